What follows belongs to an exercise in optimizing a design on an open flow for a short achievable clock period and few clock cycles; a production flow would make more cautious choices. At most, simulation tests tie the RTL to the original design; equivalence was not proved. Order is by start time. A run may have started before the one above it ended, and the first run may already hold edits. Not every run is shown, and edits may drop behaviour that the tests do not exercise. Function not checked in run 2: the RTL went through the layout flow alone. Power is estimated from default activity; no workload was simulated.

--- design/flow/run.sh ---
#!/bin/bash
# synth_recipe.tcl (not shown) runs the flow's synth.tcl, then flattens the netlist and writes it again
# the make line also repeats each setting of config.mk as NAME=value (left out here)
make -C /OpenROAD-flow-scripts/flow DESIGN_CONFIG=/design/flow/config.mk WORK_HOME=/design/flow/orfs CLKGATE_MAP_FILE= SYNTH_SCRIPT=/design/flow/synth_recipe.tcl finish
--- design/flow/config.mk ---
export PLATFORM = sky130hd
export DESIGN_NAME = delta_stage
export DESIGN_NICKNAME = delta_stage
export VERILOG_FILES = /design/flow/design.v
export SDC_FILE = /design/flow/constraint.sdc
export NUM_CORES = 4
export LEC_CHECK = 0
export CAP_MARGIN = 20
export CORE_MARGIN = 2
export CORE_UTILIZATION = 30
export SLEW_MARGIN = 20
--- design/flow/constraint.sdc ---
create_clock -name core_clock -period 5.5 [get_ports {clk}]
set_input_delay 1.1000 -clock core_clock [delete_from_list [all_inputs] [get_ports {clk}]]
set_output_delay 1.1000 -clock core_clock [all_outputs]
set_load 0.01 [all_outputs]
--- design/flow/design.v ---
module delta_encoder (
    input  wire        clk,
    input  wire        rst,
    input  wire        in_valid,
    output wire        in_ready,
    input  wire [63:0] in_prev,
    input  wire [63:0] in_cur,
    input  wire        in_last,
    output wire        out_valid,
    input  wire        out_ready,
    output wire [7:0]  out_data,
    output wire        out_last,
    output wire [23:0] out_dirty
);
    localparam S_ACCEPT = 1'b0;
    localparam S_FLUSH  = 1'b1;
    reg        state;
    reg [7:0]  hdr;            
    reg [7:0]  pay [0:47];     
    reg [5:0]  npay;           
    reg [2:0]  slot;           
    reg [5:0]  rd;             
    reg        frame_end;      
    reg [23:0] dirty_cnt;      
    wire dirty = (in_prev[23:0]  != in_cur[23:0]) ||
                 (in_prev[55:32] != in_cur[55:32]);
    wire [47:0] rgb = {in_cur[55:32], in_cur[23:0]};
    assign in_ready  = (state == S_ACCEPT);
    assign out_valid = (state == S_FLUSH);
    assign out_data  = (rd == 6'd0) ? hdr : pay[rd - 6'd1];
    assign out_last  = frame_end && (rd == npay);
    assign out_dirty = dirty_cnt;
    integer i;
    always @(posedge clk) begin
        if (rst) begin
            state     <= S_ACCEPT;
            hdr       <= 8'd0;
            npay      <= 6'd0;
            slot      <= 3'd0;
            rd        <= 6'd0;
            frame_end <= 1'b0;
            dirty_cnt <= 24'd0;
        end else begin
            case (state)
                S_ACCEPT: begin
                    if (in_valid) begin
                        if (dirty) begin
                            hdr[3'd7 - slot] <= 1'b1;
                            for (i = 0; i < 6; i = i + 1)
                                pay[npay + i] <= rgb[8*i +: 8];
                            npay      <= npay + 6'd6;
                            dirty_cnt <= dirty_cnt + 24'd1;
                        end
                        slot <= slot + 3'd1;
                        if (slot == 3'd7 || in_last) begin
                            state     <= S_FLUSH;
                            rd        <= 6'd0;
                            frame_end <= in_last;
                        end
                    end
                end
                S_FLUSH: begin
                    if (out_ready) begin
                        if (rd == npay) begin
                            state <= S_ACCEPT;
                            hdr   <= 8'd0;
                            npay  <= 6'd0;
                            slot  <= 3'd0;
                            if (frame_end)
                                dirty_cnt <= 24'd0;
                        end else begin
                            rd <= rd + 6'd1;
                        end
                    end
                end
            endcase
        end
    end
endmodule
module delta_apply_parser (
    input  wire        clk,
    input  wire        rst,
    input  wire        in_valid,
    output wire        in_ready,
    input  wire [7:0]  in_data,
    input  wire        in_last,
    input  wire [31:0] cap,         
    output wire        out_valid,
    input  wire        out_ready,
    output wire        out_end,
    output wire [23:0] out_pair,
    output wire [47:0] out_rgb,
    output wire [1:0]  out_err,
    output wire [23:0] out_info,
    output wire [23:0] out_count
);
    localparam [2:0] S_HDR   = 3'd0;
    localparam [2:0] S_PAY   = 3'd1;
    localparam [2:0] S_EMIT  = 3'd2;
    localparam [2:0] S_DRAIN = 3'd3;
    localparam [2:0] S_END   = 3'd4;
    localparam [1:0] E_OK        = 2'd0;
    localparam [1:0] E_TRUNCATED = 2'd1;
    localparam [1:0] E_BUF_SMALL = 2'd2;
    reg [2:0]  state;
    reg [7:0]  mask;        
    reg [23:0] base;        
    reg [23:0] k;           
    reg [23:0] pos;         
    reg [23:0] hpos;        
    reg [47:0] q;           
    reg [2:0]  qn;          
    reg        seen_last;   
    reg [23:0] cnt;         
    reg [1:0]  err;
    reg [23:0] info;
    function [2:0] lead;
        input [7:0] h;
        begin
            if      (h[7]) lead = 3'd0;
            else if (h[6]) lead = 3'd1;
            else if (h[5]) lead = 3'd2;
            else if (h[4]) lead = 3'd3;
            else if (h[3]) lead = 3'd4;
            else if (h[2]) lead = 3'd5;
            else if (h[1]) lead = 3'd6;
            else           lead = 3'd7;
        end
    endfunction
    wire [2:0]  in_lead   = lead(in_data);
    wire [2:0]  mask_lead = lead(mask);
    wire [28:0] cap_pairs = cap[31:3];
    assign in_ready  = (state == S_HDR) || (state == S_PAY) || (state == S_DRAIN);
    assign out_valid = (state == S_EMIT) || (state == S_END);
    assign out_end   = (state == S_END);
    assign out_pair  = k;
    assign out_rgb   = q;
    assign out_err   = err;
    assign out_info  = info;
    assign out_count = cnt;
    always @(posedge clk) begin
        if (rst) begin
            state     <= S_HDR;
            mask      <= 8'd0;
            base      <= 24'd0;
            k         <= 24'd0;
            pos       <= 24'd0;
            hpos      <= 24'd0;
            qn        <= 3'd0;
            seen_last <= 1'b0;
            cnt       <= 24'd0;
            err       <= E_OK;
            info      <= 24'd0;
        end else begin
            case (state)
                S_HDR: begin
                    if (in_valid) begin
                        pos  <= pos + 24'd1;
                        hpos <= pos;
                        if (in_data == 8'd0) begin
                            base <= base + 24'd8;
                            if (in_last)
                                state <= S_END;
                        end else begin
                            k    <= base + {21'd0, in_lead};
                            mask <= in_data & ~(8'h80 >> in_lead);
                            qn   <= 3'd0;
                            if (in_last) begin
                                err   <= E_TRUNCATED;
                                info  <= pos;
                                state <= S_END;
                            end else begin
                                state <= S_PAY;
                            end
                        end
                    end
                end
                S_PAY: begin
                    if (in_valid) begin
                        pos <= pos + 24'd1;
                        q[8*qn +: 8] <= in_data;
                        qn <= qn + 3'd1;
                        if (qn == 3'd5) begin
                            if ({5'd0, k} >= cap_pairs) begin
                                err   <= E_BUF_SMALL;
                                info  <= k;
                                state <= in_last ? S_END : S_DRAIN;
                            end else begin
                                seen_last <= in_last;
                                state     <= S_EMIT;
                            end
                        end else if (in_last) begin
                            err   <= E_TRUNCATED;
                            info  <= hpos;
                            state <= S_END;
                        end
                    end
                end
                S_EMIT: begin
                    if (out_ready) begin
                        cnt <= cnt + 24'd1;
                        if (mask != 8'd0) begin
                            k    <= base + {21'd0, mask_lead};
                            mask <= mask & ~(8'h80 >> mask_lead);
                            qn   <= 3'd0;
                            if (seen_last) begin
                                err   <= E_TRUNCATED;
                                info  <= hpos;
                                state <= S_END;
                            end else begin
                                state <= S_PAY;
                            end
                        end else begin
                            base  <= base + 24'd8;
                            state <= seen_last ? S_END : S_HDR;
                        end
                    end
                end
                S_DRAIN: begin
                    if (in_valid && in_last)
                        state <= S_END;
                end
                S_END: begin
                    if (out_ready) begin
                        state     <= S_HDR;
                        mask      <= 8'd0;
                        base      <= 24'd0;
                        pos       <= 24'd0;
                        seen_last <= 1'b0;
                        cnt       <= 24'd0;
                        err       <= E_OK;
                        info      <= 24'd0;
                    end
                end
                default: state <= S_HDR;
            endcase
        end
    end
endmodule
module delta_stage (
    input  wire        clk,
    input  wire        rst,
    input  wire        enc_in_valid,
    output wire        enc_in_ready,
    input  wire [63:0] enc_in_prev,
    input  wire [63:0] enc_in_cur,
    input  wire        enc_in_last,
    output wire        enc_out_valid,
    input  wire        enc_out_ready,
    output wire [7:0]  enc_out_data,
    output wire        enc_out_last,
    output wire [23:0] enc_out_dirty,
    input  wire        dec_in_valid,
    output wire        dec_in_ready,
    input  wire [7:0]  dec_in_data,
    input  wire        dec_in_last,
    input  wire [31:0] dec_cap,
    output wire        dec_out_valid,
    input  wire        dec_out_ready,
    output wire        dec_out_end,
    output wire [23:0] dec_out_pair,
    output wire [47:0] dec_out_rgb,
    output wire [1:0]  dec_out_err,
    output wire [23:0] dec_out_info,
    output wire [23:0] dec_out_count
);
    delta_encoder u_enc (
        .clk       (clk),
        .rst       (rst),
        .in_valid  (enc_in_valid),
        .in_ready  (enc_in_ready),
        .in_prev   (enc_in_prev),
        .in_cur    (enc_in_cur),
        .in_last   (enc_in_last),
        .out_valid (enc_out_valid),
        .out_ready (enc_out_ready),
        .out_data  (enc_out_data),
        .out_last  (enc_out_last),
        .out_dirty (enc_out_dirty)
    );
    delta_apply_parser u_dec (
        .clk       (clk),
        .rst       (rst),
        .in_valid  (dec_in_valid),
        .in_ready  (dec_in_ready),
        .in_data   (dec_in_data),
        .in_last   (dec_in_last),
        .cap       (dec_cap),
        .out_valid (dec_out_valid),
        .out_ready (dec_out_ready),
        .out_end   (dec_out_end),
        .out_pair  (dec_out_pair),
        .out_rgb   (dec_out_rgb),
        .out_err   (dec_out_err),
        .out_info  (dec_out_info),
        .out_count (dec_out_count)
    );
endmodule
==> run notes, run 1 <==
register area share after synthesis 0.4160; CTS clk-pin slew, worst paths 0.06 ns; CP arrival 4.36 ns; buffers added on ports 300; Worst R2R Setup Slack 1.26 ns; Cells after Synth 4,471; CTS tree built; FF+latch count, synth 638; number of max-cap violations 0; fin crit share 0.9922; final worst slack 0.04316 ns; core area 135,800 um2; CTS Buf Count 74; FILL cells 13,790; critical path peak fanout 46; DRC 0; Pre-antenna DRT Iters 9; Crit. End Element primary output; Critical Path RT 4.40 ns; largest net degree at the start of global routing 85; antenna violations before repair 22; Mapped Area 41,100 um2; commonest non-fill, non-tap cell in the layout nand2_1; Wirelength per Cell 32.27 um; Post-DRT Antenna Nets 0; async set or reset register ratio after synthesis 0; syn avg cell area 9.193 um2; skew final 0.03587 ns; WHS Endpoint u_dec.hpos[19]; Area Growth Syn to Fin 18.21%; Setup CP Type reg2out; routability cong. 1.094; fmax 0.1833 GHz; slew margin rel. 0.1603; area of the die 140,000 um2; worst skew pair latency 0.72 ns; worst hold margin 0.4537 ns; pwr/cell area 258.0 nW/um2; status complete, no violations; Worst Hold Class reg2reg; Final min period 5.457 ns; Fin. Hold Viols 0; most frequent cells in the layout 577 x nand2_1, 432 x edfxtp_1, 423 x nor2_1, 280 x clkdlybuf4s50_1, 261 x o21ai_0; Slew Limit Fails 0; setup violators final 0; pre-CTS setup slack 0.3724 ns; Worst-Margin Slew 1.255 ns; Layout Nets 4,818; Hold Path Origin u_dec.hpos[19]; boundary pin count 336; Worst R2R Start u_enc.npay[3]; vias 40,620; largest buffer count on any clock path 3; Synth cell types 87; Worst R2R End u_enc.pay[36][6]; Critical Path Source Type flop; Synth Warn # 2; EDFF count, synth 432; Core Rows 135; total gr overflow 0; Root Buffer clkbuf_16; Initial Util 0.3027; Sinks on Clock Net 638; DP HPWL 145.7 mm; layout cell share with drive strength beyond 1 0.1157; Worst VDD drop 0.2165 mV; CTS Hold Buffers Added 0; first-pass GRT wire length 287.8 mm; ys flop type edfxtp_1; All-Layer GR Usage 0.2852; Detailed Route Iter0 Violations 6,036; Post-Route WL 207.8 mm; hold path cells 2; vias in the first global route 37,560; htree depth 3; die width 374.1 um; vias per inst 6.306; Reg2Reg Depth 9; Die H 374.1 um; Leakage Power 15.94 nW
[layout make-up]
cell class / count / area (um2) / area share
clock buffer: 100 / 2018 / 0.04154
sequential: 638 / 17100 / 0.3519
inverter: 66 / 247.7 / 0.005099
antenna: 11 / 27.53 / 0.0005665
tap: 1781 / 2228 / 0.04586
timing repair buffer: 520 / 4674 / 0.09621
multi-input combinational: 3290 / 21870 / 0.4502
clock inverter: 35 / 417.9 / 0.008601
[flip-flops by register name, summed over array words and instances (netlist names), 21 cells and up]
register         flops
u_dec.info          24
u_dec.hpos          24
u_enc.pay          384
u_dec.cnt           24
u_dec.q             48
u_enc.dirty_cnt     24
u_dec.pos           24
u_dec.base          21
u_dec.k             24
[logic make-up (layout without fill, tap and decap cells)]
| family | after synthesis | count (layout) | share of synthesized area |
|---|---|---|---|
| buffers and inverters | 543 | 721 | 0.05641 |
| XOR/XNOR | 165 | 165 | 0.03516 |
| AO/OA/AOI/OAI | 1297 | 1297 | 0.2133 |
| other | 1 | 12 | 0.00009124 |
| multiplexers | 219 | 219 | 0.08992 |
| AND/OR/NAND/NOR | 1556 | 1556 | 0.1733 |
| adder cells (fa/ha/maj) | 52 | 52 | 0.01583 |
| flip-flops | 638 | 638 | 0.4160 |
[metrics by stage]
| stage | total power, W | cells | util | setup TNS, ns | instance area (um2) |
|---|---|---|---|---|---|
| floorplan | 0.006499 | 4471 | - | 0 | 41100 |
| global placement | 0.007451 | 6295 | 0.3391 | 0 | 46050 |
| detailed placement | 0.007466 | 6295 | 0.3391 | 0 | 46060 |
| CTS | 0.01247 | 6430 | 0.3573 | 0 | 48520 |
| global route | 0.01281 | 6430 | 0.3576 | -0.01083 | 48560 |
| finish | 0.01253 | 6441 | 0.3578 | 0 | 48590 |
[critical path: stages (launching register included)]
cell	delay, ns
dfxtp_4	0.43
inv_1	0.13
ha_4	0.32
buf_12	0.24
mux4_2	0.49
mux4_2	0.55
mux2i_2	0.37
nand2_1	0.10
o21ai_0	0.13
o21ai_1	0.21
clkdlybuf4s50_1	0.57
[power breakdown]
group          internal, W  switching, W  total [W]
combinational     0.000694       0.00148    0.00217
clock              0.00281       0.00223    0.00504
sequential         0.00525     0.0000730    0.00532
[layer usage]
layer	GRT usage	share of wire	vias up
met1	0.3609	0.38	19740
met2	0.4127	0.42	2969
li1	-	-	17100
met5	0.002058	0.00061	-
met4	0.1740	0.071	20
met3	0.1031	0.13	790
[synthesized netlist by cell type, types with 97 or more instances]
cell type / number / share of area
a21oi_1: 213 / 0.026
a22oi_1: 167 / 0.031
a31oi_1: 102 / 0.016
buf_2: 136 / 0.017
clkbuf_1: 287 / 0.026
dfxtp_1: 206 / 0.10
edfxtp_1: 432 / 0.32
mux2i_1: 97 / 0.024
mux4_2: 120 / 0.066
nand2_1: 577 / 0.053
nand3_1: 150 / 0.018
nor2_1: 427 / 0.039
o21ai_0: 269 / 0.033
xnor2_1: 100 / 0.021
[what timing repair did]
item	4_1_cts	5_1_grt
endpoints found under the setup margin	7	8
setup buffers	0	0
resized for setup	10	8
gates cloned	0	0
[worst max-delay path by stage]
stage | to | cells past startpoint | start | slack [ns]
floorplan | u_dec.q[0] | 6 | dec_out_ready | 0.94
global placement | u_enc.pay[6][5] | 9 | enc_in_cur[39] | 0.42
detailed placement | u_enc.pay[5][4] | 8 | enc_in_cur[34] | 0.37
CTS | enc_out_data[7] | 10 | u_enc.rd[0] | 0.007
global route | enc_out_data[0] | 10 | u_enc.rd[0] | -0.01
finish | enc_out_data[1] | 10 | u_enc.rd[0] | 0.04
Testbench counts, summed over its fixed seeds: cycles 205,093.
==> run 2, diff against run 1 <==
==> design/flow/design.v (replaced) <==
module delta_encoder #(
    parameter PAW = 6,         
    parameter HAW = 6          
) (
    input  wire        clk,
    input  wire        rst,
    input  wire        in_valid,
    output wire        in_ready,
    input  wire [63:0] in_prev,
    input  wire [63:0] in_cur,
    input  wire        in_last,
    output wire        out_valid,
    input  wire        out_ready,
    output wire [7:0]  out_data,
    output wire        out_last,
    output wire [23:0] out_dirty
);
    localparam PD = 1 << PAW;
    localparam HD = 1 << HAW;
    reg        rdy;
    reg        s_v;
    reg        s_last;
    reg [47:0] s_p, s_c;
    assign in_ready = rdy;
    always @(posedge clk) begin
        s_p    <= {in_prev[55:32], in_prev[23:0]};
        s_c    <= {in_cur[55:32],  in_cur[23:0]};
        s_last <= in_last;
        if (rst)
            s_v <= 1'b0;
        else
            s_v <= in_valid && rdy;
    end
    reg [47:0]    pmem [0:PD-1];
    reg [PAW:0]   pw, pr;
    reg [12:0]    hmem [0:HD-1];     
    reg [HAW:0]   hw, hr;
    reg [2:0]     slot;
    reg [7:0]     hdr;
    reg [3:0]     gcnt;
    wire       dirty    = s_v && (s_p != s_c);
    wire [7:0] hdr_n    = hdr | ({dirty, 7'd0} >> slot);
    wire [3:0] gcnt_n   = gcnt + {3'd0, dirty};
    wire       grp_done = s_v && (slot == 3'd7 || s_last);
    always @(posedge clk) begin
        if (s_v)
            pmem[pw[PAW-1:0]] <= s_c;
        if (grp_done)
            hmem[hw[HAW-1:0]] <= {s_last, gcnt_n, hdr_n};
        if (rst) begin
            pw   <= 0;
            hw   <= 0;
            slot <= 3'd0;
            hdr  <= 8'd0;
            gcnt <= 4'd0;
        end else begin
            if (dirty)
                pw <= pw + 1'b1;
            if (grp_done) begin
                hw   <= hw + 1'b1;
                slot <= 3'd0;
                hdr  <= 8'd0;
                gcnt <= 4'd0;
            end else if (s_v) begin
                slot <= slot + 3'd1;
                hdr  <= hdr_n;
                gcnt <= gcnt_n;
            end
        end
    end
    wire [PAW:0] pfill = pw - pr;
    wire [HAW:0] hfill = hw - hr;
    always @(posedge clk) begin
        if (rst)
            rdy <= 1'b0;
        else
            rdy <= (pfill <= PD - 3) && (hfill <= HD - 3);
    end
    reg [47:0] sh;          
    reg [2:0]  nb;          
    reg [3:0]  rem;         
    reg        glast;       
    reg [23:0] fdirty;      
    wire        room;
    wire [12:0] hhead = hmem[hr[HAW-1:0]];
    wire [47:0] phead = pmem[pr[PAW-1:0]];
    wire        have  = (nb != 3'd0) || (hfill != 0);
    wire        go    = room && have;
    wire        at_hdr = (nb == 3'd0);
    wire        load   = at_hdr ? (hhead[11:8] != 4'd0)
                                : (nb == 3'd1 && rem != 4'd0);
    wire        e_last = at_hdr ? (hhead[11:8] == 4'd0 && hhead[12])
                                : (nb == 3'd1 && rem == 4'd0 && glast);
    wire [7:0]  e_data = at_hdr ? hhead[7:0] : sh[7:0];
    always @(posedge clk) begin
        if (rst) begin
            nb     <= 3'd0;
            rem    <= 4'd0;
            glast  <= 1'b0;
            fdirty <= 24'd0;
            pr     <= 0;
            hr     <= 0;
        end else if (go) begin
            if (at_hdr) begin
                hr    <= hr + 1'b1;
                glast <= hhead[12];
            end
            if (load) begin
                sh     <= phead;
                nb     <= 3'd6;
                pr     <= pr + 1'b1;
                rem    <= at_hdr ? hhead[11:8] - 4'd1 : rem - 4'd1;
            end else if (!at_hdr) begin
                sh     <= {8'd0, sh[47:8]};
                nb     <= nb - 3'd1;
            end
            if (e_last)
                fdirty <= 24'd0;
            else if (load)
                fdirty <= fdirty + 24'd1;
        end
    end
    delta_ofifo #(.W(33), .AW(2)) u_out (
        .clk       (clk),
        .rst       (rst),
        .push      (go),
        .din       ({fdirty, e_last, e_data}),
        .room      (room),
        .out_valid (out_valid),
        .out_ready (out_ready),
        .dout      ({out_dirty, out_last, out_data})
    );
endmodule
module delta_apply_parser (
    input  wire        clk,
    input  wire        rst,
    input  wire        in_valid,
    output wire        in_ready,
    input  wire [7:0]  in_data,
    input  wire        in_last,
    input  wire [31:0] cap,         
    output wire        out_valid,
    input  wire        out_ready,
    output wire        out_end,
    output wire [23:0] out_pair,
    output wire [47:0] out_rgb,
    output wire [1:0]  out_err,
    output wire [23:0] out_info,
    output wire [23:0] out_count
);
    localparam [1:0] S_HDR   = 2'd0;
    localparam [1:0] S_PAY   = 2'd1;
    localparam [1:0] S_DRAIN = 2'd2;
    localparam [1:0] E_OK        = 2'd0;
    localparam [1:0] E_TRUNCATED = 2'd1;
    localparam [1:0] E_BUF_SMALL = 2'd2;
    reg        rdy;
    reg        s_v;
    reg [7:0]  s_d;
    reg        s_last;
    reg [28:0] s_cp;
    assign in_ready = rdy;
    always @(posedge clk) begin
        s_d    <= in_data;
        s_last <= in_last;
        s_cp   <= cap[31:3];
        if (rst)
            s_v <= 1'b0;
        else
            s_v <= in_valid && rdy;
    end
    reg [37:0] imem [0:3];      
    reg [2:0]  iw, ir;
    wire [2:0] ifill = iw - ir;
    wire       take;
    always @(posedge clk) begin
        if (s_v)
            imem[iw[1:0]] <= {s_cp, s_last, s_d};
        if (rst) begin
            iw  <= 3'd0;
            ir  <= 3'd0;
            rdy <= 1'b0;
        end else begin
            if (s_v)
                iw <= iw + 3'd1;
            if (take)
                ir <= ir + 3'd1;
            rdy <= (ifill <= 3'd1);
        end
    end
    wire [37:0] ihead = imem[ir[1:0]];
    wire [7:0]  b     = ihead[7:0];
    wire        blast = ihead[8];
    wire [28:0] bcp   = ihead[37:9];
    reg [1:0]  state;
    reg [7:0]  mask;        
    reg [20:0] grp;         
    reg [2:0]  slot;        
    reg [23:0] pos;         
    reg [23:0] hpos;        
    reg [47:0] q;           
    reg [2:0]  qn;          
    reg [23:0] cnt;         
    reg        e_pend;      
    reg [1:0]  e_err;
    reg [23:0] e_info;
    reg [23:0] e_cnt;
    wire        room;
    function [2:0] lead;
        input [7:0] h;
        begin
            if      (h[7]) lead = 3'd0;
            else if (h[6]) lead = 3'd1;
            else if (h[5]) lead = 3'd2;
            else if (h[4]) lead = 3'd3;
            else if (h[3]) lead = 3'd4;
            else if (h[2]) lead = 3'd5;
            else if (h[1]) lead = 3'd6;
            else           lead = 3'd7;
        end
    endfunction
    wire [2:0]  b_lead = lead(b);
    wire [2:0]  m_lead = lead(mask);
    wire [23:0] k      = {grp, slot};
    wire        k_out  = ({5'd0, k} >= bcp);
    wire [47:0] q_n    = {b, q[47:8]};
    assign take = room && (ifill != 3'd0);
    reg        rec;         
    reg        fin;         
    reg [1:0]  f_err;
    reg [23:0] f_info;
    always @(*) begin
        rec    = 1'b0;
        fin    = 1'b0;
        f_err  = E_OK;
        f_info = 24'd0;
        case (state)
            S_HDR: begin
                if (b != 8'd0 && blast) begin
                    fin    = 1'b1;
                    f_err  = E_TRUNCATED;
                    f_info = pos;
                end else if (blast) begin
                    fin    = 1'b1;
                end
            end
            S_PAY: begin
                if (qn == 3'd5) begin
                    if (k_out) begin
                        fin    = 1'b1;
                        f_err  = E_BUF_SMALL;
                        f_info = k;
                    end else begin
                        rec = 1'b1;
                        if (blast) begin
                            fin = 1'b1;
                            if (mask != 8'd0) begin
                                f_err  = E_TRUNCATED;
                                f_info = hpos;
                            end
                        end
                    end
                end else if (blast) begin
                    fin    = 1'b1;
                    f_err  = E_TRUNCATED;
                    f_info = hpos;
                end
            end
            default: ;
        endcase
    end
    wire        push = e_pend || (take && rec);
    wire [23:0] cnt_n = cnt + 24'd1;
    always @(posedge clk) begin
        if (take && state == S_PAY)
            q <= q_n;
        if (rst) begin
            state  <= S_HDR;
            mask   <= 8'd0;
            grp    <= 21'd0;
            slot   <= 3'd0;
            pos    <= 24'd0;
            hpos   <= 24'd0;
            qn     <= 3'd0;
            cnt    <= 24'd0;
            e_pend <= 1'b0;
            e_err  <= E_OK;
            e_info <= 24'd0;
            e_cnt  <= 24'd0;
        end else begin
            e_pend <= 1'b0;
            if (take) begin
                pos <= pos + 24'd1;
                if (rec)
                    cnt <= cnt_n;
                case (state)
                    S_HDR: begin
                        hpos <= pos;
                        if (b == 8'd0) begin
                            grp <= grp + 21'd1;
                        end else begin
                            slot  <= b_lead;
                            mask  <= b & ~(8'h80 >> b_lead);
                            qn    <= 3'd0;
                            state <= S_PAY;
                        end
                    end
                    S_PAY: begin
                        qn <= qn + 3'd1;
                        if (qn == 3'd5) begin
                            if (k_out) begin
                                state <= S_DRAIN;
                            end else if (mask != 8'd0) begin
                                slot <= m_lead;
                                mask <= mask & ~(8'h80 >> m_lead);
                                qn   <= 3'd0;
                            end else begin
                                grp   <= grp + 21'd1;
                                state <= S_HDR;
                            end
                        end
                    end
                    default: ;
                endcase
                if (fin) begin
                    e_pend <= 1'b1;
                    e_err  <= f_err;
                    e_info <= f_info;
                    e_cnt  <= rec ? cnt_n : cnt;
                end
                if (blast) begin
                    state <= S_HDR;
                    mask  <= 8'd0;
                    grp   <= 21'd0;
                    pos   <= 24'd0;
                    cnt   <= 24'd0;
                end
            end
        end
    end
    wire [1:0]  o_err;
    wire [23:0] o_info, o_cnt;
    delta_ofifo #(.W(123), .AW(2)) u_out (
        .clk       (clk),
        .rst       (rst),
        .push      (push),
        .din       (e_pend ? {1'b1, 24'd0, 48'd0, e_err, e_info, e_cnt}
                           : {1'b0, k, q_n, 2'd0, 24'd0, 24'd0}),
        .room      (room),
        .out_valid (out_valid),
        .out_ready (out_ready),
        .dout      ({out_end, out_pair, out_rgb, o_err, o_info, o_cnt})
    );
    assign out_err   = o_err;
    assign out_info  = o_info;
    assign out_count = o_cnt;
endmodule
module delta_stage (
    input  wire        clk,
    input  wire        rst,
    input  wire        enc_in_valid,
    output wire        enc_in_ready,
    input  wire [63:0] enc_in_prev,
    input  wire [63:0] enc_in_cur,
    input  wire        enc_in_last,
    output wire        enc_out_valid,
    input  wire        enc_out_ready,
    output wire [7:0]  enc_out_data,
    output wire        enc_out_last,
    output wire [23:0] enc_out_dirty,
    input  wire        dec_in_valid,
    output wire        dec_in_ready,
    input  wire [7:0]  dec_in_data,
    input  wire        dec_in_last,
    input  wire [31:0] dec_cap,
    output wire        dec_out_valid,
    input  wire        dec_out_ready,
    output wire        dec_out_end,
    output wire [23:0] dec_out_pair,
    output wire [47:0] dec_out_rgb,
    output wire [1:0]  dec_out_err,
    output wire [23:0] dec_out_info,
    output wire [23:0] dec_out_count
);
    delta_encoder u_enc (
        .clk       (clk),
        .rst       (rst),
        .in_valid  (enc_in_valid),
        .in_ready  (enc_in_ready),
        .in_prev   (enc_in_prev),
        .in_cur    (enc_in_cur),
        .in_last   (enc_in_last),
        .out_valid (enc_out_valid),
        .out_ready (enc_out_ready),
        .out_data  (enc_out_data),
        .out_last  (enc_out_last),
        .out_dirty (enc_out_dirty)
    );
    delta_apply_parser u_dec (
        .clk       (clk),
        .rst       (rst),
        .in_valid  (dec_in_valid),
        .in_ready  (dec_in_ready),
        .in_data   (dec_in_data),
        .in_last   (dec_in_last),
        .cap       (dec_cap),
        .out_valid (dec_out_valid),
        .out_ready (dec_out_ready),
        .out_end   (dec_out_end),
        .out_pair  (dec_out_pair),
        .out_rgb   (dec_out_rgb),
        .out_err   (dec_out_err),
        .out_info  (dec_out_info),
        .out_count (dec_out_count)
    );
endmodule
module delta_ofifo #(
    parameter W  = 8,
    parameter AW = 2
) (
    input  wire         clk,
    input  wire         rst,
    input  wire         push,
    input  wire [W-1:0] din,
    output reg          room,
    output reg          out_valid,
    input  wire         out_ready,
    output reg  [W-1:0] dout
);
    localparam D = 1 << AW;
    reg [W-1:0] mem [0:D-1];
    reg [AW:0]  wp, rp;
    wire [AW:0] cnt  = wp - rp;
    wire        pop  = (cnt != 0) && (!out_valid || out_ready);
    wire [AW:0] cnt2 = cnt + {{AW{1'b0}}, push} - {{AW{1'b0}}, pop};
    always @(posedge clk) begin
        if (push)
            mem[wp[AW-1:0]] <= din;
        if (pop)
            dout <= mem[rp[AW-1:0]];
        if (rst) begin
            wp        <= 0;
            rp        <= 0;
            room      <= 1'b0;
            out_valid <= 1'b0;
        end else begin
            if (push)
                wp <= wp + 1'b1;
            if (pop)
                rp <= rp + 1'b1;
            if (pop)
                out_valid <= 1'b1;
            else if (out_ready)
                out_valid <= 1'b0;
            room <= (cnt2 <= D - 2);
        end
    end
endmodule
==> run 2 against run 1 <==
Net effect:
- clock power rose to 7.3 times the previous value
- maximum frequency up 16%
- synthesized cell count up 100%
- sequential share of layout area up 31 points
- clock skew up 0.051 ns
- wire length rose to 2.6 times the previous value
- sequential power rose to 8.8 times the previous value
- register-to-register slack worse by 0.48 ns
- cell count rose to 3.0 times the previous value
- global-route usage down 13 points
- critical path depth up 2
- first-iteration DRC count up 89%
- largest cell class is now flip-flops and latches
==> run notes, run 2 <==
status complete, no violations; most frequent cells in the layout 4,924 x edfxtp_1, 1,427 x mux4_2, 581 x clkbuf_16, 344 x dfxtp_1, 299 x clkdlybuf4s50_1; setup TNS 0 ns; All-Layer GR Usage 0.1514; critical path's slowest cell nor4_1; boundary pin count 336; Synth area leader edfxtp_1; Root Buffer clkbuf_16; Area contributors post-synth edfxtp_1 73%, mux4_2 16%, dfxtp_1 4.1%; pwr/cell area 413.1 nW/um2; Post-CTS Setup Bufs 0; setup violators final 0; skew final 0.08735 ns; Pre-antenna DRT Iters 7; Synth cell types 92; Post-DRT Antenna Nets 0; critical path peak fanout 36; FF+latch count, synth 5,334; worst skew pair latency 1.09 ns; vias in the first global route 95,990; M2 GR Usage 0.2480; most frequent cells after synthesis 4,924 x edfxtp_1, 1,427 x mux4_2, 410 x dfxtp_1; CTS Hold Buffers Added 0; async set or reset register ratio after synthesis 0; CP max stage delay 0.98 ns; layout cell share with drive strength beyond 1 0.2747; Core Rows 301; Wirelength per Cell 27.54 um; Worst VDD drop 0.4420 mV; Initial Util 0.3010; CTS Buf Count 571; htree depth 6; design area 237,400 um2; post-place instance area 219,600 um2; first-pass GRT wire length 746.9 mm; Hold Path Origin u_dec.q[21]; antenna violations before repair 28; Critical Path Source Type flop; Largest register FFs 3,072; CTS clk-pin slew, worst paths 0.06 ns; Die H 825.1 um; CP arrival 5.66 ns; hold path cells 0; Mapped Area 202,300 um2; crit-path cells buf_4 -> buf_4 -> mux4_2 -> nand2_1 -> nand3_1 -> nor3_1 -> nor4_1 -> inv_1 -> o22ai_2 -> o21a_1 -> nor2_4 -> a221o_1; Crit path top cell by count buf_4; syn avg cell area 22.08 um2; die width 825.1 um; fmax 0.2119 GHz; Critical Path RT 6.44 ns; RSZ-0062 raised after global routing false; Yosys top cell area share 0.7310; Crit. End Element flop; total gr overflow 0; largest net degree at the start of global routing 90; Reg2Reg Depth 12; buffers added on ports 300; fin crit share 0.8579; Setup CP Type reg2reg; register area share after synthesis 0.7716; met3 usage 0.02497; CTS tree built; Layout Nets 10,210; DP HPWL 307.7 mm; slew margin rel. 0.1967; Post-Route WL 533.2 mm; largest buffer count on any clock path 4; Sinks on Clock Net 5,334; Worst R2R Setup Slack 0.78 ns; most used routing layer met2; DRC 0; Leakage Power 71.56 nW; area of the die 680,800 um2; routability cong. 0.8054; Worst Hold Class reg2reg; vias per inst 5.017; cell with the most instances after synthesis edfxtp_1; number of max-cap violations 0; core area 671,900 um2; Area Growth Syn to Fin 17.36%; Detailed Route Iter0 Violations 11,420; post-CTS sizing 0; vias 97,130; Synth Warn # 4; WHS Endpoint u_dec.q[13]; EDFF count, synth 4,924; Final min period 4.718 ns; Fin. Hold Viols 0; routing usage on met1 0.2093; Slew Limit Fails 0; Cells after Synth 9,160; ys flop type edfxtp_1; Worst-Margin Slew 1.202 ns; Worst R2R End u_enc.fdirty[2]; commonest non-fill, non-tap cell in the layout edfxtp_1
[run 2: cells by family after synthesis]
family,after synthesis,share of synthesized area
adder cells (fa/ha/maj),83,0.005394
buffers and inverters,551,0.01099
XOR/XNOR,159,0.006885
multiplexers,1532,0.1647
AO/OA/AOI/OAI,464,0.01529
flip-flops,5334,0.7716
AND/OR/NAND/NOR,1037,0.02515
[run 2: layer usage]
metal	wire length [um]	part of all wire
met4	16150	0.030
met3	37470	0.070
met5	13	0.000024
met1	221700	0.42
met2	257900	0.48
[run 2: cell type report]
cell class / count / area [um2]
diodes: 26 / 65.06
clock inverters: 280 / 2467
fillers: 61650 / 434500
well taps: 8938 / 11180
repair buffers: 680 / 7159
inverters: 89 / 334.1
multi-input cells: 3275 / 44780
flip-flops and latches: 5334 / 156200
clock buffers: 739 / 15210
[run 2: how the worst max path moves through the flow]
stage | startpoint | endpoint | slack, ns | cells after the start
detailed placement | flop | u_enc.fdirty[0] | 0.81 | 12
finish | flop | u_enc.fdirty[2] | 0.78 | 12
floorplan | u_dec.u_out.rp[1] | u_dec.u_out.room | 0.04 | 16
global route | flop | u_dec.e_info[5] | 0.56 | 14
global placement | flop | u_dec.grp[20] | 0.81 | 13
CTS | flop | u_enc.fdirty[0] | 0.78 | 12
[run 2: where the power goes]
group	total [W]	switching, W	leakage, nW	internal [W]
Clock	0.0367	0.0160	8.57	0.0207
Combinational	0.0147	0.00737	15.0	0.00729
Sequential	0.0467	0.000834	47.9	0.0459
[run 2: critical path: cells and delay by family (launching register included)]
| kind | cells | cell delay [ns] |
|---|---|---|
| AND/OR/NAND/NOR | 5 | 1.31 |
| flip-flops | 1 | 0.82 |
| multiplexers | 1 | 0.34 |
| buffers and inverters | 3 | 0.99 |
| AO/OA/AOI/OAI | 3 | 1.01 |
[run 2: metrics by stage]
stage | worst slack (ns) | hold WS (ns) | cells | total power [W] | util
6_report | 0.7818 | 0.4385 | 19360 | 0.09807 | 0.3533
5_1_grt | 0.5587 | 0.3812 | 19350 | 0.1016 | 0.3533
4_1_cts | 0.7752 | 0.3434 | 19330 | 0.09919 | 0.3531
3_5_place_dp | 0.8061 | 0.4243 | 18310 | 0.06250 | 0.3268
3_3_place_gp | 0.8125 | 0.4228 | 18310 | 0.06241 | 0.3267
2_1_floorplan | 0.04008 | 0.4180 | 9160 | 0.05694 | -
==> run 3, diff against run 2 <==
--- a/design/flow/design.v
+++ b/design/flow/design.v
@@ -1,6 +1,6 @@
 module delta_encoder #(
-    parameter PAW = 6,         
-    parameter HAW = 6          
+    parameter PAW = 5,         
+    parameter HAW = 5          
 ) (
     input  wire        clk,
     input  wire        rst,
@@ -20,12 +20,14 @@
     reg        rdy;
     reg        s_v;
     reg        s_last;
-    reg [47:0] s_p, s_c;
+    reg        s_dirty;
+    reg [47:0] s_c;
     assign in_ready = rdy;
     always @(posedge clk) begin
-        s_p    <= {in_prev[55:32], in_prev[23:0]};
-        s_c    <= {in_cur[55:32],  in_cur[23:0]};
-        s_last <= in_last;
+        s_c     <= {in_cur[55:32], in_cur[23:0]};
+        s_last  <= in_last;
+        s_dirty <= (in_prev[23:0]  != in_cur[23:0]) ||
+                   (in_prev[55:32] != in_cur[55:32]);
         if (rst)
             s_v <= 1'b0;
         else
@@ -38,15 +40,13 @@
     reg [2:0]     slot;
     reg [7:0]     hdr;
     reg [3:0]     gcnt;
-    wire       dirty    = s_v && (s_p != s_c);
+    wire       dirty    = s_v && s_dirty;
     wire [7:0] hdr_n    = hdr | ({dirty, 7'd0} >> slot);
     wire [3:0] gcnt_n   = gcnt + {3'd0, dirty};
     wire       grp_done = s_v && (slot == 3'd7 || s_last);
     always @(posedge clk) begin
-        if (s_v)
-            pmem[pw[PAW-1:0]] <= s_c;
-        if (grp_done)
-            hmem[hw[HAW-1:0]] <= {s_last, gcnt_n, hdr_n};
+        pmem[pw[PAW-1:0]] <= s_c;
+        hmem[hw[HAW-1:0]] <= {s_last, gcnt_n, hdr_n};
         if (rst) begin
             pw   <= 0;
             hw   <= 0;
@@ -68,55 +68,88 @@
             end
         end
     end
-    wire [PAW:0] pfill = pw - pr;
+    wire [PAW:0] pfill = pw - pr;     
     wire [HAW:0] hfill = hw - hr;
+    wire         pne   = (pw != pr);
+    wire         hne   = (hw != hr);
     always @(posedge clk) begin
         if (rst)
             rdy <= 1'b0;
         else
-            rdy <= (pfill <= PD - 3) && (hfill <= HD - 3);
+            rdy <= (pfill <= PD - 4) && (hfill <= HD - 4);
+    end
+    reg        hh_v, ph_v;
+    reg [12:0] hh;          
+    reg [47:0] ph;          
+    wire       hh_pop, ph_pop;
+    always @(posedge clk) begin
+        if ((!hh_v || hh_pop) && hne)
+            hh <= hmem[hr[HAW-1:0]];
+        if ((!ph_v || ph_pop) && pne)
+            ph <= pmem[pr[PAW-1:0]];
+        if (rst) begin
+            hh_v <= 1'b0;
+            ph_v <= 1'b0;
+            hr   <= 0;
+            pr   <= 0;
+        end else begin
+            if ((!hh_v || hh_pop) && hne) begin
+                hh_v <= 1'b1;
+                hr   <= hr + 1'b1;
+            end else if (hh_pop) begin
+                hh_v <= 1'b0;
+            end
+            if ((!ph_v || ph_pop) && pne) begin
+                ph_v <= 1'b1;
+                pr   <= pr + 1'b1;
+            end else if (ph_pop) begin
+                ph_v <= 1'b0;
+            end
+        end
     end
-    reg [47:0] sh;          
     reg [2:0]  nb;          
     reg [3:0]  rem;         
     reg        glast;       
     reg [23:0] fdirty;      
     wire        room;
-    wire [12:0] hhead = hmem[hr[HAW-1:0]];
-    wire [47:0] phead = pmem[pr[PAW-1:0]];
-    wire        have  = (nb != 3'd0) || (hfill != 0);
-    wire        go    = room && have;
     wire        at_hdr = (nb == 3'd0);
-    wire        load   = at_hdr ? (hhead[11:8] != 4'd0)
+    wire        start  = at_hdr ? (hh[11:8] != 4'd0)
                                 : (nb == 3'd1 && rem != 4'd0);
-    wire        e_last = at_hdr ? (hhead[11:8] == 4'd0 && hhead[12])
+    wire        e_last = at_hdr ? (hh[11:8] == 4'd0 && hh[12])
                                 : (nb == 3'd1 && rem == 4'd0 && glast);
-    wire [7:0]  e_data = at_hdr ? hhead[7:0] : sh[7:0];
+    reg  [7:0]  e_data;
+    always @(*) begin
+        case (nb)
+            3'd6:    e_data = ph[7:0];
+            3'd5:    e_data = ph[15:8];
+            3'd4:    e_data = ph[23:16];
+            3'd3:    e_data = ph[31:24];
+            3'd2:    e_data = ph[39:32];
+            3'd1:    e_data = ph[47:40];
+            default: e_data = hh[7:0];
+        endcase
+    end
+    wire        go     = room && (at_hdr ? hh_v : ph_v);
+    assign hh_pop = go && at_hdr;
+    assign ph_pop = go && (nb == 3'd1);
     always @(posedge clk) begin
         if (rst) begin
             nb     <= 3'd0;
             rem    <= 4'd0;
             glast  <= 1'b0;
             fdirty <= 24'd0;
-            pr     <= 0;
-            hr     <= 0;
         end else if (go) begin
-            if (at_hdr) begin
-                hr    <= hr + 1'b1;
-                glast <= hhead[12];
-            end
-            if (load) begin
-                sh     <= phead;
-                nb     <= 3'd6;
-                pr     <= pr + 1'b1;
-                rem    <= at_hdr ? hhead[11:8] - 4'd1 : rem - 4'd1;
+            if (at_hdr)
+                glast <= hh[12];
+            if (start) begin
+                nb  <= 3'd6;
+                rem <= at_hdr ? hh[11:8] - 4'd1 : rem - 4'd1;
             end else if (!at_hdr) begin
-                sh     <= {8'd0, sh[47:8]};
-                nb     <= nb - 3'd1;
+                nb  <= nb - 3'd1;
             end
             if (e_last)
                 fdirty <= 24'd0;
-            else if (load)
+            else if (start)
                 fdirty <= fdirty + 24'd1;
         end
     end
@@ -154,44 +187,58 @@
     localparam [1:0] E_OK        = 2'd0;
     localparam [1:0] E_TRUNCATED = 2'd1;
     localparam [1:0] E_BUF_SMALL = 2'd2;
+    function [2:0] lead;
+        input [7:0] h;
+        begin
+            if      (h[7]) lead = 3'd0;
+            else if (h[6]) lead = 3'd1;
+            else if (h[5]) lead = 3'd2;
+            else if (h[4]) lead = 3'd3;
+            else if (h[3]) lead = 3'd4;
+            else if (h[2]) lead = 3'd5;
+            else if (h[1]) lead = 3'd6;
+            else           lead = 3'd7;
+        end
+    endfunction
     reg        rdy;
-    reg        s_v;
-    reg [7:0]  s_d;
-    reg        s_last;
-    reg [28:0] s_cp;
-    assign in_ready = rdy;
-    always @(posedge clk) begin
-        s_d    <= in_data;
-        s_last <= in_last;
-        s_cp   <= cap[31:3];
-        if (rst)
-            s_v <= 1'b0;
-        else
-            s_v <= in_valid && rdy;
-    end
-    reg [37:0] imem [0:3];      
+    reg [41:0] imem [0:3];      
     reg [2:0]  iw, ir;
-    wire [2:0] ifill = iw - ir;
+    reg        hd_v;
+    reg [41:0] hd;
     wire       take;
+    assign in_ready = rdy;
+    wire       i_wr  = in_valid && rdy;
+    wire [2:0] ifill = iw - ir;
+    wire       i_rd  = (!hd_v || take) && (ifill != 3'd0);
+    wire [2:0] ifill_n = ifill + {2'd0, i_wr} - {2'd0, i_rd};
     always @(posedge clk) begin
-        if (s_v)
-            imem[iw[1:0]] <= {s_cp, s_last, s_d};
+        if (i_wr)
+            imem[iw[1:0]] <= {cap[31:3], in_last, in_data == 8'd0,
+                              lead(in_data), in_data};
+        if (i_rd)
+            hd <= imem[ir[1:0]];
         if (rst) begin
-            iw  <= 3'd0;
-            ir  <= 3'd0;
-            rdy <= 1'b0;
+            iw   <= 3'd0;
+            ir   <= 3'd0;
+            hd_v <= 1'b0;
+            rdy  <= 1'b0;
         end else begin
-            if (s_v)
+            if (i_wr)
                 iw <= iw + 3'd1;
-            if (take)
+            if (i_rd)
                 ir <= ir + 3'd1;
-            rdy <= (ifill <= 3'd1);
+            if (i_rd)
+                hd_v <= 1'b1;
+            else if (take)
+                hd_v <= 1'b0;
+            rdy <= (ifill_n <= 3'd3);
         end
     end
-    wire [37:0] ihead = imem[ir[1:0]];
-    wire [7:0]  b     = ihead[7:0];
-    wire        blast = ihead[8];
-    wire [28:0] bcp   = ihead[37:9];
+    wire [7:0]  b      = hd[7:0];
+    wire [2:0]  b_lead = hd[10:8];
+    wire        bzero  = hd[11];
+    wire        blast  = hd[12];
+    wire [28:0] bcp    = hd[41:13];
     reg [1:0]  state;
     reg [7:0]  mask;        
     reg [20:0] grp;         
@@ -206,25 +253,14 @@
     reg [23:0] e_info;
     reg [23:0] e_cnt;
     wire        room;
-    function [2:0] lead;
-        input [7:0] h;
-        begin
-            if      (h[7]) lead = 3'd0;
-            else if (h[6]) lead = 3'd1;
-            else if (h[5]) lead = 3'd2;
-            else if (h[4]) lead = 3'd3;
-            else if (h[3]) lead = 3'd4;
-            else if (h[2]) lead = 3'd5;
-            else if (h[1]) lead = 3'd6;
-            else           lead = 3'd7;
-        end
-    endfunction
-    wire [2:0]  b_lead = lead(b);
     wire [2:0]  m_lead = lead(mask);
     wire [23:0] k      = {grp, slot};
-    wire        k_out  = ({5'd0, k} >= bcp);
+    reg         k_out;
+    always @(posedge clk)
+        if (take)
+            k_out <= ({5'd0, k} >= bcp);
     wire [47:0] q_n    = {b, q[47:8]};
-    assign take = room && (ifill != 3'd0);
+    assign take = room && hd_v;
     reg        rec;         
     reg        fin;         
     reg [1:0]  f_err;
@@ -236,7 +272,7 @@
         f_info = 24'd0;
         case (state)
             S_HDR: begin
-                if (b != 8'd0 && blast) begin
+                if (!bzero && blast) begin
                     fin    = 1'b1;
                     f_err  = E_TRUNCATED;
                     f_info = pos;
@@ -296,7 +332,7 @@
                 case (state)
                     S_HDR: begin
                         hpos <= pos;
-                        if (b == 8'd0) begin
+                        if (bzero) begin
                             grp <= grp + 21'd1;
                         end else begin
                             slot  <= b_lead;
@@ -338,22 +374,23 @@
             end
         end
     end
-    wire [1:0]  o_err;
-    wire [23:0] o_info, o_cnt;
-    delta_ofifo #(.W(123), .AW(2)) u_out (
+    wire [71:0] o_d;
+    delta_ofifo #(.W(73), .AW(2)) u_out (
         .clk       (clk),
         .rst       (rst),
         .push      (push),
-        .din       (e_pend ? {1'b1, 24'd0, 48'd0, e_err, e_info, e_cnt}
-                           : {1'b0, k, q_n, 2'd0, 24'd0, 24'd0}),
+        .din       (e_pend ? {1'b1, e_info, 22'd0, e_err, e_cnt}
+                           : {1'b0, k, q_n}),
         .room      (room),
         .out_valid (out_valid),
         .out_ready (out_ready),
-        .dout      ({out_end, out_pair, out_rgb, o_err, o_info, o_cnt})
+        .dout      ({out_end, o_d})
     );
-    assign out_err   = o_err;
-    assign out_info  = o_info;
-    assign out_count = o_cnt;
+    assign out_pair  = o_d[71:48];
+    assign out_rgb   = o_d[47:0];
+    assign out_info  = o_d[71:48];
+    assign out_err   = o_d[25:24];
+    assign out_count = o_d[23:0];
 endmodule
 module delta_stage (
     input  wire        clk,
--- a/design/flow/config.mk
+++ b/design/flow/config.mk
@@ -7,5 +7,6 @@
 export LEC_CHECK = 0
 export CAP_MARGIN = 20
 export CORE_MARGIN = 2
-export CORE_UTILIZATION = 30
+export CORE_UTILIZATION = 45
+export SETUP_SLACK_MARGIN = 2.7
 export SLEW_MARGIN = 20
==> run 3 against run 2 <==
Net effect:
- still clean
- wire length shrank 45%
- design area shrank 41%
- sequential cell count shrank 2231
- non-clock buffer count shrank 190
==> run notes, run 3 <==
status complete, no violations; CP arrival 3.40 ns; Largest register FFs 1,536; Sinks on Clock Net 3,103; Critical Path RT 6.06 ns; RSZ-0062 raised after global routing true; Critical Path Source Type flop; Pre-antenna DRT Iters 8; routability cong. 0.7952; vias 60,170; fin crit share 0.5180; Area Growth Syn to Fin 15.79%; commonest non-fill, non-tap cell in the layout edfxtp_1; Synth area leader edfxtp_1; skew final 0.09723 ns; setup TNS 0 ns; critical path's slowest cell nor2_4; Synth cell types 85; Initial Util 0.4531; Post-DRT Antenna Nets 0; Worst VDD drop 0.3469 mV; total gr overflow 0; Slew Limit Fails 0; Final min period 2.849 ns; DP HPWL 159.2 mm; placed insts 9,709; critical path peak fanout 29; CTS Hold Buffers Added 0; syn avg cell area 19.65 um2; layout cell share with drive strength beyond 1 0.2366; most frequent cells in the layout 2,794 x edfxtp_1, 697 x mux4_2, 327 x clkbuf_16, 311 x nand2_1, 275 x dfxtp_1; cell with the most instances after synthesis edfxtp_1; Crit. End Element flop; final cell count without fillers 10,370; crit-path cells nand2b_1 -> nor2_4 -> buf_12; Layout Nets 6,831; vias in the first global route 59,540; CTS tree built; pre-CTS setup slack 2.069 ns; Core Rows 189; ys flop type edfxtp_1; Worst Hold Class reg2reg; EDFF count, synth 2,794; htree depth 5; design area 139,200 um2; Fin. Hold Viols 0; boundary pin count 336; async set or reset register ratio after synthesis 0; FF+latch count, synth 3,103; Setup CP Type reg2reg; Post-Route WL 290.9 mm; Synth Warn # 4; post-place instance area 127,700 um2; Wirelength per Cell 28.07 um; DRC 0; most frequent cells after synthesis 2,794 x edfxtp_1, 697 x mux4_2, 312 x nand2_1; vias per inst 5.805; setup violators final 0; final worst slack 2.651 ns; All-Layer GR Usage 0.2105; Cells after Synth 6,117; Root Buffer clkbuf_16; CTS clk-pin slew, worst paths 0.06 ns; pwr/cell area 436.1 nW/um2; CP max stage delay 1.03 ns; Yosys top cell area share 0.6979; Leakage Power 44.29 nW; CTS Buf Count 322; Detailed Route Iter0 Violations 6,156; Worst-Margin Slew 1.202 ns; worst skew pair latency 0.93 ns; Area contributors post-synth edfxtp_1 70%, mux4_2 13%, dfxtp_1 5.1%; first-pass GRT wire length 418.4 mm; Mapped Area 120,200 um2; fmax 0.3510 GHz; Die H 520.9 um; largest net degree at the start of global routing 88; register area share after synthesis 0.7494; worst hold margin 0.4452 ns; slew margin rel. 0.1975; largest buffer count on any clock path 4; antenna violations before repair 14; number of max-cap violations 0; core area 265,300 um2; die width 520.9 um; buffers added on ports 300; area of the die 271,300 um2
## run 3: path summary, 6_finish.rpt
path	start	endpoint	slack, ns	depth (start not counted)
worst min register to register	u_dec.q[46]	u_dec.q[38]	0.45	0
worst max register to register	u_enc.pw[2]	u_enc.pmem[7][21]	2.65	3
worst min-delay path	u_dec.q[46]	u_dec.q[38]	0.45	0
worst max-delay path	u_enc.pw[2]	u_enc.pmem[7][21]	2.65	3
## run 3: layout make-up
type,count,area (um2)
Timing Repair inverter,1,7.507
Inverter,86,345.3
Tap cell,3533,4420
Clock inverter,160,1750
Sequential cell,3103,90160
Timing Repair Buffer,490,5036
Multi-Input combinational cell,2561,28660
Antenna cell,3,7.507
Clock buffer,428,8811
Fill cell,20810,126100
## run 3: logic make-up (layout without fill, tap and decap cells)
| family | after synthesis | count (layout) | synth area share |
|---|---|---|---|
| mux | 821 | 821 | 0.1414 |
| compound gates | 528 | 529 | 0.03154 |
| other cells | 0 | 3 | 0 |
| fa+ha+maj | 90 | 90 | 0.009742 |
| buf+inv | 463 | 1165 | 0.01795 |
| xor+xnor | 145 | 145 | 0.01091 |
| flops | 3103 | 3103 | 0.7494 |
| simple gates | 967 | 976 | 0.03904 |
## run 3: metal layers
metal	GRT usage	vias up	routed length [um]
li1	-	25760	-
met1	0.2994	31760	123400
met2	0.3409	2252	140300
met3	0.03478	393	20230
met4	0.05307	8	6923
met5	0	-	59
## run 3: repair_timing
action / 4_1_cts / 5_1_grt
gates resized for setup: 281 / 31
setup buffers: 20 / 28
gates cloned: 15 / 2
pin swaps: 10 / 22
setup endpoints to repair: 912 / 447
## run 3: through the flow
stage	power, W	utilization
floorplan	0.03589	-
global placement	0.03949	0.4809
detailed placement	0.03960	0.4813
CTS	0.06116	0.5229
global route	0.06292	0.5246
finish	0.06070	0.5246
## run 3: report_power, final
group          total (W)  leakage (nW)  internal [W]  switching, W
Combinational     0.0106          11.1       0.00506       0.00555
Sequential        0.0285          28.0        0.0275       0.00102
Clock             0.0216          5.14        0.0124       0.00923
Total             0.0607          44.3        0.0449        0.0158
## run 3: worst max-delay path: cells and delay by family, from the launching register on
| kind | cells | cell delay, ns |
|---|---|---|
| DFF | 1 | 0.50 |
| and+or+nand+nor | 2 | 1.55 |
| buffers and inverters | 1 | 0.41 |
Testbench counts for the RTL of run 3, summed over its fixed seeds: cycles 164,330.
==> run 4, diff against run 3 <==
--- a/design/flow/config.mk
+++ b/design/flow/config.mk
@@ -7,6 +7,6 @@
 export LEC_CHECK = 0
 export CAP_MARGIN = 20
 export CORE_MARGIN = 2
-export CORE_UTILIZATION = 45
-export SETUP_SLACK_MARGIN = 2.7
+export CORE_UTILIZATION = 60
+export SETUP_SLACK_MARGIN = 3.0
 export SLEW_MARGIN = 20
==> run 4 against run 3 <==
Net effect:
- largest power group unchanged
- sequential power about the same
- via count increased by 1.6%
- still clean on timing, DRC and antenna
- cell count fell by 8.1%
- critical path type unchanged
==> run notes, run 4 <==
status complete, no violations; most frequent cells in the layout 2,794 x edfxtp_1, 697 x mux4_2, 328 x clkbuf_16, 311 x nand2_1, 279 x dfxtp_1; largest net degree at the start of global routing 132; EDFF count, synth 2,794; placed insts 8,851; setup TNS 0 ns; critical path peak fanout 4; Wirelength per Cell 30.60 um; most frequent cells after synthesis 2,794 x edfxtp_1, 697 x mux4_2, 312 x nand2_1; Largest register FFs 1,536; DRC 0; buffers added on ports 300; Leakage Power 44.18 nW; total gr overflow 0; routability cong. 0.8014; slew margin rel. 0.2378; area of the die 203,900 um2; Worst VDD drop 0.3956 mV; Comb power frac 0.182; internal power 0.04438 W; All-Layer GR Usage 0.2858; htree depth 5; crit-path cells inv_2 -> ha_4 -> fa_2 -> xnor3_2 -> a31oi_4 -> ha_1 -> inv_1 -> ha_1 -> inv_1 -> fa_2 -> xnor2_2 -> xnor2_1 -> nor3_1; final worst slack 2.779 ns; Area contributors post-synth edfxtp_1 70%, mux4_2 13%, dfxtp_1 5.1%; Worst R2R End u_dec.u_out.room; antenna violations before repair 11; Critical Path Source Type flop; Synth Warn # 4; Final min period 2.721 ns; Reg2Reg Depth 13; vias in the first global route 60,510; fmax 0.3676 GHz; Post-DRT Antenna Nets 0; Fin. Hold Viols 0; FILL cells 12,760; Die H 451.6 um; final cell count without fillers 9,529; Worst Hold Class reg2reg; core area 199,500 um2; first-pass GRT wire length 419.2 mm; Worst-Margin Slew 1.142 ns; Detailed Route Iter0 Violations 6,498; Worst R2R Setup Slack 2.78 ns; cell with the most instances after synthesis edfxtp_1; CP max stage delay 0.37 ns; Post-Route WL 291.6 mm; DP HPWL 158.6 mm; layout cell share with drive strength beyond 1 0.2598; Slew Limit Fails 0; async set or reset register ratio after synthesis 0; CTS Buf Count 321; Synth cell types 85; CTS clk-pin slew, worst paths 0.06 ns; pwr/cell area 430.8 nW/um2; Cells after Synth 6,117; skew final 0.03081 ns; syn avg cell area 19.65 um2; P_sw 0.01493 W; boundary pin count 336; register area share after synthesis 0.7494; Sinks on Clock Net 3,103; commonest non-fill, non-tap cell in the layout edfxtp_1; Crit. End Element flop; Reg power frac 0.477; CP arrival 3.51 ns; Core Rows 164; number of max-cap violations 0; CTS tree built; FF+latch count, synth 3,103; Worst R2R Start u_dec.u_out.wp[0]; fin crit share 0.4946; pre-CTS setup slack 1.667 ns; vias 61,130; Setup CP Type reg2reg; Switching Fraction 0.2517; die width 451.6 um; Yosys top cell area share 0.6979; Mapped Area 120,200 um2; Hold Path Origin u_dec.q[44]; ys flop type edfxtp_1; setup violators final 0; Initial Util 0.6027; Root Buffer clkbuf_16; critical path's slowest cell dfxtp_4; largest buffer count on any clock path 4; RSZ-0062 raised after global routing true; WHS Endpoint u_dec.q[36]; hold path cells 0; CTS Hold Buffers Added 0; Layout Nets 6,900; power share of the clock group 0.341; Synth area leader edfxtp_1; worst skew pair latency 0.95 ns; Area Growth Syn to Fin 14.51%; Critical Path RT 6.29 ns; Pre-antenna DRT Iters 7; vias per inst 6.415
==> run 4: changes by cell type in the layout (fill, tap and decap cells not counted), moves of 8 or more <==
cell,change
clkinv_2,-11
clkbuf_1,+10
dfxtp_2,-8
clkbuf_8,-12
buf_2,+137
buf_6,+14
dlygate4sd2_1,-120
clkdlybuf4s15_1,-16
clkinv_1,+18
buf_4,+42
nor2_1,-8
clkinvlp_4,-9
nor2_2,+10
clkinv_16,-10
==> run 4: final cells by class <==
type                            instances  area, um2  share of cell area
Antenna cell                            6      15.01           0.0001091
Clock buffer                          430       8732             0.06343
Clock inverter                        126      917.1            0.006662
Inverter                               86      382.9            0.002781
Multi-Input combinational cell       2564      28830              0.2094
Sequential cell                      3103      90170              0.6550
Tap cell                             2656       3323             0.02414
Timing Repair Buffer                  557       5281             0.03837
Timing Repair inverter                  1      11.26          0.00008180
==> run 4: routing by layer <==
metal  global-route usage  part of all wire  wire length [um]
met3              0.04899             0.077             22400
met1               0.4001              0.39            115100
met5                    0           0.00013                37
met4              0.09929             0.035             10250
met2               0.4623              0.49            143800
==> run 4: cell families after synthesis <==
group,share of synthesized area
simple gates,0.03904
mux,0.1414
fa+ha+maj,0.009742
flops,0.7494
compound gates,0.03154
buf+inv,0.01795
xor+xnor,0.01091
==> run 4: worst max path at each step <==
stage	slack [ns]	depth (start not counted)	from	endpoint
2_1_floorplan	1.45	13	u_dec.u_out.wp[0]	u_dec.u_out.room
3_3_place_gp	0.89	5	enc_in_cur[4]	u_enc.s_dirty
3_5_place_dp	1.67	7	u_enc.nb[0]	u_enc.fdirty[6]
4_1_cts	2.73	2	u_dec.u_out.dout[23]	dec_out_count[23]
5_1_grt	2.66	13	u_dec.u_out.wp[0]	u_dec.u_out.room
6_report	2.78	13	u_dec.u_out.wp[0]	u_dec.u_out.room
==> run 4: through the flow <==
stage	utilization	area [um2]	power, W	hold slack (ns)
3_5_place_dp	0.6358	126800	0.03942	0.4323
5_1_grt	0.6901	137600	0.06149	0.4553
2_1_floorplan	-	120400	0.03588	0.4180
3_3_place_gp	0.6346	126600	0.03928	0.4270
6_report	0.6902	137700	0.05931	0.4508
4_1_cts	0.6882	137300	0.05964	0.4464
==> run 4: critical path, delay by kind of cell, from the launching register on <==
kind / cells / cell delay [ns]
xor+xnor: 3 / 0.58
simple gates: 1 / 0.06
flops: 1 / 0.37
buf+inv: 3 / 0.16
fa+ha+maj: 5 / 1.19
compound gates: 1 / 0.21
==> run 4: timing repair <==
item / CTS / global route
pin swaps: 30 / 14
gates resized for setup: 755 / 47
gates cloned: 19 / 4
endpoints found under the setup margin: 1512 / 532
setup buffers: 77 / 13
==> run 4: power by group through the flow <==
stage / clock (W) / combinational (W) / sequential (W)
after global placement: 0 / 0.0102 / 0.0290
final: 0.0202 / 0.0108 / 0.0283
after CTS: 0.0206 / 0.0108 / 0.0283
after floorplan: 0 / 0.00725 / 0.0286
after global routing: 0.0215 / 0.0116 / 0.0284
after detailed placement: 0 / 0.0103 / 0.0291
==> run 5, diff against run 4 <==
--- a/design/flow/design.v
+++ b/design/flow/design.v
@@ -37,6 +37,10 @@
     reg [PAW:0]   pw, pr;
     reg [12:0]    hmem [0:HD-1];     
     reg [HAW:0]   hw, hr;
+    reg [PD-1:0]  pwh;               
+    reg [HD-1:0]  hwh;               
+    reg [PD-1:0]  prh;               
+    reg [HD-1:0]  hrh;               
     reg [2:0]     slot;
     reg [7:0]     hdr;
     reg [3:0]     gcnt;
@@ -44,20 +48,30 @@
     wire [7:0] hdr_n    = hdr | ({dirty, 7'd0} >> slot);
     wire [3:0] gcnt_n   = gcnt + {3'd0, dirty};
     wire       grp_done = s_v && (slot == 3'd7 || s_last);
+    integer i;
     always @(posedge clk) begin
-        pmem[pw[PAW-1:0]] <= s_c;
-        hmem[hw[HAW-1:0]] <= {s_last, gcnt_n, hdr_n};
+        for (i = 0; i < PD; i = i + 1)
+            if (pwh[i])
+                pmem[i] <= s_c;
+        for (i = 0; i < HD; i = i + 1)
+            if (hwh[i])
+                hmem[i] <= {s_last, gcnt_n, hdr_n};
         if (rst) begin
             pw   <= 0;
             hw   <= 0;
+            pwh  <= 1;
+            hwh  <= 1;
             slot <= 3'd0;
             hdr  <= 8'd0;
             gcnt <= 4'd0;
         end else begin
-            if (dirty)
-                pw <= pw + 1'b1;
+            if (dirty) begin
+                pw  <= pw + 1'b1;
+                pwh <= {pwh[PD-2:0], pwh[PD-1]};
+            end
             if (grp_done) begin
                 hw   <= hw + 1'b1;
+                hwh  <= {hwh[HD-2:0], hwh[HD-1]};
                 slot <= 3'd0;
                 hdr  <= 8'd0;
                 gcnt <= 4'd0;
@@ -82,26 +96,42 @@
     reg [12:0] hh;          
     reg [47:0] ph;          
     wire       hh_pop, ph_pop;
+    reg [12:0] hmem_rd;
+    reg [47:0] pmem_rd;
+    always @(*) begin
+        hmem_rd = 13'd0;
+        for (i = 0; i < HD; i = i + 1)
+            hmem_rd = hmem_rd | (hmem[i] & {13{hrh[i]}});
+        pmem_rd = 48'd0;
+        for (i = 0; i < PD; i = i + 1)
+            pmem_rd = pmem_rd | (pmem[i] & {48{prh[i]}});
+    end
+    wire hh_ld = (!hh_v || hh_pop) && hne;
+    wire ph_ld = (!ph_v || ph_pop) && pne;
     always @(posedge clk) begin
-        if ((!hh_v || hh_pop) && hne)
-            hh <= hmem[hr[HAW-1:0]];
-        if ((!ph_v || ph_pop) && pne)
-            ph <= pmem[pr[PAW-1:0]];
+        if (hh_ld)
+            hh <= hmem_rd;
+        if (ph_ld)
+            ph <= pmem_rd;
         if (rst) begin
             hh_v <= 1'b0;
             ph_v <= 1'b0;
             hr   <= 0;
             pr   <= 0;
+            hrh  <= 1;
+            prh  <= 1;
         end else begin
-            if ((!hh_v || hh_pop) && hne) begin
+            if (hh_ld) begin
                 hh_v <= 1'b1;
                 hr   <= hr + 1'b1;
+                hrh  <= {hrh[HD-2:0], hrh[HD-1]};
             end else if (hh_pop) begin
                 hh_v <= 1'b0;
             end
-            if ((!ph_v || ph_pop) && pne) begin
+            if (ph_ld) begin
                 ph_v <= 1'b1;
                 pr   <= pr + 1'b1;
+                prh  <= {prh[PD-2:0], prh[PD-1]};
             end else if (ph_pop) begin
                 ph_v <= 1'b0;
             end
@@ -153,7 +183,7 @@
                 fdirty <= fdirty + 24'd1;
         end
     end
-    delta_ofifo #(.W(33), .AW(2)) u_out (
+    delta_ofifo #(.W(33)) u_out (
         .clk       (clk),
         .rst       (rst),
         .push      (go),
@@ -209,8 +239,7 @@
     assign in_ready = rdy;
     wire       i_wr  = in_valid && rdy;
     wire [2:0] ifill = iw - ir;
-    wire       i_rd  = (!hd_v || take) && (ifill != 3'd0);
-    wire [2:0] ifill_n = ifill + {2'd0, i_wr} - {2'd0, i_rd};
+    wire       i_rd  = (!hd_v || take) && (iw != ir);
     always @(posedge clk) begin
         if (i_wr)
             imem[iw[1:0]] <= {cap[31:3], in_last, in_data == 8'd0,
@@ -231,7 +260,7 @@
                 hd_v <= 1'b1;
             else if (take)
                 hd_v <= 1'b0;
-            rdy <= (ifill_n <= 3'd3);
+            rdy <= (ifill <= 3'd1);
         end
     end
     wire [7:0]  b      = hd[7:0];
@@ -375,7 +404,7 @@
         end
     end
     wire [71:0] o_d;
-    delta_ofifo #(.W(73), .AW(2)) u_out (
+    delta_ofifo #(.W(73)) u_out (
         .clk       (clk),
         .rst       (rst),
         .push      (push),
@@ -452,8 +481,7 @@
     );
 endmodule
 module delta_ofifo #(
-    parameter W  = 8,
-    parameter AW = 2
+    parameter W = 8
 ) (
     input  wire         clk,
     input  wire         rst,
@@ -464,32 +492,30 @@
     input  wire         out_ready,
     output reg  [W-1:0] dout
 );
-    localparam D = 1 << AW;
-    reg [W-1:0] mem [0:D-1];
-    reg [AW:0]  wp, rp;
-    wire [AW:0] cnt  = wp - rp;
-    wire        pop  = (cnt != 0) && (!out_valid || out_ready);
-    wire [AW:0] cnt2 = cnt + {{AW{1'b0}}, push} - {{AW{1'b0}}, pop};
+    reg [W-1:0] mem [0:3];
+    reg [2:0]   wp, rp;
+    wire [2:0] cnt = wp - rp;
+    wire       pop = (wp != rp) && (!out_valid || out_ready);
     always @(posedge clk) begin
         if (push)
-            mem[wp[AW-1:0]] <= din;
+            mem[wp[1:0]] <= din;
         if (pop)
-            dout <= mem[rp[AW-1:0]];
+            dout <= mem[rp[1:0]];
         if (rst) begin
-            wp        <= 0;
-            rp        <= 0;
+            wp        <= 3'd0;
+            rp        <= 3'd0;
             room      <= 1'b0;
             out_valid <= 1'b0;
         end else begin
             if (push)
-                wp <= wp + 1'b1;
+                wp <= wp + 3'd1;
             if (pop)
-                rp <= rp + 1'b1;
+                rp <= rp + 3'd1;
             if (pop)
                 out_valid <= 1'b1;
             else if (out_ready)
                 out_valid <= 1'b0;
-            room <= (cnt2 <= D - 2);
+            room <= (cnt <= 3'd1);
         end
     end
 endmodule
--- a/design/flow/config.mk
+++ b/design/flow/config.mk
@@ -7,6 +7,6 @@
 export LEC_CHECK = 0
 export CAP_MARGIN = 20
 export CORE_MARGIN = 2
-export CORE_UTILIZATION = 60
-export SETUP_SLACK_MARGIN = 3.0
+export CORE_UTILIZATION = 55
+export SETUP_SLACK_MARGIN = 3.2
 export SLEW_MARGIN = 20
==> run 5 against run 4 <==
Net effect:
- design area rose by 1.0%
- utilization fell by 4.1 points
- count of clock-buffer cells in the layout rose by 29
- highest routed layer unchanged
==> run notes, run 5 <==
boundary pin count 336; layout cell share with drive strength beyond 1 0.1959; Die H 467.9 um; buffers added on ports 300; critical path's slowest cell edfxtp_1; Cells after Synth 6,972; CTS Hold Buffers Added 0; Core Rows 170; Worst-Margin Slew 1.255 ns; Critical Path RT 4.40 ns; antenna violations before repair 22; Detailed Route Iter0 Violations 10,980; fin crit share 0.4770; Leakage Power 44.98 nW; Mapped Area 118,400 um2; total gr overflow 0; Sinks on Clock Net 3,231; area of the die 219,000 um2; vias 71,540; largest net degree at the start of global routing 132; Synth area leader edfxtp_1; critical path peak fanout 2; RSZ-0062 raised after global routing true; Worst R2R Start u_dec.mask[7]; htree depth 5; CTS Buf Count 335; setup TNS 0 ns; Switching Fraction 0.2491; EDFF count, synth 2,794; power share of the clock group 0.377; internal power 0.04392 W; setup violators final 0; worst skew pair latency 0.96 ns; Area contributors post-synth edfxtp_1 71%, dfxtp_1 7.4%, a22oi_1 4.7%; CP max stage delay 0.41 ns; Reg power frac 0.496; cell with the most instances after synthesis edfxtp_1; Fin. Hold Viols 0; fmax 0.3812 GHz; first-pass GRT wire length 515.3 mm; pwr/cell area 420.7 nW/um2; FF+latch count, synth 3,231; Wirelength per Cell 35.56 um; final worst slack 2.876 ns; syn avg cell area 16.98 um2; Post-DRT Antenna Nets 0; crit-path leading delay family flip-flops; hold path cells 0; CP arrival 1.52 ns; skew final 0.05146 ns; number of max-cap violations 0; Setup CP Type reg2out; Area Growth Syn to Fin 17.45%; core area 214,200 um2; Root Buffer clkbuf_16; Reg2Reg Depth 10; die width 467.9 um; All-Layer GR Usage 0.3378; most frequent cells after synthesis 2,794 x edfxtp_1, 741 x a22oi_1, 437 x dfxtp_1; Worst Hold Class reg2reg; WHS Endpoint u_dec.q[32]; Worst R2R End u_dec.e_info[10]; Yosys top cell area share 0.7087; slew margin rel. 0.1621; Final min period 2.624 ns; status complete, no violations; vias in the first global route 67,240; Critical Path Source Type flop; Hold Path Origin u_dec.q[40]; routability cong. 0.8364; DRC 0; crit-path cells buf_2; post-place instance area 124,800 um2; CTS tree built; Pre-antenna DRT Iters 6; Post-Route WL 379.2 mm; vias per inst 6.710; CTS clk-pin slew, worst paths 0.06 ns; largest buffer count on any clock path 4; ys flop type edfxtp_1; P_sw 0.01457 W; Slew Limit Fails 0; commonest non-fill, non-tap cell in the layout edfxtp_1; Initial Util 0.5527; Worst VDD drop 0.3724 mV; design area 139,000 um2; Synth cell types 78; WP buf/inv 1; Largest register FFs 1,536; Synth Warn # 6; Crit. End Element primary output; FILL cells 14,930; Layout Nets 7,815; async set or reset register ratio after synthesis 0; most frequent cells in the layout 2,794 x edfxtp_1, 741 x a22oi_1, 417 x nand2_1, 346 x clkbuf_16, 316 x dfxtp_1; DP HPWL 188.5 mm; Worst R2R Setup Slack 3.05 ns; register area share after synthesis 0.7826; pre-CTS setup slack 1.894 ns; Comb power frac 0.127; total chip power 0.05849 W
-- run 5: kinds of logic (layout without fill, tap and decap cells) --
logic type,after synthesis,in the layout,synth area share
flip-flops,3231,3231,0.7826
AO/OA/AOI/OAI,1439,1445,0.08832
AND/OR/NAND/NOR,1320,1336,0.05510
buffers and inverters,513,1333,0.01809
multiplexers,219,219,0.03473
XOR/XNOR,172,174,0.01272
adder cells (fa/ha/maj),78,78,0.008434
other,0,8,0
-- run 5: stage by stage --
| stage | hold slack, ns | std cells | utilization |
|---|---|---|---|
| floorplan | 0.4180 | 6972 | - |
| global placement | 0.4293 | 9827 | 0.5823 |
| detailed placement | 0.4301 | 9828 | 0.5824 |
| CTS | 0.4505 | 10580 | 0.6429 |
| global route | 0.4644 | 10660 | 0.6491 |
| finish | 0.4501 | 10660 | 0.6492 |
-- run 5: power groups by stage --
stage / registers [W] / clock network, W / logic, W
global placement: 0.0296 / 0 / 0.00589
finish: 0.0290 / 0.0221 / 0.00740
CTS: 0.0291 / 0.0222 / 0.00695
detailed placement: 0.0297 / 0 / 0.00596
global route: 0.0291 / 0.0231 / 0.00778
floorplan: 0.0292 / 0 / 0.00342
-- run 5: worst max path at each step --
stage,startpoint,depth (start not counted),slack (ns),to
after detailed placement,u_enc.nb[1],9,1.89,u_enc.hh[9]
final,u_dec.u_out.dout[67],1,2.88,dec_out_info[19]
after global routing,u_dec.u_out.dout[9],1,2.83,dec_out_rgb[9]
after CTS,u_dec.u_out.dout[9],1,2.82,dec_out_count[9]
after global placement,enc_in_cur[40],5,1.04,u_enc.s_dirty
after floorplan,dec_out_ready,5,2.59,u_dec.u_out.rp[2]
-- run 5: layout make-up --
| class | count | area (um2) | share of cell area |
|---|---|---|---|
| multi-input combinational | 3252 | 25060 | 0.1802 |
| antenna | 8 | 20.02 | 0.0001440 |
| sequential | 3231 | 93000 | 0.6688 |
| timing repair inverter | 2 | 17.52 | 0.0001260 |
| clock buffer | 459 | 9205 | 0.06620 |
| tap | 2838 | 3551 | 0.02554 |
| timing repair buffer | 663 | 6555 | 0.04714 |
| inverter | 76 | 322.8 | 0.002322 |
| clock inverter | 133 | 1316 | 0.009466 |
-- run 5: timing repair --
action / CTS / global route
gates cloned: 32 / 10
pin swaps: 86 / 62
resized for setup: 949 / 125
setup endpoints to repair: 1573 / 598
setup buffers: 125 / 67
-- run 5: layer usage --
| layer | routed length (um) | global-route usage | part of all wire | vias to the layer above |
|---|---|---|---|---|
| li1 | - | - | - | 29150 |
| met1 | 140700 | 0.4610 | 0.37 | 36710 |
| met2 | 176200 | 0.5348 | 0.46 | 4739 |
| met3 | 43590 | 0.07152 | 0.11 | 942 |
| met4 | 18560 | 0.1348 | 0.049 | 12 |
| met5 | 92 | 0 | 0.00024 | - |
Testbench counts for the RTL of run 5, summed over its fixed seeds: cycles 164,330.
==> run 6, diff against run 5 <==
--- a/design/flow/design.v
+++ b/design/flow/design.v
@@ -1,6 +1,6 @@
 module delta_encoder #(
-    parameter PAW = 5,         
-    parameter HAW = 5          
+    parameter PAW = 4,         
+    parameter HAW = 4          
 ) (
     input  wire        clk,
     input  wire        rst,
==> run 6 against run 5 <==
Net effect:
- still clean on timing, DRC and antenna
- design area is 32% lower
- critical path depth is 1 higher
- synthesized area is 31% lower
- synthesized cell count is 31% lower
- count of clock-buffer cells in the layout is 142 lower
- die area is 31% lower
- critical path type unchanged
==> run notes, run 6 <==
critical path peak fanout 2; vias per inst 6.172; largest net degree at the start of global routing 75; Worst VDD drop 0.2988 mV; Yosys top cell area share 0.6701; setup violators final 0; CP arrival 1.48 ns; Synth cell types 83; number of max-cap violations 0; Synth Warn # 6; crit-path leading delay family flip-flops; Crit. End Element primary output; crit-path cells buf_6 -> buf_6; pwr/cell area 430.5 nW/um2; commonest non-fill, non-tap cell in the layout edfxtp_1; Leakage Power 30.93 nW; FILL cells 10,510; DRC 0; Post-Route WL 200.9 mm; most frequent cells in the layout 1,818 x edfxtp_1, 313 x dfxtp_1, 270 x nor2_1, 245 x a221oi_1, 244 x a22o_1; final worst slack 2.922 ns; CTS Hold Buffers Added 0; Post-DRT Antenna Nets 0; Core Rows 141; vias in the first global route 43,700; buffers added on ports 300; Slew Limit Fails 0; skew final 0.03076 ns; Wirelength per Cell 27.50 um; Initial Util 0.5524; Crit path top cell by count buf_6; Final min period 2.578 ns; Reg power frac 0.503; status complete, no violations; total gr overflow 0; antenna violations before repair 9; Area contributors post-synth edfxtp_1 67%, dfxtp_1 9.1%, mux4_2 4.1%; syn avg cell area 16.96 um2; Sinks on Clock Net 2,187; Worst-Margin Slew 1.167 ns; Critical Path Source Type flop; CTS Buf Count 214; ys flop type edfxtp_1; Switching Fraction 0.2553; Area Growth Syn to Fin 15.79%; register area share after synthesis 0.7608; Setup CP Type reg2out; P_sw 0.01037 W; Synth area leader edfxtp_1; CTS clk-pin slew, worst paths 0.06 ns; Cells after Synth 4,802; critical path's slowest cell edfxtp_1; area of the die 151,200 um2; Die H 388.9 um; die width 388.9 um; Layout Nets 5,441; final antenna diode count 0; EDFF count, synth 1,818; pre-CTS setup slack 1.902 ns; largest buffer count on any clock path 3; CP max stage delay 0.42 ns; Largest register FFs 768; power share of the clock group 0.353; slew margin rel. 0.2222; Root Buffer clkbuf_16; htree depth 4; vias 45,100; WP buf/inv 2; Critical Path RT 4.40 ns; Fin. Hold Viols 0; internal power 0.03024 W; FF+latch count, synth 2,187; All-Layer GR Usage 0.2616; worst skew pair latency 0.85 ns; Mapped Area 81,470 um2; fmax 0.3879 GHz; layout cell share with drive strength beyond 1 0.1923; async set or reset register ratio after synthesis 0; DP HPWL 107.8 mm; Comb power frac 0.143; CTS tree built; routability cong. 0.7790; Pre-antenna DRT Iters 7; first-pass GRT wire length 290.8 mm; Worst Hold Class reg2reg; boundary pin count 336; core area 147,500 um2; cell with the most instances after synthesis edfxtp_1; setup TNS 0 ns; fin crit share 0.4687; RSZ-0062 raised after global routing true; most frequent cells after synthesis 1,818 x edfxtp_1, 369 x dfxtp_1, 273 x nor2_1; Detailed Route Iter0 Violations 4,576
run 6: cell count changes after synthesis, sizes merged, moves of 32 or more:
cell | previous run | this run
edfxtp | 2794 | 1818
clkbuf | 310 | 224
nand3 | 180 | 68
nand4 | 172 | 104
nor2 | 239 | 275
a22o | 122 | 244
a22oi | 741 | 9
buf | 127 | 95
dfxtp | 437 | 369
a221oi | 131 | 246
nand2 | 422 | 219
a21oi | 253 | 148
or4 | 71 | 2
run 6: cells by family after synthesis:
kind of cell               Yosys count  synth area share
AOI/OAI and AO/OA                  844           0.08123
adders and majority gates           76           0.01195
xor gates and xnor gates           177           0.01903
muxes                              247           0.05392
DFF                               2187            0.7608
and+or+nand+nor                    874           0.05219
buffers and inverters              397           0.02087
run 6: power by group through the flow:
stage / sequential [W] / clock, W / combinational (W)
final: 0.0204 / 0.0144 / 0.00582
after global placement: 0.0207 / 0 / 0.00557
after detailed placement: 0.0208 / 0 / 0.00562
after CTS: 0.0204 / 0.0146 / 0.00562
after global routing: 0.0205 / 0.0153 / 0.00626
after floorplan: 0.0205 / 0 / 0.00330
run 6: final cells by class:
class                           count  area [um2]  area share
Inverter                           78       304.0    0.003223
Timing Repair inverter              1       5.005  0.00005306
Timing Repair Buffer              480        4051     0.04295
Tap cell                         1930        2415     0.02560
Multi-Input combinational cell   2227       18490      0.1960
Sequential cell                  2187       62080      0.6582
Clock buffer                      317        6215     0.06588
Clock inverter                     87       768.2    0.008144
run 6: layer usage:
layer  vias to the layer above  track usage  wire [um]
met5                         -            0         25
met4                         4      0.06927       4244
met3                       281      0.05100      16740
met2                      1783       0.4007      92770
met1                     23190       0.3884      87160
li1                      19830            -          -
run 6: through the flow:
stage / util / cells / cell area, um2 / total power [W] / hold slack [ns]
after global placement: 0.5855 / 6792 / 86350 / 0.02632 / 0.4246
after CTS: 0.6336 / 7257 / 93450 / 0.04066 / 0.4455
after floorplan: - / 4802 / 81630 / 0.02377 / 0.4180
final: 0.6396 / 7307 / 94330 / 0.04061 / 0.4433
after detailed placement: 0.5855 / 6792 / 86360 / 0.02640 / 0.4306
after global routing: 0.6396 / 7307 / 94330 / 0.04205 / 0.4525
run 6: worst paths after layout:
path | cells past startpoint | start | slack, ns | endpoint
worst min-delay path | 0 | u_dec.q[45] | 0.44 | u_dec.q[37]
worst max-delay path | 2 | u_dec.u_out.dout[13] | 2.92 | dec_out_rgb[13]
worst min register to register | 0 | u_dec.q[45] | 0.44 | u_dec.q[37]
worst max register to register | 10 | u_enc.nb[0] | 3.06 | u_enc.fdirty[23]
run 6: timing repair:
action	in CTS	in global routing
gates resized for setup	734	98
setup buffers	53	43
pin swaps	14	36
gates cloned	8	7
setup endpoints to repair	1243	662
run 6: worst register-to-register path: cells and delay by family (launching register included):
family / cells / cell delay (ns)
compound gates: 2 / 0.59
flops: 1 / 0.37
mux: 1 / 0.30
simple gates: 3 / 0.57
buf+inv: 3 / 0.31
fa+ha+maj: 1 / 0.20
Testbench counts for the RTL of run 6, summed over its fixed seeds: cycles 167,155.
==> run 7, diff against run 6 <==
--- a/design/flow/design.v
+++ b/design/flow/design.v
@@ -137,31 +137,21 @@
             end
         end
     end
+    reg [47:0] sh;          
     reg [2:0]  nb;          
     reg [3:0]  rem;         
     reg        glast;       
     reg [23:0] fdirty;      
     wire        room;
     wire        at_hdr = (nb == 3'd0);
-    wire        start  = at_hdr ? (hh[11:8] != 4'd0)
+    wire        load   = at_hdr ? (hh[11:8] != 4'd0)
                                 : (nb == 3'd1 && rem != 4'd0);
     wire        e_last = at_hdr ? (hh[11:8] == 4'd0 && hh[12])
                                 : (nb == 3'd1 && rem == 4'd0 && glast);
-    reg  [7:0]  e_data;
-    always @(*) begin
-        case (nb)
-            3'd6:    e_data = ph[7:0];
-            3'd5:    e_data = ph[15:8];
-            3'd4:    e_data = ph[23:16];
-            3'd3:    e_data = ph[31:24];
-            3'd2:    e_data = ph[39:32];
-            3'd1:    e_data = ph[47:40];
-            default: e_data = hh[7:0];
-        endcase
-    end
-    wire        go     = room && (at_hdr ? hh_v : ph_v);
+    wire [7:0]  e_data = at_hdr ? hh[7:0] : sh[7:0];
+    wire        go     = room && (at_hdr ? hh_v : 1'b1) && (!load || ph_v);
     assign hh_pop = go && at_hdr;
-    assign ph_pop = go && (nb == 3'd1);
+    assign ph_pop = go && load;
     always @(posedge clk) begin
         if (rst) begin
             nb     <= 3'd0;
@@ -171,15 +161,17 @@
         end else if (go) begin
             if (at_hdr)
                 glast <= hh[12];
-            if (start) begin
+            if (load) begin
+                sh  <= ph;
                 nb  <= 3'd6;
                 rem <= at_hdr ? hh[11:8] - 4'd1 : rem - 4'd1;
             end else if (!at_hdr) begin
+                sh  <= {8'd0, sh[47:8]};
                 nb  <= nb - 3'd1;
             end
             if (e_last)
                 fdirty <= 24'd0;
-            else if (start)
+            else if (load)
                 fdirty <= fdirty + 24'd1;
         end
     end
@@ -191,7 +183,8 @@
         .room      (room),
         .out_valid (out_valid),
         .out_ready (out_ready),
-        .dout      ({out_dirty, out_last, out_data})
+        .dout      ({out_dirty, out_last, out_data}),
+        .dnext     ()
     );
 endmodule
 module delta_apply_parser (
@@ -403,7 +396,11 @@
             end
         end
     end
-    wire [71:0] o_d;
+    wire [72:0] o_n;
+    reg         o_end;
+    reg  [23:0] o_pair, o_info, o_count;
+    reg  [47:0] o_rgb;
+    reg  [1:0]  o_err;
     delta_ofifo #(.W(73)) u_out (
         .clk       (clk),
         .rst       (rst),
@@ -413,13 +410,23 @@
         .room      (room),
         .out_valid (out_valid),
         .out_ready (out_ready),
-        .dout      ({out_end, o_d})
+        .dout      (),
+        .dnext     (o_n)
     );
-    assign out_pair  = o_d[71:48];
-    assign out_rgb   = o_d[47:0];
-    assign out_info  = o_d[71:48];
-    assign out_err   = o_d[25:24];
-    assign out_count = o_d[23:0];
+    always @(posedge clk) begin
+        o_end   <= o_n[72];
+        o_pair  <= o_n[72] ? 24'd0 : o_n[71:48];
+        o_rgb   <= o_n[72] ? 48'd0 : o_n[47:0];
+        o_info  <= o_n[72] ? o_n[71:48] : 24'd0;
+        o_err   <= o_n[72] ? o_n[25:24] : 2'd0;
+        o_count <= o_n[72] ? o_n[23:0]  : 24'd0;
+    end
+    assign out_end   = o_end;
+    assign out_pair  = o_pair;
+    assign out_rgb   = o_rgb;
+    assign out_info  = o_info;
+    assign out_err   = o_err;
+    assign out_count = o_count;
 endmodule
 module delta_stage (
     input  wire        clk,
@@ -490,32 +497,42 @@
     output reg          room,
     output reg          out_valid,
     input  wire         out_ready,
-    output reg  [W-1:0] dout
+    output reg  [W-1:0] dout,
+    output wire [W-1:0] dnext       
 );
     reg [W-1:0] mem [0:3];
     reg [2:0]   wp, rp;
-    wire [2:0] cnt = wp - rp;
-    wire       pop = (wp != rp) && (!out_valid || out_ready);
+    reg         hv;
+    reg [W-1:0] head;
+    wire [2:0]   cnt    = wp - rp;
+    wire         pop    = (wp != rp) && (!hv || out_ready);
+    wire [W-1:0] head_n = pop ? mem[rp[1:0]] : head;
+    wire         hv_n   = pop || (hv && !out_ready);
+    assign dnext = head_n;
     always @(posedge clk) begin
         if (push)
             mem[wp[1:0]] <= din;
-        if (pop)
-            dout <= mem[rp[1:0]];
+        dout <= head_n;
         if (rst) begin
             wp        <= 3'd0;
             rp        <= 3'd0;
             room      <= 1'b0;
+            hv        <= 1'b0;
             out_valid <= 1'b0;
+            head      <= {W{1'b0}};
         end else begin
+            if (pop)
+                head <= mem[rp[1:0]];
             if (push)
                 wp <= wp + 3'd1;
             if (pop)
                 rp <= rp + 3'd1;
             if (pop)
-                out_valid <= 1'b1;
+                hv <= 1'b1;
             else if (out_ready)
-                out_valid <= 1'b0;
-            room <= (cnt <= 3'd1);
+                hv <= 1'b0;
+            out_valid <= hv_n;
+            room      <= (cnt <= 3'd1);
         end
     end
 endmodule
--- a/design/flow/config.mk
+++ b/design/flow/config.mk
@@ -8,5 +8,7 @@
 export CAP_MARGIN = 20
 export CORE_MARGIN = 2
 export CORE_UTILIZATION = 55
+export CTS_CLUSTER_DIAMETER = 80
+export CTS_CLUSTER_SIZE = 24
 export SETUP_SLACK_MARGIN = 3.2
 export SLEW_MARGIN = 20
==> run 7 against run 6 <==
Net effect:
- synthesized cell count increased by 12%
- wire length increased by 9.7%
- sequential power increased by 8%
==> run notes, run 7 <==
Detailed Route Iter0 Violations 5,340; critical path peak fanout 8; Setup CP Type reg2reg; Largest register FFs 768; vias 48,870; Crit path top cell by count buf_6; htree depth 3; Synth area leader edfxtp_1; Fin. Hold Viols 0; worst setup path start u_enc.rem[0]; number of max-cap violations 0; ys flop type edfxtp_1; fin crit share 0.4510; final worst slack 3.020 ns; boundary pin count 336; Mapped Area 87,010 um2; Worst Hold Class reg2reg; design area 99,110 um2; largest buffer count on any clock path 3; CTS tree built; area of the die 161,400 um2; crit-path cells nor4_4 -> o22ai_4 -> buf_6 -> a21oi_4 -> buf_6 -> nand2_4 -> nor2_4 -> buf_12 -> clkbuf_16; most frequent cells in the layout 1,760 x edfxtp_1, 479 x dfxtp_1, 407 x nor2_1, 286 x nand2_1, 246 x a221oi_1; die width 401.7 um; Critical Path Source Type flop; DP HPWL 119.0 mm; Initial Util 0.5551; most frequent cells after synthesis 1,760 x edfxtp_1, 637 x dfxtp_1, 411 x nor2_1; Pre-antenna DRT Iters 5; Worst VDD drop 0.3570 mV; post-place instance area 92,460 um2; register area 65,840 um2; skew final 0.03557 ns; Sinks on Clock Net 2,397; RSZ-0062 raised after global routing true; Post-Route WL 220.4 mm; CP max stage delay 0.56 ns; status complete, no violations; Root Buffer clkbuf_16; register area share after synthesis 0.7540; Synth cell types 75; Slew Limit Fails 0; Worst R2R Start u_enc.rem[0]; All-Layer GR Usage 0.2639; Area Growth Syn to Fin 13.90%; vias in the first global route 46,240; buffers added on ports 300; Critical Path RT 5.99 ns; Worst-Margin Slew 1.180 ns; setup violators final 0; Post-DRT Antenna Nets 0; CTS clk-pin slew, worst paths 0.10 ns; antenna violations before repair 7; first-pass GRT wire length 315.2 mm; Hold Path Origin u_dec.hpos[19]; Cells after Synth 5,376; async set or reset register ratio after synthesis 0; Area contributors post-synth edfxtp_1 61%, dfxtp_1 15%, mux4_2 3.8%; EDFF count, synth 1,760; Crit. End Element flop; FILL cells 11,510; layout cell share with drive strength beyond 1 0.1945; Leakage Power 33.36 nW; Final min period 2.480 ns; syn avg cell area 16.18 um2; Synth Warn # 6; cell with the most instances after synthesis edfxtp_1; pwr/cell area 408.6 nW/um2; largest net degree at the start of global routing 86; Layout Nets 6,005; CTS Buf Count 118; CP arrival 2.97 ns; FF+latch count, synth 2,397; Core Rows 145; WP buf/inv 4; Die H 401.7 um; worst skew pair latency 0.78 ns; DRC 0; critical path's slowest cell nor4_4; final antenna diode count 0; Worst R2R Setup Slack 3.02 ns; slew margin rel. 0.2131; Yosys top cell area share 0.6074; fmax 0.4032 GHz; core area 156,800 um2; total gr overflow 0; pre-CTS setup slack 1.748 ns; commonest non-fill, non-tap cell in the layout edfxtp_1; setup TNS 0 ns; crit-path leading delay family simple AND/OR/NAND/NOR gates; vias per inst 6.175; Wirelength per Cell 27.86 um; routability cong. 0.7789; area of the multi-input gates 20,890 um2
run 7: stage by stage:
stage	util	hold slack, ns	power, W	instances
final	0.6323	0.4489	0.04049	7914
after global routing	0.6323	0.4692	0.04200	7914
after CTS	0.6223	0.4490	0.03992	7841
after detailed placement	0.5898	0.4260	0.02929	7523
after global placement	0.5898	0.4214	0.02919	7523
after floorplan	-	0.4180	0.02637	5376
run 7: final timing paths:
kind / cells past startpoint / end
hold / removal: 2 / u_dec.e_info[19]
hold reg to reg: 2 / u_dec.e_info[19]
setup reg to reg: 9 / u_enc.sh[23]
setup / recovery: 9 / u_enc.sh[23]
run 7: area by class of cell:
type,count,area share
flip-flops and latches,2397,0.6643
multi-input cells,2620,0.2108
repair buffers,541,0.05792
clock buffers,186,0.03439
well taps,2058,0.02598
clock inverters,35,0.003219
inverters,75,0.003219
repair inverters,2,0.0001767
run 7: logic make-up after synthesis:
logic type               after synthesis  share of synthesized area
AO/OA/AOI/OAI                        836                    0.07309
flip-flops                          2397                     0.7540
AND/OR/NAND/NOR                     1158                    0.06314
multiplexers                         372                    0.06583
buffers and inverters                373                    0.01635
XOR/XNOR                             166                    0.01671
adder cells (fa/ha/maj)               74                    0.01090
run 7: power by group:
part           internal, W  total (W)  switching (W)
Clock              0.00442     0.0101        0.00569
Sequential          0.0212     0.0221       0.000937
Combinational      0.00378    0.00827        0.00449
Total               0.0294     0.0405         0.0111
run 7: worst reg2reg max path, cell delays in order (launching register included):
cell	delay [ns]
dfxtp_1	0.38
nor4_4	0.56
o22ai_4	0.18
buf_6	0.15
a21oi_4	0.23
buf_6	0.14
nand2_4	0.05
nor2_4	0.10
buf_12	0.20
clkbuf_16	0.22
run 7: layer usage:
| layer | GRT usage | wire length, um | part of all wire | vias to the layer above |
|---|---|---|---|---|
| li1 | - | - | - | 21520 |
| met1 | 0.4046 | 98820 | 0.45 | 25290 |
| met2 | 0.4069 | 101500 | 0.46 | 1831 |
| met3 | 0.03772 | 16260 | 0.074 | 222 |
| met4 | 0.05323 | 3830 | 0.017 | 8 |
| met5 | 0 | 51 | 0.00023 | - |
run 7: timing repair:
| action | 4_1_cts | 5_1_grt |
|---|---|---|
| pin swaps | 31 | 49 |
| hold buffers | 0 | 0 |
| endpoints found under the hold margin | 0 | 0 |
| cloned | 21 | 17 |
| gates resized for setup | 898 | 192 |
| setup buffers | 76 | 54 |
| endpoints found under the setup margin | 1408 | 900 |
Testbench counts for the RTL of run 7, summed over its fixed seeds: cycles 166,921.
==> run 8, diff against run 7 <==
--- a/design/flow/design.v
+++ b/design/flow/design.v
@@ -1,6 +1,6 @@
 module delta_encoder #(
-    parameter PAW = 4,         
-    parameter HAW = 4          
+    parameter PAW = 5,         
+    parameter HAW = 5          
 ) (
     input  wire        clk,
     input  wire        rst,
==> run 8 against run 7 <==
Net effect:
- largest power group unchanged
- highest routed layer unchanged
- maximum frequency rose by 2.1%
- via count rose by 47%
- synthesized cell count rose by 39%
- synthesized area rose by 43%
- first-iteration DRC count rose by 95%
- critical endpoint is now enc_in_ready
- sequential cell count rose by 1044
- register-to-register slack improved by 0.14 ns
- count of clock-buffer cells in the layout rose by 102
- clock skew rose by 0.0082 ns
- clock power rose by 41%
- sequential share of layout area rose by 3.0 points
- still clean
==> run notes, run 8 <==
setup TNS 0 ns; Slew Limit Fails 0; CTS tree built; Layout Nets 8,075; crit-path cells buf_6; Synth area leader edfxtp_1; first-pass GRT wire length 512.8 mm; most frequent cells in the layout 2,736 x edfxtp_1, 761 x a22oi_1, 538 x dfxtp_1, 430 x nor2_1, 357 x nand2_1; FF+latch count, synth 3,441; ys flop type edfxtp_1; Cells after Synth 7,449; Sinks on Clock Net 3,441; Wirelength per Cell 34.01 um; vias 71,910; die width 479.1 um; vias in the first global route 67,590; WP buf/inv 1; boundary pin count 336; routability cong. 0.8117; EDFF count, synth 2,736; Worst VDD drop 0.3618 mV; Synth cell types 85; Initial Util 0.5525; Fin. Hold Viols 0; design area 139,100 um2; htree depth 4; fmax 0.4118 GHz; Critical Path Source Type flop; worst setup path start u_enc.rdy; CTS Buf Count 166; setup violators final 0; Final min period 2.428 ns; skew final 0.04379 ns; CTS clk-pin slew, worst paths 0.09 ns; CTS Hold Buffers Added 0; most frequent cells after synthesis 2,736 x edfxtp_1, 761 x a22oi_1, 705 x dfxtp_1; Worst-Margin Slew 1.246 ns; Die H 479.1 um; Post-Route WL 372.8 mm; Core Rows 174; core area 224,700 um2; All-Layer GR Usage 0.3169; DRC 0; FILL cells 16,390; buffers added on ports 300; layout cell share with drive strength beyond 1 0.1586; total gr overflow 0; async set or reset register ratio after synthesis 0; crit-path leading delay family flip-flops; total chip power 0.05308 W; DP HPWL 188.2 mm; status complete, no violations; largest net degree at the start of global routing 88; largest buffer count on any clock path 3; register area share after synthesis 0.7755; Post-DRT Antenna Nets 0; critical path peak fanout 2; Critical Path RT 4.40 ns; CP max stage delay 0.35 ns; Crit. End Element primary output; Detailed Route Iter0 Violations 10,430; slew margin rel. 0.1685; cell with the most instances after synthesis edfxtp_1; Worst Hold Class reg2reg; Leakage Power 45.20 nW; Pre-antenna DRT Iters 6; Root Buffer clkbuf_16; fin crit share 0.4415; commonest non-fill, non-tap cell in the layout edfxtp_1; worst skew pair latency 0.86 ns; Yosys top cell area share 0.6618; Worst R2R Start u_enc.prh[31]; Hold Path Origin u_dec.q[45]; critical path's slowest cell dfxtp_2; number of max-cap violations 0; post-place instance area 130,800 um2; Mapped Area 124,100 um2; area of the die 229,500 um2; RSZ-0062 raised after global routing true; Largest register FFs 1,536; syn avg cell area 16.67 um2; vias per inst 6.560; Area contributors post-synth edfxtp_1 66%, dfxtp_1 11%, a22oi_1 4.6%; pwr/cell area 381.5 nW/um2; Synth Warn # 6; Area Growth Syn to Fin 12.08%; CP arrival 1.33 ns; antenna violations before repair 16; Setup CP Type reg2out; Worst R2R Setup Slack 3.16 ns; Util after Layout 0.6193
## run 8: cell count changes in the layout (fill, tap and decap cells not counted), sizes merged, moves of 25 or more
cell / delta
buf: +60
a22oi: +757
and3: +34
nand2: +68
a21oi: +68
clkbuf: +100
dfxtp: +68
nand3: +87
or4: +58
nand4: +55
a22o: -122
a221oi: -123
nor3b: -25
edfxtp: +976
## run 8: path summary, 6_finish.rpt
kind / to / cells past startpoint
min reg2reg: u_dec.q[37] / 0
max: enc_in_ready / 1
min: u_dec.q[37] / 0
max reg2reg: u_enc.ph[31] / 5
## run 8: cells by family after synthesis
| kind of cell | synth area share |
|---|---|
| AOI/OAI and AO/OA | 0.08317 |
| adders and majority gates | 0.007842 |
| and+or+nand+nor | 0.05860 |
| buffers and inverters | 0.01551 |
| muxes | 0.04778 |
| xor gates and xnor gates | 0.01157 |
| DFF | 0.7755 |
## run 8: cell type report
| class | instances | area [um2] | share of cell area |
|---|---|---|---|
| diodes | 7 | 17.52 | 0.0001259 |
| multi-input cells | 3539 | 26890 | 0.1933 |
| flip-flops and latches | 3441 | 96660 | 0.6947 |
| repair inverters | 2 | 20.02 | 0.0001439 |
| clock buffers | 288 | 4796 | 0.03447 |
| clock inverters | 19 | 244.0 | 0.001754 |
| inverters | 73 | 309.0 | 0.002221 |
| well taps | 2992 | 3744 | 0.02691 |
| repair buffers | 600 | 6459 | 0.04642 |
## run 8: layer usage
layer / track usage / vias up / wire length (um)
met3: 0.05331 / 777 / 38820
met2: 0.5115 / 4154 / 176600
met1: 0.4341 / 36930 / 140300
met4: 0.1238 / 4 / 17090
met5: 0 / - / 23
li1: - / 30040 / -
## run 8: timing repair
| item | in CTS | in global routing |
|---|---|---|
| setup endpoints to repair | 1679 | 965 |
| gates cloned | 21 | 10 |
| resized for setup | 937 | 151 |
| pin swaps | 13 | 23 |
| setup buffers | 86 | 61 |
## run 8: power breakdown
part           switching, W  leakage (nW)  internal, W
logic               0.00468          12.2      0.00348
registers          0.000977          30.6       0.0298
clock network       0.00801          2.40      0.00618
total                0.0137          45.2       0.0394
## run 8: stage by stage
step	worst slack [ns]	instances	hold slack [ns]
after floorplan	2.844	7449	0.4180
final	3.072	10960	0.4471
after global routing	3.016	10960	0.4576
after global placement	1.666	10470	0.4267
after CTS	2.914	10880	0.4445
after detailed placement	1.744	10470	0.4300
Testbench counts for the RTL of run 8, summed over its fixed seeds: cycles 164,230.
==> run 9, diff against run 8 <==
--- a/design/flow/design.v
+++ b/design/flow/design.v
@@ -1,6 +1,6 @@
 module delta_encoder #(
-    parameter PAW = 5,         
-    parameter HAW = 5          
+    parameter PAW = 4,         
+    parameter HAW = 4          
 ) (
     input  wire        clk,
     input  wire        rst,
@@ -35,7 +35,7 @@
     end
     reg [47:0]    pmem [0:PD-1];
     reg [PAW:0]   pw, pr;
-    reg [12:0]    hmem [0:HD-1];     
+    reg [14:0]    hmem [0:HD-1];     
     reg [HAW:0]   hw, hr;
     reg [PD-1:0]  pwh;               
     reg [HD-1:0]  hwh;               
@@ -55,7 +55,7 @@
                 pmem[i] <= s_c;
         for (i = 0; i < HD; i = i + 1)
             if (hwh[i])
-                hmem[i] <= {s_last, gcnt_n, hdr_n};
+                hmem[i] <= {gcnt_n > 4'd1, gcnt_n != 4'd0, s_last, gcnt_n, hdr_n};
         if (rst) begin
             pw   <= 0;
             hw   <= 0;
@@ -93,15 +93,15 @@
             rdy <= (pfill <= PD - 4) && (hfill <= HD - 4);
     end
     reg        hh_v, ph_v;
-    reg [12:0] hh;          
+    reg [14:0] hh;          
     reg [47:0] ph;          
     wire       hh_pop, ph_pop;
-    reg [12:0] hmem_rd;
+    reg [14:0] hmem_rd;
     reg [47:0] pmem_rd;
     always @(*) begin
-        hmem_rd = 13'd0;
+        hmem_rd = 15'd0;
         for (i = 0; i < HD; i = i + 1)
-            hmem_rd = hmem_rd | (hmem[i] & {13{hrh[i]}});
+            hmem_rd = hmem_rd | (hmem[i] & {15{hrh[i]}});
         pmem_rd = 48'd0;
         for (i = 0; i < PD; i = i + 1)
             pmem_rd = pmem_rd | (pmem[i] & {48{prh[i]}});
@@ -139,40 +139,54 @@
     end
     reg [47:0] sh;          
     reg [2:0]  nb;          
+    reg        at_hdr;      
+    reg        nb1;         
     reg [3:0]  rem;         
+    reg        rem_nz;      
     reg        glast;       
+    reg        inc;         
     reg [23:0] fdirty;      
     wire        room;
-    wire        at_hdr = (nb == 3'd0);
-    wire        load   = at_hdr ? (hh[11:8] != 4'd0)
-                                : (nb == 3'd1 && rem != 4'd0);
-    wire        e_last = at_hdr ? (hh[11:8] == 4'd0 && hh[12])
-                                : (nb == 3'd1 && rem == 4'd0 && glast);
+    wire        load   = at_hdr ? hh[13] : (nb1 && rem_nz);
+    wire        e_last = at_hdr ? (!hh[13] && hh[12])
+                                : (nb1 && !rem_nz && glast);
     wire [7:0]  e_data = at_hdr ? hh[7:0] : sh[7:0];
-    wire        go     = room && (at_hdr ? hh_v : 1'b1) && (!load || ph_v);
+    wire        go     = room && (!at_hdr || hh_v);
     assign hh_pop = go && at_hdr;
     assign ph_pop = go && load;
     always @(posedge clk) begin
+        if (go && (load || !at_hdr))
+            sh <= load ? ph : {8'd0, sh[47:8]};
         if (rst) begin
             nb     <= 3'd0;
+            at_hdr <= 1'b1;
+            nb1    <= 1'b0;
             rem    <= 4'd0;
+            rem_nz <= 1'b0;
             glast  <= 1'b0;
+            inc    <= 1'b0;
             fdirty <= 24'd0;
-        end else if (go) begin
-            if (at_hdr)
-                glast <= hh[12];
-            if (load) begin
-                sh  <= ph;
-                nb  <= 3'd6;
-                rem <= at_hdr ? hh[11:8] - 4'd1 : rem - 4'd1;
-            end else if (!at_hdr) begin
-                sh  <= {8'd0, sh[47:8]};
-                nb  <= nb - 3'd1;
+        end else begin
+            inc <= go && load;
+            if (go) begin
+                if (at_hdr)
+                    glast <= hh[12];
+                if (load) begin
+                    nb     <= 3'd6;
+                    at_hdr <= 1'b0;
+                    nb1    <= 1'b0;
+                    rem    <= at_hdr ? hh[11:8] - 4'd1 : rem - 4'd1;
+                    rem_nz <= at_hdr ? hh[14] : (rem != 4'd1);
+                end else if (!at_hdr) begin
+                    nb     <= nb - 3'd1;
+                    at_hdr <= nb1;
+                    nb1    <= (nb == 3'd2);
+                end
             end
-            if (e_last)
+            if (go && e_last)
                 fdirty <= 24'd0;
-            else if (load)
-                fdirty <= fdirty + 24'd1;
+            else
+                fdirty <= fdirty + {23'd0, inc};
         end
     end
     delta_ofifo #(.W(33)) u_out (
@@ -204,9 +218,6 @@
     output wire [23:0] out_info,
     output wire [23:0] out_count
 );
-    localparam [1:0] S_HDR   = 2'd0;
-    localparam [1:0] S_PAY   = 2'd1;
-    localparam [1:0] S_DRAIN = 2'd2;
     localparam [1:0] E_OK        = 2'd0;
     localparam [1:0] E_TRUNCATED = 2'd1;
     localparam [1:0] E_BUF_SMALL = 2'd2;
@@ -224,19 +235,22 @@
         end
     endfunction
     reg        rdy;
-    reg [41:0] imem [0:3];      
+    reg [53:0] imem [0:3];
     reg [2:0]  iw, ir;
     reg        hd_v;
-    reg [41:0] hd;
+    reg [53:0] hd;
     wire       take;
     assign in_ready = rdy;
-    wire       i_wr  = in_valid && rdy;
-    wire [2:0] ifill = iw - ir;
-    wire       i_rd  = (!hd_v || take) && (iw != ir);
+    wire [2:0] in_lead  = lead(in_data);
+    wire [7:0] in_rest  = in_data & ~(8'h80 >> in_lead);
+    wire       i_wr     = in_valid && rdy;
+    wire [2:0] ifill    = iw - ir;
+    wire       i_rd     = (!hd_v || take) && (iw != ir);
     always @(posedge clk) begin
         if (i_wr)
-            imem[iw[1:0]] <= {cap[31:3], in_last, in_data == 8'd0,
-                              lead(in_data), in_data};
+            imem[iw[1:0]] <= {cap[31:3], in_last, lead(in_rest),
+                              in_rest != 8'd0, in_rest, in_lead,
+                              in_data == 8'd0, in_data};
         if (i_rd)
             hd <= imem[ir[1:0]];
         if (rst) begin
@@ -256,130 +270,132 @@
             rdy <= (ifill <= 3'd1);
         end
     end
-    wire [7:0]  b      = hd[7:0];
-    wire [2:0]  b_lead = hd[10:8];
-    wire        bzero  = hd[11];
-    wire        blast  = hd[12];
-    wire [28:0] bcp    = hd[41:13];
-    reg [1:0]  state;
+    wire [7:0]  b       = hd[7:0];
+    wire        bzero   = hd[8];
+    wire [2:0]  b_lead  = hd[11:9];
+    wire [7:0]  b_rest  = hd[19:12];
+    wire        b_rnz   = hd[20];
+    wire [2:0]  b_lead2 = hd[23:21];
+    wire        blast   = hd[24];
+    wire [28:0] bcp     = hd[53:25];
+    reg        st_hdr;      
+    reg        st_pay;      
+    reg        st_drain;    
     reg [7:0]  mask;        
+    reg        mask_nz;     
+    reg [2:0]  m_lead;      
     reg [20:0] grp;         
     reg [2:0]  slot;        
     reg [23:0] pos;         
     reg [23:0] hpos;        
     reg [47:0] q;           
-    reg [2:0]  qn;          
+    reg [5:0]  qh;          
     reg [23:0] cnt;         
     reg        e_pend;      
     reg [1:0]  e_err;
     reg [23:0] e_info;
     reg [23:0] e_cnt;
     wire        room;
-    wire [2:0]  m_lead = lead(mask);
     wire [23:0] k      = {grp, slot};
     reg         k_out;
     always @(posedge clk)
         if (take)
             k_out <= ({5'd0, k} >= bcp);
     wire [47:0] q_n    = {b, q[47:8]};
+    wire [7:0]  m_rest = mask & ~(8'h80 >> m_lead);
     assign take = room && hd_v;
-    reg        rec;         
+    wire       pay_end = st_pay && qh[5];             
+    wire       rec     = pay_end && !k_out;           
     reg        fin;         
     reg [1:0]  f_err;
     reg [23:0] f_info;
     always @(*) begin
-        rec    = 1'b0;
         fin    = 1'b0;
         f_err  = E_OK;
         f_info = 24'd0;
-        case (state)
-            S_HDR: begin
-                if (!bzero && blast) begin
-                    fin    = 1'b1;
-                    f_err  = E_TRUNCATED;
-                    f_info = pos;
-                end else if (blast) begin
-                    fin    = 1'b1;
-                end
+        if (st_hdr) begin
+            if (!bzero && blast) begin
+                fin    = 1'b1;
+                f_err  = E_TRUNCATED;
+                f_info = pos;
+            end else if (blast) begin
+                fin    = 1'b1;
             end
-            S_PAY: begin
-                if (qn == 3'd5) begin
-                    if (k_out) begin
-                        fin    = 1'b1;
-                        f_err  = E_BUF_SMALL;
-                        f_info = k;
-                    end else begin
-                        rec = 1'b1;
-                        if (blast) begin
-                            fin = 1'b1;
-                            if (mask != 8'd0) begin
-                                f_err  = E_TRUNCATED;
-                                f_info = hpos;
-                            end
-                        end
-                    end
-                end else if (blast) begin
-                    fin    = 1'b1;
+        end else if (st_pay) begin
+            if (pay_end && k_out) begin
+                fin    = 1'b1;
+                f_err  = E_BUF_SMALL;
+                f_info = k;
+            end else if (blast) begin
+                fin = 1'b1;
+                if (!pay_end || mask_nz) begin
                     f_err  = E_TRUNCATED;
                     f_info = hpos;
                 end
             end
-            default: ;
-        endcase
+        end
     end
-    wire        push = e_pend || (take && rec);
+    wire        push  = e_pend || (take && rec);
     wire [23:0] cnt_n = cnt + 24'd1;
     always @(posedge clk) begin
-        if (take && state == S_PAY)
+        if (take && st_pay)
             q <= q_n;
         if (rst) begin
-            state  <= S_HDR;
-            mask   <= 8'd0;
-            grp    <= 21'd0;
-            slot   <= 3'd0;
-            pos    <= 24'd0;
-            hpos   <= 24'd0;
-            qn     <= 3'd0;
-            cnt    <= 24'd0;
-            e_pend <= 1'b0;
-            e_err  <= E_OK;
-            e_info <= 24'd0;
-            e_cnt  <= 24'd0;
+            st_hdr   <= 1'b1;
+            st_pay   <= 1'b0;
+            st_drain <= 1'b0;
+            mask     <= 8'd0;
+            mask_nz  <= 1'b0;
+            m_lead   <= 3'd0;
+            grp      <= 21'd0;
+            slot     <= 3'd0;
+            pos      <= 24'd0;
+            hpos     <= 24'd0;
+            qh       <= 6'd1;
+            cnt      <= 24'd0;
+            e_pend   <= 1'b0;
+            e_err    <= E_OK;
+            e_info   <= 24'd0;
+            e_cnt    <= 24'd0;
         end else begin
             e_pend <= 1'b0;
             if (take) begin
                 pos <= pos + 24'd1;
                 if (rec)
                     cnt <= cnt_n;
-                case (state)
-                    S_HDR: begin
-                        hpos <= pos;
-                        if (bzero) begin
-                            grp <= grp + 21'd1;
-                        end else begin
-                            slot  <= b_lead;
-                            mask  <= b & ~(8'h80 >> b_lead);
-                            qn    <= 3'd0;
-                            state <= S_PAY;
-                        end
+                if (st_hdr) begin
+                    hpos <= pos;
+                    if (bzero) begin
+                        grp <= grp + 21'd1;
+                    end else begin
+                        slot    <= b_lead;
+                        mask    <= b_rest;
+                        mask_nz <= b_rnz;
+                        m_lead  <= b_lead2;
+                        qh      <= 6'd1;
+                        st_hdr  <= 1'b0;
+                        st_pay  <= 1'b1;
                     end
-                    S_PAY: begin
-                        qn <= qn + 3'd1;
-                        if (qn == 3'd5) begin
-                            if (k_out) begin
-                                state <= S_DRAIN;
-                            end else if (mask != 8'd0) begin
-                                slot <= m_lead;
-                                mask <= mask & ~(8'h80 >> m_lead);
-                                qn   <= 3'd0;
-                            end else begin
-                                grp   <= grp + 21'd1;
-                                state <= S_HDR;
-                            end
+                end
+                if (st_pay) begin
+                    qh <= {qh[4:0], 1'b0};
+                    if (qh[5]) begin
+                        if (k_out) begin
+                            st_pay   <= 1'b0;
+                            st_drain <= 1'b1;
+                        end else if (mask_nz) begin
+                            slot    <= m_lead;
+                            mask    <= m_rest;
+                            mask_nz <= (m_rest != 8'd0);
+                            m_lead  <= lead(m_rest);
+                            qh      <= 6'd1;
+                        end else begin
+                            grp    <= grp + 21'd1;
+                            st_pay <= 1'b0;
+                            st_hdr <= 1'b1;
                         end
                     end
-                    default: ;
-                endcase
+                end
                 if (fin) begin
                     e_pend <= 1'b1;
                     e_err  <= f_err;
@@ -387,11 +403,14 @@
                     e_cnt  <= rec ? cnt_n : cnt;
                 end
                 if (blast) begin
-                    state <= S_HDR;
-                    mask  <= 8'd0;
-                    grp   <= 21'd0;
-                    pos   <= 24'd0;
-                    cnt   <= 24'd0;
+                    st_hdr   <= 1'b1;
+                    st_pay   <= 1'b0;
+                    st_drain <= 1'b0;
+                    mask     <= 8'd0;
+                    mask_nz  <= 1'b0;
+                    grp      <= 21'd0;
+                    pos      <= 24'd0;
+                    cnt      <= 24'd0;
                 end
             end
         end
==> run 9 against run 8 <==
Net effect:
- global-route usage is 5.5 points lower
- first-iteration DRC count is 46% lower
- clock power is 23% lower
- sequential power is 24% lower
- sequential share of layout area is 1.8 points lower
- count of clock-buffer cells in the layout is 91 lower
- utilization is 0.12 points lower
- register-to-register slack better by 0.07 ns
- non-clock buffer count is 153 lower
==> run notes, run 9 <==
commonest non-fill, non-tap cell in the layout edfxtp_1; hold path cells 0; Crit. End Element primary output; routability cong. 0.7733; Cells after Synth 5,524; die width 410.5 um; area of the die 168,500 um2; Final min period 2.406 ns; Synth area leader edfxtp_1; vias per inst 6.162; post-place instance area 96,520 um2; FF+latch count, synth 2,502; Root Buffer clkbuf_16; final cell count without fillers 8,093; CP arrival 1.31 ns; syn avg cell area 16.45 um2; Critical Path Source Type flop; Fin. Hold Viols 0; vias in the first global route 47,490; WP buf/inv 1; placed insts 7,791; crit-path leading delay family flip-flops; Core Rows 149; Worst-Margin Slew 1.207 ns; antenna violations before repair 6; Worst R2R Setup Slack 3.23 ns; power share of the clock group 0.267; vias 49,870; fmax 0.4156 GHz; CTS Hold Buffers Added 0; Yosys top cell area share 0.6125; ys flop type edfxtp_1; All-Layer GR Usage 0.2622; Critical Path RT 4.40 ns; Switching Fraction 0.2690; Comb power frac 0.172; EDFF count, synth 1,854; most frequent cells after synthesis 1,854 x edfxtp_1, 648 x dfxtp_1, 423 x nor2_1; Reg power frac 0.561; slew margin rel. 0.1943; fraction of the mapped netlist area in adder cells 0.01043; number of max-cap violations 0; Setup CP Type reg2out; htree depth 4; Pre-antenna DRT Iters 8; CTS Buf Count 132; Simple-Gate Fraction of Synth Area 0.05691; layout cell share with drive strength beyond 1 0.1708; crit-path cells buf_6; setup violators final 0; largest family of logic cells by synthesized area compound AO/OA/AOI/OAI gates; largest buffer count on any clock path 3; setup TNS 0 ns; post-synthesis mux area share 0.06686; Reg2Reg Depth 9; worst skew pair latency 0.82 ns; pwr/cell area 406.7 nW/um2; skew final 0.04066 ns; Worst Hold Class reg2reg; Leakage Power 34.05 nW; Detailed Route Iter0 Violations 5,612; total gr overflow 0; Post-DRT Antenna Nets 0; XOR/XNOR Fraction of Synth Area 0.01609; most frequent cells in the layout 1,854 x edfxtp_1, 503 x dfxtp_1, 419 x nor2_1, 256 x a22o_1, 255 x a221oi_1; Worst VDD drop 0.3476 mV; largest net degree at the start of global routing 80; Sinks on Clock Net 2,502; critical path peak fanout 2; worst hold margin 0.4521 ns; Mapped Area 90,900 um2; CP max stage delay 0.40 ns; P_sw 0.01113 W; design area 101,700 um2; Synth Warn # 6; Die H 410.5 um; Post-Route WL 224.6 mm; core area 164,600 um2; RSZ-0062 raised after global routing true; Largest register FFs 768; register area share after synthesis 0.7552; Critical Path Stages 1; internal power 0.03025 W; status complete, no violations; fin crit share 0.4375; Synth cell types 84; boundary pin count 336; critical path's slowest cell dfxtp_4; cell with the most instances after synthesis edfxtp_1; DP HPWL 124.5 mm; Area contributors post-synth edfxtp_1 61%, dfxtp_1 14%, mux4_2 4.0%; compound-gate portion of the synthesized area 0.07751; FILL cells 12,210; Slew Limit Fails 0; DRC 0; CTS clk-pin slew, worst paths 0.09 ns; buffers added on ports 300; first-pass GRT wire length 324.3 mm; Wirelength per Cell 27.75 um; async set or reset register ratio after synthesis 0; Initial Util 0.5522; Layout Nets 6,045; Area Growth Syn to Fin 11.94%; CTS tree built
run 9: cell count changes after synthesis, moves of 39 or more:
cell	before	now
edfxtp_1	2736	1854
a22oi_1	761	12
a22o_1	122	256
a221oi_1	123	255
nand2_1	361	231
nand3_1	157	49
a21oi_1	228	166
dfxtp_1	705	648
or4_1	62	8
nand4_1	171	119
clkbuf_1	298	259
run 9: path summary, 6_finish.rpt:
path,from,endpoint
hold / removal,u_dec.q[31],u_dec.q[23]
setup reg to reg,u_dec.u_out.wp[0],u_dec.u_out.head[15]
setup / recovery,u_enc.rdy,enc_in_ready
hold reg to reg,u_dec.q[31],u_dec.q[23]
run 9: repair_timing:
item,4_1_cts,5_1_grt
gates resized for setup,863,109
cloned,9,7
endpoints found under the setup margin,1185,773
pin swaps,13,11
setup buffers,27,16
run 9: cell families (layout without fill, tap and decap cells):
logic type | count (synthesis) | in the layout
flip-flops | 2502 | 2502
AND/OR/NAND/NOR | 1080 | 1085
AO/OA/AOI/OAI | 914 | 917
buffers and inverters | 395 | 763
multiplexers | 391 | 391
XOR/XNOR | 167 | 167
adder cells (fa/ha/maj) | 74 | 74
other | 1 | 5
run 9: final cells by class:
| type | count | area, um2 | area share |
|---|---|---|---|
| clock inverter | 45 | 435.4 | 0.004280 |
| tap | 2189 | 2739 | 0.02692 |
| sequential | 2502 | 68860 | 0.6768 |
| timing repair buffer | 447 | 4285 | 0.04212 |
| timing repair inverter | 1 | 11.26 | 0.0001107 |
| antenna | 1 | 2.502 | 0.00002459 |
| inverter | 73 | 307.8 | 0.003025 |
| multi-input combinational | 2638 | 21340 | 0.2097 |
| clock buffer | 197 | 3760 | 0.03695 |
run 9: layer usage:
layer	track usage	wire [um]	share of wire
met1	0.3965	99860	0.44
met2	0.4079	104700	0.47
met3	0.03743	15590	0.069
met4	0.05825	4421	0.020
met5	0	28	0.00012
run 9: power by group through the flow:
stage	Sequential, W	Clock (W)	Combinational, W
global placement	0.0235	0	0.00667
floorplan	0.0232	0	0.00419
finish	0.0232	0.0110	0.00713
CTS	0.0232	0.0112	0.00701
global route	0.0234	0.0119	0.00772
detailed placement	0.0236	0	0.00674
run 9: through the flow:
| stage | util | power (W) | setup slack [ns] |
|---|---|---|---|
| after floorplan | - | 0.02736 | 2.942 |
| after global placement | 0.5860 | 0.03021 | 1.596 |
| after detailed placement | 0.5863 | 0.03033 | 1.561 |
| after CTS | 0.6141 | 0.04141 | 2.968 |
| after global routing | 0.6181 | 0.04297 | 3.040 |
| final | 0.6181 | 0.04138 | 3.094 |
Testbench counts for the RTL of run 9, summed over its fixed seeds: cycles 166,921.
==> run 10, diff against run 9 <==
--- a/design/flow/design.v
+++ b/design/flow/design.v
@@ -1,6 +1,6 @@
 module delta_encoder #(
-    parameter PAW = 4,         
-    parameter HAW = 4          
+    parameter PAW = 5,         
+    parameter HAW = 5          
 ) (
     input  wire        clk,
     input  wire        rst,
==> run 10 against run 9 <==
Net effect:
- still clean on timing, DRC and antenna
- synthesized cell count grew 40%
- clock skew shrank 0.0053 ns
- critical path depth is the same
- sequential cell count grew 1076
- count of clock-buffer cells in the layout grew 91
- critical path type unchanged
- largest power group unchanged
==> run notes, run 10 <==
XOR/XNOR Fraction of Synth Area 0.01134; largest buffer count on any clock path 3; Util after Layout 0.6160; largest net degree at the start of global routing 161; Post-DRT Antenna Nets 0; commonest non-fill, non-tap cell in the layout edfxtp_1; Reg power frac 0.589; CTS clk-pin slew, worst paths 0.09 ns; pwr/cell area 381.5 nW/um2; Simple-Gate Fraction of Synth Area 0.05660; All-Layer GR Usage 0.3157; CTS tree built; Final min period 2.456 ns; placed insts 10,900; vias in the first global route 69,660; critical path's slowest cell dfxtp_4; syn avg cell area 16.65 um2; Wirelength per Cell 33.82 um; RSZ-0062 raised after global routing true; Switching Fraction 0.2586; Synth Warn # 6; largest family of logic cells by synthesized area compound AO/OA/AOI/OAI gates; total chip power 0.05475 W; die width 488.3 um; Worst VDD drop 0.3092 mV; Cells after Synth 7,747; core area 233,000 um2; most frequent cells in the layout 2,862 x edfxtp_1, 770 x a22oi_1, 531 x dfxtp_1, 426 x nor2_1, 395 x nand2_1; fraction of the mapped netlist area in adder cells 0.007546; total gr overflow 0; Mapped Area 129,000 um2; FF+latch count, synth 3,578; Leakage Power 46.28 nW; compound-gate portion of the synthesized area 0.08456; Worst Hold Class reg2reg; setup TNS 0 ns; Yosys top cell area share 0.6662; skew final 0.03537 ns; async set or reset register ratio after synthesis 0; CP arrival 1.36 ns; vias per inst 6.584; Core Rows 177; DRC 0; vias 74,840; Root Buffer clkbuf_16; Critical Path RT 4.40 ns; Fin. Hold Viols 0; register area share after synthesis 0.7773; EDFF count, synth 2,862; slew margin rel. 0.1938; routability cong. 0.8132; setup violators final 0; first-pass GRT wire length 529.7 mm; Pre-antenna DRT Iters 8; fin crit share 0.4465; Post-Route WL 384.5 mm; critical path peak fanout 1; Synth area leader edfxtp_1; WP buf/inv 1; Initial Util 0.5537; Die H 488.3 um; Synth cell types 80; worst skew pair latency 0.88 ns; cell with the most instances after synthesis edfxtp_1; crit-path leading delay family flip-flops; boundary pin count 336; Detailed Route Iter0 Violations 11,520; ys flop type edfxtp_1; internal power 0.04059 W; post-synthesis mux area share 0.04586; htree depth 4; DP HPWL 198.5 mm; CTS Hold Buffers Added 0; Sinks on Clock Net 3,578; Layout Nets 8,335; Crit. End Element primary output; Area Growth Syn to Fin 11.25%; buffers added on ports 300; final cell count without fillers 11,370; Worst-Margin Slew 1.209 ns; number of max-cap violations 0; most frequent cells after synthesis 2,862 x edfxtp_1, 770 x a22oi_1, 716 x dfxtp_1; Slew Limit Fails 0; power share of the clock group 0.266; antenna violations before repair 21; Largest register FFs 1,536; CP max stage delay 0.38 ns; Setup CP Type reg2out; area of the die 238,400 um2; P_sw 0.01416 W; fmax 0.4072 GHz; Critical Path Source Type flop; CTS Buf Count 171; Area contributors post-synth edfxtp_1 67%, dfxtp_1 11%, a22oi_1 4.5%; layout cell share with drive strength beyond 1 0.1523; crit-path cells buf_6; status complete, no violations; Comb power frac 0.145
-- run 10: area by class of cell --
| cell class | instances | area (um2) |
|---|---|---|
| Antenna cell | 4 | 10.01 |
| Clock buffer | 288 | 4751 |
| Clock inverter | 34 | 389.1 |
| Fill cell | 17190 | 89460 |
| Inverter | 91 | 415.4 |
| Multi-Input combinational cell | 3634 | 27180 |
| Sequential cell | 3578 | 100700 |
| Tap cell | 3132 | 3919 |
| Timing Repair Buffer | 605 | 6108 |
| Timing Repair inverter | 2 | 20.02 |
-- run 10: power groups by stage --
stage,combinational [W],sequential [W],clock (W)
after floorplan,0.00457,0.0324,0
after global placement,0.00723,0.0328,0
after detailed placement,0.00733,0.0329,0
after CTS,0.00764,0.0322,0.0147
after global routing,0.00854,0.0324,0.0156
final,0.00795,0.0322,0.0146
-- run 10: final timing paths --
kind                              start             to  slack [ns]  cells after the start
setup reg to reg           u_enc.hrh[8]    u_enc.hh[6]        3.22                      5
setup / recovery  u_enc.u_out.out_valid  enc_out_valid        3.04                      1
hold reg to reg             u_dec.q[23]    u_dec.q[15]        0.46                      0
hold / removal              u_dec.q[23]    u_dec.q[15]        0.46                      0
-- run 10: per-stage QoR --
stage                     instance area, um2  worst slack, ns  hold slack [ns]
after floorplan                       129400            2.872           0.4180
after global placement                136000            1.766           0.4311
after detailed placement              136000            1.756           0.4383
after CTS                             142400            2.967           0.4599
after global routing                  143500            2.975           0.4704
final                                 143500            3.044           0.4565
-- run 10: cell families (layout without fill, tap and decap cells) --
logic type,count (synthesis),after routing
AOI/OAI and AO/OA,1495,1497
xor gates and xnor gates,167,169
adders and majority gates,76,76
buffers and inverters,551,1020
DFF,3578,3578
muxes,375,375
other,1,8
and+or+nand+nor,1504,1513
-- run 10: timing repair --
item                                     CTS  global route
cloned                                    14             7
pin swaps                                  5            12
endpoints found under the setup margin  1335           673
setup buffers                             60            57
hold endpoints to repair                   0             0
resized for setup                        924           110
-- run 10: metal layers --
metal,vias up,part of all wire,global-route usage
li1,31140,-,-
met1,38570,0.39,0.4545
met2,4384,0.46,0.4945
met3,723,0.11,0.05320
met4,22,0.040,0.1041
met5,-,0.00041,0
Testbench counts for the RTL of run 10, summed over its fixed seeds: cycles 164,230.
==> run 11, diff against run 10 <==
--- a/design/flow/config.mk
+++ b/design/flow/config.mk
@@ -7,7 +7,7 @@
 export LEC_CHECK = 0
 export CAP_MARGIN = 20
 export CORE_MARGIN = 2
-export CORE_UTILIZATION = 55
+export CORE_UTILIZATION = 70
 export CTS_CLUSTER_DIAMETER = 80
 export CTS_CLUSTER_SIZE = 24
 export SETUP_SLACK_MARGIN = 3.2
==> run 11 against run 10 <==
Net effect:
- still clean on timing, DRC and antenna
- non-clock buffer count fell by 10
- die area fell by 21%
- setup slack got worse by 0.019 ns
- wire length fell by 6.3%
- sequential power barely moved
- critical path depth did not move
- synthesized cell count did not move
- global-route usage rose by 6.1 points
- power fell by 0.97%
- largest cell class unchanged
==> run notes, run 11 <==
largest buffer count on any clock path 3; Critical Path RT 4.40 ns; FF+latch count, synth 3,578; Cells after Synth 7,747; layout cell share with drive strength beyond 1 0.1486; Synth cell types 80; critical path peak fanout 1; Comb power frac 0.147; top routing layer in use met5; async set or reset register ratio after synthesis 0; area of the die 187,700 um2; CTS tree built; setup violators final 0; WP buf/inv 1; DRC 0; Root Buffer clkbuf_16; post-place instance area 135,300 um2; boundary pin count 336; Crit. End Element primary output; vias in the first global route 71,240; final worst slack 3.025 ns; buffers added on ports 300; Largest register FFs 1,536; fin crit share 0.4500; Wirelength per Cell 33.73 um; post-synthesis mux area share 0.04586; Leakage Power 46.08 nW; commonest non-fill, non-tap cell in the layout edfxtp_1; Util after Layout 0.7770; Post-Route WL 360.0 mm; CTS clk-pin slew, worst paths 0.09 ns; Critical Path Source Type flop; Setup CP Type reg2out; Worst-Margin Slew 1.321 ns; largest family of logic cells by synthesized area compound AO/OA/AOI/OAI gates; first-pass GRT wire length 499.6 mm; Final min period 2.475 ns; M1 wire length 121.9 mm; crit-path cells buf_6; Synth area leader edfxtp_1; Reg power frac 0.593; design area 142,300 um2; Detailed Route Iter0 Violations 12,690; placed insts 10,250; fraction of the mapped netlist area in adder cells 0.007546; Initial Util 0.7046; core area 183,100 um2; Layout Nets 8,328; final cell count without fillers 10,680; RSZ-0062 raised after global routing true; compound-gate portion of the synthesized area 0.08456; pwr/cell area 381.1 nW/um2; Worst Hold Class reg2reg; syn avg cell area 16.65 um2; register area share after synthesis 0.7773; htree depth 4; number of max-cap violations 0; met2 WL 165.0 mm; critical path's slowest cell dfxtp_4; CP arrival 1.38 ns; die width 433.3 um; skew final 0.03962 ns; status complete, no violations; Worst VDD drop 0.2971 mV; crit-path leading delay family flip-flops; Fin. Hold Viols 0; ys flop type edfxtp_1; Pre-antenna DRT Iters 7; All-Layer GR Usage 0.3763; Yosys top cell area share 0.6662; power share of the clock group 0.260; Simple-Gate Fraction of Synth Area 0.05660; Slew Limit Fails 0; slew margin rel. 0.1182; Core Rows 157; internal power 0.04058 W; most frequent cells in the layout 2,862 x edfxtp_1, 770 x a22oi_1, 537 x dfxtp_1, 425 x nor2_1, 394 x nand2_1; routability cong. 0.8379; P_sw 0.01364 W; Synth Warn # 6; Area contributors post-synth edfxtp_1 67%, dfxtp_1 11%, a22oi_1 4.5%; vias 75,780; worst skew pair latency 0.89 ns; fmax 0.4040 GHz; met3 wire length 51.18 mm; FILL cells 10,270; vias per inst 7.099; cell with the most instances after synthesis edfxtp_1; Mapped Area 129,000 um2; Sinks on Clock Net 3,578; Switching Fraction 0.2516; Area Growth Syn to Fin 10.27%; CTS Buf Count 168; XOR/XNOR Fraction of Synth Area 0.01134; Die H 433.3 um; total gr overflow 0; Post-DRT Antenna Nets 0; EDFF count, synth 2,862; most frequent cells after synthesis 2,862 x edfxtp_1, 770 x a22oi_1, 716 x dfxtp_1; pre-CTS setup slack 1.781 ns; antenna violations before repair 9; setup TNS 0 ns; CP max stage delay 0.41 ns; DP HPWL 190.9 mm; largest net degree at the start of global routing 129
## run 11: power by group through the flow
| stage | Combinational [W] | Sequential, W | Clock [W] |
|---|---|---|---|
| 5_1_grt | 0.00849 | 0.0323 | 0.0150 |
| 4_1_cts | 0.00749 | 0.0321 | 0.0141 |
| 3_3_place_gp | 0.00703 | 0.0327 | 0 |
| 2_1_floorplan | 0.00457 | 0.0324 | 0 |
| 6_report | 0.00798 | 0.0322 | 0.0141 |
| 3_5_place_dp | 0.00722 | 0.0327 | 0 |
## run 11: per-stage QoR
| step | hold slack [ns] | total power (W) |
|---|---|---|
| after floorplan | 0.4180 | 0.03693 |
| after global placement | 0.4233 | 0.03969 |
| after detailed placement | 0.4235 | 0.03995 |
| after CTS | 0.4439 | 0.05373 |
| after global routing | 0.4534 | 0.05575 |
| final | 0.4425 | 0.05422 |
## run 11: cell type report
type / count / area [um2] / area share
diodes: 3 / 7.507 / 0.00005277
clock buffers: 293 / 4801 / 0.03375
clock inverters: 9 / 126.4 / 0.0008883
inverters: 91 / 442.9 / 0.003114
multi-input cells: 3638 / 27290 / 0.1919
flip-flops and latches: 3578 / 100700 / 0.7078
well taps: 2464 / 3083 / 0.02167
repair buffers: 595 / 5778 / 0.04062
repair inverters: 4 / 37.54 / 0.0002639
## run 11: cell families (layout without fill, tap and decap cells)
group	after synthesis	after routing
flops	3578	3578
simple gates	1504	1514
compound gates	1495	1500
buf+inv	551	992
mux	375	375
xor+xnor	167	169
fa+ha+maj	76	76
other cells	1	7
## run 11: worst paths after layout
check,endpoint,cells after the start,slack (ns),start
max,enc_out_data[6],1,3.02,u_enc.u_out.dout[6]
min,u_enc.s_v,2,0.44,u_enc.rdy
max reg2reg,u_enc.ph[35],5,3.15,u_enc.prh[20]
min reg2reg,u_enc.s_v,2,0.44,u_enc.rdy
## run 11: timing repair
action | CTS | global route
endpoints found under the setup margin | 1261 | 844
setup buffers | 37 | 59
cloned | 16 | 11
hold buffers | 0 | 0
pin swaps | 12 | 13
hold endpoints to repair | 0 | 0
resized for setup | 909 | 142
## run 11: routing by layer
| metal | up-vias | track usage |
|---|---|---|
| met5 | - | 0 |
| met4 | 6 | 0.1869 |
| met3 | 1177 | 0.09000 |
| met2 | 5922 | 0.5770 |
| met1 | 37590 | 0.5140 |
| li1 | 31090 | - |
## run 11: worst min-delay path, delay by kind of cell (launching register included)
family	cells	cell delay [ns]
DFF	1	0.34
and+or+nand+nor	2	0.08
==> run 12, diff against run 11 <==
--- a/design/flow/design.v
+++ b/design/flow/design.v
@@ -1,6 +1,6 @@
 module delta_encoder #(
-    parameter PAW = 5,         
-    parameter HAW = 5          
+    parameter PAW = 4,         
+    parameter HAW = 4          
 ) (
     input  wire        clk,
     input  wire        rst,
==> run 12 against run 11 <==
Net effect:
- sequential cell count is 1076 lower
- design area fell by 30%
- setup slack improved by 0.076 ns
- global-route usage decreased by 6.5 points
- power down 26%
- combinational power decreased by 13%
- via count down 33%
- critical endpoint is now enc_in_ready
- maximum frequency rose by 3.2%
- synthesized cell count fell by 29%
- hold slack better by 0.0073 ns
- clock skew up 0.0027 ns
- highest routed layer unchanged
- non-clock buffer count down 192
==> run notes, run 12 <==
status complete, no violations; number of max-cap violations 0; RSZ-0062 raised after global routing true; largest buffer count on any clock path 3; syn avg cell area 16.45 um2; fin crit share 0.4362; pwr/cell area 399.1 nW/um2; Die H 364.4 um; internal power 0.02934 W; register area share after synthesis 0.7552; All-Layer GR Usage 0.3115; most frequent cells after synthesis 1,854 x edfxtp_1, 648 x dfxtp_1, 423 x nor2_1; Worst VDD drop 0.3593 mV; Leakage Power 33.48 nW; critical path's slowest cell dfxtp_4; die width 364.4 um; Setup CP Type reg2out; crit-path cells buf_6; setup TNS 0 ns; ys flop type edfxtp_1; critical path peak fanout 2; Synth Warn # 6; CP max stage delay 0.41 ns; CP arrival 1.30 ns; placed insts 7,306; Switching Fraction 0.2646; DRC 0; Root Buffer clkbuf_16; fmax 0.4168 GHz; Post-DRT Antenna Nets 0; Crit. End Element primary output; EDFF count, synth 1,854; core area 129,200 um2; cell with the most instances after synthesis edfxtp_1; Fin. Hold Viols 0; buffers added on ports 300; Slew Limit Fails 0; vias per inst 6.670; Initial Util 0.7038; Post-Route WL 210.0 mm; design area 99,980 um2; total gr overflow 0; Area contributors post-synth edfxtp_1 61%, dfxtp_1 14%, mux4_2 4.0%; largest net degree at the start of global routing 154; Area Growth Syn to Fin 9.995%; Core Rows 132; Critical Path RT 4.40 ns; power share of the clock group 0.244; layout cell share with drive strength beyond 1 0.1528; slew margin rel. 0.1771; FF+latch count, synth 2,502; worst skew pair latency 0.78 ns; Largest register FFs 768; Layout Nets 5,982; Sinks on Clock Net 2,502; CTS clk-pin slew, worst paths 0.09 ns; Yosys top cell area share 0.6125; first-pass GRT wire length 304.8 mm; WP buf/inv 1; boundary pin count 336; setup violators final 0; P_sw 0.01056 W; Final min period 2.399 ns; antenna violations before repair 7; area of the die 132,800 um2; Worst-Margin Slew 1.233 ns; Pre-antenna DRT Iters 8; skew final 0.04229 ns; Cells after Synth 5,524; CTS tree built; CTS Buf Count 115; DP HPWL 114.7 mm; commonest non-fill, non-tap cell in the layout edfxtp_1; Critical Path Source Type flop; most frequent cells in the layout 1,854 x edfxtp_1, 505 x dfxtp_1, 419 x nor2_1, 256 x a22o_1, 255 x a221oi_1; Comb power frac 0.173; async set or reset register ratio after synthesis 0; htree depth 3; CTS Hold Buffers Added 0; Reg power frac 0.583; Synth cell types 84; vias 50,540; Synth area leader edfxtp_1; post-place instance area 95,680 um2; Detailed Route Iter0 Violations 6,371; crit-path leading delay family flip-flops; vias in the first global route 47,260; Worst Hold Class reg2reg; Mapped Area 90,900 um2; final cell count without fillers 7,577; routability cong. 0.8052; Wirelength per Cell 27.71 um
[run 12: cell types whose count changed in the layout (fill, tap and decap cells not counted), sizes merged, moves of 88 or more]
cell,previous run,this run
a221oi,128,255
buf,447,257
a22o,130,256
edfxtp,2862,1854
clkbuf,301,213
nand3,170,50
a22oi,770,12
nand2,398,231
[run 12: power by group through the flow]
stage	clock network [W]	logic, W	registers, W
2_1_floorplan	0	0.00419	0.0232
3_3_place_gp	0	0.00644	0.0236
3_5_place_dp	0	0.00658	0.0236
4_1_cts	0.00981	0.00671	0.0232
5_1_grt	0.0104	0.00744	0.0234
6_report	0.00972	0.00691	0.0233
[run 12: timing repair]
action,CTS,global route
gates cloned,6,7
gates resized for setup,851,104
endpoints found under the setup margin,1129,761
pin swaps,11,7
setup buffers,21,16
[run 12: worst paths after layout]
check | start | end | slack (ns) | cells after the start
worst min register to register | u_dec.q[40] | u_dec.q[32] | 0.45 | 0
worst max register to register | u_enc.s_dirty | u_enc.hmem[5][13] | 3.26 | 7
worst max-delay path | u_enc.rdy | enc_in_ready | 3.10 | 1
worst min-delay path | u_dec.q[40] | u_dec.q[32] | 0.45 | 0
[run 12: worst register-to-register path, cell delays in order, from the launching register on]
cell and delay [ns]:
dfxtp_4 0.39, nand2_8 0.11, clkinv_8 0.13, ha_4 0.22
ha_4 0.18, xor2_4 0.21, or3_4 0.43, or2_4 0.30
[run 12: final cells by class]
class	instances	area, um2
Multi-Input combinational cell	2637	21320
Clock buffer	205	3311
Antenna cell	2	5.005
Tap cell	1742	2180
Clock inverter	13	141.4
Fill cell	7339	29170
Timing Repair Buffer	403	3851
Inverter	73	294.0
Sequential cell	2502	68870
[run 12: cell families after synthesis]
family,synth area share
multiplexers,0.06686
other,0.00004126
adder cells (fa/ha/maj),0.01043
AO/OA/AOI/OAI,0.07751
AND/OR/NAND/NOR,0.05691
XOR/XNOR,0.01609
flip-flops,0.7552
buffers and inverters,0.01694
[run 12: routing by layer]
metal  GRT usage  vias to the layer above  wire length, um
li1            -                    21900                -
met1      0.4761                    25670            85360
met2      0.4830                     2659            98860
met3     0.04866                      307            21330
met4     0.07227                        4             4409
met5           0                        -               25
[run 12: per-stage QoR]
step | hold WS [ns] | util | setup WS [ns] | power [W]
after detailed placement | 0.4313 | 0.7408 | 1.810 | 0.03020
after floorplan | 0.4180 | - | 2.942 | 0.02736
after global routing | 0.4714 | 0.7741 | 3.054 | 0.04129
after CTS | 0.4615 | 0.7692 | 3.058 | 0.03975
final | 0.4498 | 0.7741 | 3.101 | 0.03990
after global placement | 0.4274 | 0.7408 | 1.819 | 0.03001
Testbench counts for the RTL of run 12, summed over its fixed seeds: cycles 166,921.
==> run 13, diff against run 12 <==
--- a/design/flow/config.mk
+++ b/design/flow/config.mk
@@ -7,7 +7,7 @@
 export LEC_CHECK = 0
 export CAP_MARGIN = 20
 export CORE_MARGIN = 2
-export CORE_UTILIZATION = 70
+export CORE_UTILIZATION = 80
 export CTS_CLUSTER_DIAMETER = 80
 export CTS_CLUSTER_SIZE = 24
 export SETUP_SLACK_MARGIN = 3.2
==> run 13 against run 12 <==
Net effect:
- still clean on timing, DRC and antenna
- synthesized cell count unchanged
- critical path depth increased by 4
- die area decreased by 12%
- sequential cell count unchanged
- maximum frequency decreased by 2.7%
- sequential power about the same
- critical path type is now in2reg
- largest power group unchanged
==> run notes, run 13 <==
CTS clk-pin slew, worst paths 0.10 ns; vias per inst 7.354; setup violators final 0; CTS Buf Count 114; critical path's slowest cell and3_4; FF+latch count, synth 2,502; Simple-Gate Fraction of Synth Area 0.05691; Slew Limit Fails 0; number of max-cap violations 0; Synth Warn # 6; XOR/XNOR Fraction of Synth Area 0.01609; setup TNS 0 ns; buffers added on ports 300; Core Rows 123; Mapped Area 90,900 um2; antenna violations before repair 4; Root Buffer clkbuf_16; final antenna diode count 0; vias in the first global route 53,070; Synth cell types 84; All-Layer GR Usage 0.3961; Area contributors post-synth edfxtp_1 61%, dfxtp_1 14%, mux4_2 4.0%; Sinks on Clock Net 2,502; commonest non-fill, non-tap cell in the layout edfxtp_1; Worst Hold Class reg2reg; register area share after synthesis 0.7552; fmax 0.4056 GHz; largest net degree at the start of global routing 88; Layout Nets 5,989; htree depth 3; Area Growth Syn to Fin 9.746%; Post-Route WL 235.6 mm; RSZ-0062 raised after global routing true; Worst-Margin Slew 1.238 ns; Final min period 2.465 ns; async set or reset register ratio after synthesis 0; Post-DRT Antenna Nets 0; layout cell share with drive strength beyond 1 0.1563; Crit. End Element flop; ys flop type edfxtp_1; skew final 0.02919 ns; Cells after Synth 5,524; area of the die 116,300 um2; core area 112,700 um2; fin crit share 0.4482; largest buffer count on any clock path 3; DP HPWL 119.1 mm; WP buf/inv 2; Critical Path Source Type primary input; DRC 0; total gr overflow 0; Worst VDD drop 0.4541 mV; final worst slack 3.035 ns; CTS Hold Buffers Added 0; CP arrival 3.07 ns; Synth area leader edfxtp_1; fraction of the mapped netlist area in adder cells 0.01043; syn avg cell area 16.45 um2; design area 99,750 um2; Initial Util 0.8069; Detailed Route Iter0 Violations 9,252; EDFF count, synth 1,854; CTS tree built; compound-gate portion of the synthesized area 0.07751; critical path peak fanout 38; most frequent cells in the layout 1,854 x edfxtp_1, 501 x dfxtp_1, 419 x nor2_1, 256 x a22o_1, 255 x a221oi_1; CP max stage delay 0.65 ns; status complete, no violations; slew margin rel. 0.1735; post-place instance area 95,370 um2; Setup CP Type in2reg; Leakage Power 33.41 nW; pre-CTS setup slack 1.830 ns; first-pass GRT wire length 338.5 mm; Wirelength per Cell 32.10 um; die width 341.1 um; most frequent cells after synthesis 1,854 x edfxtp_1, 648 x dfxtp_1, 423 x nor2_1; crit-path cells clkdlybuf4s50_1 -> and3_4 -> buf_4 -> xnor2_1 -> nor2_1; Largest register FFs 768; post-synthesis mux area share 0.06686; largest family of logic cells by synthesized area compound AO/OA/AOI/OAI gates; Critical Path RT 6.11 ns; Fin. Hold Viols 0; worst skew pair latency 0.77 ns; boundary pin count 336; Yosys top cell area share 0.6125; worst hold margin 0.4640 ns; Pre-antenna DRT Iters 9; pwr/cell area 406.0 nW/um2; routability cong. 0.8304; Die H 341.1 um; vias 53,980; crit-path leading delay family buffers and inverters; cell with the most instances after synthesis edfxtp_1
[run 13: cell types whose count changed in the layout (fill, tap and decap cells not counted), moves of 8 or more]
cell       previous run  this run
mux2i_1             100        86
mux2i_4               1         9
clkbuf_16           125       116
buf_4                75        85
dfxtp_4              20        28
clkbuf_1             85        94
buf_2                68        60
[run 13: worst reg2reg max path, stage by stage (launching register included)]
cell     delay [ns]
dfxtp_1        0.64
ha_1           0.27
and3_4         0.60
buf_4          0.44
xnor2_1        0.18
nor2_1         0.08
[run 13: cells by family (layout without fill, tap and decap cells)]
group                      Yosys count  count (layout)
AOI/OAI and AO/OA                  914             918
xor gates and xnor gates           167             167
adders and majority gates           74              74
buffers and inverters              395             701
DFF                               2502            2502
muxes                              391             391
other                                1               4
and+or+nand+nor                   1080            1083
[run 13: layer usage]
metal	global-route usage	routed length [um]	up-vias
met4	0.1684	12490	6
met3	0.07999	31140	897
li1	-	-	21900
met2	0.6344	113200	4724
met1	0.5435	78680	26450
met5	0	39	-
[run 13: worst paths after layout]
check	startpoint	endpoint	slack [ns]	cells after the start
worst min register to register	u_dec.hpos[13]	u_dec.hpos[13]	0.46	2
worst min-delay path	u_dec.hpos[13]	u_dec.hpos[13]	0.46	2
worst max register to register	u_dec.iw[1]	u_dec.iw[2]	3.15	5
worst max-delay path	dec_in_valid	u_dec.iw[2]	3.03	5
[run 13: repair_timing]
action | 4_1_cts | 5_1_grt
setup buffers | 19 | 23
pin swaps | 11 | 9
endpoints found under the setup margin | 1216 | 707
gates resized for setup | 887 | 113
cloned | 9 | 4
[run 13: through the flow]
stage,utilization,instances,power (W)
2_1_floorplan,-,5527,0.02736
3_3_place_gp,0.8466,7068,0.02981
3_5_place_dp,0.8466,7068,0.03017
4_1_cts,0.8797,7313,0.03969
5_1_grt,0.8855,7340,0.04150
6_report,0.8855,7340,0.04050
[run 13: power breakdown]
| part | internal (W) | switching (W) |
|---|---|---|
| Clock | 0.00403 | 0.00569 |
| Sequential | 0.0222 | 0.00128 |
| Combinational | 0.00313 | 0.00416 |
[run 13: final cells by class]
cell class	instances	area, um2
inverter	73	351.6
timing repair inverter	3	33.78
clock buffer	210	3244
tap	1500	1877
timing repair buffer	408	3877
fill	4140	12900
sequential	2502	68900
multi-input combinational	2637	21390
clock inverter	7	83.83
==> run 14, diff against run 13 <==
--- a/design/flow/config.mk
+++ b/design/flow/config.mk
@@ -7,8 +7,8 @@
 export LEC_CHECK = 0
 export CAP_MARGIN = 20
 export CORE_MARGIN = 2
-export CORE_UTILIZATION = 80
+export CORE_UTILIZATION = 70
 export CTS_CLUSTER_DIAMETER = 80
 export CTS_CLUSTER_SIZE = 24
-export SETUP_SLACK_MARGIN = 3.2
+export SETUP_SLACK_MARGIN = 3.5
 export SLEW_MARGIN = 20
==> run 14 against run 13 <==
Net effect:
- highest routed layer unchanged
- hold slack got worse by 0.013 ns
- die area increased by 14%
- setup slack improved by 0.096 ns
- maximum frequency increased by 4.1%
- sequential power about the same
- design area increased by 5.2%
- register-to-register slack about the same
- power increased by 3.6%
- combinational power increased by 21%
- sequential share of layout area decreased by 3.4 points
==> run notes, run 14 <==
Critical Path Source Type flop; area of the die 132,800 um2; Root Buffer clkbuf_16; Wirelength per Cell 29.81 um; worst skew pair latency 0.78 ns; FF+latch count, synth 2,502; htree depth 3; most frequent cells in the layout 1,854 x edfxtp_1, 490 x dfxtp_1, 376 x nor2_1, 256 x a22o_1, 255 x a221oi_1; placed insts 7,317; vias in the first global route 49,800; RSZ-0062 raised after global routing true; DP HPWL 110.1 mm; ys flop type edfxtp_1; Layout Nets 6,199; commonest non-fill, non-tap cell in the layout edfxtp_1; pwr/cell area 400.0 nW/um2; largest net degree at the start of global routing 88; boundary pin count 336; Post-Route WL 232.4 mm; core area 129,200 um2; Area Growth Syn to Fin 15.46%; Yosys top cell area share 0.6125; FILL cells 6,509; Worst-Margin Slew 1.239 ns; CTS clk-pin slew, worst paths 0.10 ns; final cell count without fillers 7,795; buffers added on ports 300; routability cong. 0.8117; most frequent cells after synthesis 1,854 x edfxtp_1, 648 x dfxtp_1, 423 x nor2_1; vias 53,200; critical path peak fanout 1; Pre-antenna DRT Iters 7; Util after Layout 0.8126; Synth area leader edfxtp_1; Post-DRT Antenna Nets 0; number of max-cap violations 0; slew margin rel. 0.1727; Area contributors post-synth edfxtp_1 61%, dfxtp_1 14%, mux4_2 4.0%; syn avg cell area 16.45 um2; crit-path cells buf_6; total gr overflow 0; status complete, no violations; Initial Util 0.7038; Leakage Power 35.16 nW; fin crit share 0.4308; largest buffer count on any clock path 3; setup TNS 0 ns; antenna violations before repair 5; cell with the most instances after synthesis edfxtp_1; Core Rows 132; register area 68,930 um2; vias per inst 6.825; Synth cell types 84; Die H 364.4 um; area of the multi-input gates 23,120 um2; EDFF count, synth 1,854; Worst VDD drop 0.3291 mV; critical path's slowest cell dfxtp_2; CP max stage delay 0.38 ns; skew final 0.02800 ns; layout cell share with drive strength beyond 1 0.2276; Worst Hold Class in2reg; Synth Warn # 6; Final min period 2.369 ns; die width 364.4 um; Critical Path RT 4.40 ns; WP buf/inv 1; register area share after synthesis 0.7552; Fin. Hold Viols 0; Setup CP Type reg2out; setup violators final 0; Slew Limit Fails 0; Largest register FFs 768; CTS Buf Count 116; CP arrival 1.27 ns; crit-path leading delay family flip-flops; DRC 0; Detailed Route Iter0 Violations 7,512; async set or reset register ratio after synthesis 0; All-Layer GR Usage 0.3307; Crit. End Element primary output; fmax 0.4221 GHz; Mapped Area 90,900 um2; Sinks on Clock Net 2,502; worst hold margin 0.4506 ns; CTS tree built; first-pass GRT wire length 321.9 mm; Cells after Synth 5,524
run 14: cell count changes in the layout (fill, tap and decap cells not counted), sizes merged, moves of 2 or more:
cell           change
buf              +188
o221a              +3
and3              +10
clkdlybuf4s50     -26
dlygate4sd2        +5
nor2b              +2
dlymetal6s2s      +10
clkbuf            +12
clkinv             +3
diode              +3
clkinvlp           +2
run 14: layout make-up:
class | instances | area share
Clock buffer | 207 | 0.03176
Timing Repair inverter | 3 | 0.0004173
Tap cell | 1742 | 0.02077
Timing Repair Buffer | 601 | 0.06537
Multi-Input combinational cell | 2652 | 0.2203
Sequential cell | 2502 | 0.6568
Antenna cell | 3 | 0.00007153
Inverter | 73 | 0.003314
Clock inverter | 12 | 0.001168
run 14: worst paths after layout:
check,startpoint,end,slack [ns],cells after the start
min reg2reg,u_enc.hwh[1],u_enc.hwh[1],0.46,2
max,u_enc.u_out.dout[30],enc_out_dirty[21],3.13,1
min,enc_in_cur[10],u_enc.s_c[10],0.45,1
max reg2reg,u_dec.k_out,u_dec.u_out.mem[0][62],3.16,10
run 14: where the power goes:
group / total [W] / switching (W) / internal [W]
registers: 0.0233 / 0.00116 / 0.0222
logic: 0.00882 / 0.00474 / 0.00407
clock network: 0.00982 / 0.00565 / 0.00417
total: 0.0420 / 0.0116 / 0.0304
run 14: repair_timing:
action | 4_1_cts | 5_1_grt
setup buffers | 119 | 56
hold buffers | 0 | 0
pin swaps | 63 | 170
cloned | 51 | 29
resized for setup | 1065 | 403
endpoints found under the setup margin | 1565 | 1195
endpoints found under the hold margin | 0 | 0
run 14: layer usage:
layer	vias up	track usage	wire length, um
li1	22400	-	-
met1	26940	0.4894	88700
met3	469	0.05565	26090
met2	3392	0.5239	110600
met5	-	0	34
met4	6	0.08167	6951
run 14: metrics by stage:
step                      area [um2]  worst slack, ns  power (W)
after global placement         96050            2.022    0.03021
after CTS                     102200            3.098    0.04072
final                         105000            3.131    0.04198
after detailed placement       96050            2.024    0.03041
after floorplan                91760            2.951    0.02779
after global routing          104900            3.097    0.04321
run 14: logic make-up after synthesis:
group / Yosys count / share of synthesized area
buf+inv: 395 / 0.01694
simple gates: 1080 / 0.05691
mux: 391 / 0.06686
other cells: 1 / 0.00004126
xor+xnor: 167 / 0.01609
fa+ha+maj: 74 / 0.01043
flops: 2502 / 0.7552
compound gates: 914 / 0.07751

[re-timing with driven ports]
In the flow no input, the clock included, has a driving cell. The finished layouts below were timed again as built, in two steps. Step 1 (the two cells are an assumption about what drives the block):
set clk [get_ports {clk}]
set_driving_cell -lib_cell sky130_fd_sc_hd__clkbuf_16 $clk
set_driving_cell -lib_cell sky130_fd_sc_hd__buf_2 [delete_from_list [all_inputs] $clk]
Step 2 adds t to the input delays and takes it off the output delays; t is the mean of the earliest and latest rising clock arrival at the registers after step 1. Input paths then give back, and output paths get back, about the clock's delay inside the block. a / b / c = ideal ports / drivers / drivers and shift; a / b = the first two.
| run | t, ns | setup slack, ns | latest minus earliest clock arrival (ns) | slew at the worst register clock pin (ns) | worst slew at a driven data input, ns |
|---|---|---|---|---|---|
| run 1 | 0.782 | 0.043 / -0.035 / 0.176 | 0.052 / 0.052 | 0.09 / 0.09 | 0.11 |
| run 2 | 1.173 | 0.782 / 0.782 / 0.782 | 0.097 / 0.096 | 0.07 / 0.07 | 0.32 |
| run 3 | 0.977 | 2.651 / 2.651 / 2.093 | 0.098 / 0.098 | 0.07 / 0.07 | 0.12 |
| run 4 | 1.018 | 2.779 / 2.714 / 2.131 | 0.039 / 0.038 | 0.07 / 0.07 | 0.10 |
| run 5 | 1.032 | 2.876 / 2.785 / 2.230 | 0.057 / 0.057 | 0.07 / 0.07 | 0.13 |
| run 6 | 0.909 | 2.922 / 2.842 / 2.333 | 0.034 / 0.035 | 0.07 / 0.07 | 0.11 |
| run 7 | 0.841 | 3.020 / 3.020 / 2.411 | 0.042 / 0.042 | 0.10 / 0.10 | 0.07 |
| run 8 | 0.929 | 3.072 / 2.978 / 2.349 | 0.048 / 0.047 | 0.10 / 0.10 | 0.18 |
| run 9 | 0.879 | 3.094 / 3.015 / 2.329 | 0.042 / 0.043 | 0.10 / 0.10 | 0.08 |
| run 10 | 0.950 | 3.044 / 2.950 / 2.374 | 0.045 / 0.044 | 0.10 / 0.10 | 0.09 |
| run 11 | 0.952 | 3.025 / 2.934 / 2.245 | 0.053 / 0.054 | 0.10 / 0.10 | 0.17 |
| run 12 | 0.838 | 3.101 / 3.022 / 2.451 | 0.048 / 0.048 | 0.10 / 0.10 | 0.07 |
| run 13 | 0.835 | 3.035 / 3.060 / 2.261 | 0.041 / 0.041 | 0.10 / 0.10 | 0.06 |
| run 14 | 0.845 | 3.131 / 3.050 / 2.623 | 0.034 / 0.034 | 0.11 / 0.11 | 0.07 |
After both steps setup and hold are still met in every run listed. For run 11, which loses most, drivers alone change the setup slack by -0.091 ns; drivers and shift together by -0.780 ns.
